What follows belongs to an exercise in optimizing a design on an open flow for small area; a production flow would make more cautious choices. RTL that was checked went through simulation tests only; none was proved equivalent to the original. Runs are listed by start time; runs that overlapped did not see each other's results, and the first one shown may already differ from the original design. The series may have gaps, and a smaller design here may also do less where the tests do not look. Only the layout flow was run in run 1; the RTL was not checked for function there. Power figures rest on the tool's default switching activity, not on a simulated workload.

==> flow/design.v <==
module kojisan_div (
    input  wire        clk,
    input  wire        load,
    input  wire        step,
    input  wire [47:0] dividend,
    output wire [47:0] quo
);
    localparam [17:0] DIVISOR = 18'd131070;
    reg  [47:0] q;     
    reg  [17:0] rem;
    wire [17:0] trial = {rem[16:0], q[47]};
    wire        ge    = (trial >= DIVISOR);
    always @(posedge clk) begin
        if (load) begin
            q   <= dividend;
            rem <= 18'd0;
        end else if (step) begin
            rem <= ge ? (trial - DIVISOR) : trial;
            q   <= {q[46:0], ge};
        end
    end
    assign quo = q;
endmodule
module kojisan_sau (
    input  wire        clk,
    input  wire        rst,           
    input  wire        host_we,
    input  wire [2:0]  host_addr,
    input  wire [31:0] host_wdata,
    output reg  [31:0] host_rdata,
    output wire        irq,
    output wire        bus_req,
    output reg  [2:0]  bus_op,
    output reg  [7:0]  bus_wdata,
    output wire        bus_mack,
    input  wire        bus_ans,
    input  wire [1:0]  bus_ans_code,  
    input  wire [7:0]  bus_rdata
);
    localparam [14:0] WAIT_CYCLES = 15'd32001;
    localparam [3:0] S_IDLE      = 4'd0,
                     S_W_START   = 4'd1,
                     S_W_ADDR    = 4'd2,
                     S_W_CMD     = 4'd3,
                     S_W_PAYLOAD = 4'd4,
                     S_W_STOP    = 4'd5,
                     S_WAIT      = 4'd6,
                     S_R_START   = 4'd7,
                     S_R_ADDR_W  = 4'd8,
                     S_R_REG     = 4'd9,
                     S_R_RSTART  = 4'd10,
                     S_R_ADDR_R  = 4'd11,
                     S_R_DATA    = 4'd12,
                     S_R_STOP    = 4'd13,
                     S_CHECK     = 4'd14,
                     S_ABORT     = 4'd15;
    localparam [2:0] OP_NONE   = 3'd0,
                     OP_START  = 3'd1,
                     OP_RSTART = 3'd2,
                     OP_SEND   = 3'd3,
                     OP_RECV   = 3'd4,
                     OP_STOP   = 3'd5;
    reg [3:0]  seq;
    reg [2:0]  idx;
    reg [7:0]  f0, f1, f2, f3, f4, f5;
    reg [6:0]  addr_lat;
    reg [14:0] wait_cnt;
    reg [3:0]  pend_seq;
    reg [2:0]  pend_idx;
    reg [5:0]  div_cnt;
    reg        ie;
    reg [6:0]  addr;
    reg        done, err;
    reg [1:0]  err_kind, bus_cause;
    reg        t_fail, h_fail;
    reg [3:0]  err_seq;
    reg [2:0]  err_idx;
    reg [31:0] temp, rh;
    wire busy = (seq != S_IDLE);
    function [7:0] crc8;
        input [7:0] b0, b1;
        reg   [7:0] c;
        integer     i;
        begin
            c = 8'hFF ^ b0;
            for (i = 0; i < 8; i = i + 1)
                c = c[7] ? ((c << 1) ^ 8'h31) : (c << 1);
            c = c ^ b1;
            for (i = 0; i < 8; i = i + 1)
                c = c[7] ? ((c << 1) ^ 8'h31) : (c << 1);
            crc8 = c;
        end
    endfunction
    wire t_ok = (crc8(f0, f1) == f2);
    wire h_ok = (crc8(f3, f4) == f5);
    wire [15:0] temp_raw = {f0, f1};
    wire [15:0] hum_raw  = {f3, f4};
    wire [47:0] t_dividend = 48'd2936012800 * temp_raw + 48'd65535;
    wire [47:0] h_dividend = 48'd1677721600 * hum_raw  + 48'd65535;
    wire [47:0] t_quo, h_quo;
    wire div_load = (seq == S_R_STOP) && bus_ans && (bus_ans_code == 2'd0);
    wire div_step = (seq == S_CHECK) && (div_cnt != 6'd48);
    kojisan_div u_div_t (.clk(clk), .load(div_load), .step(div_step),
                         .dividend(t_dividend), .quo(t_quo));
    kojisan_div u_div_h (.clk(clk), .load(div_load), .step(div_step),
                         .dividend(h_dividend), .quo(h_quo));
    wire [31:0] temp_val = t_quo[31:0] - 32'd377487360;
    wire [31:0] rh_val   = h_quo[31:0];
    assign bus_req  = (seq != S_IDLE) && (seq != S_WAIT) && (seq != S_CHECK);
    assign bus_mack = (seq == S_R_DATA) && (idx == 3'd5);
    always @(*) begin
        case (seq)
            S_W_START, S_R_START:                  bus_op = OP_START;
            S_R_RSTART:                            bus_op = OP_RSTART;
            S_W_ADDR, S_W_CMD, S_W_PAYLOAD,
            S_R_ADDR_W, S_R_REG, S_R_ADDR_R:       bus_op = OP_SEND;
            S_R_DATA:                              bus_op = OP_RECV;
            S_W_STOP, S_R_STOP, S_ABORT:           bus_op = OP_STOP;
            default:                               bus_op = OP_NONE;
        endcase
        case (seq)
            S_W_ADDR, S_R_ADDR_W: bus_wdata = {addr_lat, 1'b0};
            S_R_ADDR_R:           bus_wdata = {addr_lat, 1'b1};
            S_W_CMD:              bus_wdata = 8'h24;
            default:              bus_wdata = 8'h00;
        endcase
    end
    wire ans_ok    = bus_ans && (bus_ans_code == 2'd0);
    wire ans_nack  = bus_ans && (bus_ans_code == 2'd1);
    wire ans_fault = bus_ans && bus_ans_code[1];
    wire [31:0] status_word = {9'd0, err_idx, err_seq, 6'd0, h_fail, t_fail,
                               bus_cause, err_kind, 1'b0, err, done, busy};
    always @(*) begin
        case (host_addr)
            3'd0:    host_rdata = {23'd0, ie, 8'd0};
            3'd1:    host_rdata = status_word;
            3'd2:    host_rdata = {25'd0, addr};
            3'd3:    host_rdata = temp;
            3'd4:    host_rdata = rh;
            default: host_rdata = 32'd0;
        endcase
    end
    assign irq = ie && (done || err);
    wire wr_ctrl   = host_we && (host_addr == 3'd0);
    wire wr_addr   = host_we && (host_addr == 3'd2);
    wire do_start  = wr_ctrl && host_wdata[0] && !busy;
    wire do_clr    = wr_ctrl && !host_wdata[0] && host_wdata[1] && !busy;
    always @(posedge clk) begin
        if (rst) begin
            seq       <= S_IDLE;
            idx       <= 3'd0;
            f0 <= 8'd0; f1 <= 8'd0; f2 <= 8'd0; f3 <= 8'd0; f4 <= 8'd0; f5 <= 8'd0;
            addr_lat  <= 7'd0;
            wait_cnt  <= 15'd0;
            pend_seq  <= 4'd0;
            pend_idx  <= 3'd0;
            div_cnt   <= 6'd0;
            ie        <= 1'b0;
            addr      <= 7'h45;
            done      <= 1'b0;
            err       <= 1'b0;
            err_kind  <= 2'd0;
            bus_cause <= 2'd0;
            t_fail    <= 1'b0;
            h_fail    <= 1'b0;
            err_seq   <= 4'd0;
            err_idx   <= 3'd0;
            temp      <= 32'd0;
            rh        <= 32'd0;
        end else begin
            if (wr_ctrl)
                ie <= host_wdata[8];
            if (wr_addr && !busy)
                addr <= host_wdata[6:0];
            if (do_start || do_clr) begin
                done      <= 1'b0;
                err       <= 1'b0;
                err_kind  <= 2'd0;
                bus_cause <= 2'd0;
                t_fail    <= 1'b0;
                h_fail    <= 1'b0;
                err_seq   <= 4'd0;
                err_idx   <= 3'd0;
                temp      <= 32'd0;
                rh        <= 32'd0;
            end
            if (do_start) begin
                addr_lat <= addr;
                idx      <= 3'd0;
                seq      <= S_W_START;
            end
            case (seq)
                S_WAIT: begin
                    if (wait_cnt != 15'd0)
                        wait_cnt <= wait_cnt - 15'd1;
                    else
                        seq <= S_R_START;
                end
                S_CHECK: begin
                    if (!(t_ok && h_ok)) begin
                        err       <= 1'b1;
                        err_kind  <= t_ok ? 2'd3 : 2'd2;
                        t_fail    <= !t_ok;
                        h_fail    <= !h_ok;
                        bus_cause <= 2'd0;
                        err_seq   <= S_CHECK;
                        err_idx   <= idx;
                        seq       <= S_IDLE;
                    end else if (div_cnt == 6'd48) begin
                        temp <= temp_val;
                        rh   <= rh_val;
                        done <= 1'b1;
                        seq  <= S_IDLE;
                    end else begin
                        div_cnt <= div_cnt + 6'd1;
                    end
                end
                S_ABORT: begin
                    if (bus_ans) begin
                        err       <= 1'b1;
                        err_kind  <= 2'd1;
                        bus_cause <= 2'd1;
                        err_seq   <= pend_seq;
                        err_idx   <= pend_idx;
                        seq       <= S_IDLE;
                    end
                end
                S_IDLE: ;
                default: begin
                    if (ans_fault) begin
                        err       <= 1'b1;
                        err_kind  <= 2'd1;
                        bus_cause <= 2'd2;
                        err_seq   <= seq;
                        err_idx   <= idx;
                        seq       <= S_IDLE;
                    end else if (ans_nack && bus_op == OP_SEND) begin
                        pend_seq <= seq;
                        pend_idx <= idx;
                        seq      <= S_ABORT;
                    end else if (ans_ok) begin
                        case (seq)
                            S_W_STOP: begin
                                wait_cnt <= WAIT_CYCLES;
                                seq      <= S_WAIT;
                            end
                            S_R_ADDR_R: begin
                                idx <= 3'd0;
                                seq <= S_R_DATA;
                            end
                            S_R_DATA: begin
                                case (idx)
                                    3'd0: f0 <= bus_rdata;
                                    3'd1: f1 <= bus_rdata;
                                    3'd2: f2 <= bus_rdata;
                                    3'd3: f3 <= bus_rdata;
                                    3'd4: f4 <= bus_rdata;
                                    default: f5 <= bus_rdata;
                                endcase
                                if (idx != 3'd5)
                                    idx <= idx + 3'd1;
                                else
                                    seq <= S_R_STOP;
                            end
                            S_R_STOP: begin
                                div_cnt <= 6'd0;
                                seq     <= S_CHECK;
                            end
                            default:
                                seq <= seq + 4'd1;
                        endcase
                    end
                end
            endcase
        end
    end
endmodule
==> flow/run.sh <==
#!/bin/bash
# synth_recipe.tcl (not shown) runs the flow's synth.tcl, then flattens the netlist and writes it again
# the make line also repeats each setting of config.mk as NAME=value (left out here)
make -C /OpenROAD-flow-scripts/flow DESIGN_CONFIG=/design/flow/config.mk WORK_HOME=/design/flow/orfs CLKGATE_MAP_FILE= SYNTH_SCRIPT=/design/flow/synth_recipe.tcl finish
==> flow/config.mk <==
export PLATFORM = sky130hd
export DESIGN_NAME = kojisan_sau
export DESIGN_NICKNAME = kojisan_sau
export VERILOG_FILES = /design/flow/design.v
export SDC_FILE = /design/flow/constraint.sdc
export NUM_CORES = 4
export LEC_CHECK = 0
export CAP_MARGIN = 20
export CORE_MARGIN = 2
export CORE_UTILIZATION = 40
export SLEW_MARGIN = 20
==> flow/constraint.sdc <==
create_clock -name core_clock -period 500.0 [get_ports {clk}]
set_input_delay 100.0000 -clock core_clock [delete_from_list [all_inputs] [get_ports {clk}]]
set_output_delay 100.0000 -clock core_clock [all_outputs]
set_load 0.01 [all_outputs]
==> results of run 1 <==
==> power breakdown <==
group | switching [mW] | internal (mW) | total [mW]
combinational | 0.00107 | 0.000624 | 0.00170
clock | 0.0110 | 0.0175 | 0.0285
sequential | 0.0000881 | 0.0258 | 0.0259
==> metal layers <==
layer,vias up,wire [microns]
met1,6950,20300
met3,62,2310
met2,327,19900
met4,0,954
met5,-,0
li1,7116,-
==> critical path, stage by stage <==
cell and delay (ns):
clkdlybuf4s50_1 0.95, nor3_2 0.83, buf_4 0.39, a22o_1 0.36
clkdlybuf4s50_1 0.61
==> cells by family (layout without fill, tap and decap cells) <==
family / Yosys count / in the layout / synth area share [%]
AO/OA/AOI/OAI: 393 / 393 / 12.4
XOR/XNOR: 140 / 140 / 7.56
adder cells (fa/ha/maj): 201 / 201 / 15.9
buffers and inverters: 301 / 349 / 6.19
flip-flops: 310 / 310 / 38.0
multiplexers: 57 / 57 / 3.08
AND/OR/NAND/NOR: 676 / 676 / 16.9
==> worst min-delay path by stage <==
stage                          startpoint               to  depth (start not counted)
after floorplan           u_div_t.rem[16]  u_div_t.rem[16]                          2
after global placement    u_div_t.rem[16]  u_div_t.rem[16]                          2
after detailed placement      addr_lat[0]      addr_lat[0]                          2
after CTS                     addr_lat[0]      addr_lat[0]                          2
after global routing         wait_cnt[14]     wait_cnt[14]                          2
final                         addr_lat[0]      addr_lat[0]                          2
==> cell usage after synthesis (32+ instances only) <==
library cell  instances  area (sq um)
edfxtp_1             96          2880
ha_1                136          1700
nand3_1             134           671
and2_1               33           206
clkbuf_1             77           289
a21oi_1             173           866
nand2_1             242           908
nor2_1              125           469
fa_1                 64          1280
o21ai_0              92           460
nand2b_1             40           250
xnor2_1              76           666
dfxtp_1             214          4280
xor2_1               48           420
a211oi_1             32           240
mux2i_1              49           490
inv_1               200           751
==> sequential cells by signal, summed over array words and instances, names as in the netlist, 3 cells and up <==
| name | count |
|---|---|
| err_seq | 4 |
| f4 | 8 |
| idx | 3 |
| u_div_h.rem | 17 |
| wait_cnt | 15 |
| pend_seq | 4 |
| f1 | 8 |
| addr | 7 |
| err_idx | 3 |
| f3 | 8 |
| bus_op | 3 |
| f0 | 8 |
| pend_idx | 3 |
| u_div_t.rem | 17 |
| rh | 32 |
| addr_lat | 7 |
| f2 | 8 |
| u_div_t.q | 48 |
| div_cnt | 6 |
| f5 | 8 |
| seq | 4 |
| u_div_h.q | 48 |
| temp | 32 |
==> layout make-up <==
class,instances,area [sq um],area share [%]
clock buffers,49,1050,4.95
clock inverters,18,233,1.09
inverters,200,751,3.52
multi-input cells,1467,10600,49.5
flip-flops and latches,310,7170,33.6
well taps,607,759,3.56
repair buffers,82,812,3.81
==> stage by stage <==
stage	std cells	hold WS, ns
floorplan	2078	0.432
global placement	2665	0.438
detailed placement	2665	0.449
CTS	2732	0.458
global route	2733	0.474
finish	2733	0.453
==> flow_summary.toml, run 1 <==
[status]
status = "timing/DRC/antenna clean"

[global_routing]
grtUsageMet1_pct = 24.3
grt_first_pass_wirelength_mm = 72.7
use_met3_pct = 2.97
use_met2_pct = 29.1
grt_use_total_pct = 17.8
grt_pass1_vias = 14300
busiest_layer = "met2"
grt_max_degree = 104
antenna_found_initial = 0
overflow = 0

[cts]
clockRootBuffer = "clkbuf_16"
h-tree-depth = 2
cts_resized = 0
cts_max_path_buffers = 3
clkSinkCount = 310
cts_buffers = 37
cts_tree = "built"
clk_pin_slew_ns = 0.06
postCtsHoldBufs = 0
clk_latency_ns = 0.53
cts_setup_buffers = 0

[critical_path]
crit_type = "in -> out"
end_kind = "primary output"
rr_worst_depth = 16
critPathRequiredTime_ns = 400.00
path_max_fanout = 23
start_kind = "input pin"
cp-endpoint = "host_rdata[26]"
reg2reg_slack_ns = 494.82
timing.rr.start = "f1[6]"
crit_start = "host_addr[1]"
rr_endpoint = "u_div_t.q[47]"
cp_data_arrival_time_ns = 103.16

[drt]
wire_per_inst_microns = 15.9
drc = 0
wirelength_mm = 43.5
ant_nets = 0
drt_pre_antenna_iters = 7
via_per_inst = 5.29
dr.first_iter.drc_count = 1114
vias = 14500

[die]
boundaryPins = 95
die_area_sq_um = 48900
core_area_sq_um = 46600
core.rowCount = 79
start_util_pct = 40.5
die_h_microns = 221
die_width_microns = 221

[layout]
area_delta_synth_final_pct = 13.2
finalNetCount = 2347
num-fill-cells = 4490
final_cell_mix = "nand2_1 (241), dfxtp_1 (214), inv_1 (200), a21oi_1 (173), ha_1 (136)"
stdcell_area_sq_um = 21300
fin_util_pct = 45.8
antenna_cells = 0
drive_gt1_share_pct = 4.66
final_common_cell = "nand2_1"

[logic_synthesis]
synth_warnings = 2
ys_ff_latch = 310
avgSynthCellArea_sq_um = 9.07
yosysSeqAreaShare_pct = 38.0
synth-edff-count = 96
synth_fp_nets = 2327
synthCells = 2078
synthArstFlopShare_pct = 0
synth_ff_type = "dfxtp_1"
syn_area_sq_um = 18800
ys_types = 72

[sta]
slew_viol_final = 0
fin_setup_tns_ns = 0
tightest_slew_ns = 1.06
setup_viol = 0
final-hold-violation-count = 0
layout_setup_ws_ns = 296.84
max_freq_mhz = 4.92
relSlewSlack_pct = 29.0
fin_crit_ns = 203.16
fin_crit_sh_pct = 40.6
rsz0062_at_grt = "false"
skew_ns = 0.0184

[power]
power.density_nw_per_um2 = 2.63
leakage_nw = 8.85
total_power_mw = 0.0561
vdd_drop_max_uv = 2.16

[place]
gp_congestion = 0.832
placed_area_sq_um = 20000
dp_slack_ns = 296.91
io_buffers = 70
dp_hpwl_mm = 30.0

[hold_path]
min_path_type = "reg -> reg"

[run]
cap_viol_max_count = 0
==> run 2: changes to the inputs <==
==> flow/design.v (replaced) <==
module kojisan_sau (
    input  wire        clk,
    input  wire        rst,           
    input  wire        host_we,
    input  wire [2:0]  host_addr,
    input  wire [31:0] host_wdata,
    output reg  [31:0] host_rdata,
    output wire        irq,
    output wire        bus_req,
    output reg  [2:0]  bus_op,
    output reg  [7:0]  bus_wdata,
    output wire        bus_mack,
    input  wire        bus_ans,
    input  wire [1:0]  bus_ans_code,
    input  wire [7:0]  bus_rdata
);
    localparam [14:0] WAIT_CYCLES = 15'd32001;
    localparam [3:0] S_W_START   = 4'd1,
                     S_W_ADDR    = 4'd2,
                     S_W_CMD     = 4'd3,
                     S_W_PAYLOAD = 4'd4,
                     S_W_STOP    = 4'd5,
                     S_WAIT      = 4'd6,
                     S_R_START   = 4'd7,
                     S_R_ADDR_W  = 4'd8,
                     S_R_REG     = 4'd9,
                     S_R_RSTART  = 4'd10,
                     S_R_ADDR_R  = 4'd11,
                     S_R_DATA    = 4'd12,
                     S_R_STOP    = 4'd13,
                     S_CHECK     = 4'd14;
    reg        ie;
    reg [6:0]  addr;
    reg        busy, done, err;
    reg [3:0]  seq;         
    reg [2:0]  idx;         
    reg        abort;       
    reg        t_fail;
    reg [7:0]  crc;         
    reg [31:0] tr;          
    reg [29:0] hr;          
    reg        cy_t, cy_h, c_t, c_h;
    function [7:0] crc8b;
        input [7:0] c0, b;
        reg   [7:0] c;
        integer     i;
        begin
            c = c0 ^ b;
            for (i = 0; i < 8; i = i + 1)
                c = c[7] ? ((c << 1) ^ 8'h31) : (c << 1);
            crc8b = c;
        end
    endfunction
    wire        first_byte = (idx == 3'd0) || (idx == 3'd3);
    wire [7:0]  crc_next   = crc8b(first_byte ? 8'hFF : crc, bus_rdata);
    wire        h_bad      = (crc != 8'd0);
    wire in_wait  = (seq == S_WAIT);
    wire in_check = (seq == S_CHECK);
    assign bus_req  = busy && !in_wait && !in_check;
    assign bus_mack = idx[2] && idx[0];
    always @(*) begin
        if (abort)
            bus_op = 3'd5;
        else case (seq)
            S_W_START, S_R_START:                  bus_op = 3'd1;
            S_R_RSTART:                            bus_op = 3'd2;
            S_R_DATA:                              bus_op = 3'd4;
            S_W_STOP, S_R_STOP:                    bus_op = 3'd5;
            default:                               bus_op = 3'd3;
        endcase
        case (seq)
            S_W_ADDR, S_R_ADDR_W: bus_wdata = {addr, 1'b0};
            S_R_ADDR_R:           bus_wdata = {addr, 1'b1};
            S_W_CMD:              bus_wdata = 8'h24;
            default:              bus_wdata = 8'h00;
        endcase
    end
    wire ans_ok    = bus_ans && (bus_ans_code == 2'd0);
    wire ans_nack  = bus_ans && (bus_ans_code == 2'd1);
    wire ans_fault = bus_ans && bus_ans_code[1];
    wire csum = err && in_check;
    wire bus_e = err && !in_check;
    wire [31:0] status_word = {9'd0, err ? idx : 3'd0, err ? seq : 4'd0, 6'd0,
                               csum && h_bad, csum && t_fail,
                               bus_e && !abort, bus_e && abort,
                               csum, err && !(csum && t_fail), 1'b0,
                               err, done, busy};
    always @(*) begin
        case (host_addr)
            3'd0:    host_rdata = {23'd0, ie, 8'd0};
            3'd1:    host_rdata = status_word;
            3'd2:    host_rdata = {25'd0, addr};
            3'd3:    host_rdata = done ? tr : 32'd0;
            3'd4:    host_rdata = done ? {2'b00, hr} : 32'd0;
            default: host_rdata = 32'd0;
        endcase
    end
    assign irq = ie && (done || err);
    wire wr_ctrl   = host_we && (host_addr == 3'd0);
    wire wr_addr   = host_we && (host_addr == 3'd2);
    wire do_start  = wr_ctrl && host_wdata[0] && !busy;
    wire do_clr    = wr_ctrl && !host_wdata[0] && host_wdata[1] && !busy;
    wire [2:0] pass = crc[7:5];
    wire [4:0] j    = crc[4:0];
    wire conv       = busy && in_check;
    wire p0 = (pass == 3'd0), p1 = (pass == 3'd1), p2 = (pass == 3'd2),
         p3 = (pass == 3'd3), p4 = (pass == 3'd4);
    wire ta = tr[0] & (!p0 || (j >= 5'd14 && j <= 5'd29));
    wire tb = (p0 || p1) ? (tr[2] & (!p0 || (j >= 5'd12 && j <= 5'd27))) :
              p2 ? ~tr[3] :
              p3 ? (tr[16] & (j < 5'd16)) :
              (j == 5'd23 || j == 5'd24 || j == 5'd27 || j >= 5'd29);
    wire tci = (j == 5'd0) ? (p2 ? 1'b1 : p4 ? c_t : 1'b0) : cy_t;
    wire ts  = ta ^ tb ^ tci;
    wire tco = (ta & tb) | (ta & tci) | (tb & tci);
    wire ha = hr[0] & (!p0 || (j >= 5'd13 && j <= 5'd28));
    wire hb = (p0 || p1) ? (hr[2] & (!p0 || (j >= 5'd11 && j <= 5'd26))) :
              p3 ? (hr[16] & (j < 5'd14)) : 1'b0;
    wire hci = (j == 5'd0) ? (p4 ? c_h : 1'b0) : cy_h;
    wire hs  = ha ^ hb ^ hci;
    wire hco = (ha & hb) | (ha & hci) | (hb & hci);
    wire h_step = (j < 5'd30);
    always @(posedge clk) begin
        if (rst) begin
            ie    <= 1'b0;
            addr  <= 7'h45;
            busy  <= 1'b0;
            done  <= 1'b0;
            err   <= 1'b0;
        end else begin
            if (wr_ctrl)
                ie <= host_wdata[8];
            if (wr_addr && !busy)
                addr <= host_wdata[6:0];
            if (do_start || do_clr) begin
                done <= 1'b0;
                err  <= 1'b0;
            end
            if (do_start)
                busy <= 1'b1;
            if (busy) begin
                if (in_wait) begin
                    if ({tr[30], tr[13:0]} == 15'd0)
                        seq <= seq + 4'd1;
                end else if (in_check) begin
                    if (crc == 8'd159) begin
                        done <= 1'b1;
                        busy <= 1'b0;
                    end
                end else if (abort) begin
                    if (bus_ans) begin
                        err  <= 1'b1;
                        busy <= 1'b0;
                    end
                end else if (ans_fault) begin
                    err  <= 1'b1;
                    busy <= 1'b0;
                end else if (ans_nack) begin
                    abort <= 1'b1;
                end else if (ans_ok) begin
                    if (seq == S_R_DATA && idx != 3'd5)
                        idx <= idx + 3'd1;
                    else
                        seq <= seq + 4'd1;
                    if (seq == S_R_STOP && (t_fail || h_bad)) begin
                        err  <= 1'b1;
                        busy <= 1'b0;
                    end
                end
            end
        end
        if (do_start) begin
            seq   <= S_W_START;
            idx   <= 3'd0;
            abort <= 1'b0;
        end
        if (busy && seq == S_R_DATA && ans_ok) begin
            crc <= crc_next;
            if (idx == 3'd2)
                t_fail <= (crc_next != 8'd0);
        end else if (conv)
            crc <= crc + 8'd1;
        if (busy && seq == S_W_STOP && ans_ok)
            {tr[30], tr[13:0]} <= WAIT_CYCLES;
        else if (busy && in_wait)
            {tr[30], tr[13:0]} <= {tr[30], tr[13:0]} - 15'd1;
        if (busy && seq == S_R_DATA && ans_ok) begin
            case (idx)
                3'd0: tr[29:22] <= bus_rdata;
                3'd1: tr[21:14] <= bus_rdata;
                3'd3: hr[28:21] <= bus_rdata;
                3'd4: hr[20:13] <= bus_rdata;
                default: ;
            endcase
        end
        if (conv) begin
            tr   <= {ts, tr[31:1]};
            cy_t <= tco;
            if (p3 && j == 5'd15)
                c_t <= ts | tco;
            if (h_step) begin
                hr   <= {hs, hr[29:1]};
                cy_h <= hco;
                if (p3 && j == 5'd15)
                    c_h <= hs | hco;
            end
        end
    end
endmodule
==> flow_summary.toml, run 2 <==
[cts]
cts_buffers = 9
clkSinkCount = 94
cts_tree = "built"
h-tree-depth = 3
clockRootBuffer = "clkbuf_16"
cts_resized = 0
postCtsHoldBufs = 0
clk_pin_slew_ns = 0.07
cts_setup_buffers = 0
clk_latency_ns = 0.35
cts_max_path_buffers = 2

[logic_synthesis]
synth.area.top_cells = "edfxtp_1 (31%), dfxtp_1 (12%), nand2_1 (5.8%)"
synth_ff_type = "edfxtp_1"
synth_top_area_share_pct = 30.5
synthCells = 634
avgSynthCellArea_sq_um = 9.15
synth-edff-count = 59
synth_warnings = 1
ys_ff_latch = 94
synth.most_common_cell = "nand2_1"
synthArstFlopShare_pct = 0
yosysTopAreaCell = "edfxtp_1"
syn_area_sq_um = 5800
yosysSeqAreaShare_pct = 42.6
synth_common_cells = "nand2_1 (89), nor2_1 (68), edfxtp_1 (59)"
synth_fp_nets = 699
ys_types = 74

[sta]
relSlewSlack_pct = 12.9
skew_ns = 0.00721
hold_ws_ns = 0.464
rsz0062_at_grt = "false"
final-hold-violation-count = 0
fin_crit_sh_pct = 40.5
fin_crit_ns = 202.67
tightest_slew_ns = 1.29
fin_setup_tns_ns = 0
max_freq_mhz = 4.93
setup_viol = 0
slew_viol_final = 0
layout_setup_ws_ns = 297.33

[layout]
final_cell_mix = "nand2_1 (89), clkdlybuf4s50_1 (70), nor2_1 (68), edfxtp_1 (59), a21oi_1 (41)"
drive_gt1_share_pct = 5.30
final_common_cell = "nand2_1"
finalNetCount = 739
regMostFlops = "tr"
fin_util_pct = 47.4
stdcell_area_sq_um = 6820
num-fill-cells = 1350
area_delta_synth_final_pct = 17.5
top_regs = "tr x32, hr x30, crc x8"
antenna_cells = 0
seq_area_sq_um = 2470
largest_register_ffs = 32
multi_input_area_sq_um = 3030

[die]
die_h_microns = 124
die_area_sq_um = 15500
start_util_pct = 40.4
core.rowCount = 44
die_width_microns = 124
boundaryPins = 95
core_area_sq_um = 14400

[global_routing]
grt_use_total_pct = 22.6
antenna_found_initial = 0
grt_pass1_vias = 4852
grt_max_degree = 33
grt_first_pass_wirelength_mm = 27.4
overflow = 0

[critical_path]
critical_path.top_delay_family = "buffers and inverters"
start_kind = "input pin"
max_stage_delay_ns = 0.65
crit_type = "in -> out"
cp_data_arrival_time_ns = 102.67
path_buf_inv = 2
crit_top_cell = "clkdlybuf4s50_1"
path_max_fanout = 16
end_kind = "primary output"
cp_cell_sequence = "clkdlybuf4s50_1, nor2_1, and2_1, a22o_1, nand2_1, o21ai_0, clkdlybuf4s50_1"
critPathRequiredTime_ns = 400.00
cp_slowest_cell = "and2_1"

[place]
dp_slack_ns = 297.41
io_buffers = 70
placed_area_sq_um = 6540
gp_congestion = 0.929
dp_hpwl_mm = 12.7

[status]
status = "timing/DRC/antenna clean"

[hold_path]
min_path_type = "reg -> reg"

[power]
vdd_drop_max_uv = 1.57
power.density_nw_per_um2 = 2.41
leakage_nw = 2.60

[drt]
ant_nets = 0
wire_per_inst_microns = 19.8
drt_pre_antenna_iters = 7
via_per_inst = 5.76
vias = 4975
wirelength_mm = 17.1
dr.first_iter.drc_count = 459
drc = 0

[run]
cap_viol_max_count = 0
[run 2: changes by cell type in the layout (fill, tap and decap cells not counted), sizes merged, moves of 69 or more]
cell	before	now
o21ai	94	25
inv	200	29
nand3	134	12
nand2	242	89
a21oi	173	41
dfxtp	214	35
ha	136	14
[run 2: path summary, 6_finish.rpt]
check               startpoint             to  slack (ns)  depth (start not counted)
setup reg to reg        seq[1]         hr[11]      496.71                          5
setup / recovery  host_addr[1]  host_rdata[7]      297.33                          7
hold reg to reg         hr[10]          hr[9]        0.46                          0
hold / removal          hr[10]          hr[9]        0.46                          0
[run 2: final cells by class]
cell class / count / area share, %
clock buffer: 10 / 3.36
clock inverter: 6 / 0.661
timing repair buffer: 71 / 10.4
multi-input combinational: 472 / 44.5
sequential: 94 / 36.3
tap: 184 / 3.38
inverter: 26 / 1.43
[run 2: power by group]
group	switching [mW]	leakage, nW	internal [mW]
Clock	0.00317	0.133	0.00342
Combinational	0.000822	1.63	0.000692
Sequential	0.000126	0.831	0.00822
Total	0.00412	2.60	0.0123
[run 2: kinds of logic after synthesis]
logic type	Yosys count	share of synthesized area, %
buf+inv	68	5.07
xor+xnor	42	7.05
compound gates	131	15.3
fa+ha+maj	16	3.71
simple gates	257	21.8
flops	94	42.6
mux	26	4.49
[run 2: stage by stage]
| stage | cells | power, mW |
|---|---|---|
| after floorplan | 634 | 0.00940 |
| after global placement | 847 | 0.0100 |
| after detailed placement | 847 | 0.0100 |
| after CTS | 863 | 0.0166 |
| after global routing | 863 | 0.0170 |
| final | 863 | 0.0165 |
[run 2: layer usage]
layer / vias up / track usage (%) / part of all wire (%) / wire length [microns]
met5: - / 0 / 0 / 0
met4: 0 / 7.47 / 1.8 / 311
met3: 21 / 3.61 / 7.2 / 1230
met2: 222 / 35.4 / 46 / 7880
met1: 2404 / 31.9 / 45 / 7670
li1: 2328 / - / - / -
==> run 3: changes to the inputs <==
==> flow/flow/run.sh (new file) <==
#!/bin/bash
# Standard ORFS layout, except that the port buffers are the smallest buffer cell (buf_1)
# instead of the cell buffer_ports picks by default. Every port still gets its own buffer.
set -euo pipefail
cd "$(dirname "$0")/.."
export BUFFER_PORTS_ARGS="-buffer_cell sky130_fd_sc_hd__buf_1"
bash standard.sh > standard_flow.log 2>&1
==> flow/standard.sh (new file) <==
#!/bin/bash
# synth_recipe.tcl (not shown) runs the flow's synth.tcl, then flattens the netlist and writes it again
# the make line also repeats each setting of config.mk as NAME=value (left out here)
make -C /OpenROAD-flow-scripts/flow DESIGN_CONFIG=/design/flow/config.mk WORK_HOME=/design/flow/orfs CLKGATE_MAP_FILE= SYNTH_SCRIPT=/design/flow/synth_recipe.tcl "${@:-finish}"
--- a/flow/config.mk
+++ b/flow/config.mk
@@ -8,4 +8,5 @@
 export CAP_MARGIN = 20
 export CORE_MARGIN = 2
 export CORE_UTILIZATION = 40
+export CTS_BUF_LIST = sky130_fd_sc_hd__clkbuf_8
 export SLEW_MARGIN = 20
removed: flow/run.sh
==> flow_summary.toml, run 3 <==
[layout]
area_delta_synth_final_pct = 8.22
antenna_cells = 0
final_cells = 863
regMostFlops = "tr"
seq_area_sq_um = 2470
top_regs = "tr x32, hr x30, crc x8"
final_cell_mix = "nand2_1 (89), buf_1 (70), nor2_1 (68), edfxtp_1 (59), a21oi_1 (41)"
num-fill-cells = 1431
finalNetCount = 739
final_common_cell = "nand2_1"
fin_util_pct = 43.7
stdcell_area_sq_um = 6280
largest_register_ffs = 32
multi_input_area_sq_um = 3030
drive_gt1_share_pct = 5.45

[logic_synthesis]
synth-edff-count = 59
synth_fp_nets = 699
synth.area.top_cells = "edfxtp_1 (31%), dfxtp_1 (12%), nand2_1 (5.8%)"
avgSynthCellArea_sq_um = 9.15
synthCells = 634
yosysTopAreaCell = "edfxtp_1"
synth_warnings = 1
syn_area_sq_um = 5800
synthArstFlopShare_pct = 0
synth.most_common_cell = "nand2_1"
ys_ff_latch = 94
ys_types = 74
synth_ff_type = "edfxtp_1"
synth_top_area_share_pct = 30.5
yosysSeqAreaShare_pct = 42.6
synth_common_cells = "nand2_1 (89), nor2_1 (68), edfxtp_1 (59)"

[sta]
rsz0062_at_grt = "false"
skew_ns = 0.0167
setup_viol = 0
fin_setup_tns_ns = 0
final-hold-violation-count = 0
fin_crit_ns = 201.94
max_freq_mhz = 4.95
relSlewSlack_pct = 22.6
fin_crit_sh_pct = 40.4
slew_viol_final = 0
tightest_slew_ns = 1.15

[die]
core_area_sq_um = 14400
start_util_pct = 40.4
die_area_sq_um = 15500
die_width_microns = 124
boundaryPins = 95
core.rowCount = 44
die_h_microns = 124

[global_routing]
grt_pass1_vias = 4705
antenna_found_initial = 0
grt_max_degree = 34
grt_first_pass_wirelength_mm = 26.5
overflow = 0
grt_use_total_pct = 21.8

[critical_path]
critPathRequiredTime_ns = 400.00
cp_cell_sequence = "buf_1, inv_1, nor2_1, and2_1, a22o_1, nand2_1, o21ai_0, buf_1"
crit_top_cell = "buf_1"
crit_start = "host_addr[0]"
max_stage_delay_ns = 0.61
start_kind = "input pin"
path_max_fanout = 15
end_kind = "primary output"
crit_type = "in -> out"
timing.rr.start = "seq[3]"
cp_slowest_cell = "and2_1"
cp_data_arrival_time_ns = 101.94

[place]
dpl.cell_count = 847
io_buffers = 70
dp_hpwl_mm = 12.4
placed_area_sq_um = 6100
gp_congestion = 0.934

[cts]
cts_buffers = 9
clk_pin_slew_ns = 0.11
cts_setup_buffers = 0
cts_tree = "built"
cts_resized = 0
cts_max_path_buffers = 2
clk_latency_ns = 0.40
postCtsHoldBufs = 0
h-tree-depth = 3
clockRootBuffer = "clkbuf_8"
clkSinkCount = 94

[hold_path]
min_path_type = "reg -> reg"
min_from = "hr[12]"

[power]
switchingPower_mw = 0.00393
intPower_mw = 0.0105
vdd_drop_max_uv = 1.63
leakage_nw = 2.39
power.density_nw_per_um2 = 2.31
sw_frac_of_total_pct = 27.1
seq_power_share_pct = 57.7
share_comb_of_total_power_pct = 9.2
power_frac_clock_pct = 33.2
total_power_mw = 0.0145

[drt]
wirelength_mm = 16.9
wire_per_inst_microns = 19.5
dr.first_iter.drc_count = 493
ant_nets = 0
vias = 4918
drt_pre_antenna_iters = 5
drc = 0
via_per_inst = 5.70

[run]
cap_viol_max_count = 0

[status]
status = "timing/DRC/antenna clean"
==> run 3: cell counts after synthesis <==
No cell type changed its count.
==> run 3: layout make-up <==
class / count / share of cell area, %
inverter: 26 / 1.55
timing repair buffer: 71 / 4.31
sequential: 94 / 39.4
multi-input combinational: 472 / 48.3
tap: 184 / 3.67
clock inverter: 7 / 0.777
clock buffer: 9 / 1.97
==> run 3: worst max-delay path: cells and delay by family <==
family / cells / cell delay, ns
and+or+nand+nor: 3 / 0.98
buffers and inverters: 3 / 0.51
AOI/OAI and AO/OA: 2 / 0.45
==> run 3: cells by family (layout without fill, tap and decap cells) <==
logic type               after synthesis  after routing  synth area share, %
adder cells (fa/ha/maj)               16             16                 3.71
XOR/XNOR                              42             42                 7.05
flip-flops                            94             94                 42.6
buffers and inverters                 68            113                 5.07
multiplexers                          26             26                 4.49
AO/OA/AOI/OAI                        131            131                 15.3
AND/OR/NAND/NOR                      257            257                 21.8
==> run 3: path summary, 6_finish.rpt <==
check	end	slack, ns	cells past startpoint
max reg2reg	cy_h	496.81	5
min	hr[11]	0.46	0
min reg2reg	hr[11]	0.46	0
max	host_rdata[7]	298.06	8
==> run 3: per-layer routing <==
metal,track usage [%],vias up,wire length [microns]
li1,-,2325,-
met1,30.7,2384,7690
met2,33.8,190,7690
met3,5.80,19,1260
met4,4.56,0,220
met5,0,-,0
==> run 3: power by group through the flow <==
stage               combinational, mW  sequential, mW  clock [mW]
finish                        0.00133         0.00835     0.00480
global route                  0.00145         0.00835     0.00517
CTS                           0.00132         0.00834     0.00488
detailed placement            0.00131         0.00852           0
global placement              0.00129         0.00851           0
floorplan                    0.000961         0.00844           0
==> run 3: metrics by stage <==
stage          setup slack (ns)  hold slack, ns
4_1_cts                  298.15           0.460
2_1_floorplan            298.76           0.426
3_3_place_gp             298.19           0.432
5_1_grt                  297.98           0.466
6_report                 298.06           0.459
3_5_place_dp             298.15           0.438
==> run 4: changes to the inputs <==
--- a/flow/design.v
+++ b/flow/design.v
@@ -14,7 +14,6 @@
     input  wire [1:0]  bus_ans_code,
     input  wire [7:0]  bus_rdata
 );
-    localparam [14:0] WAIT_CYCLES = 15'd32001;
     localparam [3:0] S_W_START   = 4'd1,
                      S_W_ADDR    = 4'd2,
                      S_W_CMD     = 4'd3,
@@ -56,24 +55,16 @@
     wire        h_bad      = (crc != 8'd0);
     wire in_wait  = (seq == S_WAIT);
     wire in_check = (seq == S_CHECK);
-    assign bus_req  = busy && !in_wait && !in_check;
+    assign bus_req  = busy && !(seq[2] && seq[1] && !seq[0]);
     assign bus_mack = idx[2] && idx[0];
+    wire [3:0] s = seq;
+    wire addr_byte = s[3] ^ s[1] ^ s[0];        
     always @(*) begin
-        if (abort)
-            bus_op = 3'd5;
-        else case (seq)
-            S_W_START, S_R_START:                  bus_op = 3'd1;
-            S_R_RSTART:                            bus_op = 3'd2;
-            S_R_DATA:                              bus_op = 3'd4;
-            S_W_STOP, S_R_STOP:                    bus_op = 3'd5;
-            default:                               bus_op = 3'd3;
-        endcase
-        case (seq)
-            S_W_ADDR, S_R_ADDR_W: bus_wdata = {addr, 1'b0};
-            S_R_ADDR_R:           bus_wdata = {addr, 1'b1};
-            S_W_CMD:              bus_wdata = 8'h24;
-            default:              bus_wdata = 8'h00;
-        endcase
+        bus_op[2] = abort | (s[2] & ~s[1] & (s[0] | s[3]));
+        bus_op[1] = ~abort & ((~s[2] & (s[1] | s[3])) | (~s[3] & s[2] & ~s[0]));
+        bus_op[0] = abort | ~(s[3] & ~s[0] & (s[1] | s[2]));
+        bus_wdata[0]   = s[3] & s[1];
+        bus_wdata[7:1] = addr_byte ? addr : {2'b00, s[1], 2'b00, s[1], 1'b0};
     end
     wire ans_ok    = bus_ans && (bus_ans_code == 2'd0);
     wire ans_nack  = bus_ans && (bus_ans_code == 2'd1);
@@ -103,14 +94,16 @@
     wire [2:0] pass = crc[7:5];
     wire [4:0] j    = crc[4:0];
     wire conv       = busy && in_check;
+    wire waiting    = busy && in_wait;
+    wire wait_end   = c_t && (j == 5'd3) && tr[0] && tr[2] && tr[3] && tr[4] && tr[5] && tr[6];
     wire p0 = (pass == 3'd0), p1 = (pass == 3'd1), p2 = (pass == 3'd2),
          p3 = (pass == 3'd3), p4 = (pass == 3'd4);
-    wire ta = tr[0] & (!p0 || (j >= 5'd14 && j <= 5'd29));
-    wire tb = (p0 || p1) ? (tr[2] & (!p0 || (j >= 5'd12 && j <= 5'd27))) :
+    wire ta = tr[0] & (in_wait ? c_t : (!p0 || (j >= 5'd14 && j <= 5'd29)));
+    wire tb = in_wait ? 1'b0 : (p0 || p1) ? (tr[2] & (!p0 || (j >= 5'd12 && j <= 5'd27))) :
               p2 ? ~tr[3] :
               p3 ? (tr[16] & (j < 5'd16)) :
               (j == 5'd23 || j == 5'd24 || j == 5'd27 || j >= 5'd29);
-    wire tci = (j == 5'd0) ? (p2 ? 1'b1 : p4 ? c_t : 1'b0) : cy_t;
+    wire tci = (j == 5'd0) ? ((p2 || in_wait) ? 1'b1 : p4 ? c_t : 1'b0) : cy_t;
     wire ts  = ta ^ tb ^ tci;
     wire tco = (ta & tb) | (ta & tci) | (tb & tci);
     wire ha = hr[0] & (!p0 || (j >= 5'd13 && j <= 5'd28));
@@ -140,7 +133,7 @@
                 busy <= 1'b1;
             if (busy) begin
                 if (in_wait) begin
-                    if ({tr[30], tr[13:0]} == 15'd0)
+                    if (wait_end)
                         seq <= seq + 4'd1;
                 end else if (in_check) begin
                     if (crc == 8'd159) begin
@@ -178,12 +171,10 @@
             crc <= crc_next;
             if (idx == 3'd2)
                 t_fail <= (crc_next != 8'd0);
-        end else if (conv)
+        end else if (conv || waiting)
             crc <= crc + 8'd1;
-        if (busy && seq == S_W_STOP && ans_ok)
-            {tr[30], tr[13:0]} <= WAIT_CYCLES;
-        else if (busy && in_wait)
-            {tr[30], tr[13:0]} <= {tr[30], tr[13:0]} - 15'd1;
+        else if (busy && seq == S_W_STOP)
+            crc <= 8'd0;
         if (busy && seq == S_R_DATA && ans_ok) begin
             case (idx)
                 3'd0: tr[29:22] <= bus_rdata;
@@ -193,11 +184,17 @@
                 default: ;
             endcase
         end
-        if (conv) begin
+        if (busy && seq == S_W_STOP)
+            c_t <= 1'b0;
+        if (waiting || conv) begin
             tr   <= {ts, tr[31:1]};
             cy_t <= tco;
+            if (in_wait && j == 5'd31)
+                c_t <= 1'b1;
             if (p3 && j == 5'd15)
                 c_t <= ts | tco;
+        end
+        if (conv) begin
             if (h_step) begin
                 hr   <= {hs, hr[29:1]};
                 cy_h <= hco;
==> flow_summary.toml, run 4 <==
[drt]
wire_per_inst_microns = 18.3
vias = 4505
drt_pre_antenna_iters = 7
via_per_inst = 5.62
wirelength_mm = 14.7
dr.first_iter.drc_count = 438
ant_nets = 0
drc = 0

[cts]
cts_resized = 0
clk_pin_slew_ns = 0.09
h-tree-depth = 3
cts_tree = "built"
cts_buffers = 9
postCtsHoldBufs = 0
clockRootBuffer = "clkbuf_8"
cts_setup_buffers = 0
clk_latency_ns = 0.38
cts_max_path_buffers = 2
clkSinkCount = 94

[power]
power_frac_clock_pct = 32.2
intPower_mw = 0.0118
sw_frac_of_total_pct = 27.3
leakage_nw = 2.24
switchingPower_mw = 0.00442
vdd_drop_max_uv = 1.71
share_comb_of_total_power_pct = 15.6
power.density_nw_per_um2 = 2.70
seq_power_share_pct = 52.2

[layout]
final_cell_mix = "nand2_1 (88), buf_1 (70), edfxtp_1 (58), nor2_1 (39), dfxtp_1 (36)"
area_delta_synth_final_pct = 9.83
largest_register_ffs = 32
finalNetCount = 688
drive_gt1_share_pct = 4.15
top_regs = "tr x32, hr x30, crc x8"
num-fill-cells = 1307
seq_area_sq_um = 2460
final_common_cell = "nand2_1"
regMostFlops = "tr"
antenna_cells = 0
multi_input_area_sq_um = 2750

[die]
die_area_sq_um = 14600
die_h_microns = 121
die_width_microns = 121
boundaryPins = 95
start_util_pct = 41.1
core.rowCount = 42
core_area_sq_um = 13300

[run]
cap_viol_max_count = 0

[sta]
final-hold-violation-count = 0
fin_crit_ns = 201.76
rsz0062_at_grt = "false"
hold_ws_ns = 0.455
max_freq_mhz = 4.96
tightest_slew_ns = 0.838
fin_setup_tns_ns = 0
skew_ns = 0.0104
setup_viol = 0
fin_crit_sh_pct = 40.4
relSlewSlack_pct = 42.7
slew_viol_final = 0

[logic_synthesis]
synth_top_area_share_pct = 31.9
synth_ff_type = "edfxtp_1"
ys_ff_latch = 94
synth_common_cells = "nand2_1 (88), edfxtp_1 (58), nor2_1 (39)"
synth.most_common_cell = "nand2_1"
avgSynthCellArea_sq_um = 9.45
ys_types = 60
synthCells = 578
synth_warnings = 1
synth-edff-count = 58
synth_fp_nets = 645
yosysSeqAreaShare_pct = 45.1
yosysTopAreaCell = "edfxtp_1"
synth.area.top_cells = "edfxtp_1 (32%), dfxtp_1 (13%), nand2_1 (6.0%)"
syn_area_sq_um = 5460
synthArstFlopShare_pct = 0

[critical_path]
critPathRequiredTime_ns = 400.00
path_max_fanout = 16
start_kind = "input pin"
cp_data_arrival_time_ns = 101.76
crit_type = "in -> out"
end_kind = "primary output"

[place]
io_buffers = 70
gp_congestion = 0.923
dp_hpwl_mm = 10.5

[global_routing]
overflow = 0
grt_pass1_vias = 4229
antenna_found_initial = 0
grt_use_total_pct = 20.5
grt_first_pass_wirelength_mm = 23.1
grt_max_degree = 49

[status]
status = "timing/DRC/antenna clean"

[hold_path]
min_path_type = "reg -> reg"
-- run 4: changes by cell type after synthesis, moves of 4 or more --
cell,change
xnor2_1,-5
or3_1,+4
nand3_1,+5
a31oi_1,+5
nor2_1,-29
buf_1,-4
o21ai_0,+13
a21oi_1,-30
nor3_1,-8
-- run 4: cells by family (layout without fill, tap and decap cells) --
family,after synthesis,after routing,share of synthesized area [%]
AO/OA/AOI/OAI,115,115,14.5
XOR/XNOR,37,37,6.46
adder cells (fa/ha/maj),18,18,4.40
buffers and inverters,64,112,4.90
flip-flops,94,94,45.1
multiplexers,24,24,4.40
AND/OR/NAND/NOR,226,226,20.2
-- run 4: path summary, 6_finish.rpt --
check / startpoint / to / slack, ns / cells after the start
worst max register to register: crc[1] / c_h / 496.82 / 6
worst min-delay path: hr[11] / hr[10] / 0.45 / 0
worst max-delay path: host_addr[0] / host_rdata[21] / 298.24 / 6
worst min register to register: hr[11] / hr[10] / 0.45 / 0
-- run 4: power by group through the flow --
stage                     Sequential, mW  Combinational, mW  Clock (mW)
after detailed placement         0.00863            0.00250           0
after floorplan                  0.00848            0.00201           0
final                            0.00845            0.00252     0.00522
after global placement           0.00862            0.00245           0
after CTS                        0.00845            0.00252     0.00531
after global routing             0.00848            0.00277     0.00566
-- run 4: through the flow --
stage,instances,utilization [%],setup WS [ns],total power [mW],instance area (sq um)
2_1_floorplan,578,-,298.73,0.0105,5460
3_3_place_gp,786,43.6,298.31,0.0111,5800
3_5_place_dp,786,43.6,298.32,0.0111,5800
4_1_cts,802,45.1,298.31,0.0163,6000
5_1_grt,802,45.1,298.18,0.0169,6000
6_report,802,45.1,298.24,0.0162,6000
-- run 4: worst max-delay path: stages --
cell and delay (ns):
buf_1 0.22, nor2b_1 0.27, and2_1 0.68, a22o_1 0.24, a22o_1 0.17, buf_1 0.17
-- run 4: area by class of cell --
| class | count | share of cell area (%) |
|---|---|---|
| Clock buffer | 10 | 2.29 |
| Clock inverter | 6 | 1.02 |
| Inverter | 24 | 1.50 |
| Multi-Input combinational cell | 420 | 45.8 |
| Sequential cell | 94 | 41.0 |
| Tap cell | 176 | 3.67 |
| Timing Repair Buffer | 72 | 4.63 |
-- run 4: per-layer routing --
metal | track usage (%) | wire, microns | up-vias
met3 | 4.93 | 1110 | 22
met5 | 0 | 0 | -
li1 | - | - | 2131
met2 | 31.4 | 6630 | 172
met1 | 28.8 | 6730 | 2180
met4 | 5.52 | 245 | 0
==> run 5: changes to the inputs <==
--- a/flow/design.v
+++ b/flow/design.v
@@ -95,21 +95,22 @@
     wire [4:0] j    = crc[4:0];
     wire conv       = busy && in_check;
     wire waiting    = busy && in_wait;
-    wire wait_end   = c_t && (j == 5'd3) && tr[0] && tr[2] && tr[3] && tr[4] && tr[5] && tr[6];
+    wire wait_end   = c_t && (j == 5'd3) && tr[18] && tr[20] && tr[21] && tr[22] && tr[23] && tr[24];
     wire p0 = (pass == 3'd0), p1 = (pass == 3'd1), p2 = (pass == 3'd2),
          p3 = (pass == 3'd3), p4 = (pass == 3'd4);
-    wire ta = tr[0] & (in_wait ? c_t : (!p0 || (j >= 5'd14 && j <= 5'd29)));
-    wire tb = in_wait ? 1'b0 : (p0 || p1) ? (tr[2] & (!p0 || (j >= 5'd12 && j <= 5'd27))) :
+    wire ta = tr[0] & (c_t || !in_wait);
+    wire tb = in_wait ? 1'b0 : (p0 || p1) ? tr[2] :
               p2 ? ~tr[3] :
               p3 ? (tr[16] & (j < 5'd16)) :
               (j == 5'd23 || j == 5'd24 || j == 5'd27 || j >= 5'd29);
-    wire tci = (j == 5'd0) ? ((p2 || in_wait) ? 1'b1 : p4 ? c_t : 1'b0) : cy_t;
+    wire tci = (j == 5'd0) ? (!in_wait && (p2 || (p4 && c_t))) :
+               ((in_wait && j == 5'd18) || cy_t);
     wire ts  = ta ^ tb ^ tci;
     wire tco = (ta & tb) | (ta & tci) | (tb & tci);
-    wire ha = hr[0] & (!p0 || (j >= 5'd13 && j <= 5'd28));
-    wire hb = (p0 || p1) ? (hr[2] & (!p0 || (j >= 5'd11 && j <= 5'd26))) :
+    wire ha = hr[0] & !in_wait;
+    wire hb = in_wait ? 1'b0 : (p0 || p1) ? hr[2] :
               p3 ? (hr[16] & (j < 5'd14)) : 1'b0;
-    wire hci = (j == 5'd0) ? (p4 ? c_h : 1'b0) : cy_h;
+    wire hci = (j == 5'd0) ? (p4 && !in_wait && c_h) : cy_h;
     wire hs  = ha ^ hb ^ hci;
     wire hco = (ha & hb) | (ha & hci) | (hb & hci);
     wire h_step = (j < 5'd30);
@@ -189,12 +190,13 @@
         if (waiting || conv) begin
             tr   <= {ts, tr[31:1]};
             cy_t <= tco;
-            if (in_wait && j == 5'd31)
-                c_t <= 1'b1;
-            if (p3 && j == 5'd15)
+            if (in_wait) begin
+                if (j == 5'd31)
+                    c_t <= 1'b1;
+            end else if (p3 && j == 5'd15)
                 c_t <= ts | tco;
         end
-        if (conv) begin
+        if (conv || waiting) begin
             if (h_step) begin
                 hr   <= {hs, hr[29:1]};
                 cy_h <= hco;
==> flow_summary.toml, run 5 <==
[status]
status = "timing/DRC/antenna clean"

[global_routing]
grt_max_degree = 42
grt_first_pass_wirelength_mm = 22.7
antenna_found_initial = 0
overflow = 0
grt_pass1_vias = 4071
grt_use_total_pct = 20.7

[logic_synthesis]
avgSynthCellArea_sq_um = 9.57
yosysSeqAreaShare_pct = 46.6
yosysTopAreaCell = "edfxtp_1"
syn_area_sq_um = 5280
synth_top_area_share_pct = 33.0
synthArstFlopShare_pct = 0
synth-edff-count = 58
synth.area.top_cells = "edfxtp_1 (33%), dfxtp_1 (14%), nand2_1 (6.3%)"
synth_fp_nets = 620
synthCells = 552
ys_ff_latch = 94
synth.most_common_cell = "nand2_1"
synth_warnings = 1
synth_common_cells = "nand2_1 (89), edfxtp_1 (58), nor2_1 (44)"
ys_types = 61
synth_ff_type = "edfxtp_1"

[power]
share_comb_of_total_power_pct = 10.9
power.density_nw_per_um2 = 2.66
sw_frac_of_total_pct = 27.7
seq_power_share_pct = 54.1
power_frac_clock_pct = 35.0
intPower_mw = 0.0113
leakage_nw = 2.09
vdd_drop_max_uv = 2.10
switchingPower_mw = 0.00432

[drt]
vias = 4383
ant_nets = 0
via_per_inst = 5.61
wire_per_inst_microns = 18.5
drc = 0
dr.first_iter.drc_count = 422
wirelength_mm = 14.5
drt_pre_antenna_iters = 5

[critical_path]
path_max_fanout = 15
path_buf_inv = 2
cp_data_arrival_time_ns = 101.69
critPathRequiredTime_ns = 400.00
rr_worst_depth = 9
cp_cell_sequence = "buf_1, nor2b_1, and3_1, a22oi_1, o21ai_0, buf_1"
reg2reg_slack_ns = 497.11
crit_type = "in -> out"
cp-endpoint = "host_rdata[7]"
critical_path.top_delay_family = "simple AND/OR/NAND/NOR gates"
start_kind = "input pin"
timing.rr.start = "crc[1]"
max_stage_delay_ns = 0.59
crit_top_cell = "buf_1"
crit_start = "host_addr[0]"
rr_endpoint = "c_t"
path_depth = 6
end_kind = "primary output"
cp_slowest_cell = "and3_1"

[sta]
layout_setup_ws_ns = 298.31
fin_setup_tns_ns = 0
tightest_slew_ns = 1.00
fin_crit_ns = 201.70
hold_ws_ns = 0.455
fin_crit_sh_pct = 40.3
max_freq_mhz = 4.96
skew_ns = 0.0160
final-hold-violation-count = 0
relSlewSlack_pct = 32.5
slew_viol_final = 0
setup_viol = 0
rsz0062_at_grt = "false"

[layout]
fin_util_pct = 45.8
stdcell_area_sq_um = 5850
final_common_cell = "nand2_1"
finalNetCount = 672
regMostFlops = "tr"
drive_gt1_share_pct = 5.09
antenna_cells = 0
largest_register_ffs = 32
final_cell_mix = "nand2_1 (89), buf_1 (70), edfxtp_1 (58), nor2_1 (44), dfxtp_1 (36)"
top_regs = "tr x32, hr x30, crc x8"
area_delta_synth_final_pct = 10.8

[run]
cap_viol_max_count = 0

[cts]
cts_tree = "built"
cts_buffers = 9
clockRootBuffer = "clkbuf_8"
cts_max_path_buffers = 2
clkSinkCount = 94
clk_latency_ns = 0.39
clk_pin_slew_ns = 0.10
cts_resized = 0
postCtsHoldBufs = 0
cts_setup_buffers = 0
h-tree-depth = 3

[place]
dp_slack_ns = 298.32
dp_hpwl_mm = 10.5
placed_area_sq_um = 5650
gp_congestion = 0.881
io_buffers = 70

[hold_path]
min_path_type = "reg -> reg"
min_from = "tr[11]"

[die]
start_util_pct = 41.3
boundaryPins = 95
die_width_microns = 119
core_area_sq_um = 12800
die_h_microns = 119
core.rowCount = 41
die_area_sq_um = 14100
-- run 5: how the worst min path moves through the flow --
stage                        end  cells after the start
final                     tr[10]                      0
after CTS                 tr[10]                      0
after global routing      tr[10]                      0
after detailed placement   tr[4]                      0
after global placement    tr[10]                      0
after floorplan           tr[30]                      0
-- run 5: power by group through the flow --
stage	Sequential (mW)	Clock [mW]	Combinational [mW]
floorplan	0.00848	0	0.00124
global placement	0.00860	0	0.00167
detailed placement	0.00860	0	0.00170
CTS	0.00842	0.00556	0.00171
global route	0.00845	0.00587	0.00187
finish	0.00843	0.00545	0.00170
-- run 5: kinds of logic (layout without fill, tap and decap cells) --
logic type      Yosys count  after routing  share of synthesized area [%]
compound gates          110            110                           14.0
xor+xnor                 32             32                           6.02
fa+ha+maj                19             19                           4.79
buf+inv                  53            110                           4.12
flops                    94             94                           46.6
mux                      23             23                           4.36
simple gates            221            221                           20.1
-- run 5: cell type report --
type | instances | area, sq um
Clock buffer | 9 | 124
Clock inverter | 7 | 78.8
Fill cell | 1258 | 6920
Inverter | 20 | 75.1
Multi-Input combinational cell | 405 | 2600
Sequential cell | 94 | 2460
Tap cell | 172 | 215
Timing Repair Buffer | 74 | 293
-- run 5: worst register-to-register path, cell delays in order, from the launching register on --
cell      delay (ns)
edfxtp_1        0.53
inv_1           0.17
ha_1            0.19
nand2_1         0.08
or3_1           0.37
o32a_1          0.37
fa_1            0.49
inv_1           0.07
o41ai_1         0.36
a22oi_1         0.14
-- run 5: through the flow --
stage / std cells / power, mW
final: 781 / 0.0156
after global routing: 781 / 0.0162
after CTS: 781 / 0.0157
after detailed placement: 765 / 0.0103
after global placement: 764 / 0.0103
after floorplan: 552 / 0.00972
-- run 5: layer usage --
metal,global-route usage (%),part of all wire [%],vias up
met2,32.1,46,207
met3,5.41,8.3,14
met4,4.09,0.92,0
li1,-,-,2067
met5,0,0,-
met1,29.2,45,2095
==> run 6: changes to the inputs <==
--- a/flow/design.v
+++ b/flow/design.v
@@ -76,14 +76,15 @@
                                bus_e && !abort, bus_e && abort,
                                csum, err && !(csum && t_fail), 1'b0,
                                err, done, busy};
+    wire sel_t = done && (host_addr == 3'd3);
+    wire sel_h = done && (host_addr == 3'd4);
     always @(*) begin
+        host_rdata = ({32{sel_t}} & tr) | ({32{sel_h}} & {2'b00, hr});
         case (host_addr)
-            3'd0:    host_rdata = {23'd0, ie, 8'd0};
-            3'd1:    host_rdata = status_word;
-            3'd2:    host_rdata = {25'd0, addr};
-            3'd3:    host_rdata = done ? tr : 32'd0;
-            3'd4:    host_rdata = done ? {2'b00, hr} : 32'd0;
-            default: host_rdata = 32'd0;
+            3'd0:    host_rdata[8] = ie;
+            3'd1:    host_rdata = host_rdata | status_word;
+            3'd2:    host_rdata[6:0] = addr;
+            default: ;
         endcase
     end
     assign irq = ie && (done || err);
--- a/flow/config.mk
+++ b/flow/config.mk
@@ -8,5 +8,7 @@
 export CAP_MARGIN = 20
 export CORE_MARGIN = 2
 export CORE_UTILIZATION = 40
-export CTS_BUF_LIST = sky130_fd_sc_hd__clkbuf_8
+export CTS_BUF_LIST = sky130_fd_sc_hd__clkbuf_16
+export CTS_CLUSTER_DIAMETER = 500
+export CTS_CLUSTER_SIZE = 32
 export SLEW_MARGIN = 20
==> flow_summary.toml, run 6 <==
[status]
status = "timing/DRC/antenna clean"

[cts]
cts_buffers = 9
clockRootBuffer = "clkbuf_16"
cts_setup_buffers = 0
cts_max_path_buffers = 2
cts_resized = 0
clk_pin_slew_ns = 0.07
clk_latency_ns = 0.36
h-tree-depth = 3
postCtsHoldBufs = 0
cts_tree = "built"
clkSinkCount = 94

[critical_path]
crit_type = "in -> out"
rr_worst_depth = 6
cp_data_arrival_time_ns = 101.61
rr_endpoint = "hr[2]"
timing.rr.start = "seq[1]"
reg2reg_slack_ns = 496.59
end_kind = "primary output"
start_kind = "input pin"
critPathRequiredTime_ns = 400.00
path_max_fanout = 13

[drt]
wire_per_inst_microns = 18.1
wirelength_mm = 13.9
vias = 4285
ant_nets = 0
drt_pre_antenna_iters = 5
dr.first_iter.drc_count = 451
via_per_inst = 5.58
drc = 0

[logic_synthesis]
synth.area.top_cells = "edfxtp_1 (33%), dfxtp_1 (14%), nand2_1 (6.7%)"
synth_compound_area_share_pct = 14.3
synth_common_cells = "nand2_1 (94), edfxtp_1 (58), dfxtp_1 (36)"
synth_fa_ha_area_share_pct = 4.83
yosysSeqAreaShare_pct = 47.1
synth_comb_area_leader = "simple AND/OR/NAND/NOR gates"
avgSynthCellArea_sq_um = 9.69
synth.area.mux_share_pct = 4.21
ys_types = 59
ys_ff_latch = 94
syn_area_sq_um = 5230
synth_warnings = 1
yosysTopAreaCell = "edfxtp_1"
synth-simple-area-share_pct = 19.0
synth_ff_type = "edfxtp_1"
synth-xor-area-share_pct = 6.12
synth_top_area_share_pct = 33.3
synth_fp_nets = 608
synthArstFlopShare_pct = 0
synth.most_common_cell = "nand2_1"
synth-edff-count = 58
synthCells = 540

[sta]
setup_viol = 0
final-hold-violation-count = 0
fin_crit_ns = 201.61
slew_viol_final = 0
skew_ns = 0.0101
tightest_slew_ns = 0.857
relSlewSlack_pct = 42.8
fin_crit_sh_pct = 40.3
rsz0062_at_grt = "false"
max_freq_mhz = 4.96
fin_setup_tns_ns = 0

[die]
start_util_pct = 41.3
core.rowCount = 41
boundaryPins = 95
core_area_sq_um = 12700
die_width_microns = 118
die_h_microns = 118
die_area_sq_um = 14000

[place]
gp_congestion = 0.857
dp_hpwl_mm = 10.1
io_buffers = 70
placed_area_sq_um = 5600

[layout]
antenna_cells = 0
area_delta_synth_final_pct = 12.5
stdcell_area_sq_um = 5880
finalNetCount = 659
num-fill-cells = 1246
top_regs = "tr x32, hr x30, crc x8"
final_common_cell = "nand2_1"
drive_gt1_share_pct = 4.87
regMostFlops = "tr"
final_cell_mix = "nand2_1 (94), buf_1 (70), edfxtp_1 (58), dfxtp_1 (36)"
largest_register_ffs = 32

[global_routing]
antenna_found_initial = 0
overflow = 0
grt_use_total_pct = 20.5
grt_first_pass_wirelength_mm = 22.4
grt_pass1_vias = 4123
grt_max_degree = 48

[power]
power.density_nw_per_um2 = 2.88
leakage_nw = 2.17
vdd_drop_max_uv = 1.73
power_frac_clock_pct = 39.2
sw_frac_of_total_pct = 26.5
seq_power_share_pct = 49.5
switchingPower_mw = 0.00449
share_comb_of_total_power_pct = 11.3
intPower_mw = 0.0124

[hold_path]
min_path_type = "reg -> reg"
hold_depth = 0
min_from = "hr[10]"
min_to = "hr[9]"

[run]
cap_viol_max_count = 0
## run 6: through the flow
| stage | total power [mW] | hold WS (ns) | util (%) | cells | setup slack [ns] |
|---|---|---|---|---|---|
| global placement | 0.0104 | 0.430 | 44.2 | 752 | 298.45 |
| floorplan | 0.00991 | 0.417 | - | 540 | 299.08 |
| detailed placement | 0.0105 | 0.437 | 44.2 | 752 | 298.41 |
| CTS | 0.0170 | 0.454 | 46.4 | 768 | 298.40 |
| global route | 0.0176 | 0.462 | 46.4 | 768 | 298.18 |
| finish | 0.0169 | 0.453 | 46.4 | 768 | 298.39 |
## run 6: layout make-up
cell class	count	area [sq um]	area share [%]
Multi-Input combinational cell	387	2540	43.1
Timing Repair Buffer	74	293	4.98
Clock inverter	7	56.3	0.957
Inverter	25	93.8	1.60
Sequential cell	94	2460	41.9
Tap cell	172	215	3.66
Clock buffer	9	225	3.83
## run 6: kinds of logic (layout without fill, tap and decap cells)
family,Yosys count,in the layout
XOR/XNOR,35,35
AND/OR/NAND/NOR,207,207
flip-flops,94,94
adder cells (fa/ha/maj),19,19
buffers and inverters,59,115
AO/OA/AOI/OAI,104,104
multiplexers,22,22
## run 6: worst max path at each step
| stage | startpoint | to | cells past startpoint |
|---|---|---|---|
| finish | host_addr[1] | host_rdata[4] | 6 |
| global route | host_addr[1] | host_rdata[4] | 6 |
| CTS | host_addr[1] | host_rdata[4] | 6 |
| detailed placement | host_addr[1] | host_rdata[4] | 6 |
| global placement | host_addr[1] | host_rdata[4] | 6 |
| floorplan | host_addr[1] | host_rdata[4] | 5 |
## run 6: layer usage
layer	vias up	global-route usage (%)	routed length [microns]
met1	2066	26.3	6070
li1	2041	-	-
met4	0	6.63	264
met3	23	5.55	852
met5	-	0	0
met2	155	33.4	6730
## run 6: worst max-delay path, stage by stage
cell	delay, ns
buf_1	0.21
nor2b_1	0.23
nor2b_1	0.66
a222oi_1	0.25
nand2_1	0.11
buf_1	0.15
## run 6: power by group through the flow
| stage | Sequential [mW] | Clock, mW | Combinational, mW |
|---|---|---|---|
| global route | 0.00839 | 0.00708 | 0.00212 |
| finish | 0.00838 | 0.00664 | 0.00192 |
| CTS | 0.00838 | 0.00675 | 0.00191 |
| floorplan | 0.00845 | 0 | 0.00146 |
| detailed placement | 0.00855 | 0 | 0.00190 |
| global placement | 0.00855 | 0 | 0.00186 |
==> run 7: changes to the inputs <==
--- a/flow/config.mk
+++ b/flow/config.mk
@@ -10,5 +10,5 @@
 export CORE_UTILIZATION = 40
 export CTS_BUF_LIST = sky130_fd_sc_hd__clkbuf_16
 export CTS_CLUSTER_DIAMETER = 500
-export CTS_CLUSTER_SIZE = 32
+export CTS_CLUSTER_SIZE = 48
 export SLEW_MARGIN = 20
==> flow_summary.toml, run 7 <==
[die]
boundaryPins = 95
die_width_microns = 118
start_util_pct = 41.3
core_area_sq_um = 12700
die_h_microns = 118
die_area_sq_um = 14000
core.rowCount = 41

[logic_synthesis]
syn_area_sq_um = 5230
synth_common_cells = "nand2_1 (94), edfxtp_1 (58), dfxtp_1 (36)"
ys_types = 59
yosysTopAreaCell = "edfxtp_1"
synth.area.top_cells = "edfxtp_1 (33%), dfxtp_1 (14%), nand2_1 (6.7%)"
ys_ff_latch = 94
synth_fp_nets = 608
yosysSeqAreaShare_pct = 47.1
synthCells = 540
synth_warnings = 1
synth_ff_type = "edfxtp_1"
synthArstFlopShare_pct = 0
avgSynthCellArea_sq_um = 9.69
synth.most_common_cell = "nand2_1"
synth-edff-count = 58
synth_top_area_share_pct = 33.3

[place]
dp_hpwl_mm = 10.1
gp_congestion = 0.857
io_buffers = 70
dpl.cell_count = 752
placed_area_sq_um = 5600

[sta]
relSlewSlack_pct = 42.8
tightest_slew_ns = 0.857
skew_ns = 0.0101
rsz0062_at_grt = "false"
max_freq_mhz = 4.96
fin_setup_tns_ns = 0
slew_viol_final = 0
fin_crit_sh_pct = 40.3
hold_ws_ns = 0.453
fin_crit_ns = 201.61
final-hold-violation-count = 0
setup_viol = 0

[power]
power.density_nw_per_um2 = 2.88
leakage_nw = 2.17
seq_power_share_pct = 49.5
switchingPower_mw = 0.00449
power_frac_clock_pct = 39.2
vdd_drop_max_uv = 1.73
share_comb_of_total_power_pct = 11.3
intPower_mw = 0.0124
sw_frac_of_total_pct = 26.5

[global_routing]
overflow = 0
grt_use_total_pct = 20.5
antenna_found_initial = 0
grt_max_degree = 48
grt_pass1_vias = 4123
grt_first_pass_wirelength_mm = 22.4

[drt]
wirelength_mm = 13.9
drt_pre_antenna_iters = 5
wire_per_inst_microns = 18.1
drc = 0
via_per_inst = 5.58
vias = 4285
ant_nets = 0
dr.first_iter.drc_count = 451

[critical_path]
cp_data_arrival_time_ns = 101.61
path_max_fanout = 13
crit_type = "in -> out"
critPathRequiredTime_ns = 400.00
cp-endpoint = "host_rdata[4]"
end_kind = "primary output"
rr_worst_depth = 6
path_depth = 6
path_buf_inv = 2
rr_endpoint = "hr[2]"
reg2reg_slack_ns = 496.59
cp_cell_sequence = "buf_1, nor2b_1, nor2b_1, a222oi_1, nand2_1, buf_1"
timing.rr.start = "seq[1]"
crit_start = "host_addr[1]"
start_kind = "input pin"
cp_slowest_cell = "nor2b_1"
max_stage_delay_ns = 0.66
critical_path.top_delay_family = "simple AND/OR/NAND/NOR gates"

[cts]
clk_pin_slew_ns = 0.07
cts_buffers = 9
clkSinkCount = 94
cts_max_path_buffers = 2
clockRootBuffer = "clkbuf_16"
h-tree-depth = 3
postCtsHoldBufs = 0
cts_setup_buffers = 0
cts_resized = 0
clk_latency_ns = 0.36
cts_tree = "built"

[layout]
seq_area_sq_um = 2460
stdcell_area_sq_um = 5880
final_cell_mix = "nand2_1 (94), buf_1 (70), edfxtp_1 (58), dfxtp_1 (36)"
final_cells = 768
antenna_cells = 0
fin_util_pct = 46.4
regMostFlops = "tr"
num-fill-cells = 1246
top_regs = "tr x32, hr x30, crc x8"
finalNetCount = 659
final_common_cell = "nand2_1"
area_delta_synth_final_pct = 12.5
drive_gt1_share_pct = 4.87
multi_input_area_sq_um = 2540
largest_register_ffs = 32

[status]
status = "timing/DRC/antenna clean"

[run]
cap_viol_max_count = 0

[hold_path]
min_path_type = "reg -> reg"
==> run 7: per-layer routing <==
layer | routed length, microns | global-route usage [%]
met3 | 852 | 5.55
met5 | 0 | 0
met4 | 264 | 6.63
met1 | 6070 | 26.3
met2 | 6730 | 33.4
==> run 7: worst min path at each step <==
stage	from	endpoint	slack, ns	cells after the start
detailed placement	hr[12]	hr[11]	0.44	0
finish	hr[10]	hr[9]	0.45	0
global placement	tr[11]	tr[10]	0.43	0
global route	hr[12]	hr[11]	0.46	0
floorplan	tr[31]	tr[30]	0.42	0
CTS	hr[12]	hr[11]	0.45	0
==> run 7: power groups by stage <==
| stage | sequential, mW | clock [mW] | combinational [mW] |
|---|---|---|---|
| CTS | 0.00838 | 0.00675 | 0.00191 |
| floorplan | 0.00845 | 0 | 0.00146 |
| global route | 0.00839 | 0.00708 | 0.00212 |
| detailed placement | 0.00855 | 0 | 0.00190 |
| global placement | 0.00855 | 0 | 0.00186 |
| finish | 0.00838 | 0.00664 | 0.00192 |
==> run 7: layout make-up <==
type | instances | share of cell area (%)
flip-flops and latches | 94 | 41.9
multi-input cells | 387 | 43.1
clock buffers | 9 | 3.83
well taps | 172 | 3.66
inverters | 25 | 1.60
clock inverters | 7 | 0.957
repair buffers | 74 | 4.98
==> run 7: through the flow <==
step                      worst slack, ns  power, mW
after global routing               298.18     0.0176
after detailed placement           298.41     0.0105
after floorplan                    299.08    0.00991
after CTS                          298.40     0.0170
after global placement             298.45     0.0104
final                              298.39     0.0169
==> run 7: cells by family after synthesis <==
logic type                 after synthesis  share of synthesized area [%]
adders and majority gates               19                           4.83
AOI/OAI and AO/OA                      104                           14.3
xor gates and xnor gates                35                           6.12
muxes                                   22                           4.21
buffers and inverters                   59                           4.50
and+or+nand+nor                        207                           19.0
DFF                                     94                           47.1
==> run 8: changes to the inputs <==
--- a/flow/config.mk
+++ b/flow/config.mk
@@ -8,7 +8,5 @@
 export CAP_MARGIN = 20
 export CORE_MARGIN = 2
 export CORE_UTILIZATION = 40
-export CTS_BUF_LIST = sky130_fd_sc_hd__clkbuf_16
-export CTS_CLUSTER_DIAMETER = 500
-export CTS_CLUSTER_SIZE = 48
+export CTS_BUF_LIST = sky130_fd_sc_hd__clkbuf_8
 export SLEW_MARGIN = 20
==> flow_summary.toml, run 8 <==
[critical_path]
path_max_fanout = 13
crit_type = "in -> out"
rr_worst_depth = 6
critPathRequiredTime_ns = 400.00
end_kind = "primary output"
cp_data_arrival_time_ns = 101.63
start_kind = "input pin"
reg2reg_slack_ns = 496.64

[logic_synthesis]
synth-simple-area-share_pct = 19.0
synth_ff_type = "edfxtp_1"
syn_area_sq_um = 5230
synth_fa_ha_area_share_pct = 4.83
synth_warnings = 1
ys_ff_latch = 94
synthCells = 540
synth.most_common_cell = "nand2_1"
synth_common_cells = "nand2_1 (94), edfxtp_1 (58), dfxtp_1 (36)"
synth-edff-count = 58
synth.area.mux_share_pct = 4.21
ys_types = 59
yosysTopAreaCell = "edfxtp_1"
synth_comb_area_leader = "simple AND/OR/NAND/NOR gates"
yosysSeqAreaShare_pct = 47.1
avgSynthCellArea_sq_um = 9.69
synth_compound_area_share_pct = 14.3
synth-xor-area-share_pct = 6.12
synth_top_area_share_pct = 33.3
synthArstFlopShare_pct = 0
synth.area.top_cells = "edfxtp_1 (33%), dfxtp_1 (14%), nand2_1 (6.7%)"
synth_fp_nets = 608

[drt]
vias = 4320
dr.first_iter.drc_count = 375
via_per_inst = 5.63
drt_pre_antenna_iters = 6
wirelength_mm = 13.8
ant_nets = 0
drc = 0
wire_per_inst_microns = 17.9

[sta]
max_freq_mhz = 4.96
fin_setup_tns_ns = 0
setup_viol = 0
final-hold-violation-count = 0
relSlewSlack_pct = 42.9
fin_crit_sh_pct = 40.3
skew_ns = 0.0188
fin_crit_ns = 201.63
hold_ws_ns = 0.461
layout_setup_ws_ns = 298.37
rsz0062_at_grt = "false"
tightest_slew_ns = 0.855
slew_viol_final = 0

[cts]
cts_tree = "built"
postCtsHoldBufs = 0
clk_latency_ns = 0.40
cts_max_path_buffers = 2
cts_buffers = 9
clockRootBuffer = "clkbuf_8"
cts_setup_buffers = 0
clkSinkCount = 94
cts_resized = 0
clk_pin_slew_ns = 0.10
h-tree-depth = 3

[layout]
largest_register_ffs = 32
antenna_cells = 0
fin_util_pct = 45.6
final_cells = 768
top_regs = "tr x32, hr x30, crc x8"
drive_gt1_share_pct = 4.87
regMostFlops = "tr"
final_common_cell = "nand2_1"
num-fill-cells = 1256
finalNetCount = 659
seq_area_sq_um = 2460
area_delta_synth_final_pct = 10.6
final_cell_mix = "nand2_1 (94), buf_1 (70), edfxtp_1 (58), dfxtp_1 (36)"
multi_input_area_sq_um = 2540

[die]
die_h_microns = 118
die_width_microns = 118
die_area_sq_um = 14000
boundaryPins = 95
core_area_sq_um = 12700
core.rowCount = 41
start_util_pct = 41.3

[place]
dp_hpwl_mm = 10.1
dpl.cell_count = 752
io_buffers = 70
dp_slack_ns = 298.41
gp_congestion = 0.857

[power]
leakage_nw = 2.13
vdd_drop_max_uv = 1.18
power.density_nw_per_um2 = 2.62

[global_routing]
grt_pass1_vias = 4100
overflow = 0
grt_use_total_pct = 20.4
antenna_found_initial = 0
grt_first_pass_wirelength_mm = 22.3
grt_max_degree = 48

[hold_path]
min_path_type = "reg -> reg"
hold_depth = 0

[status]
status = "timing/DRC/antenna clean"

[run]
cap_viol_max_count = 0
[run 8: logic make-up (layout without fill, tap and decap cells)]
kind of cell | after synthesis | count (layout)
flops | 94 | 94
xor+xnor | 35 | 35
fa+ha+maj | 19 | 19
simple gates | 207 | 207
buf+inv | 59 | 115
mux | 22 | 22
compound gates | 104 | 104
[run 8: worst paths after layout]
kind | to | startpoint
worst max-delay path | host_rdata[4] | host_addr[1]
worst min-delay path | hr[9] | hr[10]
worst max register to register | hr[2] | seq[1]
worst min register to register | hr[9] | hr[10]
[run 8: per-stage QoR]
stage                     total power [mW]  area (sq um)
after floorplan                    0.00991          5230
after global placement              0.0104          5600
after detailed placement            0.0105          5600
after CTS                           0.0152          5780
after global routing                0.0158          5780
final                               0.0151          5780
[run 8: final cells by class]
class	instances	area share [%]
multi-input cells	387	43.9
flip-flops and latches	94	42.6
repair buffers	74	5.06
well taps	172	3.72
clock buffers	9	2.14
inverters	25	1.62
clock inverters	7	0.974
[run 8: per-layer routing]
metal | vias up | GRT usage (%) | routed length, microns
li1 | 2041 | - | -
met1 | 2079 | 26.3 | 5870
met2 | 174 | 33.2 | 6640
met3 | 26 | 5.26 | 928
met4 | 0 | 6.85 | 335
met5 | - | 0 | 0
[run 8: power by group]
group / leakage [nW] / switching (mW) / total (mW) / internal, mW
logic: 1.25 / 0.00111 / 0.00191 / 0.000795
clock network: 0.0842 / 0.00298 / 0.00484 / 0.00186
registers: 0.797 / 0.000161 / 0.00837 / 0.00821
[run 8: critical path: stages]
cell      delay [ns]
buf_1           0.21
nor2b_1         0.23
nor2b_1         0.68
a222oi_1        0.25
nand2_1         0.11
buf_1           0.15
==> run 9: changes to the inputs <==
==> flow/flow/run.sh (replaced) <==
#!/bin/bash
# The standard layout (standard.sh) with two changes:
#  - synthesis is the standard flow's own script, except that ABC maps the combinational
#    logic with an area-oriented script (flow/area.abc) instead of ORFS's
#    delay-oriented one; registers are mapped before ABC, so they are the
#    standard synthesis's registers;
#  - every port still gets its own buffer, but it is the smallest buffer cell.
# Each tool's full output goes to the ORFS logs under orfs/logs; the make output
# goes to standard_flow.log.
set -euo pipefail
cd "$(dirname "$0")/.."
W=$PWD
{
  echo 'proc abc {args} {'
  echo '  set i [lsearch $args -script]'
  echo "  if {\$i >= 0} { lset args [expr {\$i+1}] $W/flow/area.abc }"
  echo '  yosys abc {*}$args'
  echo '}'
  cat synth_recipe.tcl
} > area_synth.tcl
export BUFFER_PORTS_ARGS="-buffer_cell sky130_fd_sc_hd__buf_1"
bash standard.sh SYNTH_SCRIPT="$W/area_synth.tcl" finish > standard_flow.log 2>&1
==> flow/flow/area.abc (new file) <==
strash
dc2
dch
amap
==> flow_summary.toml, run 9 <==
[die]
boundaryPins = 95
core_area_sq_um = 12000
die_area_sq_um = 13100
die_h_microns = 114
die_width_microns = 114
start_util_pct = 40.8
core.rowCount = 40

[place]
dp_slack_ns = 298.07
dp_hpwl_mm = 10.4
gp_congestion = 0.874
dpl.cell_count = 763
placed_area_sq_um = 5400
io_buffers = 70

[logic_synthesis]
synth_fp_nets = 607
synth-xor-area-share_pct = 0
avgSynthCellArea_sq_um = 9.06
syn_area_sq_um = 4880
synth_comb_area_leader = "compound AO/OA/AOI/OAI gates"
synth_compound_area_share_pct = 24.2
synth.most_common_cell = "clkinv_1"
synth_ff_type = "edfxtp_1"
synth_warnings = 1
yosysTopAreaCell = "edfxtp_1"
ys_ff_latch = 94
synth_fa_ha_area_share_pct = 5.18
yosysSeqAreaShare_pct = 50.4
synth.area.mux_share_pct = 0
synth-simple-area-share_pct = 13.2
synth_top_area_share_pct = 35.7
synthArstFlopShare_pct = 0
synthCells = 539
synth_common_cells = "clkinv_1 (91), edfxtp_1 (58), nor2_1 (57)"
synth-edff-count = 58
synth.area.top_cells = "edfxtp_1 (36%), dfxtp_1 (15%), clkinv_1 (7.0%)"
ys_types = 41

[critical_path]
crit_type = "in -> out"
max_stage_delay_ns = 0.45
cp_slowest_cell = "o21ai_0"
end_kind = "primary output"
cp_cell_sequence = "buf_1, clkinv_1, nor4_2, buf_4, clkinv_1, o21ai_0, buf_1"
critPathRequiredTime_ns = 400.00
path_max_fanout = 19
cp_data_arrival_time_ns = 101.96
start_kind = "input pin"

[global_routing]
grt_first_pass_wirelength_mm = 21.5
grt_use_total_pct = 21.6
grt_max_degree = 41
grt_pass1_vias = 4031
overflow = 0
antenna_found_initial = 0

[layout]
top_regs = "tr x32, hr x30, crc x8"
final_cell_mix = "clkinv_1 (92), buf_1 (70), edfxtp_1 (58), nor2_1 (56), o21ai_0 (52)"
multi_input_area_sq_um = 2090
final_cells = 779
seq_area_sq_um = 2460
stdcell_area_sq_um = 5620
largest_register_ffs = 32
drive_gt1_share_pct = 3.96
antenna_cells = 0
regMostFlops = "tr"
area_delta_synth_final_pct = 15.0
final_common_cell = "clkinv_1"
finalNetCount = 695
num-fill-cells = 1190

[sta]
slew_viol_final = 0
tightest_slew_ns = 0.774
layout_setup_ws_ns = 298.04
max_freq_mhz = 4.95
skew_ns = 0.0156
fin_crit_sh_pct = 40.4
final-hold-violation-count = 0
fin_setup_tns_ns = 0
relSlewSlack_pct = 47.9
setup_viol = 0
hold_ws_ns = 0.455
rsz0062_at_grt = "false"
fin_crit_ns = 201.96

[power]
vdd_drop_max_uv = 1.10
leakage_nw = 1.85
power.density_nw_per_um2 = 2.96

[drt]
drt_pre_antenna_iters = 5
wirelength_mm = 13.9
drc = 0
dr.first_iter.drc_count = 306
ant_nets = 0
wire_per_inst_microns = 17.8
vias = 4458
via_per_inst = 5.72

[status]
status = "timing/DRC/antenna clean"

[cts]
clkSinkCount = 94
cts_tree = "built"
clk_latency_ns = 0.39
postCtsHoldBufs = 0
cts_setup_buffers = 0
cts_max_path_buffers = 2
clockRootBuffer = "clkbuf_8"
cts_resized = 0
h-tree-depth = 3
clk_pin_slew_ns = 0.11
cts_buffers = 9

[run]
cap_viol_max_count = 0

[hold_path]
min_path_type = "reg -> reg"
## run 9: logic make-up after synthesis
group,count (synthesis)
flip-flops,94
adder cells (fa/ha/maj),19
buffers and inverters,91
AO/OA/AOI/OAI,186
AND/OR/NAND/NOR,149
## run 9: metrics by stage
stage	power (mW)	utilization (%)
after floorplan	0.0103	-
after global placement	0.0110	45.1
after global routing	0.0174	47.0
after CTS	0.0167	47.0
after detailed placement	0.0110	45.1
final	0.0166	47.0
## run 9: worst paths after layout
path / cells past startpoint / to / slack [ns] / from
min: 0 / tr[30] / 0.46 / tr[31]
min reg2reg: 0 / tr[30] / 0.46 / tr[31]
max: 7 / host_rdata[18] / 298.04 / host_addr[1]
max reg2reg: 15 / t_fail / 496.65 / idx[0]
## run 9: critical path: cells and delay by family
kind | cells | cell delay [ns]
AND/OR/NAND/NOR | 1 | 0.27
buffers and inverters | 5 | 1.23
AO/OA/AOI/OAI | 1 | 0.45
## run 9: layout make-up
type,count,area share (%)
Clock buffer,9,2.21
Clock inverter,7,1.69
Inverter,91,6.08
Multi-Input combinational cell,354,37.3
Sequential cell,94,43.8
Tap cell,147,3.27
Timing Repair Buffer,77,5.61
## run 9: metal layers
metal	global-route usage, %	up-vias	wire length (microns)
met2	34.9	141	6520
met5	0	-	0
met3	3.02	27	740
met1	29.1	2122	6220
li1	-	2168	-
met4	8.94	0	377
## run 9: report_power, final
group          switching, mW  internal [mW]
registers           0.000187        0.00828
logic                0.00164       0.000761
clock network        0.00289        0.00285
==> run 10: changes to the inputs <==
--- a/flow/design.v
+++ b/flow/design.v
@@ -34,11 +34,11 @@
     reg [3:0]  seq;         
     reg [2:0]  idx;         
     reg        abort;       
-    reg        t_fail;
+    reg        t_fail;      
     reg [7:0]  crc;         
     reg [31:0] tr;          
     reg [29:0] hr;          
-    reg        cy_t, cy_h, c_t, c_h;
+    reg        cy_t, cy_h;
     function [7:0] crc8b;
         input [7:0] c0, b;
         reg   [7:0] c;
@@ -96,22 +96,23 @@
     wire [4:0] j    = crc[4:0];
     wire conv       = busy && in_check;
     wire waiting    = busy && in_wait;
-    wire wait_end   = c_t && (j == 5'd3) && tr[18] && tr[20] && tr[21] && tr[22] && tr[23] && tr[24];
+    wire wait_end   = t_fail && (j == 5'd3) && tr[18] && tr[20] && tr[21] && tr[22] && tr[23] && tr[24];
     wire p0 = (pass == 3'd0), p1 = (pass == 3'd1), p2 = (pass == 3'd2),
          p3 = (pass == 3'd3), p4 = (pass == 3'd4);
-    wire ta = tr[0] & (c_t || !in_wait);
+    wire dry  = conv && p3;                  
+    wire tc   = (j == 5'd23 || j == 5'd24 || j == 5'd27 || j >= 5'd29);    
+    wire ta = tr[0] & (t_fail || !in_wait);
     wire tb = in_wait ? 1'b0 : (p0 || p1) ? tr[2] :
               p2 ? ~tr[3] :
-              p3 ? (tr[16] & (j < 5'd16)) :
-              (j == 5'd23 || j == 5'd24 || j == 5'd27 || j >= 5'd29);
-    wire tci = (j == 5'd0) ? (!in_wait && (p2 || (p4 && c_t))) :
+              j[4] ? (p4 && tc) : tr[16];
+    wire tci = (j == 5'd0) ? (!in_wait && (p2 || (p4 && cy_t))) :
                ((in_wait && j == 5'd18) || cy_t);
     wire ts  = ta ^ tb ^ tci;
     wire tco = (ta & tb) | (ta & tci) | (tb & tci);
     wire ha = hr[0] & !in_wait;
     wire hb = in_wait ? 1'b0 : (p0 || p1) ? hr[2] :
-              p3 ? (hr[16] & (j < 5'd14)) : 1'b0;
-    wire hci = (j == 5'd0) ? (p4 && !in_wait && c_h) : cy_h;
+              (p3 || p4) ? (hr[16] & (j < 5'd14)) : 1'b0;
+    wire hci = (j == 5'd0) ? (p4 && !in_wait && cy_h) : cy_h;
     wire hs  = ha ^ hb ^ hci;
     wire hco = (ha & hb) | (ha & hci) | (hb & hci);
     wire h_step = (j < 5'd30);
@@ -171,8 +172,8 @@
         end
         if (busy && seq == S_R_DATA && ans_ok) begin
             crc <= crc_next;
-            if (idx == 3'd2)
-                t_fail <= (crc_next != 8'd0);
+            if (idx == 3'd3)             
+                t_fail <= h_bad;
         end else if (conv || waiting)
             crc <= crc + 8'd1;
         else if (busy && seq == S_W_STOP)
@@ -187,22 +188,21 @@
             endcase
         end
         if (busy && seq == S_W_STOP)
-            c_t <= 1'b0;
+            t_fail <= 1'b0;
+        if (waiting && j == 5'd31)
+            t_fail <= 1'b1;
         if (waiting || conv) begin
-            tr   <= {ts, tr[31:1]};
-            cy_t <= tco;
-            if (in_wait) begin
-                if (j == 5'd31)
-                    c_t <= 1'b1;
-            end else if (p3 && j == 5'd15)
-                c_t <= ts | tco;
-        end
-        if (conv || waiting) begin
+            tr <= {dry ? ta : ts, tr[31:1]};
+            if (!dry || j < 5'd15)
+                cy_t <= tco;
+            else if (j == 5'd15)
+                cy_t <= ts | tco;
             if (h_step) begin
-                hr   <= {hs, hr[29:1]};
-                cy_h <= hco;
-                if (p3 && j == 5'd15)
-                    c_h <= hs | hco;
+                hr <= {dry ? ha : hs, hr[29:1]};
+                if (!dry || j < 5'd15)
+                    cy_h <= hco;
+                else if (j == 5'd15)
+                    cy_h <= hs | hco;
             end
         end
     end
==> flow/flow/run.sh (replaced) <==
#!/bin/bash
# The standard layout (standard.sh) with three changes:
#  - synthesis is the standard flow's own script, except that ABC maps the combinational
#    logic with an area-oriented script (flow/area.abc) instead of ORFS's
#    delay-oriented one; registers are mapped before ABC, so they are the
#    standard synthesis's registers;
#  - every port still gets its own buffer, but it is the smallest buffer cell;
#  - clock tree synthesis adds no dummy loads.
# Each tool's full output goes to the ORFS logs under orfs/logs; the make output
# goes to standard_flow.log.
set -euo pipefail
cd "$(dirname "$0")/.."
W=$PWD
{
  echo 'proc abc {args} {'
  echo '  set i [lsearch $args -script]'
  echo "  if {\$i >= 0} { lset args [expr {\$i+1}] $W/flow/area.abc }"
  echo '  yosys abc {*}$args'
  echo '}'
  cat synth_recipe.tcl
} > area_synth.tcl
export BUFFER_PORTS_ARGS="-buffer_cell sky130_fd_sc_hd__buf_1"
export CTS_ARGS="-sink_clustering_enable -repair_clock_nets -buf_list sky130_fd_sc_hd__clkbuf_8 -dont_use_dummy_load"
bash standard.sh SYNTH_SCRIPT="$W/area_synth.tcl" finish > standard_flow.log 2>&1
==> flow/flow/area.abc (replaced) <==
strash
dc2
dch
amap -m -F 4 -A 10
&get -n
&st
&deepsyn -T 60
&put
dch
amap -m -F 4 -A 10
==> flow_summary.toml, run 10 <==
[status]
status = "timing/DRC/antenna clean"

[layout]
largest_register_ffs = 32
top_regs = "tr x32, hr x30, crc x8"
final_common_cell = "clkinv_1"
regMostFlops = "tr"
final_cells = 735
drive_gt1_share_pct = 2.87
final_cell_mix = "clkinv_1 (85), buf_1 (70), nor2_1 (62), edfxtp_1 (56), o21ai_0 (37)"
num-fill-cells = 1136
area_delta_synth_final_pct = 13.0
finalNetCount = 661
antenna_cells = 0

[sta]
fin_crit_sh_pct = 40.5
final-hold-violation-count = 0
setup_viol = 0
tightest_slew_ns = 0.864
max_freq_mhz = 4.94
relSlewSlack_pct = 42.1
fin_crit_ns = 202.55
slew_viol_final = 0
skew_ns = 0.0230
fin_setup_tns_ns = 0
layout_setup_ws_ns = 297.45
rsz0062_at_grt = "false"

[logic_synthesis]
avgSynthCellArea_sq_um = 9.35
synthArstFlopShare_pct = 0
yosysTopAreaCell = "edfxtp_1"
synth_fp_nets = 574
syn_area_sq_um = 4740
synth_common_cells = "clkinv_1 (85), nor2_1 (63), edfxtp_1 (56)"
synth_ff_type = "edfxtp_1"
ys_types = 37
ys_ff_latch = 92
synthCells = 507
synth.most_common_cell = "clkinv_1"
synth.area.top_cells = "edfxtp_1 (35%), dfxtp_1 (15%), clkinv_1 (6.7%)"
synth_top_area_share_pct = 35.5
synth_warnings = 1
yosysSeqAreaShare_pct = 50.7
synth-edff-count = 56

[die]
core.rowCount = 39
core_area_sq_um = 11500
die_width_microns = 113
die_h_microns = 113
boundaryPins = 95
die_area_sq_um = 12700
start_util_pct = 41.2

[cts]
clk_latency_ns = 0.38
cts_resized = 0
postCtsHoldBufs = 0
clkSinkCount = 92
cts_max_path_buffers = 2
h-tree-depth = 3
clk_pin_slew_ns = 0.08
clockRootBuffer = "clkbuf_8"
cts_tree = "built"
cts_buffers = 9
cts_setup_buffers = 0

[power]
vdd_drop_max_uv = 1.35
leakage_nw = 1.76
power.density_nw_per_um2 = 2.61
total_power_mw = 0.0140

[global_routing]
grt_max_degree = 33
grt_first_pass_wirelength_mm = 22.0
grt_pass1_vias = 4107
overflow = 0
grt_use_total_pct = 22.4
antenna_found_initial = 0

[critical_path]
end_kind = "primary output"
rr_worst_depth = 12
path_max_fanout = 25
critPathRequiredTime_ns = 400.00
timing.rr.start = "seq[0]"
start_kind = "input pin"
cp_data_arrival_time_ns = 102.55
reg2reg_slack_ns = 496.39
crit_type = "in -> out"
rr_endpoint = "hr[20]"

[drt]
ant_nets = 0
wirelength_mm = 14.0
dr.first_iter.drc_count = 480
wire_per_inst_microns = 19.0
vias = 4305
drc = 0
via_per_inst = 5.86
drt_pre_antenna_iters = 18

[place]
gp_congestion = 0.886
dp_hpwl_mm = 10.4
dp_slack_ns = 297.50
dpl.cell_count = 726
io_buffers = 70

[hold_path]
min_path_type = "reg -> reg"
hold_depth = 0
min_from = "hr[12]"
min_to = "hr[11]"

[run]
cap_viol_max_count = 0
## run 10: kinds of logic (layout without fill, tap and decap cells)
logic type                 count (synthesis)  count (layout)  share of synthesized area, %
buffers and inverters                     85             170                          6.73
AOI/OAI and AO/OA                        164             164                          23.7
adders and majority gates                 18              18                          5.07
and+or+nand+nor                          148             148                          13.9
DFF                                       92              92                          50.7
## run 10: worst max-delay path, stage by stage
cell and delay (ns):
buf_1 0.19, nor3b_1 0.10, nand2_1 0.32, clkinv_1 0.80, a222oi_1 0.80, o21ai_0 0.17
buf_1 0.16
## run 10: where the power goes
| part | switching (mW) | leakage [nW] | internal, mW | total, mW |
|---|---|---|---|---|
| logic | 0.00120 | 0.902 | 0.000567 | 0.00177 |
| clock network | 0.00234 | 0.0647 | 0.00161 | 0.00396 |
| registers | 0.000188 | 0.796 | 0.00809 | 0.00827 |
## run 10: worst max-delay path by stage
stage | startpoint | endpoint | slack [ns] | depth (start not counted)
global route | host_addr[2] | host_rdata[8] | 297.36 | 7
detailed placement | host_addr[2] | host_rdata[8] | 297.50 | 7
CTS | host_addr[2] | host_rdata[8] | 297.50 | 7
global placement | host_addr[1] | host_rdata[8] | 297.49 | 7
finish | host_addr[2] | host_rdata[8] | 297.45 | 7
floorplan | host_addr[0] | host_rdata[4] | 298.68 | 7
## run 10: cell type report
type	count	area [sq um]	share of cell area (%)
Clock buffer	9	124	2.31
Tap cell	143	179	3.34
Inverter	85	319	5.95
Sequential cell	92	2400	44.8
Multi-Input combinational cell	330	2030	37.8
Timing Repair Buffer	76	308	5.74
## run 10: metal layers
| metal | track usage (%) | share of wire (%) | vias up | routed length [microns] |
|---|---|---|---|---|
| met5 | 0 | 0 | - | 0 |
| met4 | 9.35 | 2.5 | 0 | 350 |
| met3 | 3.64 | 6.6 | 27 | 917 |
| met2 | 36.6 | 47 | 179 | 6580 |
| met1 | 29.8 | 44 | 2037 | 6130 |
| li1 | - | - | 2062 | - |
## run 10: stage by stage
step	util (%)	hold WS [ns]	cell area, sq um
floorplan	-	0.418	4740
global placement	45.5	0.435	5240
detailed placement	45.5	0.438	5240
CTS	46.5	0.457	5360
global route	46.5	0.473	5360
finish	46.5	0.456	5360
==> run 11: changes to the inputs <==
==> flow/flow/area.abc (replaced) <==
strash
dc2
dch
amap -m -F 4 -A 10
==> flow_summary.toml, run 11 <==
[hold_path]
min_path_type = "reg -> reg"
hold_depth = 0

[sta]
fin_setup_tns_ns = 0
rsz0062_at_grt = "false"
tightest_slew_ns = 0.901
fin_crit_ns = 202.44
skew_ns = 0.0259
slew_viol_final = 0
final-hold-violation-count = 0
fin_crit_sh_pct = 40.5
setup_viol = 0
layout_setup_ws_ns = 297.56
relSlewSlack_pct = 39.4
max_freq_mhz = 4.94
hold_ws_ns = 0.437

[logic_synthesis]
synth_fp_nets = 589
synth.most_common_cell = "clkinv_1"
synth_common_cells = "clkinv_1 (96), o22ai_1 (58), edfxtp_1 (56)"
synth_top_area_share_pct = 35.2
synth.area.top_cells = "edfxtp_1 (35%), dfxtp_1 (15%), o22ai_1 (7.6%)"
synthArstFlopShare_pct = 0
ys_ff_latch = 92
synth_ff_type = "edfxtp_1"
avgSynthCellArea_sq_um = 9.15
syn_area_sq_um = 4780
synth_warnings = 1
synth-edff-count = 56
yosysTopAreaCell = "edfxtp_1"
synthCells = 522
yosysSeqAreaShare_pct = 50.3
ys_types = 34

[drt]
wire_per_inst_microns = 18.6
wirelength_mm = 13.9
drc = 0
ant_nets = 0
via_per_inst = 5.91
vias = 4430
dr.first_iter.drc_count = 353
drt_pre_antenna_iters = 8

[power]
power.density_nw_per_um2 = 2.57
leakage_nw = 1.72
vdd_drop_max_uv = 1.45
total_power_mw = 0.0139

[die]
boundaryPins = 95
core_area_sq_um = 11500
start_util_pct = 41.5
die_h_microns = 113
die_width_microns = 113
core.rowCount = 39
die_area_sq_um = 12800

[layout]
antenna_cells = 0
final_common_cell = "clkinv_1"
stdcell_area_sq_um = 5390
regMostFlops = "tr"
multi_input_area_sq_um = 2030
drive_gt1_share_pct = 2.81
seq_area_sq_um = 2400
top_regs = "tr x32, hr x30, crc x8"
finalNetCount = 675
final_cell_mix = "clkinv_1 (96), buf_1 (70), o22ai_1 (58), edfxtp_1 (56), o21ai_0 (45)"
area_delta_synth_final_pct = 12.9
largest_register_ffs = 32
num-fill-cells = 1139

[cts]
clk_latency_ns = 0.38
cts_tree = "built"
cts_setup_buffers = 0
postCtsHoldBufs = 0
h-tree-depth = 3
clockRootBuffer = "clkbuf_8"
cts_resized = 0
clk_pin_slew_ns = 0.10
cts_max_path_buffers = 2
clkSinkCount = 92
cts_buffers = 9

[critical_path]
start_kind = "input pin"
rr_worst_depth = 9
end_kind = "primary output"
path_max_fanout = 17
critPathRequiredTime_ns = 400.00
crit_type = "in -> out"
cp_data_arrival_time_ns = 102.44

[place]
dp_slack_ns = 297.64
dp_hpwl_mm = 10.3
gp_congestion = 0.895
io_buffers = 70
placed_area_sq_um = 5260

[global_routing]
grt_pass1_vias = 4161
overflow = 0
grt_first_pass_wirelength_mm = 21.7
grt_use_total_pct = 21.7
grt_max_degree = 36
antenna_found_initial = 0

[status]
status = "timing/DRC/antenna clean"

[run]
cap_viol_max_count = 0
## run 11: changes by cell type in the layout (fill, tap and decap cells not counted), moves of 4 or more
| cell | previous run | this run |
|---|---|---|
| nor2_1 | 62 | 37 |
| a22oi_1 | 12 | 6 |
| a22o_1 | 11 | 6 |
| o22a_1 | 4 | 0 |
| a31oi_1 | 7 | 12 |
| a222oi_1 | 22 | 6 |
| o21ai_0 | 37 | 45 |
| o22ai_1 | 16 | 58 |
| clkinv_1 | 85 | 96 |
| a221oi_1 | 0 | 4 |
| a21oi_1 | 30 | 34 |
## run 11: worst max-delay path: stages
cell      delay [ns]
buf_1           0.19
nor2_1          0.09
nand3_1         0.57
clkinv_1        0.69
a222oi_1        0.63
clkinv_1        0.12
buf_1           0.14
## run 11: routing by layer
| metal | part of all wire [%] | vias to the layer above | GRT usage [%] |
|---|---|---|---|
| met1 | 47 | 2136 | 30.5 |
| met2 | 45 | 147 | 34.2 |
| li1 | - | 2135 | - |
| met3 | 6.2 | 12 | 5.36 |
| met5 | 0 | - | 0 |
| met4 | 0.89 | 0 | 4.88 |
## run 11: cell type report
type / count / area share [%]
well taps: 143 / 3.32
flip-flops and latches: 92 / 44.5
inverters: 96 / 6.68
repair buffers: 75 / 5.57
multi-input cells: 334 / 37.6
clock buffers: 9 / 2.30
## run 11: power by group
| part | leakage, nW | total (mW) | switching (mW) | internal, mW |
|---|---|---|---|---|
| clock | 0.0647 | 0.00407 | 0.00245 | 0.00162 |
| sequential | 0.778 | 0.00821 | 0.000132 | 0.00807 |
| combinational | 0.879 | 0.00161 | 0.00108 | 0.000523 |
## run 11: worst paths after layout
check | end | startpoint | slack [ns]
worst min register to register | hr[9] | hr[10] | 0.44
worst min-delay path | hr[9] | hr[10] | 0.44
worst max register to register | hr[14] | seq[3] | 495.86
worst max-delay path | host_rdata[16] | host_addr[2] | 297.56
## run 11: logic make-up (layout without fill, tap and decap cells)
group | after synthesis | count (layout) | synth area share, %
AND/OR/NAND/NOR | 120 | 120 | 11.0
adder cells (fa/ha/maj) | 18 | 18 | 5.03
AO/OA/AOI/OAI | 196 | 196 | 26.2
buffers and inverters | 96 | 180 | 7.54
flip-flops | 92 | 92 | 50.3
## run 11: metrics by stage
| stage | std cells | utilization (%) |
|---|---|---|
| after floorplan | 522 | - |
| after global placement | 740 | 45.7 |
| after detailed placement | 740 | 45.7 |
| after CTS | 749 | 46.8 |
| after global routing | 749 | 46.8 |
| final | 749 | 46.8 |
==> run 12: changes to the inputs <==
--- a/flow/design.v
+++ b/flow/design.v
@@ -116,6 +116,19 @@
     wire hs  = ha ^ hb ^ hci;
     wire hco = (ha & hb) | (ha & hci) | (hb & hci);
     wire h_step = (j < 5'd30);
+    wire        rot_now = waiting || conv;
+    wire        ld_thi  = busy && seq == S_R_DATA && ans_ok && idx == 3'd0;
+    wire        ld_tlo  = busy && seq == S_R_DATA && ans_ok && idx == 3'd1;
+    wire        th_hold = !(rot_now || ld_thi);
+    wire        tl_hold = !(rot_now || ld_tlo);
+    wire [15:0] traw_next = ({16{rot_now}} & tr[30:15])
+                          | {{8{ld_thi}} & bus_rdata, {8{ld_tlo}} & bus_rdata}
+                          | ({{8{th_hold}}, {8{tl_hold}}} & tr[29:14]);
+    wire       crc_ld   = busy && seq == S_R_DATA && ans_ok;
+    wire       crc_inc  = (conv || waiting) && !crc_ld;
+    wire       crc_keep = !(crc_ld || crc_inc || (busy && seq == S_W_STOP));
+    wire [7:0] crc_nx   = ({8{crc_ld}} & crc_next) | ({8{crc_inc}} & (crc + 8'd1))
+                        | ({8{crc_keep}} & crc);
     always @(posedge clk) begin
         if (rst) begin
             ie    <= 1'b0;
@@ -170,18 +183,11 @@
             idx   <= 3'd0;
             abort <= 1'b0;
         end
-        if (busy && seq == S_R_DATA && ans_ok) begin
-            crc <= crc_next;
-            if (idx == 3'd3)             
-                t_fail <= h_bad;
-        end else if (conv || waiting)
-            crc <= crc + 8'd1;
-        else if (busy && seq == S_W_STOP)
-            crc <= 8'd0;
+        crc <= crc_nx;
+        if (busy && seq == S_R_DATA && ans_ok && idx == 3'd3)
+            t_fail <= h_bad;         
         if (busy && seq == S_R_DATA && ans_ok) begin
             case (idx)
-                3'd0: tr[29:22] <= bus_rdata;
-                3'd1: tr[21:14] <= bus_rdata;
                 3'd3: hr[28:21] <= bus_rdata;
                 3'd4: hr[20:13] <= bus_rdata;
                 default: ;
@@ -191,8 +197,9 @@
             t_fail <= 1'b0;
         if (waiting && j == 5'd31)
             t_fail <= 1'b1;
+        tr[29:14] <= traw_next;
         if (waiting || conv) begin
-            tr <= {dry ? ta : ts, tr[31:1]};
+            {tr[31:30], tr[13:0]} <= {dry ? ta : ts, tr[31], tr[14:1]};
             if (!dry || j < 5'd15)
                 cy_t <= tco;
             else if (j == 5'd15)
==> flow_summary.toml, run 12 <==
[layout]
final_cells = 756
drive_gt1_share_pct = 2.61
final_cell_mix = "clkinv_1 (81), buf_1 (70), dfxtp_1 (60), o21ai_0 (54), nor2_1 (52)"
stdcell_area_sq_um = 5240
finalNetCount = 682
area_delta_synth_final_pct = 13.2
antenna_cells = 0
fin_util_pct = 46.1
largest_register_ffs = 32
regMostFlops = "tr"
top_regs = "tr x32, hr x30, crc x8"
final_common_cell = "clkinv_1"

[critical_path]
path_buf_inv = 3
crit_start = "host_addr[2]"
cp_data_arrival_time_ns = 102.47
crit_top_cell = "buf_1"
max_stage_delay_ns = 0.77
timing.rr.start = "seq[3]"
start_kind = "input pin"
critical_path.top_delay_family = "buffers and inverters"
cp_slowest_cell = "clkinv_1"
crit_type = "in -> out"
path_max_fanout = 21
rr_endpoint = "tr[27]"
reg2reg_slack_ns = 495.94
critPathRequiredTime_ns = 400.00
rr_worst_depth = 9
cp_cell_sequence = "buf_1, nor2_1, nand3_1, clkinv_1, a221oi_1, a22oi_1, buf_1"
end_kind = "primary output"

[power]
power.density_nw_per_um2 = 3.09
vdd_drop_max_uv = 1.43
leakage_nw = 1.76

[logic_synthesis]
ys_ff_latch = 92
synth.most_common_cell = "clkinv_1"
synth_ff_type = "dfxtp_1"
synth_common_cells = "clkinv_1 (81), dfxtp_1 (60), o21ai_0 (54)"
synth_top_area_share_pct = 25.9
yosysTopAreaCell = "dfxtp_1"
avgSynthCellArea_sq_um = 8.77
synthCells = 528
synthArstFlopShare_pct = 0
synth.area.top_cells = "dfxtp_1 (26%), edfxtp_1 (21%), clkinv_1 (6.6%)"
synth-edff-count = 32
ys_types = 39
syn_area_sq_um = 4630
synth_warnings = 1
yosysSeqAreaShare_pct = 46.7
synth_fp_nets = 595

[cts]
cts_resized = 0
h-tree-depth = 3
clkSinkCount = 92
cts_buffers = 9
cts_max_path_buffers = 2
clockRootBuffer = "clkbuf_8"
postCtsHoldBufs = 0
clk_latency_ns = 0.37
cts_setup_buffers = 0
cts_tree = "built"
clk_pin_slew_ns = 0.10

[die]
start_util_pct = 40.7
core_area_sq_um = 11400
die_width_microns = 112
die_h_microns = 112
boundaryPins = 95
core.rowCount = 39
die_area_sq_um = 12500

[sta]
max_freq_mhz = 4.94
setup_viol = 0
fin_crit_ns = 202.47
slew_viol_final = 0
hold_ws_ns = 0.457
skew_ns = 0.0266
final-hold-violation-count = 0
fin_crit_sh_pct = 40.5
relSlewSlack_pct = 32.2
fin_setup_tns_ns = 0
tightest_slew_ns = 1.01
rsz0062_at_grt = "false"

[global_routing]
grt_max_degree = 31
grt_pass1_vias = 4131
grt_use_total_pct = 22.5
grt_first_pass_wirelength_mm = 22.2
overflow = 0
antenna_found_initial = 0

[drt]
dr.first_iter.drc_count = 524
drc = 0
wirelength_mm = 14.1
wire_per_inst_microns = 18.6
drt_pre_antenna_iters = 6
via_per_inst = 5.91
ant_nets = 0
vias = 4465

[place]
dp_hpwl_mm = 10.4
io_buffers = 70
gp_congestion = 0.931
dpl.cell_count = 747
placed_area_sq_um = 5120

[hold_path]
hold_depth = 0
min_to = "hr[6]"
min_from = "hr[7]"
min_path_type = "reg -> reg"

[status]
status = "timing/DRC/antenna clean"

[run]
cap_viol_max_count = 0
run 12: cell count changes in the layout (fill, tap and decap cells not counted), sizes merged, moves of 7 or more:
cell    before  now
o21ai       45   54
o22ai       58   36
nor2        38   53
a22oi        6   13
a222oi       6   14
a21oi       35   23
dfxtp       36   60
edfxtp      56   32
clkinv      96   81
run 12: metal layers:
| metal | part of all wire (%) | up-vias | global-route usage [%] |
|---|---|---|---|
| met1 | 46 | 2124 | 31.2 |
| li1 | - | 2154 | - |
| met2 | 46 | 160 | 36.2 |
| met5 | 0 | - | 0 |
| met4 | 2.3 | 0 | 7.90 |
| met3 | 5.9 | 27 | 2.99 |
run 12: metrics by stage:
| stage | total power [mW] | setup WS (ns) |
|---|---|---|
| final | 0.0162 | 297.53 |
| after global routing | 0.0171 | 297.38 |
| after CTS | 0.0162 | 297.68 |
| after detailed placement | 0.0123 | 297.69 |
| after global placement | 0.0123 | 297.70 |
| after floorplan | 0.0111 | 298.70 |
run 12: cell families (layout without fill, tap and decap cells):
family                   count (synthesis)  count (layout)  share of synthesized area [%]
AO/OA/AOI/OAI                          196             196                           28.3
AND/OR/NAND/NOR                        140             140                           13.1
XOR/XNOR                                 1               1                          0.189
adder cells (fa/ha/maj)                 18              18                           5.19
buffers and inverters                   81             166                           6.57
flip-flops                              92              92                           46.7
run 12: area by class of cell:
cell class	instances	area, sq um
sequential	92	2160
fill	1157	6130
timing repair buffer	76	308
inverter	81	304
tap	143	179
multi-input combinational	355	2170
clock buffer	9	124
run 12: worst reg2reg max path, cell delays in order (launching register included):
cell and delay (ns):
dfxtp_1 0.51, clkinv_1 0.24, nor2_1 0.18, nand2_1 0.10, nor3_1 0.67, clkinv_1 0.50
nor3_1 0.89, nor2_1 0.31, a222oi_1 0.46, clkinv_1 0.10
run 12: how the worst max path moves through the flow:
stage,end,slack (ns),depth (start not counted)
final,host_rdata[4],297.53,7
after global routing,host_rdata[4],297.38,7
after CTS,host_rdata[6],297.68,7
after detailed placement,host_rdata[6],297.69,7
after global placement,host_rdata[6],297.70,7
after floorplan,host_rdata[0],298.70,6
run 12: report_power, final:
| part | total (mW) | internal [mW] | switching (mW) | leakage (nW) |
|---|---|---|---|---|
| combinational | 0.00360 | 0.00123 | 0.00237 | 0.914 |
| clock | 0.00399 | 0.00162 | 0.00237 | 0.0647 |
| sequential | 0.00862 | 0.00803 | 0.000585 | 0.778 |
| total | 0.0162 | 0.0109 | 0.00533 | 1.76 |
==> run 13: changes to the inputs <==
--- a/flow/design.v
+++ b/flow/design.v
@@ -35,7 +35,7 @@
     reg [2:0]  idx;         
     reg        abort;       
     reg        t_fail;      
-    reg [7:0]  crc;         
+    reg [7:0]  cnt;         
     reg [31:0] tr;          
     reg [29:0] hr;          
     reg        cy_t, cy_h;
@@ -51,11 +51,14 @@
         end
     endfunction
     wire        first_byte = (idx == 3'd0) || (idx == 3'd3);
+    wire [7:0]  crc        = tr[13:6];
     wire [7:0]  crc_next   = crc8b(first_byte ? 8'hFF : crc, bus_rdata);
     wire        h_bad      = (crc != 8'd0);
     wire in_wait  = (seq == S_WAIT);
     wire in_check = (seq == S_CHECK);
-    assign bus_req  = busy && !(seq[2] && seq[1] && !seq[0]);
+    wire in_data  = (seq == S_R_DATA);
+    wire moving   = in_data && !cnt[3];       
+    assign bus_req  = busy && !(seq[2] && seq[1] && !seq[0]) && !moving;
     assign bus_mack = idx[2] && idx[0];
     wire [3:0] s = seq;
     wire addr_byte = s[3] ^ s[1] ^ s[0];        
@@ -92,8 +95,8 @@
     wire wr_addr   = host_we && (host_addr == 3'd2);
     wire do_start  = wr_ctrl && host_wdata[0] && !busy;
     wire do_clr    = wr_ctrl && !host_wdata[0] && host_wdata[1] && !busy;
-    wire [2:0] pass = crc[7:5];
-    wire [4:0] j    = crc[4:0];
+    wire [2:0] pass = cnt[7:5];
+    wire [4:0] j    = cnt[4:0];
     wire conv       = busy && in_check;
     wire waiting    = busy && in_wait;
     wire wait_end   = t_fail && (j == 5'd3) && tr[18] && tr[20] && tr[21] && tr[22] && tr[23] && tr[24];
@@ -116,19 +119,27 @@
     wire hs  = ha ^ hb ^ hci;
     wire hco = (ha & hb) | (ha & hci) | (hb & hci);
     wire h_step = (j < 5'd30);
-    wire        rot_now = waiting || conv;
-    wire        ld_thi  = busy && seq == S_R_DATA && ans_ok && idx == 3'd0;
-    wire        ld_tlo  = busy && seq == S_R_DATA && ans_ok && idx == 3'd1;
-    wire        th_hold = !(rot_now || ld_thi);
-    wire        tl_hold = !(rot_now || ld_tlo);
-    wire [15:0] traw_next = ({16{rot_now}} & tr[30:15])
-                          | {{8{ld_thi}} & bus_rdata, {8{ld_tlo}} & bus_rdata}
-                          | ({{8{th_hold}}, {8{tl_hold}}} & tr[29:14]);
-    wire       crc_ld   = busy && seq == S_R_DATA && ans_ok;
-    wire       crc_inc  = (conv || waiting) && !crc_ld;
-    wire       crc_keep = !(crc_ld || crc_inc || (busy && seq == S_W_STOP));
-    wire [7:0] crc_nx   = ({8{crc_ld}} & crc_next) | ({8{crc_inc}} & (crc + 8'd1))
-                        | ({8{crc_keep}} & crc);
+    wire rot    = waiting || conv;
+    wire h_rot  = rot && h_step;
+    wire mv_t   = busy && moving && idx == 3'd1;
+    wire mv_h   = busy && moving && idx == 3'd4;
+    wire dat    = busy && in_data && ans_ok;
+    wire ld_t   = dat && (idx == 3'd0 || idx == 3'd1);
+    wire ld_h   = dat && (idx == 3'd3 || idx == 3'd4);
+    wire sh_t   = rot || mv_t;
+    wire sh_h   = h_rot || mv_h;
+    wire t29_nx = (rot && tr[30]) | (mv_t && tr[14]) | (!sh_t && tr[29]);
+    wire [7:0] tw_nx = ({8{sh_t}} & tr[22:15]) | ({8{ld_t}} & bus_rdata)
+                     | ({8{!(sh_t || ld_t)}} & tr[21:14]);
+    wire [7:0] tc_nx = ({8{rot}} & tr[14:7]) | ({8{dat}} & crc_next)
+                     | ({8{!(rot || dat)}} & tr[13:6]);
+    wire h28_nx = (h_rot && hr[29]) | (mv_h && hr[13]) | (!sh_h && hr[28]);
+    wire [7:0] hw_nx = ({8{sh_h}} & hr[21:14]) | ({8{ld_h}} & bus_rdata)
+                     | ({8{!(sh_h || ld_h || (rot && !h_step))}} & hr[20:13])
+                     | ({8{rot && !h_step}} & hr[20:13]);
+    wire cnt_clr = (busy && in_data && bus_ans) || (busy && seq == S_W_STOP);
+    wire cnt_inc = !cnt_clr && (rot || (busy && in_data && !cnt[3]));
+    wire [7:0] cnt_nx = ({8{cnt_inc}} & (cnt + 8'd1)) | ({8{!(cnt_clr || cnt_inc)}} & cnt);
     always @(posedge clk) begin
         if (rst) begin
             ie    <= 1'b0;
@@ -152,7 +163,7 @@
                     if (wait_end)
                         seq <= seq + 4'd1;
                 end else if (in_check) begin
-                    if (crc == 8'd159) begin
+                    if (cnt == 8'd159) begin
                         done <= 1'b1;
                         busy <= 1'b0;
                     end
@@ -183,34 +194,34 @@
             idx   <= 3'd0;
             abort <= 1'b0;
         end
-        crc <= crc_nx;
-        if (busy && seq == S_R_DATA && ans_ok && idx == 3'd3)
+        cnt <= cnt_nx;
+        if (busy && in_data && ans_ok && idx == 3'd3)
             t_fail <= h_bad;         
-        if (busy && seq == S_R_DATA && ans_ok) begin
-            case (idx)
-                3'd3: hr[28:21] <= bus_rdata;
-                3'd4: hr[20:13] <= bus_rdata;
-                default: ;
-            endcase
-        end
         if (busy && seq == S_W_STOP)
             t_fail <= 1'b0;
         if (waiting && j == 5'd31)
             t_fail <= 1'b1;
-        tr[29:14] <= traw_next;
+        {tr[29], tr[21:6]} <= {t29_nx, tw_nx, tc_nx};
+        hr[28] <= h28_nx;
+        hr[20:13] <= hw_nx;
         if (waiting || conv) begin
-            {tr[31:30], tr[13:0]} <= {dry ? ta : ts, tr[31], tr[14:1]};
+            {tr[31:30], tr[28:22], tr[5:0]} <= {dry ? ta : ts, tr[31], tr[29:23], tr[6:1]};
             if (!dry || j < 5'd15)
                 cy_t <= tco;
             else if (j == 5'd15)
                 cy_t <= ts | tco;
             if (h_step) begin
-                hr <= {dry ? ha : hs, hr[29:1]};
+                {hr[29], hr[27:21], hr[12:0]} <= {dry ? ha : hs, hr[28:22], hr[13:1]};
                 if (!dry || j < 5'd15)
                     cy_h <= hco;
                 else if (j == 5'd15)
                     cy_h <= hs | hco;
             end
+        end else if (busy && moving) begin
+            if (idx == 3'd1)
+                tr[28:22] <= tr[29:23];
+            if (idx == 3'd4)
+                hr[27:21] <= hr[28:22];
         end
     end
 endmodule
==> flow_summary.toml, run 13 <==
[drt]
via_per_inst = 5.75
wire_per_inst_microns = 18.0
ant_nets = 0
wirelength_mm = 13.3
vias = 4267
dr.first_iter.drc_count = 423
drc = 0
drt_pre_antenna_iters = 6

[place]
gp_congestion = 0.956
dp_hpwl_mm = 10.0
io_buffers = 70
dpl.cell_count = 733

[layout]
final_cells = 742
area_delta_synth_final_pct = 12.9
final_common_cell = "clkinv_1"
regMostFlops = "tr"
finalNetCount = 668
largest_register_ffs = 32
antenna_cells = 0
final_cell_mix = "clkinv_1 (99), buf_1 (70), nor2_1 (59), dfxtp_1 (54), o21ai_0 (49)"
drive_gt1_share_pct = 2.17
top_regs = "tr x32, hr x30, cnt x8"
num-fill-cells = 1128

[cts]
h-tree-depth = 3
clk_latency_ns = 0.37
postCtsHoldBufs = 0
cts_tree = "built"
clk_pin_slew_ns = 0.09
cts_setup_buffers = 0
clockRootBuffer = "clkbuf_8"
cts_buffers = 9
cts_max_path_buffers = 2
cts_resized = 0
clkSinkCount = 92

[logic_synthesis]
synth_comb_area_leader = "compound AO/OA/AOI/OAI gates"
syn_area_sq_um = 4610
ys_types = 37
synthArstFlopShare_pct = 0
synth_warnings = 1
synth_fa_ha_area_share_pct = 5.21
avgSynthCellArea_sq_um = 8.92
yosysTopAreaCell = "edfxtp_1"
synth-simple-area-share_pct = 12.9
synth.most_common_cell = "clkinv_1"
synth_compound_area_share_pct = 25.7
synth_fp_nets = 584
synth_top_area_share_pct = 24.8
synth.area.mux_share_pct = 0
synthCells = 517
synth_common_cells = "clkinv_1 (99), nor2_1 (59), dfxtp_1 (54)"
synth-edff-count = 38
yosysSeqAreaShare_pct = 48.2
ys_ff_latch = 92
synth-xor-area-share_pct = 0
synth.area.top_cells = "edfxtp_1 (25%), dfxtp_1 (23%), clkinv_1 (8.1%)"
synth_ff_type = "dfxtp_1"

[sta]
fin_setup_tns_ns = 0
final-hold-violation-count = 0
max_freq_mhz = 4.94
rsz0062_at_grt = "false"
setup_viol = 0
relSlewSlack_pct = 32.1
skew_ns = 0.0270
fin_crit_ns = 202.44
slew_viol_final = 0
tightest_slew_ns = 1.01
fin_crit_sh_pct = 40.5

[global_routing]
overflow = 0
grt_first_pass_wirelength_mm = 20.9
antenna_found_initial = 0
grt_use_total_pct = 21.5
grt_max_degree = 30
grt_pass1_vias = 3960

[status]
status = "timing/DRC/antenna clean"

[hold_path]
min_path_type = "reg -> reg"
min_from = "tr[31]"
min_to = "tr[30]"
hold_depth = 0

[run]
cap_viol_max_count = 0

[critical_path]
critPathRequiredTime_ns = 400.00
reg2reg_slack_ns = 495.94
end_kind = "primary output"
timing.rr.start = "seq[0]"
rr_worst_depth = 13
path_max_fanout = 6
rr_endpoint = "hr[13]"
start_kind = "input pin"
crit_type = "in -> out"
cp_data_arrival_time_ns = 102.44

[power]
total_power_mw = 0.0140
leakage_nw = 1.69
vdd_drop_max_uv = 1.20
power.density_nw_per_um2 = 2.70

[die]
die_area_sq_um = 12400
core.rowCount = 39
boundaryPins = 95
die_h_microns = 111
die_width_microns = 111
start_util_pct = 40.7
core_area_sq_um = 11300
[run 13: cell types whose count changed after synthesis, moves of 5 or more]
cell	change
o21ai_0	-5
o22ai_1	-25
nand2_1	-5
nor2_1	+6
clkinv_1	+18
a222oi_1	+10
dfxtp_1	-6
o31ai_1	-5
edfxtp_1	+6
a21oi_1	+6
[run 13: area by class of cell]
type / count / area (sq um) / share of cell area (%)
sequential: 92 / 2220 / 42.7
clock buffer: 9 / 124 / 2.38
tap: 143 / 179 / 3.44
timing repair buffer: 73 / 285 / 5.48
multi-input combinational: 326 / 2020 / 38.9
inverter: 99 / 372 / 7.14
[run 13: kinds of logic after synthesis]
family,Yosys count
fa+ha+maj,18
flops,92
simple gates,137
compound gates,171
buf+inv,99
[run 13: how the worst max path moves through the flow]
stage	startpoint	to	slack, ns	cells past startpoint
after global routing	host_addr[0]	host_rdata[8]	297.34	11
after CTS	host_addr[0]	host_rdata[8]	297.67	11
after global placement	host_addr[0]	host_rdata[8]	297.68	11
final	host_addr[0]	host_rdata[8]	297.56	11
after detailed placement	host_addr[0]	host_rdata[8]	297.69	11
after floorplan	host_addr[0]	host_rdata[10]	297.22	4
[run 13: power breakdown]
part / internal, mW / total [mW] / switching, mW
combinational: 0.000642 / 0.00195 / 0.00131
clock: 0.00161 / 0.00396 / 0.00234
sequential: 0.00790 / 0.00813 / 0.000223
total: 0.0102 / 0.0140 / 0.00387
[run 13: stage by stage]
step	area, sq um	setup slack (ns)	hold WS [ns]	util, %
4_1_cts	5200	297.67	0.441	46.0
2_1_floorplan	4610	297.22	0.416	-
3_3_place_gp	5080	297.68	0.422	44.9
6_report	5200	297.56	0.441	46.0
5_1_grt	5200	297.34	0.447	46.0
3_5_place_dp	5080	297.69	0.428	44.9
[run 13: critical path: stages]
cell and delay, ns:
buf_1 0.13, clkinv_1 0.13, nor3_1 0.28, clkinv_1 0.13, nor2_1 0.50, clkinv_1 0.34, nor2_1 0.39, nand2_1 0.10
o21ai_0 0.11, a221o_1 0.17, buf_1 0.17
[run 13: metal layers]
metal  part of all wire, %  track usage, %  up-vias  wire [microns]
met5                     0               0        -               0
met4                   2.6            9.71        0             352
met3                   6.9            3.65       26             926
met2                    45            33.1      182            6040
met1                    45            30.0     1976            6030
li1                      -               -     2083               -
==> run 14: changes to the inputs <==
--- a/flow/flow/run.sh
+++ b/flow/flow/run.sh
@@ -20,5 +20,5 @@
   cat synth_recipe.tcl
 } > area_synth.tcl
 export BUFFER_PORTS_ARGS="-buffer_cell sky130_fd_sc_hd__buf_1"
-export CTS_ARGS="-sink_clustering_enable -repair_clock_nets -buf_list sky130_fd_sc_hd__clkbuf_8 -dont_use_dummy_load"
+export CTS_ARGS="-sink_clustering_enable -repair_clock_nets -sink_clustering_size 24 -sink_clustering_max_diameter 200 -buf_list sky130_fd_sc_hd__clkbuf_8 -dont_use_dummy_load"
 bash standard.sh SYNTH_SCRIPT="$W/area_synth.tcl" finish > standard_flow.log 2>&1
==> flow_summary.toml, run 14 <==
[hold_path]
min_from = "tr[31]"
hold_depth = 0
min_path_type = "reg -> reg"

[critical_path]
path_depth = 11
critPathRequiredTime_ns = 400.00
path_max_fanout = 6
timing.rr.start = "seq[0]"
rr_worst_depth = 13
cp_data_arrival_time_ns = 102.44
cp_cell_sequence = "buf_1, clkinv_1, nor3_1, clkinv_1, nor2_1, clkinv_1, nor2_1, nand2_1, o21ai_0, a221o_1, buf_1"
max_stage_delay_ns = 0.50
cp_slowest_cell = "nor2_1"
start_kind = "input pin"
crit_start = "host_addr[0]"
crit_type = "in -> out"
end_kind = "primary output"
crit_top_cell = "clkinv_1"
path_buf_inv = 5
critical_path.top_delay_family = "simple AND/OR/NAND/NOR gates"

[logic_synthesis]
synth.most_common_cell = "clkinv_1"
synthCells = 517
synth_ff_type = "dfxtp_1"
synth.area.top_cells = "edfxtp_1 (25%), dfxtp_1 (23%), clkinv_1 (8.1%)"
synth_top_area_share_pct = 24.8
ys_types = 37
avgSynthCellArea_sq_um = 8.92
syn_area_sq_um = 4610
synth-edff-count = 38
yosysTopAreaCell = "edfxtp_1"
synth_common_cells = "clkinv_1 (99), nor2_1 (59), dfxtp_1 (54)"
synth_fp_nets = 584
ys_ff_latch = 92
synthArstFlopShare_pct = 0
yosysSeqAreaShare_pct = 48.2
synth_warnings = 1

[drt]
via_per_inst = 5.75
vias = 4267
drt_pre_antenna_iters = 6
ant_nets = 0
wirelength_mm = 13.3
drc = 0
dr.first_iter.drc_count = 423
wire_per_inst_microns = 18.0

[layout]
final_cell_mix = "clkinv_1 (99), buf_1 (70), nor2_1 (59), dfxtp_1 (54), o21ai_0 (49)"
drive_gt1_share_pct = 2.17
antenna_cells = 0
final_cells = 742
finalNetCount = 668
num-fill-cells = 1128
fin_util_pct = 46.0
regMostFlops = "tr"
stdcell_area_sq_um = 5200
top_regs = "tr x32, hr x30, cnt x8"
final_common_cell = "clkinv_1"
area_delta_synth_final_pct = 12.9
largest_register_ffs = 32

[power]
share_comb_of_total_power_pct = 13.9
seq_power_share_pct = 57.9
intPower_mw = 0.0102
sw_frac_of_total_pct = 27.6
vdd_drop_max_uv = 1.20
switchingPower_mw = 0.00387
power_frac_clock_pct = 28.2
power.density_nw_per_um2 = 2.70
leakage_nw = 1.69

[die]
boundaryPins = 95
die_area_sq_um = 12400
die_h_microns = 111
core_area_sq_um = 11300
die_width_microns = 111
core.rowCount = 39
start_util_pct = 40.7

[cts]
clk_pin_slew_ns = 0.09
clockRootBuffer = "clkbuf_8"
cts_tree = "built"
h-tree-depth = 3
cts_max_path_buffers = 2
cts_resized = 0
clk_latency_ns = 0.37
cts_buffers = 9
clkSinkCount = 92
cts_setup_buffers = 0
postCtsHoldBufs = 0

[sta]
tightest_slew_ns = 1.01
final-hold-violation-count = 0
slew_viol_final = 0
skew_ns = 0.0270
max_freq_mhz = 4.94
setup_viol = 0
rsz0062_at_grt = "false"
relSlewSlack_pct = 32.1
fin_crit_ns = 202.44
fin_setup_tns_ns = 0
fin_crit_sh_pct = 40.5
hold_ws_ns = 0.441

[global_routing]
grt_use_total_pct = 21.5
grt_pass1_vias = 3960
grt_max_degree = 30
antenna_found_initial = 0
overflow = 0
grt_first_pass_wirelength_mm = 20.9

[place]
dp_hpwl_mm = 10.0
placed_area_sq_um = 5080
gp_congestion = 0.956
dpl.cell_count = 733
io_buffers = 70

[run]
cap_viol_max_count = 0

[status]
status = "timing/DRC/antenna clean"
[run 14: cell counts after synthesis]
No cell type changed its count.
[run 14: power groups by stage]
stage                     registers (mW)  logic (mW)  clock network (mW)
after floorplan                  0.00822     0.00138                   0
after global placement           0.00829     0.00190                   0
after detailed placement         0.00829     0.00194                   0
after CTS                        0.00812     0.00195             0.00406
after global routing             0.00815     0.00222             0.00433
final                            0.00813     0.00195             0.00396
[run 14: final timing paths]
check / endpoint / slack (ns)
setup / recovery: host_rdata[8] / 297.56
hold / removal: tr[30] / 0.44
setup reg to reg: hr[13] / 495.94
hold reg to reg: tr[30] / 0.44
[run 14: cell families after synthesis]
family	synth area share (%)
fa+ha+maj	5.21
compound gates	25.7
simple gates	12.9
buf+inv	8.06
flops	48.2
[run 14: area by class of cell]
cell class,count,area [sq um],area share (%)
Sequential cell,92,2220,42.7
Multi-Input combinational cell,326,2020,38.9
Inverter,99,372,7.14
Timing Repair Buffer,73,285,5.48
Tap cell,143,179,3.44
Clock buffer,9,124,2.38
[run 14: through the flow]
step / total power, mW / setup slack (ns)
3_3_place_gp: 0.0102 / 297.68
4_1_cts: 0.0141 / 297.67
5_1_grt: 0.0147 / 297.34
6_report: 0.0140 / 297.56
2_1_floorplan: 0.00960 / 297.22
3_5_place_dp: 0.0102 / 297.69
[run 14: per-layer routing]
layer / global-route usage (%) / up-vias / wire length (microns)
met5: 0 / - / 0
met4: 9.71 / 0 / 352
met3: 3.65 / 26 / 926
met2: 33.1 / 182 / 6040
met1: 30.0 / 1976 / 6030
li1: - / 2083 / -
==> run 15: changes to the inputs <==
--- a/flow/flow/run.sh
+++ b/flow/flow/run.sh
@@ -20,5 +20,5 @@
   cat synth_recipe.tcl
 } > area_synth.tcl
 export BUFFER_PORTS_ARGS="-buffer_cell sky130_fd_sc_hd__buf_1"
-export CTS_ARGS="-sink_clustering_enable -repair_clock_nets -sink_clustering_size 24 -sink_clustering_max_diameter 200 -buf_list sky130_fd_sc_hd__clkbuf_8 -dont_use_dummy_load"
+export CTS_ARGS="-sink_clustering_enable -repair_clock_nets -sink_clustering_size 32 -sink_clustering_max_diameter 200 -buf_list sky130_fd_sc_hd__clkbuf_16 -dont_use_dummy_load"
 bash standard.sh SYNTH_SCRIPT="$W/area_synth.tcl" finish > standard_flow.log 2>&1
==> flow_summary.toml, run 15 <==
[critical_path]
path_max_fanout = 6
rr_worst_depth = 13
end_kind = "primary output"
critPathRequiredTime_ns = 400.00
cp_data_arrival_time_ns = 102.50
start_kind = "input pin"
crit_type = "in -> out"

[global_routing]
grt_pass1_vias = 3962
grt_use_total_pct = 21.6
grt_first_pass_wirelength_mm = 21.0
overflow = 0
antenna_found_initial = 0
grt_max_degree = 30

[power]
seq_power_share_pct = 51.5
switchingPower_mw = 0.00408
intPower_mw = 0.0117
share_comb_of_total_power_pct = 12.4
total_power_mw = 0.0158
sw_frac_of_total_pct = 25.8
power.density_nw_per_um2 = 2.98
vdd_drop_max_uv = 1.60
power_frac_clock_pct = 36.1
leakage_nw = 1.73

[die]
die_h_microns = 111
die_width_microns = 111
start_util_pct = 40.7
die_area_sq_um = 12400
core_area_sq_um = 11300
core.rowCount = 39
boundaryPins = 95

[cts]
postCtsHoldBufs = 0
clk_pin_slew_ns = 0.06
cts_buffers = 9
cts_tree = "built"
cts_setup_buffers = 0
clkSinkCount = 92
clk_latency_ns = 0.34
clockRootBuffer = "clkbuf_16"
cts_max_path_buffers = 2
cts_resized = 0
h-tree-depth = 3

[sta]
layout_setup_ws_ns = 297.50
hold_ws_ns = 0.441
relSlewSlack_pct = 31.3
skew_ns = 0.0186
final-hold-violation-count = 0
fin_crit_sh_pct = 40.5
rsz0062_at_grt = "false"
setup_viol = 0
max_freq_mhz = 4.94
tightest_slew_ns = 1.02
fin_setup_tns_ns = 0
slew_viol_final = 0
fin_crit_ns = 202.50

[logic_synthesis]
synth_fp_nets = 584
synth.most_common_cell = "clkinv_1"
synthArstFlopShare_pct = 0
ys_types = 37
synth_common_cells = "clkinv_1 (99), nor2_1 (59), dfxtp_1 (54)"
synth_ff_type = "dfxtp_1"
synth_top_area_share_pct = 24.8
ys_ff_latch = 92
synth.area.top_cells = "edfxtp_1 (25%), dfxtp_1 (23%), clkinv_1 (8.1%)"
synth_warnings = 1
yosysTopAreaCell = "edfxtp_1"
avgSynthCellArea_sq_um = 8.92
synthCells = 517
synth-edff-count = 38
syn_area_sq_um = 4610
yosysSeqAreaShare_pct = 48.2

[layout]
regMostFlops = "tr"
final_common_cell = "clkinv_1"
top_regs = "tr x32, hr x30, cnt x8"
final_cells = 742
num-fill-cells = 1121
finalNetCount = 668
final_cell_mix = "clkinv_1 (99), buf_1 (70), nor2_1 (59), dfxtp_1 (54), o21ai_0 (49)"
area_delta_synth_final_pct = 15.1
antenna_cells = 0
drive_gt1_share_pct = 2.17
largest_register_ffs = 32

[drt]
via_per_inst = 5.79
drt_pre_antenna_iters = 7
vias = 4296
dr.first_iter.drc_count = 444
wire_per_inst_microns = 18.0
ant_nets = 0
drc = 0
wirelength_mm = 13.4

[run]
cap_viol_max_count = 0

[place]
dp_hpwl_mm = 10.0
io_buffers = 70
dpl.cell_count = 733
dp_slack_ns = 297.69
gp_congestion = 0.956

[hold_path]
min_path_type = "reg -> reg"
hold_depth = 0

[status]
status = "timing/DRC/antenna clean"
run 15: worst paths after layout:
kind,from,endpoint,slack [ns]
setup / recovery,host_addr[0],host_rdata[8],297.50
hold / removal,tr[29],tr[28],0.44
setup reg to reg,seq[0],hr[13],495.90
hold reg to reg,tr[29],tr[28],0.44
run 15: logic make-up after synthesis:
group,after synthesis,share of synthesized area [%]
simple gates,137,12.9
flops,92,48.2
compound gates,171,25.7
fa+ha+maj,18,5.21
buf+inv,99,8.06
run 15: stage by stage:
| step | instance area (sq um) | util (%) |
|---|---|---|
| 6_report | 5310 | 46.9 |
| 5_1_grt | 5310 | 46.9 |
| 4_1_cts | 5310 | 46.9 |
| 3_5_place_dp | 5080 | 44.9 |
| 3_3_place_gp | 5080 | 44.9 |
| 2_1_floorplan | 4610 | - |
run 15: per-layer routing:
metal	track usage [%]	share of wire (%)
met1	30.1	45
met2	32.9	46
met3	3.59	6.3
met4	10.4	2.5
met5	0	0
run 15: area by class of cell:
type                    instances  area (sq um)  share of cell area (%)
multi-input cells             326          2020                    38.1
clock buffers                   9           225                    4.25
flip-flops and latches         92          2220                    41.9
repair buffers                 73           285                    5.38
well taps                     143           179                    3.37
inverters                      99           372                    7.00
run 15: worst max-delay path, stage by stage:
cell      delay (ns)
buf_1           0.13
clkinv_1        0.13
nor3_1          0.29
clkinv_1        0.13
nor2_1          0.51
clkinv_1        0.36
nor2_1          0.41
nand2_1         0.10
o21ai_0         0.11
a221o_1         0.16
buf_1           0.17
run 15: power groups by stage:
stage	clock, mW	combinational [mW]	sequential [mW]
5_1_grt	0.00611	0.00222	0.00816
3_5_place_dp	0	0.00194	0.00829
2_1_floorplan	0	0.00138	0.00822
6_report	0.00571	0.00195	0.00814
4_1_cts	0.00585	0.00195	0.00813
3_3_place_gp	0	0.00190	0.00829
==> run 16: changes to the inputs <==
--- a/flow/flow/run.sh
+++ b/flow/flow/run.sh
@@ -20,5 +20,5 @@
   cat synth_recipe.tcl
 } > area_synth.tcl
 export BUFFER_PORTS_ARGS="-buffer_cell sky130_fd_sc_hd__buf_1"
-export CTS_ARGS="-sink_clustering_enable -repair_clock_nets -sink_clustering_size 32 -sink_clustering_max_diameter 200 -buf_list sky130_fd_sc_hd__clkbuf_16 -dont_use_dummy_load"
+export CTS_ARGS="-sink_clustering_enable -repair_clock_nets -buf_list sky130_fd_sc_hd__clkbuf_8 -dont_use_dummy_load"
 bash standard.sh SYNTH_SCRIPT="$W/area_synth.tcl" finish > standard_flow.log 2>&1
==> flow/flow/area.abc (replaced) <==
strash
dc2
dch
amap -m -F 4 -A 10
&get -n
&st
&deepsyn -T 120
&put
dch -f
amap -m -F 8 -A 16 -C 1000
==> flow_summary.toml, run 16 <==
[hold_path]
min_from = "hr[25]"
min_to = "hr[24]"
hold_depth = 0
min_path_type = "reg -> reg"

[layout]
regMostFlops = "tr"
top_regs = "tr x32, hr x30, cnt x8"
drive_gt1_share_pct = 2.25
final_cell_mix = "clkinv_1 (83), buf_1 (70), dfxtp_1 (54), nor2_1 (53), o21ai_0 (45)"
stdcell_area_sq_um = 5140
final_common_cell = "clkinv_1"
antenna_cells = 0
largest_register_ffs = 32
area_delta_synth_final_pct = 13.0
finalNetCount = 648

[cts]
cts_max_path_buffers = 2
cts_tree = "built"
clkSinkCount = 92
cts_resized = 0
h-tree-depth = 3
cts_buffers = 9
clk_pin_slew_ns = 0.08
clk_latency_ns = 0.39
cts_setup_buffers = 0
clockRootBuffer = "clkbuf_8"
postCtsHoldBufs = 0

[power]
intPower_mw = 0.0103
share_comb_of_total_power_pct = 14.6
power_frac_clock_pct = 28.0
seq_power_share_pct = 57.3
leakage_nw = 1.73
vdd_drop_max_uv = 1.16
sw_frac_of_total_pct = 28.5
power.density_nw_per_um2 = 2.80
switchingPower_mw = 0.00410

[sta]
relSlewSlack_pct = 45.3
slew_viol_final = 0
layout_setup_ws_ns = 297.63
rsz0062_at_grt = "false"
tightest_slew_ns = 0.816
fin_crit_ns = 202.37
fin_crit_sh_pct = 40.5
skew_ns = 0.0260
setup_viol = 0
fin_setup_tns_ns = 0
final-hold-violation-count = 0
max_freq_mhz = 4.94

[drt]
wirelength_mm = 13.3
via_per_inst = 5.82
dr.first_iter.drc_count = 529
vias = 4181
drt_pre_antenna_iters = 6
drc = 0
ant_nets = 0
wire_per_inst_microns = 18.5

[critical_path]
cp_slowest_cell = "clkinv_1"
max_stage_delay_ns = 0.78
cp_data_arrival_time_ns = 102.37
timing.rr.start = "seq[0]"
path_buf_inv = 4
crit_type = "in -> out"
rr_endpoint = "hr[17]"
critPathRequiredTime_ns = 400.00
rr_worst_depth = 12
end_kind = "primary output"
critical_path.top_delay_family = "buffers and inverters"
path_max_fanout = 23
cp_cell_sequence = "buf_1, clkinv_1, nor3b_1, nand2_1, clkinv_1, a222oi_1, o21ai_0, buf_1"
reg2reg_slack_ns = 495.96
start_kind = "input pin"

[logic_synthesis]
yosysTopAreaCell = "edfxtp_1"
synthArstFlopShare_pct = 0
avgSynthCellArea_sq_um = 9.15
yosysSeqAreaShare_pct = 48.9
synth_top_area_share_pct = 25.1
synth-edff-count = 38
ys_types = 39
synth_fp_nets = 564
syn_area_sq_um = 4550
synth.most_common_cell = "clkinv_1"
synthCells = 497
synth_ff_type = "dfxtp_1"
synth.area.top_cells = "edfxtp_1 (25%), dfxtp_1 (24%), clkinv_1 (6.9%)"
synth_common_cells = "clkinv_1 (83), dfxtp_1 (54), nor2_1 (53)"
synth_warnings = 1
ys_ff_latch = 92

[die]
start_util_pct = 41.4
die_h_microns = 111
boundaryPins = 95
die_width_microns = 111
core.rowCount = 38
die_area_sq_um = 12200
core_area_sq_um = 11000

[global_routing]
overflow = 0
grt_pass1_vias = 3894
grt_first_pass_wirelength_mm = 20.8
grt_max_degree = 31
antenna_found_initial = 0
grt_use_total_pct = 21.4

[run]
cap_viol_max_count = 0

[place]
dp_hpwl_mm = 9.94
placed_area_sq_um = 5010
gp_congestion = 0.923
dp_slack_ns = 297.71
io_buffers = 70

[status]
status = "timing/DRC/antenna clean"
run 16: logic make-up after synthesis:
family | after synthesis | share of synthesized area [%]
AND/OR/NAND/NOR | 139 | 13.3
buffers and inverters | 83 | 6.85
adder cells (fa/ha/maj) | 18 | 5.28
AO/OA/AOI/OAI | 165 | 25.7
flip-flops | 92 | 48.9
run 16: layer usage:
layer  up-vias  GRT usage (%)  part of all wire [%]
met2       169           32.7                    44
met1      1974           30.3                    46
met5         -              0                     0
met4         0           7.50                   1.7
met3        18           4.39                   7.8
li1       2020              -                     -
run 16: layout make-up:
class                      count  area (sq um)
fill                        1098          5850
sequential                    92          2220
multi-input combinational    322          2020
inverter                      83           312
timing repair buffer          73           285
tap                          140           175
clock buffer                   9           124
run 16: worst max-delay path by stage:
stage	to	startpoint	cells after the start	slack, ns
finish	host_rdata[6]	host_addr[0]	8	297.63
floorplan	host_rdata[8]	host_addr[1]	3	297.86
global placement	host_rdata[9]	host_addr[2]	7	297.65
detailed placement	host_rdata[9]	host_addr[2]	7	297.71
global route	host_rdata[9]	host_addr[0]	8	297.46
CTS	host_rdata[6]	host_addr[2]	7	297.70
run 16: worst reg2reg max path: cells and delay by family, from the launching register on:
family                   cells  cell delay, ns
flip-flops                   1            0.38
AO/OA/AOI/OAI                3            1.14
adder cells (fa/ha/maj)      1            0.32
buffers and inverters        5            1.63
AND/OR/NAND/NOR              3            0.52
run 16: stage by stage:
step | std cells | total power, mW | util [%] | hold slack, ns
2_1_floorplan | 497 | 0.00976 | - | 0.418
3_3_place_gp | 710 | 0.0105 | 45.6 | 0.429
6_report | 719 | 0.0144 | 46.8 | 0.456
4_1_cts | 719 | 0.0144 | 46.8 | 0.457
5_1_grt | 719 | 0.0151 | 46.8 | 0.460
3_5_place_dp | 710 | 0.0105 | 45.6 | 0.437
run 16: power groups by stage:
stage               clock network (mW)  logic [mW]  registers [mW]
floorplan                            0     0.00146         0.00830
global placement                     0     0.00207         0.00840
detailed placement                   0     0.00209         0.00840
CTS                            0.00409     0.00210         0.00823
global route                   0.00439     0.00241         0.00827
finish                         0.00403     0.00210         0.00825
==> run 17: changes to the inputs <==
--- a/flow/design.v
+++ b/flow/design.v
@@ -32,10 +32,10 @@
     reg [6:0]  addr;
     reg        busy, done, err;
     reg [3:0]  seq;         
-    reg [2:0]  idx;         
     reg        abort;       
     reg        t_fail;      
     reg [7:0]  cnt;         
+    wire [2:0] idx = cnt[7:5];
     reg [31:0] tr;          
     reg [29:0] hr;          
     reg        cy_t, cy_h;
@@ -100,8 +100,8 @@
     wire conv       = busy && in_check;
     wire waiting    = busy && in_wait;
     wire wait_end   = t_fail && (j == 5'd3) && tr[18] && tr[20] && tr[21] && tr[22] && tr[23] && tr[24];
-    wire p0 = (pass == 3'd0), p1 = (pass == 3'd1), p2 = (pass == 3'd2),
-         p3 = (pass == 3'd3), p4 = (pass == 3'd4);
+    wire p0 = (pass == 3'd5), p1 = (pass == 3'd6), p2 = (pass == 3'd7),
+         p3 = (pass == 3'd0), p4 = (pass == 3'd1);
     wire dry  = conv && p3;                  
     wire tc   = (j == 5'd23 || j == 5'd24 || j == 5'd27 || j >= 5'd29);    
     wire ta = tr[0] & (t_fail || !in_wait);
@@ -137,9 +137,12 @@
     wire [7:0] hw_nx = ({8{sh_h}} & hr[21:14]) | ({8{ld_h}} & bus_rdata)
                      | ({8{!(sh_h || ld_h || (rot && !h_step))}} & hr[20:13])
                      | ({8{rot && !h_step}} & hr[20:13]);
-    wire cnt_clr = (busy && in_data && bus_ans) || (busy && seq == S_W_STOP);
-    wire cnt_inc = !cnt_clr && (rot || (busy && in_data && !cnt[3]));
-    wire [7:0] cnt_nx = ({8{cnt_inc}} & (cnt + 8'd1)) | ({8{!(cnt_clr || cnt_inc)}} & cnt);
+    wire cnt_clr = do_start || (busy && seq == S_W_STOP);
+    wire cnt_nxb = dat;                           
+    wire cnt_inc = !cnt_clr && !cnt_nxb && (rot || (busy && in_data && !cnt[3]));
+    wire [2:0] idx_up = (idx == 3'd5) ? idx : idx + 3'd1;
+    wire [7:0] cnt_nx = ({8{cnt_inc}} & (cnt + 8'd1)) | ({8{cnt_nxb}} & {idx_up, 5'd0})
+                      | ({8{!(cnt_clr || cnt_inc || cnt_nxb)}} & cnt);
     always @(posedge clk) begin
         if (rst) begin
             ie    <= 1'b0;
@@ -163,7 +166,7 @@
                     if (wait_end)
                         seq <= seq + 4'd1;
                 end else if (in_check) begin
-                    if (cnt == 8'd159) begin
+                    if (cnt == 8'd63) begin
                         done <= 1'b1;
                         busy <= 1'b0;
                     end
@@ -178,9 +181,7 @@
                 end else if (ans_nack) begin
                     abort <= 1'b1;
                 end else if (ans_ok) begin
-                    if (seq == S_R_DATA && idx != 3'd5)
-                        idx <= idx + 3'd1;
-                    else
+                    if (!(seq == S_R_DATA && idx != 3'd5))
                         seq <= seq + 4'd1;
                     if (seq == S_R_STOP && (t_fail || h_bad)) begin
                         err  <= 1'b1;
@@ -191,7 +192,6 @@
         end
         if (do_start) begin
             seq   <= S_W_START;
-            idx   <= 3'd0;
             abort <= 1'b0;
         end
         cnt <= cnt_nx;
==> flow_summary.toml, run 17 <==
[drt]
wire_per_inst_microns = 18.8
dr.first_iter.drc_count = 489
drc = 0
wirelength_mm = 13.5
ant_nets = 0
vias = 4280
drt_pre_antenna_iters = 7
via_per_inst = 5.94

[die]
boundaryPins = 95
core_area_sq_um = 10900
die_area_sq_um = 12200
core.rowCount = 38
die_width_microns = 110
start_util_pct = 41.3
die_h_microns = 110

[logic_synthesis]
synth_top_area_share_pct = 25.3
syn_area_sq_um = 4520
synthArstFlopShare_pct = 0
synth.most_common_cell = "clkinv_1"
synth_warnings = 1
synthCells = 500
synth_ff_type = "dfxtp_1"
synth_fp_nets = 569
synth.area.mux_share_pct = 0
ys_types = 41
yosysTopAreaCell = "edfxtp_1"
synth_fa_ha_area_share_pct = 5.87
avgSynthCellArea_sq_um = 9.03
synth_common_cells = "clkinv_1 (86), nor2_1 (63), dfxtp_1 (51)"
synth-simple-area-share_pct = 13.4
synth_comb_area_leader = "compound AO/OA/AOI/OAI gates"
synth-edff-count = 38
yosysSeqAreaShare_pct = 47.9
synth.area.top_cells = "edfxtp_1 (25%), dfxtp_1 (23%), clkinv_1 (7.1%)"
synth_compound_area_share_pct = 25.3
ys_ff_latch = 89
synth-xor-area-share_pct = 0.388

[global_routing]
use_met2_pct = 34.8
grt_first_pass_wirelength_mm = 21.0
grt_pass1_vias = 3938
grtUsageMet1_pct = 32.9
grt_use_total_pct = 23.0
antenna_found_initial = 0
busiest_layer = "met2"
overflow = 0
grt_max_degree = 27
use_met3_pct = 3.59

[critical_path]
timing.rr.start = "seq[0]"
rr_worst_depth = 12
rr_endpoint = "hr[13]"
path_max_fanout = 21
cp_cell_sequence = "buf_1, nor2_1, nand3_1, clkinv_1, a222oi_1, clkinv_1, buf_1"
cp_slowest_cell = "clkinv_1"
critical_path.top_delay_family = "buffers and inverters"
start_kind = "input pin"
critPathRequiredTime_ns = 400.00
reg2reg_slack_ns = 495.56
path_depth = 7
max_stage_delay_ns = 0.75
path_buf_inv = 4
crit_start = "host_addr[2]"
end_kind = "primary output"
crit_type = "in -> out"
cp_data_arrival_time_ns = 102.35
cp-endpoint = "host_rdata[9]"

[power]
power.density_nw_per_um2 = 3.03
leakage_nw = 1.72
vdd_drop_max_uv = 1.52

[layout]
num-fill-cells = 1065
top_regs = "tr x32, hr x30, cnt x8"
final_common_cell = "clkinv_1"
drive_gt1_share_pct = 1.72
finalNetCount = 651
regMostFlops = "tr"
seq_area_sq_um = 2160
area_delta_synth_final_pct = 12.6
final_cell_mix = "clkinv_1 (86), buf_1 (70), nor2_1 (63), dfxtp_1 (51), o21ai_0 (41)"
multi_input_area_sq_um = 2030
largest_register_ffs = 32
antenna_cells = 0

[cts]
clk_latency_ns = 0.38
h-tree-depth = 3
cts_tree = "built"
cts_max_path_buffers = 2
clkSinkCount = 89
cts_setup_buffers = 0
clk_pin_slew_ns = 0.09
clockRootBuffer = "clkbuf_8"
cts_buffers = 9
cts_resized = 0
postCtsHoldBufs = 0

[sta]
rsz0062_at_grt = "false"
fin_crit_sh_pct = 40.5
setup_viol = 0
layout_setup_ws_ns = 297.65
tightest_slew_ns = 0.863
final-hold-violation-count = 0
max_freq_mhz = 4.94
relSlewSlack_pct = 42.1
fin_crit_ns = 202.35
skew_ns = 0.0215
fin_setup_tns_ns = 0
slew_viol_final = 0

[place]
dp_slack_ns = 297.65
dp_hpwl_mm = 10.2
io_buffers = 70
gp_congestion = 0.915

[hold_path]
hold_depth = 0
min_path_type = "reg -> reg"

[run]
cap_viol_max_count = 0

[status]
status = "timing/DRC/antenna clean"
run 17: cell families after synthesis:
family / after synthesis
AND/OR/NAND/NOR: 141
flip-flops: 89
AO/OA/AOI/OAI: 162
XOR/XNOR: 2
buffers and inverters: 86
adder cells (fa/ha/maj): 20
run 17: routing by layer:
| layer | vias to the layer above | routed length [microns] |
|---|---|---|
| met1 | 2044 | 6110 |
| met4 | 0 | 235 |
| met5 | - | 0 |
| met3 | 16 | 1040 |
| met2 | 205 | 6170 |
| li1 | 2015 | - |
run 17: layout make-up:
class | instances | area share (%)
Inverter | 86 | 6.35
Sequential cell | 89 | 42.5
Clock buffer | 9 | 2.44
Multi-Input combinational cell | 325 | 40.0
Tap cell | 140 | 3.44
Timing Repair Buffer | 71 | 5.31
run 17: where the power goes:
group / total [mW] / internal, mW / switching [mW]
sequential: 0.00807 / 0.00774 / 0.000329
clock: 0.00395 / 0.00161 / 0.00234
combinational: 0.00338 / 0.00113 / 0.00225
run 17: how the worst min path moves through the flow:
stage                 from  endpoint  slack [ns]
detailed placement  tr[29]    tr[28]        0.44
global placement    tr[29]    tr[28]        0.43
CTS                 tr[29]    tr[28]        0.46
global route         tr[5]     tr[4]        0.47
finish              hr[10]     hr[9]        0.45
floorplan           tr[29]    tr[28]        0.42
run 17: stage by stage:
stage / power (mW) / area, sq um / hold WS [ns] / utilization [%] / std cells
after detailed placement: 0.0115 / 4960 / 0.436 / 45.4 / 711
final: 0.0154 / 5090 / 0.454 / 46.5 / 720
after global routing: 0.0162 / 5090 / 0.466 / 46.5 / 720
after CTS: 0.0154 / 5090 / 0.457 / 46.5 / 720
after floorplan: 0.0106 / 4520 / 0.416 / - / 500
after global placement: 0.0115 / 4960 / 0.425 / 45.4 / 711
==> run 18: changes to the inputs <==
==> flow/flow/area.abc (replaced) <==
strash
dc2
dch
amap -m -F 8 -A 16 -C 1000
strash
dc2
dch -f
amap -m -F 8 -A 16 -C 1000
strash
dch
amap -m -F 8 -A 16 -C 1000
--- a/flow/config.mk
+++ b/flow/config.mk
@@ -7,6 +7,6 @@
 export LEC_CHECK = 0
 export CAP_MARGIN = 20
 export CORE_MARGIN = 2
-export CORE_UTILIZATION = 40
+export CORE_UTILIZATION = 60
 export CTS_BUF_LIST = sky130_fd_sc_hd__clkbuf_8
 export SLEW_MARGIN = 20
==> flow_summary.toml, run 18 <==
[run]
cap_viol_max_count = 0

[hold_path]
min_path_type = "reg -> reg"
min_from = "tr[31]"

[drt]
via_per_inst = 6.29
drc = 0
wire_per_inst_microns = 18.8
ant_nets = 0
vias = 4275
wirelength_mm = 12.8
drt_pre_antenna_iters = 7
dr.first_iter.drc_count = 466

[logic_synthesis]
synthArstFlopShare_pct = 0
syn_area_sq_um = 4520
synth_fp_nets = 568
ys_ff_latch = 89
synth-edff-count = 38
synth_ff_type = "dfxtp_1"
synth.most_common_cell = "clkinv_1"
synth_warnings = 1
ys_types = 38
synthCells = 499
synth.area.top_cells = "edfxtp_1 (25%), dfxtp_1 (23%), clkinv_1 (7.1%)"
synth_common_cells = "clkinv_1 (86), o21ai_0 (54), dfxtp_1 (51)"
avgSynthCellArea_sq_um = 9.06
yosysTopAreaCell = "edfxtp_1"
synth_top_area_share_pct = 25.2
yosysSeqAreaShare_pct = 47.8

[critical_path]
end_kind = "primary output"
critPathRequiredTime_ns = 400.00
max_stage_delay_ns = 0.70
crit_type = "in -> out"
cp_slowest_cell = "clkinv_1"
path_max_fanout = 28
crit_start = "host_addr[0]"
start_kind = "input pin"
cp_data_arrival_time_ns = 102.22
cp_cell_sequence = "buf_1, clkinv_1, nand4_1, clkinv_1, a222oi_1, o21ai_0, buf_1"
timing.rr.start = "seq[0]"

[layout]
final_common_cell = "clkinv_1"
final_cell_mix = "clkinv_1 (86), buf_1 (70), o21ai_0 (54), dfxtp_1 (51), nor2_1 (48)"
regMostFlops = "tr"
area_delta_synth_final_pct = 11.9
finalNetCount = 652
largest_register_ffs = 32
antenna_cells = 0
top_regs = "tr x32, hr x30, cnt x8"
drive_gt1_share_pct = 2.24
stdcell_area_sq_um = 5060

[sta]
rsz0062_at_grt = "false"
slew_viol_final = 0
tightest_slew_ns = 1.02
relSlewSlack_pct = 31.4
hold_ws_ns = 0.448
skew_ns = 0.0368
layout_setup_ws_ns = 297.78
final-hold-violation-count = 0
setup_viol = 0
fin_crit_ns = 202.22
max_freq_mhz = 4.95
fin_crit_sh_pct = 40.4
fin_setup_tns_ns = 0

[power]
total_power_mw = 0.0131
leakage_nw = 1.65
vdd_drop_max_uv = 1.55
power.density_nw_per_um2 = 2.59

[global_routing]
grt_first_pass_wirelength_mm = 20.4
overflow = 0
antenna_found_initial = 0
busiest_layer = "met2"
use_met2_pct = 48.6
use_met3_pct = 6.09
grt_pass1_vias = 3897
grt_max_degree = 29
grt_use_total_pct = 31.2
grtUsageMet1_pct = 44.6

[place]
gp_congestion = 0.931
dp_slack_ns = 297.83
dp_hpwl_mm = 9.54
placed_area_sq_um = 4940
io_buffers = 70

[die]
core.rowCount = 31
start_util_pct = 62.0
core_area_sq_um = 7290
die_area_sq_um = 8240
die_h_microns = 90.8
boundaryPins = 95
die_width_microns = 90.8

[cts]
clkSinkCount = 89
cts_max_path_buffers = 2
postCtsHoldBufs = 0
clk_latency_ns = 0.36
cts_buffers = 9
h-tree-depth = 3
clk_pin_slew_ns = 0.10
cts_setup_buffers = 0
cts_tree = "built"
cts_resized = 0
clockRootBuffer = "clkbuf_8"

[status]
status = "timing/DRC/antenna clean"
run 18: changes by cell type after synthesis, moves of 3 or more:
cell / delta
o21a_1: -4
o22a_1: -3
o221ai_1: +3
a31oi_1: +3
nor2_1: -15
o21ai_0: +13
a22oi_1: +4
run 18: kinds of logic (layout without fill, tap and decap cells):
logic type | count (synthesis) | count (layout) | share of synthesized area (%)
AOI/OAI and AO/OA | 172 | 172 | 26.1
and+or+nand+nor | 131 | 131 | 12.9
DFF | 89 | 89 | 47.8
buffers and inverters | 86 | 168 | 7.14
adders and majority gates | 20 | 20 | 5.87
xor gates and xnor gates | 1 | 1 | 0.194
run 18: final cells by class:
class,count,area (sq um)
clock buffers,9,124
fillers,630,2230
inverters,86,323
multi-input cells,324,2040
flip-flops and latches,89,2160
well taps,99,124
repair buffers,73,285
run 18: final timing paths:
path	endpoint	slack, ns	cells after the start
setup / recovery	host_rdata[8]	297.78	7
hold / removal	tr[30]	0.45	0
setup reg to reg	hr[14]	495.82	14
hold reg to reg	tr[30]	0.45	0
run 18: power breakdown:
group          leakage [nW]  total [mW]  internal [mW]  switching, mW
logic                 0.836     0.00139       0.000450       0.000939
clock network        0.0647     0.00386        0.00162        0.00224
registers             0.748     0.00787        0.00766       0.000202
run 18: worst max-delay path, delay by kind of cell:
kind	cells	cell delay, ns
and+or+nand+nor	1	0.21
AOI/OAI and AO/OA	2	0.84
buffers and inverters	4	1.15
run 18: metrics by stage:
| stage | util (%) | std cells |
|---|---|---|
| finish | 69.4 | 680 |
| global route | 69.4 | 680 |
| CTS | 69.4 | 680 |
| detailed placement | 67.7 | 671 |
| global placement | 67.7 | 671 |
| floorplan | - | 499 |
run 18: routing by layer:
metal | share of wire (%) | wire, microns
met1 | 43 | 5510
met2 | 46 | 5810
met3 | 9.5 | 1210
met4 | 1.8 | 224
met5 | 0 | 0
==> run 19: changes to the inputs <==
--- a/flow/config.mk
+++ b/flow/config.mk
@@ -7,6 +7,6 @@
 export LEC_CHECK = 0
 export CAP_MARGIN = 20
 export CORE_MARGIN = 2
-export CORE_UTILIZATION = 60
+export CORE_UTILIZATION = 40
 export CTS_BUF_LIST = sky130_fd_sc_hd__clkbuf_8
 export SLEW_MARGIN = 20
==> flow_summary.toml, run 19 <==
[cts]
clockRootBuffer = "clkbuf_8"
h-tree-depth = 3
postCtsHoldBufs = 0
clk_latency_ns = 0.37
cts_resized = 0
cts_max_path_buffers = 2
clkSinkCount = 89
cts_buffers = 9
cts_setup_buffers = 0
clk_pin_slew_ns = 0.09
cts_tree = "built"

[drt]
dr.first_iter.drc_count = 488
vias = 4243
wirelength_mm = 13.4
drt_pre_antenna_iters = 8
wire_per_inst_microns = 18.6
ant_nets = 0
via_per_inst = 5.88
drc = 0

[critical_path]
cp_data_arrival_time_ns = 102.38
max_stage_delay_ns = 0.75
reg2reg_slack_ns = 495.79
critPathRequiredTime_ns = 400.00
timing.rr.start = "seq[0]"
end_kind = "primary output"
start_kind = "input pin"
path_depth = 7
critical_path.top_delay_family = "buffers and inverters"
cp_cell_sequence = "buf_1, clkinv_1, nand4_1, clkinv_1, a222oi_1, o21ai_0, buf_1"
rr_worst_depth = 14
crit_type = "in -> out"
path_buf_inv = 4
path_max_fanout = 28
crit_start = "host_addr[0]"
cp_slowest_cell = "clkinv_1"

[logic_synthesis]
synthCells = 499
synth_fa_ha_area_share_pct = 5.87
synth_comb_area_leader = "compound AO/OA/AOI/OAI gates"
ys_types = 38
synth.area.top_cells = "edfxtp_1 (25%), dfxtp_1 (23%), clkinv_1 (7.1%)"
synth_warnings = 1
synth-simple-area-share_pct = 12.9
synthArstFlopShare_pct = 0
syn_area_sq_um = 4520
synth_top_area_share_pct = 25.2
avgSynthCellArea_sq_um = 9.06
synth.area.mux_share_pct = 0
synth_common_cells = "clkinv_1 (86), o21ai_0 (54), dfxtp_1 (51)"
synth-edff-count = 38
yosysTopAreaCell = "edfxtp_1"
yosysSeqAreaShare_pct = 47.8
synth.most_common_cell = "clkinv_1"
synth_compound_area_share_pct = 26.1
ys_ff_latch = 89
synth-xor-area-share_pct = 0.194
synth_ff_type = "dfxtp_1"
synth_fp_nets = 568

[global_routing]
grt_first_pass_wirelength_mm = 20.5
grt_use_total_pct = 22.6
grt_pass1_vias = 3832
grt_max_degree = 29
overflow = 0
antenna_found_initial = 0

[die]
core.rowCount = 38
die_h_microns = 110
start_util_pct = 41.3
die_width_microns = 110
die_area_sq_um = 12200
boundaryPins = 95
core_area_sq_um = 10900

[hold_path]
min_from = "hr[8]"
min_path_type = "reg -> reg"
hold_depth = 0

[sta]
fin_setup_tns_ns = 0
relSlewSlack_pct = 33.9
fin_crit_ns = 202.38
rsz0062_at_grt = "false"
fin_crit_sh_pct = 40.5
final-hold-violation-count = 0
setup_viol = 0
max_freq_mhz = 4.94
slew_viol_final = 0
tightest_slew_ns = 0.984
skew_ns = 0.0230

[run]
cap_viol_max_count = 0

[layout]
fin_util_pct = 46.7
antenna_cells = 0
regMostFlops = "tr"
top_regs = "tr x32, hr x30, cnt x8"
finalNetCount = 652
num-fill-cells = 1088
final_cells = 721
stdcell_area_sq_um = 5110
drive_gt1_share_pct = 2.24
final_common_cell = "clkinv_1"
largest_register_ffs = 32
area_delta_synth_final_pct = 13.1
final_cell_mix = "clkinv_1 (86), buf_1 (70), o21ai_0 (54), dfxtp_1 (51), nor2_1 (48)"

[place]
dpl.cell_count = 712
gp_congestion = 0.916
io_buffers = 70
placed_area_sq_um = 4990
dp_hpwl_mm = 10.0

[power]
power.density_nw_per_um2 = 2.58
leakage_nw = 1.65
vdd_drop_max_uv = 1.82

[status]
status = "timing/DRC/antenna clean"
[run 19: final cells by class]
cell class,instances,area [sq um],share of cell area [%]
multi-input cells,324,2040,40.0
inverters,86,323,6.32
flip-flops and latches,89,2160,42.3
repair buffers,73,285,5.58
clock buffers,9,124,2.42
well taps,140,175,3.43
[run 19: worst paths after layout]
kind                                      end
worst max-delay path            host_rdata[8]
worst min-delay path                    hr[7]
worst max register to register         hr[14]
worst min register to register          hr[7]
[run 19: logic make-up after synthesis]
family          after synthesis
buf+inv                      86
fa+ha+maj                    20
compound gates              172
flops                        89
simple gates                131
xor+xnor                      1
[run 19: layer usage]
metal,global-route usage (%),part of all wire [%],vias up
li1,-,-,2033
met1,31.3,46,2012
met2,34.1,45,176
met3,5.41,7.1,22
met4,9.20,2.6,0
met5,0,0,-
[run 19: stage by stage]
step,setup slack (ns),hold WS [ns],power (mW)
6_report,297.62,0.446,0.0132
5_1_grt,297.54,0.454,0.0137
4_1_cts,297.71,0.449,0.0133
3_5_place_dp,297.72,0.425,0.00939
3_3_place_gp,297.72,0.424,0.00936
2_1_floorplan,297.22,0.416,0.00887
[run 19: report_power, final]
group	switching (mW)	internal [mW]	total [mW]	leakage (nW)
Sequential	0.000201	0.00766	0.00786	0.748
Combinational	0.000931	0.000450	0.00138	0.836
Clock	0.00233	0.00162	0.00394	0.0647
Total	0.00346	0.00973	0.0132	1.65
==> run 20: changes to the inputs <==
==> flow/flow/area.abc (replaced) <==
strash
dc2
dch
amap -m -F 4 -A 10
&get -n
&st
&deepsyn -T 300
&put
dch -f
amap -m -F 8 -A 16 -C 1000
--- a/flow/config.mk
+++ b/flow/config.mk
@@ -9,4 +9,5 @@
 export CORE_MARGIN = 2
 export CORE_UTILIZATION = 40
 export CTS_BUF_LIST = sky130_fd_sc_hd__clkbuf_8
+export GPL_TIMING_DRIVEN = 0
 export SLEW_MARGIN = 20
==> flow_summary.toml, run 20 <==
[status]
status = "timing/DRC/antenna clean"

[critical_path]
reg2reg_slack_ns = 495.52
critPathRequiredTime_ns = 400.00
start_kind = "input pin"
cp_data_arrival_time_ns = 102.35
crit_type = "in -> out"
end_kind = "primary output"
path_max_fanout = 21

[logic_synthesis]
synth_fp_nets = 569
synth_ff_type = "dfxtp_1"
synth.area.top_cells = "edfxtp_1 (25%), dfxtp_1 (23%), clkinv_1 (7.1%)"
avgSynthCellArea_sq_um = 9.03
yosysTopAreaCell = "edfxtp_1"
ys_types = 41
synth_warnings = 1
synthCells = 500
yosysSeqAreaShare_pct = 47.9
synth_common_cells = "clkinv_1 (86), nor2_1 (63), dfxtp_1 (51)"
synth_top_area_share_pct = 25.3
syn_area_sq_um = 4520
synth-edff-count = 38
synthArstFlopShare_pct = 0
ys_ff_latch = 89
synth.most_common_cell = "clkinv_1"

[power]
vdd_drop_max_uv = 1.74
leakage_nw = 1.72
power.density_nw_per_um2 = 3.03

[place]
dp_hpwl_mm = 10.3
io_buffers = 70
gp_congestion = 0.926
dp_slack_ns = 297.68
placed_area_sq_um = 4970

[sta]
relSlewSlack_pct = 43.0
setup_viol = 0
fin_setup_tns_ns = 0
hold_ws_ns = 0.443
tightest_slew_ns = 0.850
slew_viol_final = 0
fin_crit_sh_pct = 40.5
rsz0062_at_grt = "false"
fin_crit_ns = 202.35
final-hold-violation-count = 0
layout_setup_ws_ns = 297.65
skew_ns = 0.0301
max_freq_mhz = 4.94

[drt]
wire_per_inst_microns = 19.1
vias = 4250
dr.first_iter.drc_count = 458
drc = 0
wirelength_mm = 13.7
ant_nets = 0
via_per_inst = 5.90
drt_pre_antenna_iters = 7

[die]
boundaryPins = 95
core_area_sq_um = 10900
die_h_microns = 110
start_util_pct = 41.3
die_area_sq_um = 12200
die_width_microns = 110
core.rowCount = 38

[cts]
postCtsHoldBufs = 0
clockRootBuffer = "clkbuf_8"
cts_setup_buffers = 0
clk_pin_slew_ns = 0.10
h-tree-depth = 3
clk_latency_ns = 0.38
cts_tree = "built"
cts_max_path_buffers = 2
cts_buffers = 9
cts_resized = 0
clkSinkCount = 89

[global_routing]
overflow = 0
grt_max_degree = 27
antenna_found_initial = 0
grt_first_pass_wirelength_mm = 21.5
grt_pass1_vias = 4005
grt_use_total_pct = 23.6

[layout]
largest_register_ffs = 32
final_common_cell = "clkinv_1"
num-fill-cells = 1116
final_cell_mix = "clkinv_1 (86), buf_1 (70), nor2_1 (62), dfxtp_1 (51), o21ai_0 (41)"
drive_gt1_share_pct = 1.90
regMostFlops = "tr"
finalNetCount = 651
top_regs = "tr x32, hr x30, cnt x8"
antenna_cells = 0
stdcell_area_sq_um = 5100
area_delta_synth_final_pct = 12.8

[run]
cap_viol_max_count = 0

[hold_path]
min_path_type = "reg -> reg"
-- run 20: layer usage --
metal	GRT usage [%]	vias to the layer above	part of all wire, %	routed length (microns)
li1	-	2024	-	-
met1	33.2	1992	45	6150
met5	0	-	0	0
met2	36.4	213	45	6160
met3	4.94	21	8.3	1150
met4	7.14	0	2.0	268
-- run 20: cells by family after synthesis --
group,synth area share (%)
and+or+nand+nor,13.4
adders and majority gates,5.87
xor gates and xnor gates,0.388
AOI/OAI and AO/OA,25.3
DFF,47.9
buffers and inverters,7.15
-- run 20: area by class of cell --
cell class / instances / area (sq um) / area share [%]
clock buffer: 9 / 124 / 2.43
inverter: 86 / 323 / 6.33
tap: 140 / 175 / 3.44
sequential: 89 / 2160 / 42.4
multi-input combinational: 325 / 2030 / 39.9
timing repair buffer: 71 / 278 / 5.45
-- run 20: critical path, cell delays in order --
cell and delay, ns:
buf_1 0.15, nor2_1 0.07, nand3_1 0.44, clkinv_1 0.76, a221oi_1 0.60, o21ai_0 0.17, buf_1 0.16
-- run 20: path summary, 6_finish.rpt --
path / cells after the start / start / to
worst max-delay path: 7 / host_addr[2] / host_rdata[5]
worst min-delay path: 0 / hr[24] / hr[23]
worst max register to register: 12 / seq[0] / hr[15]
worst min register to register: 0 / hr[24] / hr[23]
-- run 20: where the power goes --
group / switching [mW] / internal, mW
clock network: 0.00234 / 0.00161
registers: 0.000334 / 0.00774
logic: 0.00228 / 0.00114
-- run 20: metrics by stage --
stage          instances  utilization (%)  power (mW)
2_1_floorplan        500                -      0.0106
3_3_place_gp         710             45.3      0.0115
3_5_place_dp         711             45.5      0.0116
4_1_cts              720             46.6      0.0155
5_1_grt              720             46.6      0.0163
6_report             720             46.6      0.0154
==> run 21: changes to the inputs <==
==> flow/flow/area.abc (replaced) <==
strash
dc2
dch
amap -m -F 4 -A 10
&get -n
&st
&deepsyn -T 120
&put
dch -f
amap -m -F 8 -A 16 -C 1000
==> flow/config.mk (replaced) <==
export PLATFORM = sky130hd
export DESIGN_NAME = kojisan_sau
export DESIGN_NICKNAME = kojisan_sau
export VERILOG_FILES = /design/flow/design.v
export SDC_FILE = /design/flow/constraint.sdc
export NUM_CORES = 4
export LEC_CHECK = 0
export CAP_MARGIN = 0
export CORE_MARGIN = 2
export CORE_UTILIZATION = 40
export CTS_BUF_LIST = sky130_fd_sc_hd__clkbuf_8
export SLEW_MARGIN = 0
==> flow_summary.toml, run 21 <==
[logic_synthesis]
synth.area.top_cells = "edfxtp_1 (25%), dfxtp_1 (23%), clkinv_1 (7.1%)"
synth_comb_area_leader = "compound AO/OA/AOI/OAI gates"
avgSynthCellArea_sq_um = 9.03
ys_ff_latch = 89
synth_compound_area_share_pct = 25.3
synthArstFlopShare_pct = 0
synth_fa_ha_area_share_pct = 5.87
synth-edff-count = 38
yosysSeqAreaShare_pct = 47.9
syn_area_sq_um = 4520
ys_types = 41
synth-xor-area-share_pct = 0.388
yosysTopAreaCell = "edfxtp_1"
synthCells = 500
synth-simple-area-share_pct = 13.4
synth_warnings = 1
synth.area.mux_share_pct = 0
synth.most_common_cell = "clkinv_1"
synth_ff_type = "dfxtp_1"
synth_top_area_share_pct = 25.3
synth_fp_nets = 569
synth_common_cells = "clkinv_1 (86), nor2_1 (63), dfxtp_1 (51)"

[sta]
slew_viol_final = 0
skew_ns = 0.0215
rsz0062_at_grt = "false"
max_freq_mhz = 4.94
relSlewSlack_pct = 42.1
setup_viol = 0
tightest_slew_ns = 0.863
fin_crit_sh_pct = 40.5
fin_setup_tns_ns = 0
fin_crit_ns = 202.35
final-hold-violation-count = 0

[hold_path]
hold_depth = 0
min_to = "hr[9]"
min_path_type = "reg -> reg"
min_from = "hr[10]"

[status]
status = "timing/DRC/antenna clean"

[critical_path]
reg2reg_slack_ns = 495.56
path_max_fanout = 21
critPathRequiredTime_ns = 400.00
rr_worst_depth = 12
cp_cell_sequence = "buf_1, nor2_1, nand3_1, clkinv_1, a222oi_1, clkinv_1, buf_1"
timing.rr.start = "seq[0]"
critical_path.top_delay_family = "buffers and inverters"
cp_slowest_cell = "clkinv_1"
cp_data_arrival_time_ns = 102.35
end_kind = "primary output"
max_stage_delay_ns = 0.75
start_kind = "input pin"
path_buf_inv = 4
rr_endpoint = "hr[13]"
crit_type = "in -> out"

[global_routing]
grt_use_total_pct = 23.0
antenna_found_initial = 0
grt_max_degree = 27
grt_pass1_vias = 3938
overflow = 0
grt_first_pass_wirelength_mm = 21.0

[drt]
via_per_inst = 5.94
drc = 0
wire_per_inst_microns = 18.8
wirelength_mm = 13.5
dr.first_iter.drc_count = 489
ant_nets = 0
vias = 4280
drt_pre_antenna_iters = 7

[layout]
final_cells = 720
final_cell_mix = "clkinv_1 (86), buf_1 (70), nor2_1 (63), dfxtp_1 (51), o21ai_0 (41)"
antenna_cells = 0
finalNetCount = 651
final_common_cell = "clkinv_1"
area_delta_synth_final_pct = 12.6
top_regs = "tr x32, hr x30, cnt x8"
fin_util_pct = 46.5
stdcell_area_sq_um = 5090
drive_gt1_share_pct = 1.72
largest_register_ffs = 32
regMostFlops = "tr"

[power]
seq_power_share_pct = 52.4
leakage_nw = 1.72
intPower_mw = 0.0105
share_comb_of_total_power_pct = 21.9
switchingPower_mw = 0.00491
total_power_mw = 0.0154
power_frac_clock_pct = 25.7
power.density_nw_per_um2 = 3.03
vdd_drop_max_uv = 1.52
sw_frac_of_total_pct = 31.9

[cts]
clockRootBuffer = "clkbuf_8"
cts_resized = 0
cts_setup_buffers = 0
postCtsHoldBufs = 0
cts_buffers = 9
cts_max_path_buffers = 2
clk_pin_slew_ns = 0.09
cts_tree = "built"
h-tree-depth = 3
clk_latency_ns = 0.38
clkSinkCount = 89

[place]
gp_congestion = 0.915
io_buffers = 70
dp_hpwl_mm = 10.2
dpl.cell_count = 711
placed_area_sq_um = 4960

[die]
core.rowCount = 38
die_area_sq_um = 12200
core_area_sq_um = 10900
start_util_pct = 41.3
die_h_microns = 110
die_width_microns = 110
boundaryPins = 95

[run]
cap_viol_max_count = 0
[run 21: cell families after synthesis]
family / count (synthesis)
simple gates: 141
fa+ha+maj: 20
flops: 89
xor+xnor: 2
compound gates: 162
buf+inv: 86
[run 21: worst max-delay path by stage]
stage | start | endpoint | slack, ns | depth (start not counted)
finish | host_addr[2] | host_rdata[9] | 297.65 | 7
global route | host_addr[2] | host_rdata[9] | 297.47 | 7
CTS | host_addr[2] | host_rdata[5] | 297.63 | 7
detailed placement | host_addr[2] | host_rdata[5] | 297.65 | 7
global placement | host_addr[2] | host_rdata[5] | 297.67 | 7
floorplan | host_addr[1] | host_rdata[0] | 298.69 | 6
[run 21: layer usage]
layer	track usage (%)	vias to the layer above	wire length (microns)
li1	-	2015	-
met1	32.9	2044	6110
met2	34.8	205	6170
met3	3.59	16	1040
met4	8.84	0	235
met5	0	-	0
[run 21: power by group through the flow]
stage                     registers [mW]  logic [mW]  clock network [mW]
after global placement           0.00822     0.00327                   0
after global routing             0.00812     0.00379             0.00427
after CTS                        0.00806     0.00335             0.00405
after floorplan                  0.00813     0.00243                   0
final                            0.00807     0.00338             0.00395
after detailed placement         0.00823     0.00332                   0
[run 21: stage by stage]
step	hold WS (ns)	worst slack, ns
2_1_floorplan	0.416	298.69
3_3_place_gp	0.425	297.67
3_5_place_dp	0.436	297.65
4_1_cts	0.457	297.63
5_1_grt	0.466	297.47
6_report	0.454	297.65
[run 21: final cells by class]
class                   instances  area (sq um)
flip-flops and latches         89          2160
inverters                      86           323
repair buffers                 71           270
clock buffers                   9           124
multi-input cells             325          2030
fillers                      1065          5850
well taps                     140           175
==> run 22: changes to the inputs <==
--- a/flow/design.v
+++ b/flow/design.v
@@ -36,7 +36,7 @@
     reg        t_fail;      
     reg [7:0]  cnt;         
     wire [2:0] idx = cnt[7:5];
-    reg [31:0] tr;          
+    reg [30:0] tr;          
     reg [29:0] hr;          
     reg        cy_t, cy_h;
     function [7:0] crc8b;
@@ -82,7 +82,7 @@
     wire sel_t = done && (host_addr == 3'd3);
     wire sel_h = done && (host_addr == 3'd4);
     always @(*) begin
-        host_rdata = ({32{sel_t}} & tr) | ({32{sel_h}} & {2'b00, hr});
+        host_rdata = ({32{sel_t}} & {tr[30] & tr[29], tr}) | ({32{sel_h}} & {2'b00, hr});
         case (host_addr)
             3'd0:    host_rdata[8] = ie;
             3'd1:    host_rdata = host_rdata | status_word;
@@ -103,11 +103,11 @@
     wire p0 = (pass == 3'd5), p1 = (pass == 3'd6), p2 = (pass == 3'd7),
          p3 = (pass == 3'd0), p4 = (pass == 3'd1);
     wire dry  = conv && p3;                  
-    wire tc   = (j == 5'd23 || j == 5'd24 || j == 5'd27 || j >= 5'd29);    
+    wire tc   = (j == 5'd23 || j == 5'd24 || j == 5'd27 || j == 5'd29 || j == 5'd30);    
     wire ta = tr[0] & (t_fail || !in_wait);
     wire tb = in_wait ? 1'b0 : (p0 || p1) ? tr[2] :
               p2 ? ~tr[3] :
-              j[4] ? (p4 && tc) : tr[16];
+              (j >= 5'd15) ? (p4 && tc) : tr[16];
     wire tci = (j == 5'd0) ? (!in_wait && (p2 || (p4 && cy_t))) :
                ((in_wait && j == 5'd18) || cy_t);
     wire ts  = ta ^ tb ^ tci;
@@ -120,19 +120,21 @@
     wire hco = (ha & hb) | (ha & hci) | (hb & hci);
     wire h_step = (j < 5'd30);
     wire rot    = waiting || conv;
+    wire t_step = (j != 5'd31);
+    wire t_rot  = rot && t_step;
     wire h_rot  = rot && h_step;
     wire mv_t   = busy && moving && idx == 3'd1;
     wire mv_h   = busy && moving && idx == 3'd4;
     wire dat    = busy && in_data && ans_ok;
     wire ld_t   = dat && (idx == 3'd0 || idx == 3'd1);
     wire ld_h   = dat && (idx == 3'd3 || idx == 3'd4);
-    wire sh_t   = rot || mv_t;
+    wire sh_t   = t_rot || mv_t;
     wire sh_h   = h_rot || mv_h;
-    wire t29_nx = (rot && tr[30]) | (mv_t && tr[14]) | (!sh_t && tr[29]);
+    wire t29_nx = (t_rot && tr[30]) | (mv_t && tr[14]) | (!sh_t && tr[29]);
     wire [7:0] tw_nx = ({8{sh_t}} & tr[22:15]) | ({8{ld_t}} & bus_rdata)
                      | ({8{!(sh_t || ld_t)}} & tr[21:14]);
-    wire [7:0] tc_nx = ({8{rot}} & tr[14:7]) | ({8{dat}} & crc_next)
-                     | ({8{!(rot || dat)}} & tr[13:6]);
+    wire [7:0] tc_nx = ({8{t_rot}} & tr[14:7]) | ({8{dat}} & crc_next)
+                     | ({8{!(t_rot || dat)}} & tr[13:6]);
     wire h28_nx = (h_rot && hr[29]) | (mv_h && hr[13]) | (!sh_h && hr[28]);
     wire [7:0] hw_nx = ({8{sh_h}} & hr[21:14]) | ({8{ld_h}} & bus_rdata)
                      | ({8{!(sh_h || ld_h || (rot && !h_step))}} & hr[20:13])
@@ -205,11 +207,13 @@
         hr[28] <= h28_nx;
         hr[20:13] <= hw_nx;
         if (waiting || conv) begin
-            {tr[31:30], tr[28:22], tr[5:0]} <= {dry ? ta : ts, tr[31], tr[29:23], tr[6:1]};
-            if (!dry || j < 5'd15)
-                cy_t <= tco;
-            else if (j == 5'd15)
-                cy_t <= ts | tco;
+            if (t_step) begin
+                {tr[30], tr[28:22], tr[5:0]} <= {dry ? ta : ts, tr[29:23], tr[6:1]};
+                if (!dry || j < 5'd15)
+                    cy_t <= tco;
+                else if (j == 5'd15)
+                    cy_t <= ts | tco;
+            end
             if (h_step) begin
                 {hr[29], hr[27:21], hr[12:0]} <= {dry ? ha : hs, hr[28:22], hr[13:1]};
                 if (!dry || j < 5'd15)
--- a/flow/config.mk
+++ b/flow/config.mk
@@ -5,8 +5,8 @@
 export SDC_FILE = /design/flow/constraint.sdc
 export NUM_CORES = 4
 export LEC_CHECK = 0
-export CAP_MARGIN = 0
+export CAP_MARGIN = 20
 export CORE_MARGIN = 2
 export CORE_UTILIZATION = 40
 export CTS_BUF_LIST = sky130_fd_sc_hd__clkbuf_8
-export SLEW_MARGIN = 0
+export SLEW_MARGIN = 20
==> flow_summary.toml, run 22 <==
[status]
status = "timing/DRC/antenna clean"

[layout]
top_regs = "tr x31, hr x30, cnt x8"
multi_input_area_sq_um = 2040
final_common_cell = "clkinv_1"
fin_util_pct = 46.7
largest_register_ffs = 31
antenna_cells = 0
regMostFlops = "tr"
area_delta_synth_final_pct = 13.1
num-fill-cells = 1123
final_cell_mix = "clkinv_1 (94), buf_1 (70), nor2_1 (56), dfxtp_1 (51), o21ai_0 (43)"
drive_gt1_share_pct = 2.22
finalNetCount = 656
seq_area_sq_um = 2130

[place]
io_buffers = 70
gp_congestion = 0.921
dp_hpwl_mm = 10.3

[critical_path]
cp_cell_sequence = "buf_1, clkinv_1, nor3_1, nand2_1, clkinv_1, a222oi_1, o21ai_0, buf_1"
rr_worst_depth = 11
reg2reg_slack_ns = 495.71
critPathRequiredTime_ns = 400.00
timing.rr.start = "seq[0]"
cp_data_arrival_time_ns = 102.36
crit_start = "host_addr[0]"
path_max_fanout = 21
start_kind = "input pin"
rr_endpoint = "hr[18]"
path_depth = 8
cp_slowest_cell = "clkinv_1"
cp-endpoint = "host_rdata[8]"
crit_type = "in -> out"
max_stage_delay_ns = 0.72
end_kind = "primary output"
critical_path.top_delay_family = "buffers and inverters"
path_buf_inv = 4

[logic_synthesis]
synth_top_area_share_pct = 24.6
synth_common_cells = "clkinv_1 (94), nor2_1 (56), dfxtp_1 (51)"
synth.most_common_cell = "clkinv_1"
synth_warnings = 1
synth_fp_nets = 572
synth.area.mux_share_pct = 0.222
synth_fa_ha_area_share_pct = 5.87
synth-edff-count = 37
avgSynthCellArea_sq_um = 8.98
synth.area.top_cells = "edfxtp_1 (25%), dfxtp_1 (23%), clkinv_1 (7.8%)"
synthArstFlopShare_pct = 0
yosysSeqAreaShare_pct = 47.2
synth_ff_type = "dfxtp_1"
ys_types = 41
synth-xor-area-share_pct = 0.388
synth_comb_area_leader = "compound AO/OA/AOI/OAI gates"
yosysTopAreaCell = "edfxtp_1"
ys_ff_latch = 88
syn_area_sq_um = 4520
synth-simple-area-share_pct = 12.9
synthCells = 503
synth_compound_area_share_pct = 25.6

[drt]
ant_nets = 0
met3WireLength_microns = 831
top_layer = "met4"
drc = 0
wire_per_inst_microns = 18.5
via_per_inst = 5.82
wirelength_mm = 13.4
wl_met1_mm = 6.30
dr_wl_met2_mm = 6.05
dr.first_iter.drc_count = 382
vias = 4223
drt_pre_antenna_iters = 5

[sta]
fin_crit_ns = 202.36
relSlewSlack_pct = 47.5
slew_viol_final = 0
skew_ns = 0.0194
max_freq_mhz = 4.94
fin_crit_sh_pct = 40.5
setup_viol = 0
fin_setup_tns_ns = 0
tightest_slew_ns = 0.787
final-hold-violation-count = 0
rsz0062_at_grt = "false"

[cts]
cts_max_path_buffers = 2
clk_pin_slew_ns = 0.09
h-tree-depth = 3
clockRootBuffer = "clkbuf_8"
cts_tree = "built"
clkSinkCount = 88
cts_buffers = 9
clk_latency_ns = 0.36
postCtsHoldBufs = 0
cts_resized = 0
cts_setup_buffers = 0

[die]
start_util_pct = 41.3
die_width_microns = 110
core_area_sq_um = 10900
core.rowCount = 38
boundaryPins = 95
die_h_microns = 110
die_area_sq_um = 12200

[power]
vdd_drop_max_uv = 1.07
seq_power_share_pct = 59.1
total_power_mw = 0.0134
power.density_nw_per_um2 = 2.62
power_frac_clock_pct = 29.3
share_comb_of_total_power_pct = 11.6
intPower_mw = 0.00975
sw_frac_of_total_pct = 27.2
leakage_nw = 1.70
switchingPower_mw = 0.00365

[global_routing]
grt_first_pass_wirelength_mm = 20.9
antenna_found_initial = 0
grt_max_degree = 27
grt_pass1_vias = 3885
grt_use_total_pct = 22.9
overflow = 0

[hold_path]
min_path_type = "reg -> reg"

[run]
cap_viol_max_count = 0
[run 22: worst register-to-register path, stage by stage (launching register included)]
cell and delay, ns:
dfxtp_1 0.44, clkinv_1 0.26, ha_1 0.34, nand2_1 0.19, nor2_1 0.12, o21ai_0 0.24, clkinv_1 0.64, nor2_1 0.48
clkinv_1 0.53, a21oi_1 0.69, a222oi_1 0.23, clkinv_1 0.07
[run 22: worst min-delay path by stage]
stage / from / endpoint / depth (start not counted) / slack, ns
CTS: tr[29] / tr[28] / 0 / 0.43
finish: tr[29] / tr[28] / 0 / 0.43
global placement: tr[29] / tr[28] / 0 / 0.43
detailed placement: hr[5] / hr[4] / 0 / 0.44
floorplan: tr[29] / tr[28] / 0 / 0.42
global route: tr[29] / tr[28] / 0 / 0.44
[run 22: routing by layer]
metal	vias up	global-route usage, %
met5	-	0
met4	0	7.68
met3	22	3.64
met2	167	35.5
met1	2003	32.6
li1	2031	-
[run 22: power groups by stage]
stage	clock network [mW]	registers [mW]	logic, mW
finish	0.00393	0.00792	0.00155
global route	0.00425	0.00794	0.00176
CTS	0.00399	0.00791	0.00156
detailed placement	0	0.00808	0.00155
global placement	0	0.00807	0.00152
floorplan	0	0.00794	0.00104
[run 22: kinds of logic after synthesis]
kind of cell / after synthesis
AO/OA/AOI/OAI: 168
AND/OR/NAND/NOR: 130
buffers and inverters: 94
flip-flops: 88
adder cells (fa/ha/maj): 20
XOR/XNOR: 2
multiplexers: 1
[run 22: layout make-up]
cell class                      count  share of cell area, %
Sequential cell                    88                   41.8
Multi-Input combinational cell    321                   39.9
Inverter                           94                   6.91
Timing Repair Buffer               73                   5.59
Tap cell                          140                   3.43
Clock buffer                        9                   2.43
[run 22: metrics by stage]
| stage | hold slack (ns) | setup slack, ns | cell area, sq um | cells |
|---|---|---|---|---|
| 2_1_floorplan | 0.416 | 297.07 | 4520 | 503 |
| 3_3_place_gp | 0.426 | 297.65 | 4980 | 716 |
| 3_5_place_dp | 0.435 | 297.63 | 4980 | 716 |
| 4_1_cts | 0.435 | 297.63 | 5110 | 725 |
| 5_1_grt | 0.437 | 297.49 | 5110 | 725 |
| 6_report | 0.428 | 297.64 | 5110 | 725 |
==> run 23: changes to the inputs <==
--- a/flow/design.v
+++ b/flow/design.v
@@ -30,13 +30,14 @@
                      S_CHECK     = 4'd14;
     reg        ie;
     reg [6:0]  addr;
-    reg        busy, done, err;
+    reg        busy, err;
+    wire       done = !busy && !err && seq[3] && seq[2] && seq[1];
     reg [3:0]  seq;         
     reg        abort;       
     reg        t_fail;      
     reg [7:0]  cnt;         
     wire [2:0] idx = cnt[7:5];
-    reg [30:0] tr;          
+    reg [31:0] tr;          
     reg [29:0] hr;          
     reg        cy_t, cy_h;
     function [7:0] crc8b;
@@ -82,7 +83,7 @@
     wire sel_t = done && (host_addr == 3'd3);
     wire sel_h = done && (host_addr == 3'd4);
     always @(*) begin
-        host_rdata = ({32{sel_t}} & {tr[30] & tr[29], tr}) | ({32{sel_h}} & {2'b00, hr});
+        host_rdata = ({32{sel_t}} & tr) | ({32{sel_h}} & {2'b00, hr});
         case (host_addr)
             3'd0:    host_rdata[8] = ie;
             3'd1:    host_rdata = host_rdata | status_word;
@@ -103,11 +104,11 @@
     wire p0 = (pass == 3'd5), p1 = (pass == 3'd6), p2 = (pass == 3'd7),
          p3 = (pass == 3'd0), p4 = (pass == 3'd1);
     wire dry  = conv && p3;                  
-    wire tc   = (j == 5'd23 || j == 5'd24 || j == 5'd27 || j == 5'd29 || j == 5'd30);    
+    wire tc   = (j == 5'd23 || j == 5'd24 || j == 5'd27 || j >= 5'd29);    
     wire ta = tr[0] & (t_fail || !in_wait);
     wire tb = in_wait ? 1'b0 : (p0 || p1) ? tr[2] :
               p2 ? ~tr[3] :
-              (j >= 5'd15) ? (p4 && tc) : tr[16];
+              j[4] ? (p4 && tc) : tr[16];
     wire tci = (j == 5'd0) ? (!in_wait && (p2 || (p4 && cy_t))) :
                ((in_wait && j == 5'd18) || cy_t);
     wire ts  = ta ^ tb ^ tci;
@@ -120,21 +121,19 @@
     wire hco = (ha & hb) | (ha & hci) | (hb & hci);
     wire h_step = (j < 5'd30);
     wire rot    = waiting || conv;
-    wire t_step = (j != 5'd31);
-    wire t_rot  = rot && t_step;
     wire h_rot  = rot && h_step;
     wire mv_t   = busy && moving && idx == 3'd1;
     wire mv_h   = busy && moving && idx == 3'd4;
     wire dat    = busy && in_data && ans_ok;
     wire ld_t   = dat && (idx == 3'd0 || idx == 3'd1);
     wire ld_h   = dat && (idx == 3'd3 || idx == 3'd4);
-    wire sh_t   = t_rot || mv_t;
+    wire sh_t   = rot || mv_t;
     wire sh_h   = h_rot || mv_h;
-    wire t29_nx = (t_rot && tr[30]) | (mv_t && tr[14]) | (!sh_t && tr[29]);
+    wire t29_nx = (rot && tr[30]) | (mv_t && tr[14]) | (!sh_t && tr[29]);
     wire [7:0] tw_nx = ({8{sh_t}} & tr[22:15]) | ({8{ld_t}} & bus_rdata)
                      | ({8{!(sh_t || ld_t)}} & tr[21:14]);
-    wire [7:0] tc_nx = ({8{t_rot}} & tr[14:7]) | ({8{dat}} & crc_next)
-                     | ({8{!(t_rot || dat)}} & tr[13:6]);
+    wire [7:0] tc_nx = ({8{rot}} & tr[14:7]) | ({8{dat}} & crc_next)
+                     | ({8{!(rot || dat)}} & tr[13:6]);
     wire h28_nx = (h_rot && hr[29]) | (mv_h && hr[13]) | (!sh_h && hr[28]);
     wire [7:0] hw_nx = ({8{sh_h}} & hr[21:14]) | ({8{ld_h}} & bus_rdata)
                      | ({8{!(sh_h || ld_h || (rot && !h_step))}} & hr[20:13])
@@ -150,17 +149,17 @@
             ie    <= 1'b0;
             addr  <= 7'h45;
             busy  <= 1'b0;
-            done  <= 1'b0;
             err   <= 1'b0;
+            seq[3] <= 1'b0;
         end else begin
             if (wr_ctrl)
                 ie <= host_wdata[8];
             if (wr_addr && !busy)
                 addr <= host_wdata[6:0];
-            if (do_start || do_clr) begin
-                done <= 1'b0;
+            if (do_start || do_clr)
                 err  <= 1'b0;
-            end
+            if (do_clr)
+                seq[3] <= 1'b0;
             if (do_start)
                 busy <= 1'b1;
             if (busy) begin
@@ -168,10 +167,8 @@
                     if (wait_end)
                         seq <= seq + 4'd1;
                 end else if (in_check) begin
-                    if (cnt == 8'd63) begin
-                        done <= 1'b1;
+                    if (cnt == 8'd63)
                         busy <= 1'b0;
-                    end
                 end else if (abort) begin
                     if (bus_ans) begin
                         err  <= 1'b1;
@@ -207,13 +204,11 @@
         hr[28] <= h28_nx;
         hr[20:13] <= hw_nx;
         if (waiting || conv) begin
-            if (t_step) begin
-                {tr[30], tr[28:22], tr[5:0]} <= {dry ? ta : ts, tr[29:23], tr[6:1]};
-                if (!dry || j < 5'd15)
-                    cy_t <= tco;
-                else if (j == 5'd15)
-                    cy_t <= ts | tco;
-            end
+            {tr[31:30], tr[28:22], tr[5:0]} <= {dry ? ta : ts, tr[31], tr[29:23], tr[6:1]};
+            if (!dry || j < 5'd15)
+                cy_t <= tco;
+            else if (j == 5'd15)
+                cy_t <= ts | tco;
             if (h_step) begin
                 {hr[29], hr[27:21], hr[12:0]} <= {dry ? ha : hs, hr[28:22], hr[13:1]};
                 if (!dry || j < 5'd15)
==> flow_summary.toml, run 23 <==
[critical_path]
end_kind = "primary output"
cp_data_arrival_time_ns = 102.56
crit_type = "in -> out"
start_kind = "input pin"
path_max_fanout = 21
critPathRequiredTime_ns = 400.00

[die]
core.rowCount = 38
die_area_sq_um = 12100
die_h_microns = 110
boundaryPins = 95
start_util_pct = 41.3
core_area_sq_um = 10900
die_width_microns = 110

[logic_synthesis]
synth_ff_type = "dfxtp_1"
synthArstFlopShare_pct = 0
syn_area_sq_um = 4490
synth_common_cells = "clkinv_1 (90), nor2_1 (57), dfxtp_1 (50)"
synth.area.top_cells = "edfxtp_1 (25%), dfxtp_1 (22%), clkinv_1 (7.5%)"
yosysTopAreaCell = "edfxtp_1"
synth_warnings = 1
synthCells = 500
ys_types = 39
synth_fp_nets = 569
synth-edff-count = 38
synth_top_area_share_pct = 25.4
yosysSeqAreaShare_pct = 47.7
ys_ff_latch = 88
synth.most_common_cell = "clkinv_1"
avgSynthCellArea_sq_um = 8.99

[power]
intPower_mw = 0.00973
sw_frac_of_total_pct = 26.6
share_comb_of_total_power_pct = 10.8
vdd_drop_max_uv = 1.13
power.density_nw_per_um2 = 2.61
seq_power_share_pct = 59.6
leakage_nw = 1.68
switchingPower_mw = 0.00352
power_frac_clock_pct = 29.6

[layout]
final_common_cell = "clkinv_1"
final_cells = 721
regMostFlops = "tr"
drive_gt1_share_pct = 2.07
largest_register_ffs = 32
area_delta_synth_final_pct = 12.9
antenna_cells = 0
final_cell_mix = "clkinv_1 (90), buf_1 (70), nor2_1 (56), dfxtp_1 (50), o21ai_0 (45)"
num-fill-cells = 1081
top_regs = "tr x32, hr x30, cnt x8"
finalNetCount = 652

[status]
status = "timing/DRC/antenna clean"

[drt]
drc = 0
wire_per_inst_microns = 18.6
vias = 4226
ant_nets = 0
drt_pre_antenna_iters = 8
wirelength_mm = 13.4
dr.first_iter.drc_count = 506
via_per_inst = 5.86

[place]
io_buffers = 70
dp_hpwl_mm = 9.98
dp_slack_ns = 297.54
gp_congestion = 0.928
dpl.cell_count = 712

[sta]
fin_setup_tns_ns = 0
relSlewSlack_pct = 44.2
final-hold-violation-count = 0
setup_viol = 0
slew_viol_final = 0
rsz0062_at_grt = "false"
fin_crit_sh_pct = 40.5
max_freq_mhz = 4.94
layout_setup_ws_ns = 297.44
tightest_slew_ns = 0.830
skew_ns = 0.0164
fin_crit_ns = 202.56

[cts]
clkSinkCount = 88
cts_max_path_buffers = 2
cts_buffers = 9
clockRootBuffer = "clkbuf_8"
cts_tree = "built"
cts_setup_buffers = 0
h-tree-depth = 3
postCtsHoldBufs = 0
clk_latency_ns = 0.37
cts_resized = 0
clk_pin_slew_ns = 0.08

[global_routing]
grt_use_total_pct = 22.9
grt_pass1_vias = 3835
grt_max_degree = 29
antenna_found_initial = 0
grt_first_pass_wirelength_mm = 20.8
overflow = 0

[run]
cap_viol_max_count = 0

[hold_path]
min_path_type = "reg -> reg"
==> run 23: changes by cell type in the layout (fill, tap and decap cells not counted), moves of 2 or more <==
cell,change
a21oi_1,-4
o22ai_1,-3
nand2_1,+4
nor3_1,+2
o21ai_0,+2
clkinv_1,-4
o221ai_1,-3
a222oi_1,+3
nand3_1,+4
a211oi_1,+2
nor4_1,+2
a22oi_1,-3
==> run 23: cell type report <==
cell class / count / area [sq um] / area share (%)
Clock buffer: 9 / 124 / 2.44
Tap cell: 140 / 175 / 3.45
Inverter: 90 / 338 / 6.66
Timing Repair Buffer: 72 / 278 / 5.47
Sequential cell: 88 / 2140 / 42.2
Multi-Input combinational cell: 322 / 2020 / 39.8
==> run 23: kinds of logic (layout without fill, tap and decap cells) <==
kind of cell | count (synthesis) | after routing | synth area share (%)
AO/OA/AOI/OAI | 161 | 161 | 24.9
adder cells (fa/ha/maj) | 20 | 20 | 5.90
buffers and inverters | 90 | 171 | 7.52
flip-flops | 88 | 88 | 47.7
XOR/XNOR | 1 | 1 | 0.195
AND/OR/NAND/NOR | 140 | 140 | 13.9
==> run 23: metrics by stage <==
stage	util [%]	cell area [sq um]	hold slack [ns]	total power, mW
floorplan	-	4490	0.418	0.00890
global placement	45.5	4950	0.431	0.00944
detailed placement	45.5	4950	0.437	0.00947
CTS	46.6	5070	0.457	0.0134
global route	46.6	5070	0.464	0.0139
finish	46.6	5070	0.461	0.0133
==> run 23: worst paths after layout <==
check | startpoint | endpoint | cells past startpoint | slack, ns
worst min register to register | hr[5] | hr[4] | 0 | 0.46
worst max register to register | seq[0] | hr[13] | 12 | 495.89
worst min-delay path | hr[5] | hr[4] | 0 | 0.46
worst max-delay path | host_addr[2] | host_rdata[6] | 7 | 297.44
==> run 23: worst max-delay path: stages <==
cell,delay [ns]
buf_1,0.22
nor3_1,0.11
nand2_1,0.42
clkinv_1,0.79
a222oi_1,0.70
o21ai_0,0.15
buf_1,0.16
==> run 23: metal layers <==
layer	GRT usage, %	vias to the layer above	wire length [microns]	part of all wire [%]
li1	-	2029	-	-
met1	32.3	1977	5950	44
met2	35.1	199	5940	44
met3	5.17	21	1290	9.7
met4	6.78	0	201	1.5
met5	0	-	0	0
==> run 23: power by group through the flow <==
stage,Sequential (mW),Combinational (mW),Clock [mW]
5_1_grt,0.00792,0.00161,0.00434
3_3_place_gp,0.00805,0.00139,0
3_5_place_dp,0.00805,0.00142,0
2_1_floorplan,0.00794,0.000958,0
4_1_cts,0.00788,0.00143,0.00405
6_report,0.00789,0.00143,0.00393
==> run 24: changes to the inputs <==
--- a/flow/design.v
+++ b/flow/design.v
@@ -34,11 +34,11 @@
     wire       done = !busy && !err && seq[3] && seq[2] && seq[1];
     reg [3:0]  seq;         
     reg        abort;       
-    reg        t_fail;      
     reg [7:0]  cnt;         
     wire [2:0] idx = cnt[7:5];
     reg [31:0] tr;          
     reg [29:0] hr;          
+    wire       t_fail = hr[0];
     reg        cy_t, cy_h;
     function [7:0] crc8b;
         input [7:0] c0, b;
@@ -100,12 +100,12 @@
     wire [4:0] j    = cnt[4:0];
     wire conv       = busy && in_check;
     wire waiting    = busy && in_wait;
-    wire wait_end   = t_fail && (j == 5'd3) && tr[18] && tr[20] && tr[21] && tr[22] && tr[23] && tr[24];
+    wire wait_end   = abort && (j == 5'd3) && tr[18] && tr[20] && tr[21] && tr[22] && tr[23] && tr[24];
     wire p0 = (pass == 3'd5), p1 = (pass == 3'd6), p2 = (pass == 3'd7),
          p3 = (pass == 3'd0), p4 = (pass == 3'd1);
     wire dry  = conv && p3;                  
     wire tc   = (j == 5'd23 || j == 5'd24 || j == 5'd27 || j >= 5'd29);    
-    wire ta = tr[0] & (t_fail || !in_wait);
+    wire ta = tr[0] & (abort || !in_wait);
     wire tb = in_wait ? 1'b0 : (p0 || p1) ? tr[2] :
               p2 ? ~tr[3] :
               j[4] ? (p4 && tc) : tr[16];
@@ -195,11 +195,11 @@
         end
         cnt <= cnt_nx;
         if (busy && in_data && ans_ok && idx == 3'd3)
-            t_fail <= h_bad;         
-        if (busy && seq == S_W_STOP)
-            t_fail <= 1'b0;
+            hr[0] <= h_bad;          
         if (waiting && j == 5'd31)
-            t_fail <= 1'b1;
+            abort <= 1'b1;
+        if (waiting && wait_end)
+            abort <= 1'b0;
         {tr[29], tr[21:6]} <= {t29_nx, tw_nx, tc_nx};
         hr[28] <= h28_nx;
         hr[20:13] <= hw_nx;
==> flow_summary.toml, run 24 <==
[status]
status = "timing/DRC/antenna clean"

[drt]
dr.first_iter.drc_count = 386
wirelength_mm = 13.3
vias = 4237
drc = 0
ant_nets = 0
wire_per_inst_microns = 18.3
drt_pre_antenna_iters = 6
via_per_inst = 5.84

[sta]
tightest_slew_ns = 0.940
fin_setup_tns_ns = 0
relSlewSlack_pct = 36.7
setup_viol = 0
fin_crit_ns = 202.33
max_freq_mhz = 4.94
rsz0062_at_grt = "false"
layout_setup_ws_ns = 297.68
skew_ns = 0.0205
fin_crit_sh_pct = 40.5
slew_viol_final = 0
final-hold-violation-count = 0

[cts]
clk_pin_slew_ns = 0.09
h-tree-depth = 3
clkSinkCount = 87
clk_latency_ns = 0.37
postCtsHoldBufs = 0
cts_resized = 0
cts_buffers = 9
clockRootBuffer = "clkbuf_8"
cts_tree = "built"
cts_max_path_buffers = 2
cts_setup_buffers = 0

[die]
die_area_sq_um = 12100
die_h_microns = 110
boundaryPins = 95
die_width_microns = 110
core_area_sq_um = 10900
core.rowCount = 38
start_util_pct = 41.2

[logic_synthesis]
ys_types = 44
synth_top_area_share_pct = 24.7
synth_ff_type = "dfxtp_1"
syn_area_sq_um = 4510
synth_warnings = 1
yosysTopAreaCell = "edfxtp_1"
synth_common_cells = "clkinv_1 (89), nor2_1 (58), dfxtp_1 (50)"
yosysSeqAreaShare_pct = 46.9
synth.area.top_cells = "edfxtp_1 (25%), dfxtp_1 (22%), clkinv_1 (7.4%)"
ys_ff_latch = 87
synthCells = 503
synth-edff-count = 37
avgSynthCellArea_sq_um = 8.96
synthArstFlopShare_pct = 0
synth_fp_nets = 572
synth.most_common_cell = "clkinv_1"

[layout]
num-fill-cells = 1135
area_delta_synth_final_pct = 13.1
finalNetCount = 657
seq_area_sq_um = 2110
final_common_cell = "clkinv_1"
drive_gt1_share_pct = 2.22
antenna_cells = 0
regMostFlops = "tr"
multi_input_area_sq_um = 2060
largest_register_ffs = 32
top_regs = "tr x32, hr x30, cnt x8"
final_cell_mix = "clkinv_1 (89), buf_1 (70), nor2_1 (58), dfxtp_1 (50), o21ai_0 (44)"

[global_routing]
grt_pass1_vias = 3906
overflow = 0
grt_first_pass_wirelength_mm = 20.9
grt_max_degree = 28
grt_use_total_pct = 23.0
antenna_found_initial = 0

[run]
cap_viol_max_count = 0

[power]
vdd_drop_max_uv = 2.06
seq_power_share_pct = 58.7
share_comb_of_total_power_pct = 11.3
total_power_mw = 0.0131
switchingPower_mw = 0.00351
sw_frac_of_total_pct = 26.7
intPower_mw = 0.00962
leakage_nw = 1.72
power_frac_clock_pct = 30.0
power.density_nw_per_um2 = 2.58

[place]
io_buffers = 70
dp_hpwl_mm = 9.92
gp_congestion = 0.924
dp_slack_ns = 297.69

[critical_path]
crit_type = "in -> out"
end_kind = "primary output"
critPathRequiredTime_ns = 400.00
cp_data_arrival_time_ns = 102.32
start_kind = "input pin"
path_max_fanout = 27

[hold_path]
min_path_type = "reg -> reg"
-- run 24: worst paths after layout --
path | startpoint | to | slack [ns] | depth (start not counted)
max | host_addr[0] | host_rdata[8] | 297.68 | 7
min | hr[11] | hr[10] | 0.46 | 0
max reg2reg | seq[0] | hr[15] | 496.25 | 13
min reg2reg | hr[11] | hr[10] | 0.46 | 0
-- run 24: per-layer routing --
| metal | vias to the layer above | share of wire (%) | GRT usage (%) |
|---|---|---|---|
| met2 | 158 | 45 | 36.3 |
| met4 | 0 | 1.3 | 6.70 |
| met3 | 13 | 7.4 | 5.47 |
| met5 | - | 0 | 0 |
| met1 | 2036 | 46 | 31.4 |
| li1 | 2030 | - | - |
-- run 24: area by class of cell --
class	instances	area share [%]
Inverter	89	6.55
Timing Repair Buffer	74	5.74
Tap cell	140	3.44
Clock buffer	9	2.43
Multi-Input combinational cell	327	40.4
Sequential cell	87	41.4
-- run 24: metrics by stage --
step | cells | cell area [sq um] | hold WS [ns] | util, %
3_5_place_dp | 717 | 4970 | 0.435 | 45.5
3_3_place_gp | 717 | 4970 | 0.430 | 45.5
2_1_floorplan | 503 | 4510 | 0.416 | -
6_report | 726 | 5100 | 0.455 | 46.6
5_1_grt | 726 | 5100 | 0.464 | 46.6
4_1_cts | 726 | 5100 | 0.457 | 46.6
-- run 24: power groups by stage --
stage / Sequential (mW) / Clock (mW) / Combinational [mW]
4_1_cts: 0.00771 / 0.00401 / 0.00148
3_3_place_gp: 0.00787 / 0 / 0.00144
6_report: 0.00772 / 0.00394 / 0.00148
5_1_grt: 0.00774 / 0.00428 / 0.00170
3_5_place_dp: 0.00787 / 0 / 0.00146
2_1_floorplan: 0.00779 / 0 / 0.000970
-- run 24: cells by family after synthesis --
family	after synthesis	share of synthesized area, %
XOR/XNOR	1	0.194
AND/OR/NAND/NOR	146	14.4
flip-flops	87	46.9
buffers and inverters	89	7.41
AO/OA/AOI/OAI	160	25.2
adder cells (fa/ha/maj)	20	5.89
-- run 24: critical path: stages --
cell	delay [ns]
buf_1	0.15
clkinv_1	0.14
nand4_1	0.25
clkinv_1	0.79
a221oi_1	0.64
o21ai_0	0.18
buf_1	0.16
==> run 25: changes to the inputs <==
==> flow/flow/area.abc (replaced) <==
strash
dc2
dch
amap -m -F 8 -A 16 -C 1000
strash
dc2
dch -f
amap -m -F 8 -A 16 -C 1000
strash
dch
amap -m -F 8 -A 16 -C 1000
==> flow_summary.toml, run 25 <==
[power]
leakage_nw = 1.70
power.density_nw_per_um2 = 2.41
switchingPower_mw = 0.00299
power_frac_clock_pct = 31.3
sw_frac_of_total_pct = 24.2
seq_power_share_pct = 61.2
share_comb_of_total_power_pct = 7.4
intPower_mw = 0.00936
vdd_drop_max_uv = 1.07

[sta]
slew_viol_final = 0
rsz0062_at_grt = "false"
tightest_slew_ns = 0.791
fin_crit_ns = 202.01
skew_ns = 0.0245
hold_ws_ns = 0.441
relSlewSlack_pct = 46.9
setup_viol = 0
max_freq_mhz = 4.95
final-hold-violation-count = 0
fin_crit_sh_pct = 40.4
layout_setup_ws_ns = 297.99
fin_setup_tns_ns = 0

[critical_path]
start_kind = "input pin"
cp_data_arrival_time_ns = 102.01
end_kind = "primary output"
crit_type = "in -> out"
path_max_fanout = 18
critPathRequiredTime_ns = 400.00

[logic_synthesis]
syn_area_sq_um = 4510
synthArstFlopShare_pct = 0
synth_warnings = 1
synth.most_common_cell = "clkinv_1"
synth_common_cells = "clkinv_1 (86), nor2_1 (57), o21ai_0 (56)"
synth_top_area_share_pct = 24.6
synth_fp_nets = 576
synth_ff_type = "dfxtp_1"
synth.area.top_cells = "edfxtp_1 (25%), dfxtp_1 (22%), clkinv_1 (7.2%)"
ys_types = 36
yosysSeqAreaShare_pct = 46.8
synth-edff-count = 37
avgSynthCellArea_sq_um = 8.89
yosysTopAreaCell = "edfxtp_1"
synthCells = 507
ys_ff_latch = 87

[die]
die_h_microns = 110
core_area_sq_um = 10900
start_util_pct = 41.2
die_width_microns = 110
core.rowCount = 38
die_area_sq_um = 12100
boundaryPins = 95

[drt]
ant_nets = 0
wirelength_mm = 13.8
wl_met1_mm = 6.30
vias = 4289
drc = 0
top_layer = "met4"
dr.first_iter.drc_count = 597
met3WireLength_mm = 1.20
drt_pre_antenna_iters = 5
via_per_inst = 5.86
dr_wl_met2_mm = 6.06
wire_per_inst_microns = 18.9

[global_routing]
antenna_found_initial = 0
grt_use_total_pct = 23.5
grt_max_degree = 26
grt_first_pass_wirelength_mm = 21.4
grt_pass1_vias = 3963
overflow = 0

[layout]
stdcell_area_sq_um = 5120
area_delta_synth_final_pct = 13.6
final_common_cell = "clkinv_1"
multi_input_area_sq_um = 2080
regMostFlops = "tr"
top_regs = "tr x32, hr x30, cnt x8"
num-fill-cells = 1102
largest_register_ffs = 32
final_cell_mix = "clkinv_1 (86), buf_1 (70), nor2_1 (57), o21ai_0 (56), dfxtp_1 (50)"
drive_gt1_share_pct = 2.70
antenna_cells = 0
finalNetCount = 663
seq_area_sq_um = 2110
fin_util_pct = 46.8

[cts]
clk_latency_ns = 0.36
clkSinkCount = 87
cts_resized = 0
clk_pin_slew_ns = 0.09
postCtsHoldBufs = 0
cts_max_path_buffers = 2
cts_tree = "built"
clockRootBuffer = "clkbuf_8"
cts_buffers = 9
h-tree-depth = 3
cts_setup_buffers = 0

[run]
cap_viol_max_count = 0

[hold_path]
min_path_type = "reg -> reg"

[place]
gp_congestion = 0.925
placed_area_sq_um = 5000
dp_hpwl_mm = 10.4
dp_slack_ns = 298.04
io_buffers = 70

[status]
status = "timing/DRC/antenna clean"
[run 25: worst max-delay path: stages]
cell and delay (ns):
buf_1 0.13, clkinv_1 0.13, nor4_2 0.40, buf_4 0.33, clkinv_1 0.43, o21ai_0 0.39, buf_1 0.19
[run 25: layout make-up]
type / instances / area share [%]
clock buffer: 9 / 2.42
inverter: 86 / 6.30
multi-input combinational: 334 / 40.6
sequential: 87 / 41.2
tap: 140 / 3.42
timing repair buffer: 76 / 6.01
[run 25: stage by stage]
step           instances  power [mW]
2_1_floorplan        507     0.00825
3_3_place_gp         723     0.00861
3_5_place_dp         723     0.00863
4_1_cts              732      0.0124
5_1_grt              732      0.0128
6_report             732      0.0124
[run 25: worst paths after layout]
kind | to | cells after the start | slack [ns] | startpoint
min | tr[28] | 0 | 0.44 | tr[29]
min reg2reg | tr[28] | 0 | 0.44 | tr[29]
max reg2reg | hr[20] | 14 | 495.42 | seq[0]
max | host_rdata[10] | 7 | 297.99 | host_addr[0]
[run 25: power groups by stage]
stage | registers, mW | clock network [mW] | logic [mW]
floorplan | 0.00766 | 0 | 0.000586
global placement | 0.00773 | 0 | 0.000883
detailed placement | 0.00773 | 0 | 0.000897
CTS | 0.00756 | 0.00395 | 0.000902
global route | 0.00758 | 0.00423 | 0.00104
finish | 0.00757 | 0.00387 | 0.000915
[run 25: metal layers]
metal,GRT usage (%),up-vias
met2,35.7,201
met1,34.5,1993
li1,-,2075
met5,0,-
met3,3.59,20
met4,7.14,0
[run 25: cells by family after synthesis]
group | share of synthesized area [%]
adders and majority gates | 5.88
and+or+nand+nor | 13.2
DFF | 46.8
AOI/OAI and AO/OA | 26.9
buffers and inverters | 7.16

[port drivers added, routing unchanged]
The results above use ideal ports. As a check the final layouts listed here were re-extracted and re-timed, cells and wires unchanged.
Step 1, drivers: a clkbuf_16 drives clk and a buf_2 each remaining input, both assumed.
Step 2 also shifts input and output timing later by t, the mid clock arrival at the registers, as if the neighbouring blocks saw the same clock.
Slacks: ideal ports / drivers / drivers and shift; pairs: ideal ports / drivers.
run	shift t [ns]	setup slack, ns	worst setup path at the end	clock arrival spread, ns	worst register clock-pin slew, ns
run 1	0.576	296.842 / 296.812 / 296.812	input to output	0.018 / 0.018	0.06 / 0.06
run 2	0.395	297.329 / 297.303 / 297.303	input to output	0.008 / 0.008	0.07 / 0.07
run 3	0.422	298.057 / 298.023 / 298.023	input to output	0.017 / 0.017	0.11 / 0.11
run 4	0.405	298.242 / 298.213 / 298.213	input to output	0.010 / 0.011	0.09 / 0.09
run 5	0.419	298.305 / 298.273 / 298.273	input to output	0.016 / 0.016	0.11 / 0.11
run 6	0.395	298.387 / 298.351 / 298.351	input to output	0.010 / 0.011	0.07 / 0.07
run 7	0.395	298.387 / 298.351 / 298.351	input to output	0.010 / 0.011	0.07 / 0.07
run 8	0.423	298.367 / 298.331 / 298.331	input to output	0.019 / 0.019	0.11 / 0.11
run 9	0.411	298.043 / 298.013 / 298.013	input to output	0.017 / 0.017	0.11 / 0.11
run 10	0.398	297.448 / 297.426 / 297.426	input to output	0.024 / 0.023	0.09 / 0.09
run 11	0.404	297.561 / 297.535 / 297.535	input to output	0.027 / 0.027	0.10 / 0.10
run 12	0.391	297.534 / 297.513 / 297.513	input to output	0.027 / 0.027	0.10 / 0.10
run 13	0.394	297.558 / 297.534 / 297.534	input to output	0.027 / 0.027	0.09 / 0.09
run 14	0.394	297.558 / 297.534 / 297.534	input to output	0.027 / 0.027	0.09 / 0.09
run 15	0.372	297.497 / 297.473 / 297.473	input to output	0.019 / 0.018	0.06 / 0.06
run 16	0.405	297.634 / 297.611 / 297.611	input to output	0.027 / 0.027	0.10 / 0.10
run 17	0.399	297.653 / 297.626 / 297.626	input to output	0.022 / 0.021	0.09 / 0.09
run 18	0.369	297.782 / 297.761 / 297.761	input to output	0.037 / 0.037	0.10 / 0.10
run 19	0.393	297.624 / 297.595 / 297.595	input to output	0.025 / 0.025	0.09 / 0.09
run 20	0.400	297.646 / 297.622 / 297.622	input to output	0.031 / 0.030	0.10 / 0.10
run 21	0.399	297.653 / 297.626 / 297.626	input to output	0.022 / 0.021	0.09 / 0.09
run 22	0.389	297.637 / 297.615 / 297.615	input to output	0.019 / 0.020	0.09 / 0.09
run 23	0.392	297.437 / 297.414 / 297.414	input to output	0.017 / 0.017	0.08 / 0.08
run 24	0.394	297.675 / 297.645 / 297.645	input to output	0.021 / 0.021	0.09 / 0.09
run 25	0.382	297.994 / 297.963 / 297.963	input to output	0.025 / 0.025	0.09 / 0.09
After both steps every run listed still meets setup and hold.
